This design comes from an exercise in tuning for small area, a short achievable clock period and few clock cycles on the open sky130 flow, not from production work. At most, simulation tests tie the RTL to the original design; equivalence was not proved. Runs are listed by start time; runs that overlapped did not see each other's results, and the first one shown may already differ from the original design. The series may have gaps, and a smaller design here may also do less where the tests do not look. For runs 1 to 4 and 28, only the layout was checked, not whether the RTL still works. The clock port is modelled as an ideal driver; clocking choices that lean on that would not hold on a real chip. No activity file was given, so power comes from the tool's default toggle rates.

`config.mk`:
```
export PLATFORM = sky130hd
export DESIGN_NAME = gamepad_engine
export DESIGN_NICKNAME = gamepad_engine
export VERILOG_FILES = /design/flow/design.v
export SDC_FILE = /design/flow/constraint.sdc
export NUM_CORES = 4
export LEC_CHECK = 0
export CAP_MARGIN = 20
export CORE_MARGIN = 2
export CORE_UTILIZATION = 40
export SLEW_MARGIN = 20
```
`constraint.sdc`:
```
create_clock -name core_clock -period 5.0 [get_ports {clk}]
set_input_delay 1.0000 -clock core_clock [delete_from_list [all_inputs] [get_ports {clk}]]
set_output_delay 1.0000 -clock core_clock [all_outputs]
set_load 0.01 [all_outputs]
```
`design.v`:
```
`timescale 1ns/1ps
module gamepad_engine (
    input  wire        clk,
    input  wire        rst,                  
    input  wire [1:0]  cfg_topology,         
    input  wire        cfg_axis16,           
    input  wire        cfg_hat,              
    input  wire [3:0]  cfg_settle,           
    input  wire [7:0]  cfg_active_period,    
    input  wire [7:0]  cfg_idle_period,      
    input  wire        cmd_valid,
    input  wire [15:0] cmd,
    output wire        cmd_ready,
    output reg  [3:0]  sel,
    input  wire [3:0]  sense,
    output wire        adc_req,
    output wire [1:0]  adc_ch,
    input  wire        adc_ack,
    input  wire [15:0] adc_data,
    input  wire        adc_fail,
    output wire        sink_req,
    output wire        sink_op,              
    output wire [79:0] sink_data,
    input  wire        sink_ack,
    input  wire [7:0]  sink_peers,
    input  wire        sink_fail,
    output reg  [3:0]  result,
    output reg         halted,
    output reg  [2:0]  cause,
    output reg  [15:0] info
);
    localparam TOP_STROBE = 2'd0;
    localparam TOP_BINSEL = 2'd1;
    localparam TOP_DEMUX  = 2'd2;
    localparam OP_BTN_READ = 4'h1;
    localparam OP_AXES     = 4'h2;
    localparam OP_HAT      = 4'h3;
    localparam OP_ASSEMBLE = 4'h4;
    localparam OP_PUSH     = 4'h5;
    localparam OP_TICK     = 4'h6;
    localparam C_ILLEGAL = 3'd1;
    localparam C_PRECOND = 3'd2;
    localparam C_ADC     = 3'd4;
    localparam C_NOTIFY  = 3'd5;
    localparam S_IDLE     = 4'd0;
    localparam S_DECODE   = 4'd1;
    localparam S_QUERY    = 4'd2;
    localparam S_ADC      = 4'd3;
    localparam S_SEL_LOW  = 4'd4;
    localparam S_SEL_SET  = 4'd5;
    localparam S_SETTLE   = 4'd6;
    localparam S_SAMPLE   = 4'd7;
    localparam S_PACK     = 4'd8;
    localparam S_PUSH     = 4'd9;
    localparam S_DELAY    = 4'd10;
    localparam S_HALT     = 4'd11;
    reg [1:0] topology;
    reg       axis16;
    reg       hat_mode;
    reg [3:0] settle;
    reg [7:0] active_period;
    reg [7:0] idle_period;
    reg [3:0]  state;
    reg [15:0] cur_cmd;
    reg [1:0]  ch;
    reg [3:0]  cur_cell;           
    reg [3:0]  last_cell;      
    reg [3:0]  settle_cnt;
    reg [7:0]  delay_cnt;
    reg [11:0] btn_bits;
    reg [3:0]  dpad_bits;      
    reg [79:0] report;
    wire [3:0] op  = cur_cmd[15:12];
    wire [3:0] rsv = cur_cmd[11:8];
    wire [3:0] g   = cur_cmd[7:4];
    wire [3:0] i   = cur_cmd[3:0];
    wire no_operand_op = (op == OP_AXES) || (op == OP_HAT) || (op == OP_ASSEMBLE) ||
                         (op == OP_PUSH) || (op == OP_TICK);
    wire illegal = (op == 4'h0) || (op > OP_TICK) || (rsv != 4'h0) ||
                   (no_operand_op && cur_cmd[7:0] != 8'h00) ||
                   (op == OP_HAT && !hat_mode);
    wire precond = (op == OP_BTN_READ) && (g > 4'd3 || i > 4'd3);
    wire is_tick = (op == OP_TICK);
    wire [1:0] cg = cur_cell[3:2];
    wire [1:0] ci = cur_cell[1:0];
    reg        pressed;
    always @(*) begin
        case (topology)
            TOP_STROBE: pressed = sense[ci];
            TOP_BINSEL: pressed = sense[cg];
            default:    pressed = ~sense[cg];
        endcase
    end
    function [3:0] hat_encode(input u, input d, input l, input r);
        reg hl, hr;
        begin
            hl = l & ~r;
            hr = r & ~l;
            if (u)       hat_encode = hl ? 4'd8 : (hr ? 4'd2 : 4'd1);
            else if (d)  hat_encode = hl ? 4'd6 : (hr ? 4'd4 : 4'd5);
            else if (hl) hat_encode = 4'd7;
            else if (hr) hat_encode = 4'd3;
            else         hat_encode = 4'd0;
        end
    endfunction
    wire [3:0]  hat_code = hat_encode(dpad_bits[0], dpad_bits[1], dpad_bits[2], dpad_bits[3]);
    wire [15:0] btn16    = {hat_mode ? hat_code : 4'd0, btn_bits};
    assign cmd_ready = (state == S_IDLE) && !rst;
    assign adc_req   = (state == S_ADC);
    assign adc_ch    = ch;
    assign sink_req  = (state == S_QUERY) || (state == S_PUSH);
    assign sink_op   = (state == S_PUSH);
    assign sink_data = report;
    wire [3:0] next_cell = cur_cell + 4'd1;
    always @(posedge clk) begin
        if (rst) begin
            topology      <= cfg_topology;
            axis16        <= cfg_axis16;
            hat_mode      <= cfg_hat;
            settle        <= cfg_settle;
            active_period <= cfg_active_period;
            idle_period   <= cfg_idle_period;
            state         <= S_IDLE;
            cur_cmd       <= 16'h0000;
            ch            <= 2'd0;
            cur_cell          <= 4'd0;
            last_cell     <= 4'd0;
            settle_cnt    <= 4'd0;
            delay_cnt     <= 8'd0;
            btn_bits      <= 12'd0;
            dpad_bits     <= 4'd0;
            report        <= 80'd0;
            sel           <= 4'd0;
            result        <= 4'd0;
            halted        <= 1'b0;
            cause         <= 3'd0;
            info          <= 16'd0;
        end else begin
            case (state)
                S_IDLE: begin
                    if (cmd_valid) begin
                        cur_cmd <= cmd;
                        state   <= S_DECODE;
                    end
                end
                S_DECODE: begin
                    ch <= 2'd0;
                    if (illegal) begin
                        halted <= 1'b1;
                        cause  <= C_ILLEGAL;
                        info   <= cur_cmd;
                        state  <= S_HALT;
                    end else if (precond) begin
                        halted <= 1'b1;
                        cause  <= C_PRECOND;
                        info   <= {4'd0, g, 4'd0, i};
                        state  <= S_HALT;
                    end else begin
                        case (op)
                            OP_BTN_READ: begin
                                cur_cell      <= {g[1:0], i[1:0]};
                                last_cell <= {g[1:0], i[1:0]};
                                state     <= S_SEL_LOW;
                            end
                            OP_AXES:     state <= S_ADC;
                            OP_HAT: begin
                                cur_cell      <= 4'd12;
                                last_cell <= 4'd15;
                                state     <= S_SEL_LOW;
                            end
                            OP_ASSEMBLE: begin
                                cur_cell      <= 4'd0;
                                last_cell <= hat_mode ? 4'd15 : 4'd11;
                                state     <= S_ADC;
                            end
                            OP_PUSH:     state <= S_PUSH;
                            default: begin  
                                cur_cell      <= 4'd0;
                                last_cell <= hat_mode ? 4'd15 : 4'd11;
                                state     <= S_QUERY;
                            end
                        endcase
                    end
                end
                S_QUERY: begin
                    if (sink_ack) begin
                        if (sink_peers != 8'd0) begin
                            state <= S_ADC;
                        end else begin
                            delay_cnt <= idle_period;
                            state     <= S_DELAY;
                        end
                    end
                end
                S_ADC: begin
                    if (adc_ack) begin
                        if (adc_fail) begin
                            halted <= 1'b1;
                            cause  <= C_ADC;
                            info   <= {14'd0, ch};
                            state  <= S_HALT;
                        end else begin
                            if (axis16) begin
                                case (ch)
                                    2'd0: report[15:0]  <= adc_data;
                                    2'd1: report[31:16] <= adc_data;
                                    2'd2: report[47:32] <= adc_data;
                                    2'd3: report[63:48] <= adc_data;
                                endcase
                            end else begin
                                case (ch)
                                    2'd0: report[7:0]   <= adc_data[7:0];
                                    2'd1: report[15:8]  <= adc_data[7:0];
                                    2'd2: report[23:16] <= adc_data[7:0];
                                    2'd3: report[31:24] <= adc_data[7:0];
                                endcase
                            end
                            ch <= ch + 2'd1;
                            if (ch == 2'd3)
                                state <= (op == OP_AXES) ? S_IDLE : S_SEL_LOW;
                        end
                    end
                end
                S_SEL_LOW: begin
                    if (topology == TOP_STROBE)
                        sel <= 4'd0;
                    state <= S_SEL_SET;
                end
                S_SEL_SET: begin
                    if (topology == TOP_STROBE) begin
                        sel   <= 4'd1 << cg;
                        state <= S_SAMPLE;
                    end else begin
                        sel <= {2'b00, ci};
                        if (topology == TOP_DEMUX) begin
                            settle_cnt <= settle;
                            state      <= S_SETTLE;
                        end else begin
                            state <= S_SAMPLE;
                        end
                    end
                end
                S_SETTLE: begin
                    settle_cnt <= settle_cnt - 4'd1;
                    if (settle_cnt <= 4'd1)
                        state <= S_SAMPLE;
                end
                S_SAMPLE: begin
                    if (cg == 2'd3)
                        dpad_bits[ci] <= pressed;
                    else
                        btn_bits[cur_cell] <= pressed;
                    if (op == OP_BTN_READ) begin
                        result <= {3'd0, pressed};
                        state  <= S_IDLE;
                    end else if (cur_cell == last_cell) begin
                        state <= S_PACK;
                    end else begin
                        cur_cell  <= next_cell;
                        state <= S_SEL_LOW;
                    end
                end
                S_PACK: begin
                    if (op == OP_HAT) begin
                        result <= hat_code;
                        state  <= S_IDLE;
                    end else begin
                        if (axis16)
                            report[79:64] <= btn16;
                        else
                            report[47:32] <= btn16;
                        state <= is_tick ? S_PUSH : S_IDLE;
                    end
                end
                S_PUSH: begin
                    if (sink_ack) begin
                        if (sink_fail) begin
                            halted <= 1'b1;
                            cause  <= C_NOTIFY;
                            info   <= 16'd0;
                            state  <= S_HALT;
                        end else if (is_tick) begin
                            delay_cnt <= active_period;
                            state     <= S_DELAY;
                        end else begin
                            state <= S_IDLE;
                        end
                    end
                end
                S_DELAY: begin
                    delay_cnt <= delay_cnt - 8'd1;
                    if (delay_cnt <= 8'd1)
                        state <= S_IDLE;
                end
                default: ;  
            endcase
        end
    end
endmodule
```
`run.sh`:
```
#!/bin/bash
# synth_recipe.tcl (not shown) runs the flow's synth.tcl, then flattens the netlist and writes it again
# the make line also repeats each setting of config.mk as NAME=value (left out here)
make -C /OpenROAD-flow-scripts/flow DESIGN_CONFIG=/design/flow/config.mk WORK_HOME=/design/flow/orfs CLKGATE_MAP_FILE= SYNTH_SCRIPT=/design/flow/synth_recipe.tcl finish
```
==> key figures, run 1 <==
Worst setup path
  – Crit Path Class: reg2out
  – Worst r2r src: state[1]
  – FF-to-FF path depth: 6
  – R2r setup slk: between 1.5 and 2 ns
  – Critical path startpoint category: flip-flop
  – Worst Path Required: roughly 4.0 ns
  – R2R Path End: report[45]
  – Arr. time, crit path: 2.75 ns
  – CP max FO: 20
  – Crit end category: primary output

CTS
  – CTS tree: built
  – Post-CTS resize count: 0
  – Postcts setup bufs: 0
  – Clock latency on the worst-skew pair: ~0.44 ns
  – CTS H-tree depth: 4
  – Root buffer cell: clkbuf_16
  – Clock Path Buffers: 2
  – Clock slew at reported path FFs: around 0.080 ns
  – Hold buffer count at CTS: 0
  – Clock Sinks: 190
  – CTS Buf Count: 17

STA
  – Setup tns final: 0 ns
  – Hold Fails Final Rpt: 0
  – Max Slew Vio Count: 0
  – Skew final: approximately 0.011 ns
  – Fin crit share: 0.750
  – RSZ-0062 raised after global routing: false
  – Final Setup Violations: 0
  – Slew HR: 0.333
  – F_max: between 0.2 and 0.3 GHz
  – Fin crit period: 3.75 ns
  – Worst slew pin tran: 1.00 ns

Job
  – Max cap viols: 0

Routing
  – Via/cell ratio: ~5.4
  – Routed WL: between 20 and 30 mm
  – DRT iter0 DRCs: 576
  – Via count: around 7800
  – ANT nets after route: 0
  – Detailed-route wire length per cell: about 18 um
  – DRC Markers: 0
  – Drt first pass iters: 5

Global routing
  – Gr ovfl total: 0
  – Largest net degree at the start of global routing: 84
  – Vias in the first global route: between 7000 and 8000
  – GRT Util Overall: 0.222
  – Initial antenna violation count: 0
  – First-pass GRT wire length: around 40 mm

Place
  – Gpl congestion: 0.840
  – Port bufs: approximately 190
  – Post-DP HPWL: between 15 and 20 mm

Layout
  – Most frequent cells in the layout: clkdlybuf4s50_1, nand2_1, dfxtp_1
  – Share of cells above drive strength 1: 0.0619
  – Commonest non-fill, non-tap cell in the layout: clkdlybuf4s50_1
  – Final nets: between 1000 and 1500
  – P&R area growth vs syn: 30.5%
  – Fill count: around 2000
  – ANT cells: 0

Floorplanning
  – Die area: 0.0229 mm2
  – Die X: 151 um
  – Initial Util: 0.411
  – Chip height: 151 um
  – Core area: between 0.02 and 0.025 mm2
  – Site Rows: 53
  – I/O pin count: 189

Yosys
  – Sequential fraction of the synthesis area: 0.465
  – Syn nets: 1095
  – Syn_area_per_cell: roughly 8.7 um2
  – Number of synthesized flops with an enable pin: 24
  – Async SR Flop Fraction: 0
  – Synth Instances: 1004
  – Yosys Warn Count: 1
  – Synth unique cells: 77
  – Synth Cell Area: between 0.008 and 0.009 mm2
  – Most used DFF post-synth: dfxtp_1
  – Seq cells post-synth: 190

Pwr
  – Total chip power: roughly 0.0042 W
  – Power per Cell Area: ~370 mW/mm2
  – Worst IR Drop VDD: approximately 0.00022 V
  – Pleak: about 4 nW

Hold path
  – Beginning of the worst hold path: info[9]
  – Hold Crit Class: reg2reg
  – WHS Path Cells: 1
  – Hold endpoint: info[9]

Run status
  – Status: complete, no violations
## metal layers
layer / share of wire / vias up / GRT usage
met3: 0.045 / 26 / 0.0349
li1: - / 3903 / -
met4: 0.013 / 0 / 0.0593
met1: 0.47 / 3670 / 0.313
met5: 0 / - / 0
met2: 0.47 / 202 / 0.355
## sequential cells by signal, summed over array words and instances, names as in the netlist, 8 cells and up
signal / flops
active_period: 8
btn_bits: 12
info: 16
cur_cmd: 16
idle_period: 8
delay_cnt: 8
report: 80
## where the power goes
| group | leakage [nW] | switching [W] | internal, W |
|---|---|---|---|
| registers | 1.58 | 0.000152 | 0.00165 |
| logic | 2.07 | 0.000544 | 0.000407 |
| clock network | 0.304 | 0.000676 | 0.000744 |
| total | 3.95 | 0.00137 | 0.00280 |
## critical path: stages (launching register included)
cell	delay, ns
dfxtp_1	0.73
nor4bb_4	0.76
buf_4	0.27
clkdlybuf4s50_1	0.54
## how the worst max path moves through the flow
| stage | from | end | cells past startpoint |
|---|---|---|---|
| after floorplan | rst | cmd_ready | 4 |
| after global placement | adc_ack | report[45] | 6 |
| after detailed placement | adc_ack | report[45] | 6 |
| after CTS | state[3] | sink_op | 3 |
| after global routing | state[3] | sink_op | 3 |
| final | state[3] | sink_op | 3 |
## stage by stage
stage | hold WS (ns) | instances | area [um2] | setup slack, ns | util
3_3_place_gp | 0.437 | 1407 | 10700 | 1.51 | 0.507
4_1_cts | 0.458 | 1439 | 11300 | 1.24 | 0.536
2_1_floorplan | 0.444 | 1004 | 8690 | 2.24 | -
5_1_grt | 0.472 | 1439 | 11300 | 1.07 | 0.536
3_5_place_dp | 0.441 | 1407 | 10700 | 1.49 | 0.507
6_report | 0.454 | 1439 | 11300 | 1.25 | 0.536
## cell families after synthesis
group,count (synthesis),synth area share
buf+inv,92,0.0438
fa+ha+maj,16,0.0230
simple gates,414,0.219
compound gates,249,0.198
xor+xnor,6,0.00605
flops,190,0.465
mux,37,0.0456
## synthesized netlist by cell type, types with 9 or more instances
| cell type | instances | area [um2] |
|---|---|---|
| buf_2 | 13 | 65.1 |
| nand3_1 | 26 | 130 |
| a211oi_1 | 26 | 195 |
| clkbuf_1 | 51 | 191 |
| a22o_1 | 9 | 78.8 |
| nor2_1 | 125 | 469 |
| mux2i_1 | 34 | 340 |
| a311oi_1 | 15 | 131 |
| nand2b_1 | 12 | 75.1 |
| nor3_1 | 16 | 80.1 |
| inv_1 | 21 | 78.8 |
| nand2_1 | 167 | 627 |
| edfxtp_1 | 24 | 721 |
| a22oi_1 | 11 | 82.6 |
| dfxtp_1 | 166 | 3320 |
| o21ai_0 | 41 | 205 |
| nor4_1 | 15 | 93.8 |
| ha_1 | 16 | 200 |
| a21oi_1 | 77 | 385 |
## layout make-up
| class | count | area (um2) | area share |
|---|---|---|---|
| Clock buffer | 17 | 425 | 0.0375 |
| Clock inverter | 15 | 190 | 0.0168 |
| Inverter | 22 | 82.6 | 0.00728 |
| Multi-Input combinational cell | 722 | 4300 | 0.379 |
| Sequential cell | 190 | 4040 | 0.357 |
| Tap cell | 275 | 344 | 0.0303 |
| Timing Repair Buffer | 198 | 1960 | 0.173 |
==> run 2: changes to the inputs <==
==> design.v (replaced) <==
`timescale 1ns/1ps
module gamepad_engine (
    input  wire        clk,
    input  wire        rst,                  
    input  wire [1:0]  cfg_topology,         
    input  wire        cfg_axis16,           
    input  wire        cfg_hat,              
    input  wire [3:0]  cfg_settle,           
    input  wire [7:0]  cfg_active_period,    
    input  wire [7:0]  cfg_idle_period,      
    input  wire        cmd_valid,
    input  wire [15:0] cmd,
    output wire        cmd_ready,
    output reg  [3:0]  sel,
    input  wire [3:0]  sense,
    output wire        adc_req,
    output wire [1:0]  adc_ch,
    input  wire        adc_ack,
    input  wire [15:0] adc_data,
    input  wire        adc_fail,
    output wire        sink_req,
    output wire        sink_op,              
    output wire [79:0] sink_data,
    input  wire        sink_ack,
    input  wire [7:0]  sink_peers,
    input  wire        sink_fail,
    output reg  [3:0]  result,
    output wire        halted,
    output reg  [2:0]  cause,
    output wire [15:0] info
);
    localparam C_ILLEGAL = 3'd1;
    localparam C_PRECOND = 3'd2;
    localparam C_ADC     = 3'd4;
    localparam C_NOTIFY  = 3'd5;
    localparam S_IDLE = 4'd0;
    localparam S_DEC  = 4'd1;
    localparam S_QRY  = 4'd2;
    localparam S_ADC  = 4'd3;
    localparam S_SCAN = 4'd4;
    localparam S_FIN  = 4'd5;
    localparam S_PUSH = 4'd6;
    localparam S_DLY  = 4'd7;
    localparam S_HALT = 4'd8;
    reg [1:0] topology;
    reg       axis16;
    reg       hat_mode;
    reg [3:0] settle;
    reg [7:0] active_period;
    reg [7:0] idle_period;
    reg [3:0]  state;
    reg [15:0] cur_cmd;      
    reg [1:0]  pos;          
    reg [7:0]  cnt;          
    reg [3:0]  stab;         
    reg [63:0] axes;         
    reg [15:0] btn;          
    wire [2:0] op  = cur_cmd[14:12];
    wire [1:0] g   = cur_cmd[5:4];
    wire [1:0] i   = cur_cmd[1:0];
    wire is_btn  = (op == 3'd1);
    wire is_axes = (op == 3'd2);
    wire is_hat  = (op == 3'd3);
    wire is_tick = (op == 3'd6);
    wire full    = op[2] & ~op[0];           
    wire illegal = (cur_cmd[15:12] == 4'h0) || (cur_cmd[15:12] > 4'h6) ||
                   (cur_cmd[11:8] != 4'h0) ||
                   (cur_cmd[15:12] != 4'h1 && cur_cmd[7:0] != 8'h00) ||
                   (is_hat && !hat_mode);
    wire precond = cur_cmd[7:6] != 2'd0 || cur_cmd[3:2] != 2'd0;
    wire strobe = (topology == 2'd0);
    wire demux  = topology[1];
    function [3:0] hat_encode(input [3:0] d);    
        reg hl, hr;
        begin
            hl = d[2] & ~d[3];
            hr = d[3] & ~d[2];
            if (d[0])      hat_encode = hl ? 4'd8 : (hr ? 4'd2 : 4'd1);
            else if (d[1]) hat_encode = hl ? 4'd6 : (hr ? 4'd4 : 4'd5);
            else if (hl)   hat_encode = 4'd7;
            else if (hr)   hat_encode = 4'd3;
            else           hat_encode = 4'd0;
        end
    endfunction
    wire [15:0] btn16 = {hat_encode(btn[15:12]), btn[11:0]};
    assign cmd_ready = (state == S_IDLE) && !rst;
    assign halted    = (state == S_HALT);
    assign adc_req   = (state == S_ADC);
    assign adc_ch    = pos;
    assign sink_req  = (state == S_QRY) || (state == S_PUSH);
    assign sink_op   = (state == S_PUSH);
    assign sink_data = {btn16, axes[63:48], axis16 ? axes[47:32] : btn16, axes[31:0]};
    wire info_hi = (cause == C_ILLEGAL);
    wire info_pc = (cause == C_PRECOND);
    wire info_lo = info_hi || info_pc;
    wire info_ch = (cause == C_ADC);
    assign info = {cur_cmd[15:12] & {4{info_hi}},
                   info_hi ? cur_cmd[11:8] : (info_pc ? cur_cmd[7:4] : 4'd0),
                   cur_cmd[7:4] & {4{info_hi}},
                   cur_cmd[3:2] & {2{info_lo}},
                   info_lo ? cur_cmd[1:0] : (info_ch ? pos : 2'd0)};
    wire [3:0] col_sense = sense ^ {4{demux}};    
    wire [3:0] tgt       = strobe ? (4'd1 << pos) : {2'b00, pos};
    wire       at_tgt    = (sel == tgt);
    wire       settled   = !demux || (stab >= settle);
    wire       sample    = (state == S_SCAN) && at_tgt && settled;
    wire       last      = (pos == cnt[1:0]);
    wire       fix_sel   = !strobe && !is_btn && (sel[1:0] != 2'd3);
    wire       pressed   = strobe ? sense[i] : col_sense[g];
    wire [1:0] first_pos = is_btn ? (strobe ? g : i) :
                           strobe ? (is_hat ? 2'd3 : 2'd0) :
                           demux  ? sel[1:0] : 2'd0;
    wire [1:0] last_pos  = is_btn ? (strobe ? g : i) :
                           strobe ? {1'b1, hat_mode} : first_pos - 2'd1;
    function [3:0] sel_toward(input [1:0] p, input [3:0] cur, input stb);
        reg [3:0] t;
        begin
            t = stb ? (4'd1 << p) : {2'b00, p};
            if (stb && cur != 4'd0 && cur != t)
                sel_toward = 4'd0;
            else
                sel_toward = t;
        end
    endfunction
    reg [3:0] sel_nx;
    always @(*) begin
        sel_nx = sel;
        case (state)
            S_DEC:
                if (!illegal && !(is_btn && precond) && (is_btn || is_hat))
                    sel_nx = sel_toward(first_pos, sel, strobe);
            S_ADC:
                if (adc_ack && !adc_fail && pos == 2'd3 && !is_axes)
                    sel_nx = sel_toward(first_pos, sel, strobe);
            S_SCAN:
                if (sample) begin
                    if (!last)
                        sel_nx = sel_toward(pos + 2'd1, sel, strobe);
                end else
                    sel_nx = sel_toward(pos, sel, strobe);
            S_FIN:
                if (!strobe && !is_btn)
                    sel_nx = 4'd3;
            default: ;
        endcase
    end
    integer k;
    always @(posedge clk) begin
        if (rst) begin
            topology      <= cfg_topology;
            axis16        <= cfg_axis16;
            hat_mode      <= cfg_hat;
            settle        <= cfg_settle;
            active_period <= cfg_active_period;
            idle_period   <= cfg_idle_period;
            state         <= S_IDLE;
            cur_cmd       <= 16'd0;
            pos           <= 2'd0;
            cnt           <= 8'd0;
            stab          <= 4'd0;
            axes          <= 64'd0;
            btn           <= 16'd0;
            sel           <= 4'd0;
            result        <= 4'd0;
            cause         <= 3'd0;
        end else begin
            sel <= sel_nx;
            if (sel_nx != sel)
                stab <= 4'd0;
            else if (stab != 4'd15)
                stab <= stab + 4'd1;
            case (state)
                S_IDLE: begin
                    if (cmd_valid) begin
                        cur_cmd <= cmd;
                        state   <= (cmd == 16'h6000) ? S_QRY : S_DEC;
                    end
                end
                S_DEC: begin
                    pos <= 2'd0;
                    if (illegal) begin
                        cause <= C_ILLEGAL;
                        state <= S_HALT;
                    end else if (is_btn && precond) begin
                        cause <= C_PRECOND;
                        state <= S_HALT;
                    end else begin
                        case (op)
                            3'd1, 3'd3: begin
                                pos      <= first_pos;
                                cnt[1:0] <= last_pos;
                                state    <= S_SCAN;
                            end
                            3'd2, 3'd4: state <= S_ADC;
                            3'd5:       state <= S_PUSH;
                            default:    state <= S_QRY;
                        endcase
                    end
                end
                S_QRY: begin
                    pos <= 2'd0;
                    if (sink_ack) begin
                        if (sink_peers != 8'd0) begin
                            state <= S_ADC;
                        end else begin
                            cnt   <= idle_period;
                            state <= S_DLY;
                        end
                    end
                end
                S_ADC: begin
                    if (adc_ack) begin
                        if (adc_fail) begin
                            cause <= C_ADC;
                            state <= S_HALT;
                        end else begin
                            if (pos == 2'd0) axes[7:0] <= adc_data[7:0];
                            if (axis16 ? pos == 2'd0 : pos == 2'd1)
                                axes[15:8] <= axis16 ? adc_data[15:8] : adc_data[7:0];
                            if (axis16 ? pos == 2'd1 : pos == 2'd2)
                                axes[23:16] <= adc_data[7:0];
                            if (axis16 ? pos == 2'd1 : pos == 2'd3)
                                axes[31:24] <= axis16 ? adc_data[15:8] : adc_data[7:0];
                            if (pos == 2'd2) axes[47:32] <= adc_data;
                            if (pos == 2'd3) axes[63:48] <= adc_data;
                            pos <= pos + 2'd1;
                            if (pos == 2'd3) begin
                                if (is_axes) begin
                                    state <= S_IDLE;
                                end else begin
                                    pos      <= first_pos;
                                    cnt[1:0] <= last_pos;
                                    state    <= S_SCAN;
                                end
                            end
                        end
                    end
                end
                S_SCAN: begin
                    if (sample) begin
                        if (full) begin
                            for (k = 0; k < 4; k = k + 1) begin
                                if (strobe) begin
                                    if (pos == k[1:0]) btn[4*k +: 4] <= sense;
                                end else begin
                                    if (k < 3 || hat_mode) btn[4*k + pos] <= col_sense[k];
                                end
                            end
                        end
                        if (is_btn)
                            result <= {3'd0, pressed};
                        if (is_hat) begin
                            if (strobe) result <= sense;
                            else        result[pos] <= col_sense[3];
                        end
                        if (last) begin
                            if (is_hat || fix_sel)
                                state <= S_FIN;
                            else if (is_tick)
                                state <= S_PUSH;
                            else
                                state <= S_IDLE;
                        end else begin
                            pos <= pos + 2'd1;
                        end
                    end
                end
                S_FIN: begin
                    if (is_hat)
                        result <= hat_encode(result);
                    state <= is_tick ? S_PUSH : S_IDLE;
                end
                S_PUSH: begin
                    if (sink_ack) begin
                        if (sink_fail) begin
                            cause <= C_NOTIFY;
                            state <= S_HALT;
                        end else if (is_tick) begin
                            cnt   <= active_period;
                            state <= S_DLY;
                        end else begin
                            state <= S_IDLE;
                        end
                    end
                end
                S_DLY: begin
                    cnt <= cnt - 8'd1;
                    if (cnt[7:1] == 7'd0)
                        state <= S_IDLE;
                end
                default: ;  
            endcase
        end
    end
endmodule
==> key figures, run 2 <==
Yosys
  – Seq cells post-synth: between 100 and 150
  – Yosys Warn Count: 1
  – Synth unique cells: 83
  – Yosys top cell area share: 0.274
  – Sequential fraction of the synthesis area: 0.353
  – Post-synth top cells: nand2_1, dfxtp_1, a21oi_1
  – Synth Cell Area: just over 0.009 mm2
  – Most common cell in the netlist: nand2_1
  – Syn nets: between 1000 and 1500
  – Syn_area_per_cell: ~8 um2
  – Number of synthesized flops with an enable pin: 24
  – Top post-synthesis cells by area: dfxtp_1, nand2_1, edfxtp_1
  – Synth Instances: 1167
  – Synth area leader: dfxtp_1
  – Most used DFF post-synth: dfxtp_1
  – Async SR Flop Fraction: 0

STA
  – Hold Fails Final Rpt: 0
  – Setup tns final: 0 ns
  – Max Slew Vio Count: 0
  – Final hold slack: between 0.4 and 0.5 ns
  – F_max: around 0.26 GHz
  – RSZ-0062 raised after global routing: false
  – Fin crit period: around 3.9 ns
  – Skew final: ~0.010 ns
  – Worst slew pin tran: about 1.1 ns
  – Slew HR: 0.274
  – Final Setup Violations: 0
  – Fin crit share: 0.771

Layout
  – Share of cells above drive strength 1: 0.0688
  – Reg area: around 0.0032 mm2
  – Area of the multi-input gates: 0.00500 mm2
  – ANT cells: 0
  – P&R area growth vs syn: 23.5%
  – Final nets: 1345
  – Most frequent cells in the layout: nand2_1, clkdlybuf4s50_1, dfxtp_1
  – Fill count: about 2200
  – Finished Cell Area: around 0.011 mm2
  – Util after Layout: 0.501
  – Top reg by flops: axes
  – Commonest non-fill, non-tap cell in the layout: nand2_1
  – Max reg flops: between 60 and 70
  – Top Registers: axes (64), cur_cmd (16), btn (15)

Worst setup path
  – Largest stage delay, worst path: 1.07 ns
  – Worst Path Required: 5.33 ns
  – Crit end category: flip-flop
  – Crit Path Class: reg2reg
  – Crit-path cells: or2_1, o21ai_1, a221oi_4, mux2i_1, a221oi_2, a21oi_2, a211oi_2, o211ai_2, nor4_1
  – Critical path startpoint category: flip-flop
  – Arr. time, crit path: ~4.2 ns
  – Slowest CP cell: edfxtp_1
  – CP max FO: 29

Floorplanning
  – Core area: about 0.023 mm2
  – Die X: 155 um
  – Initial Util: 0.406
  – Die area: ~0.024 mm2
  – Chip height: approximately 160 um
  – I/O pin count: between 150 and 200
  – Site Rows: 55

Routing
  – DRC Markers: 0
  – Via count: around 8900
  – Routed WL: approximately 30 mm
  – Via/cell ratio: 5.71
  – Drt first pass iters: 6
  – Detailed-route wire length per cell: ~19 um
  – ANT nets after route: 0
  – DRT iter0 DRCs: 796

CTS
  – Root buffer cell: clkbuf_16
  – Hold buffer count at CTS: 0
  – Clock latency on the worst-skew pair: around 0.44 ns
  – Clock Path Buffers: 2
  – CTS tree: built
  – Clock Sinks: about 150
  – Clock slew at reported path FFs: 0.06 ns
  – CTS Buf Count: 17
  – CTS H-tree depth: 4
  – Postcts setup bufs: 0
  – Post-CTS resize count: 0

Hold path
  – Hold Crit Class: reg2reg

Job
  – Max cap viols: 0

Place
  – Gpl congestion: ~0.96
  – Port bufs: around 190
  – Post-DP HPWL: approximately 21 mm
  – Dpl cell area: between 0.01 and 0.015 mm2

Pwr
  – Internal power: 0.00262 W
  – Seq pwr share: 0.348
  – Clock share of power: 0.289
  – Sw Ratio: 0.409
  – Total chip power: approximately 0.0044 W
  – Net Sw Power: ~0.0018 W
  – Comb power frac: 0.363
  – Pleak: about 3.9 nW
  – Power per Cell Area: ~390 mW/mm2
  – Worst IR Drop VDD: around 0.00022 V

Global routing
  – Largest net degree at the start of global routing: a little over 80
  – GRT Util Overall: 0.242
  – First-pass GRT wire length: 46.0 mm
  – Vias in the first global route: around 8000
  – Gr ovfl total: 0
  – Initial antenna violation count: 0

Run status
  – Status: complete, no violations
==> run 2: metrics by stage <==
stage	setup slack, ns	std cells
detailed placement	1.20	1518
CTS	1.23	1550
floorplan	1.77	1167
finish	1.15	1550
global route	0.881	1550
global placement	1.27	1518
==> run 2: cells by family after synthesis <==
kind of cell | Yosys count | share of synthesized area
buffers and inverters | 171 | 0.0998
AND/OR/NAND/NOR | 440 | 0.225
XOR/XNOR | 20 | 0.0192
AO/OA/AOI/OAI | 327 | 0.228
multiplexers | 42 | 0.0506
adder cells (fa/ha/maj) | 18 | 0.0247
flip-flops | 149 | 0.353
==> run 2: area by class of cell <==
cell class              instances  area share
multi-input cells             847       0.444
inverters                      35      0.0116
well taps                     285      0.0316
clock inverters                15      0.0135
repair buffers                202       0.176
clock buffers                  17      0.0377
flip-flops and latches        149       0.286
==> run 2: routing by layer <==
| layer | global-route usage | vias to the layer above | wire (um) |
|---|---|---|---|
| li1 | - | 4273 | - |
| met1 | 0.325 | 4111 | 13100 |
| met2 | 0.388 | 424 | 13500 |
| met3 | 0.0496 | 48 | 2140 |
| met4 | 0.0842 | 0 | 705 |
| met5 | 0 | - | 0 |
==> run 2: power by group through the flow <==
stage	clock (W)	combinational (W)	sequential (W)
2_1_floorplan	0	0.00119	0.00143
3_3_place_gp	0	0.00158	0.00156
3_5_place_dp	0	0.00157	0.00156
6_report	0.00128	0.00160	0.00154
5_1_grt	0.00136	0.00176	0.00156
4_1_cts	0.00130	0.00158	0.00154
==> run 2: worst max-delay path: cells and delay by family, from the launching register on <==
family,cells,cell delay [ns]
AOI/OAI and AO/OA,6,1.53
DFF,1,1.07
muxes,1,0.21
and+or+nand+nor,2,0.92
==> run 2: final timing paths <==
check                                 start  endpoint  slack, ns  cells past startpoint
worst max-delay path            topology[1]   stab[0]       1.15                      9
worst min-delay path               axes[38]  axes[38]       0.45                      2
worst max register to register  topology[1]   stab[0]       1.15                      9
worst min register to register     axes[38]  axes[38]       0.45                      2
==> run 3: changes to the inputs <==
==> design.v (replaced) <==
`timescale 1ns/1ps
module gamepad_engine (
    input  wire        clk,
    input  wire        rst,                  
    input  wire [1:0]  cfg_topology,         
    input  wire        cfg_axis16,           
    input  wire        cfg_hat,              
    input  wire [3:0]  cfg_settle,           
    input  wire [7:0]  cfg_active_period,    
    input  wire [7:0]  cfg_idle_period,      
    input  wire        cmd_valid,
    input  wire [15:0] cmd,
    output wire        cmd_ready,
    output reg  [3:0]  sel,
    input  wire [3:0]  sense,
    output wire        adc_req,
    output wire [1:0]  adc_ch,
    input  wire        adc_ack,
    input  wire [15:0] adc_data,
    input  wire        adc_fail,
    output wire        sink_req,
    output wire        sink_op,              
    output wire [79:0] sink_data,
    input  wire        sink_ack,
    input  wire [7:0]  sink_peers,
    input  wire        sink_fail,
    output reg  [3:0]  result,
    output wire        halted,
    output reg  [2:0]  cause,
    output wire [15:0] info
);
    localparam C_ILLEGAL = 3'd1;
    localparam C_PRECOND = 3'd2;
    localparam C_ADC     = 3'd4;
    localparam C_NOTIFY  = 3'd5;
    localparam S_IDLE = 4'd0;
    localparam S_DEC  = 4'd1;
    localparam S_QRY  = 4'd2;
    localparam S_ADC  = 4'd3;
    localparam S_SCAN = 4'd4;
    localparam S_FIN  = 4'd5;
    localparam S_PUSH = 4'd6;
    localparam S_DLY  = 4'd7;
    localparam S_HALT = 4'd8;
    reg [1:0] topology;
    reg       axis16;
    reg       hat_mode;
    reg [3:0] settle_m1;     
    reg [7:0] active_period;
    reg [7:0] idle_period;
    reg [3:0]  state;
    reg [15:0] cur_cmd;      
    reg [1:0]  pos;          
    reg [7:0]  cnt;          
    reg [63:0] axes;         
    reg [15:0] btn;          
    wire [2:0] op  = cur_cmd[14:12];
    wire [1:0] g   = cur_cmd[5:4];
    wire [1:0] i   = cur_cmd[1:0];
    wire is_btn  = (op == 3'd1);
    wire is_axes = (op == 3'd2);
    wire is_hat  = (op == 3'd3);
    wire is_tick = (op == 3'd6);
    wire full    = op[2] & ~op[0];           
    wire illegal = (cur_cmd[15:12] == 4'h0) || (cur_cmd[15:12] > 4'h6) ||
                   (cur_cmd[11:8] != 4'h0) ||
                   (cur_cmd[15:12] != 4'h1 && cur_cmd[7:0] != 8'h00) ||
                   (is_hat && !hat_mode);
    wire precond = cur_cmd[7:6] != 2'd0 || cur_cmd[3:2] != 2'd0;
    wire strobe = (topology == 2'd0);
    wire demux  = topology[1];
    function [3:0] hat_encode(input [3:0] d);    
        reg hl, hr;
        begin
            hl = d[2] & ~d[3];
            hr = d[3] & ~d[2];
            if (d[0])      hat_encode = hl ? 4'd8 : (hr ? 4'd2 : 4'd1);
            else if (d[1]) hat_encode = hl ? 4'd6 : (hr ? 4'd4 : 4'd5);
            else if (hl)   hat_encode = 4'd7;
            else if (hr)   hat_encode = 4'd3;
            else           hat_encode = 4'd0;
        end
    endfunction
    wire [15:0] btn16 = {hat_encode(btn[15:12]), btn[11:0]};
    assign cmd_ready = (state == S_IDLE) && !rst;
    assign halted    = (state == S_HALT);
    assign adc_req   = (state == S_ADC);
    assign adc_ch    = pos;
    assign sink_req  = (state == S_QRY) || (state == S_PUSH);
    assign sink_op   = (state == S_PUSH);
    assign sink_data = {btn16, axes[63:48], axis16 ? axes[47:32] : btn16, axes[31:0]};
    wire info_hi = (cause == C_ILLEGAL);
    wire info_pc = (cause == C_PRECOND);
    wire info_lo = info_hi || info_pc;
    wire info_ch = (cause == C_ADC);
    assign info = {cur_cmd[15:12] & {4{info_hi}},
                   info_hi ? cur_cmd[11:8] : (info_pc ? cur_cmd[7:4] : 4'd0),
                   cur_cmd[7:4] & {4{info_hi}},
                   cur_cmd[3:2] & {2{info_lo}},
                   info_lo ? cur_cmd[1:0] : (info_ch ? pos : 2'd0)};
    wire [3:0]  sense_m   = sense & {4{~rst}};
    wire [3:0]  col_sense = (sense ^ {4{demux}}) & {4{~rst}};   
    wire [15:0] adc_m     = adc_data & {16{~rst}};
    wire [7:0]  adc_hl    = axis16 ? adc_m[15:8] : adc_m[7:0];
    wire accept   = (state == S_IDLE) && cmd_valid;
    wire decoding = (state == S_DEC);
    wire dec_ok   = !illegal && !(is_btn && precond);
    wire adc_wr   = (state == S_ADC) && adc_ack && !adc_fail;
    wire adc_last = adc_wr && pos == 2'd3;
    wire q_idle   = (state == S_QRY) && sink_ack && sink_peers == 8'd0;
    wire push_ok  = (state == S_PUSH) && sink_ack && !sink_fail;
    wire       scanning  = (state == S_SCAN);
    wire       sample    = scanning && (strobe ? (sel != 4'd0) : (!demux || cnt[7]));
    wire [1:0] first_pos = is_btn ? (strobe ? g : i) :
                           strobe ? (is_hat ? 2'd3 : 2'd0) : {2{demux & ~is_hat}};
    wire [1:0] last_pos  = is_btn ? (strobe ? g : i) :
                           strobe ? {1'b1, hat_mode} : {1'b1, ~demux | is_hat};
    wire       last      = (pos == last_pos);
    wire       pressed   = strobe ? sense_m[i] : col_sense[g];
    wire       scan_entry = (decoding && dec_ok && (is_btn || is_hat)) ||
                            (adc_last && !is_axes);
    wire ld_settle = accept || (sample && !last) ||
                     (scan_entry && !(full && sel[1:0] == 2'd3));
    wire ld_none   = !ld_settle && !q_idle && !push_ok;
    reg [3:0] sel_nx;
    always @(*) begin
        sel_nx = sel;
        if (scan_entry)
            sel_nx = strobe ? 4'd0 : {2'b00, first_pos};
        else if (scanning) begin
            if (strobe) begin
                if (sel == 4'd0)
                    sel_nx = 4'd1 << pos;
                else if (!last)
                    sel_nx = 4'd0;
            end else if (sample && !last)
                sel_nx = {2'b00, pos + 2'd1};
        end else if (state == S_FIN && !strobe && !is_btn)
            sel_nx = 4'd3;
    end
    integer k;
    always @(posedge clk) begin
        if (rst) begin
            topology      <= cfg_topology;
            axis16        <= cfg_axis16;
            hat_mode      <= cfg_hat;
            settle_m1     <= cfg_settle - 4'd1;
            active_period <= cfg_active_period;
            idle_period   <= cfg_idle_period;
        end
    end
    always @(posedge clk) begin
        if (rst || (adc_wr && pos == 2'd0))                          axes[7:0]   <= adc_m[7:0];
        if (rst || (adc_wr && (axis16 ? pos == 2'd0 : pos == 2'd1))) axes[15:8]  <= adc_hl;
        if (rst || (adc_wr && (axis16 ? pos == 2'd1 : pos == 2'd2))) axes[23:16] <= adc_m[7:0];
        if (rst || (adc_wr && (axis16 ? pos == 2'd1 : pos == 2'd3))) axes[31:24] <= adc_hl;
        if (rst || (adc_wr && pos == 2'd2))                          axes[47:32] <= adc_m;
        if (rst || (adc_wr && pos == 2'd3))                          axes[63:48] <= adc_m;
        for (k = 0; k < 16; k = k + 1) begin
            if (strobe) begin
                if (rst || (sample && full && pos == k / 4))
                    btn[k] <= sense_m[k % 4];
            end else begin
                if (rst || (sample && full && pos == k % 4 && (k < 12 || hat_mode)))
                    btn[k] <= col_sense[k / 4];
            end
        end
    end
    always @(posedge clk) begin
        if (accept)
            cur_cmd <= cmd;
        if (decoding || state == S_QRY)
            pos <= dec_ok && (is_btn || is_hat) ? first_pos : 2'd0;
        else if (adc_wr)
            pos <= adc_last ? first_pos : pos + 2'd1;
        else if (sample && !last)
            pos <= pos + 2'd1;
        cnt <= ({8{ld_settle}} & {4'd0, settle_m1}) |
               ({8{q_idle}}    & idle_period) |
               ({8{push_ok}}   & active_period) |
               ({8{ld_none}}   & (cnt - 8'd1));
    end
    always @(posedge clk) begin
        if (rst) begin
            state  <= S_IDLE;
            sel    <= 4'd0;
            result <= 4'd0;
            cause  <= 3'd0;
        end else begin
            sel <= sel_nx;
            case (state)
                S_IDLE:
                    if (cmd_valid)
                        state <= (cmd == 16'h6000) ? S_QRY : S_DEC;
                S_DEC: begin
                    if (illegal) begin
                        cause <= C_ILLEGAL;
                        state <= S_HALT;
                    end else if (is_btn && precond) begin
                        cause <= C_PRECOND;
                        state <= S_HALT;
                    end else begin
                        case (op)
                            3'd1, 3'd3: state <= S_SCAN;
                            3'd2, 3'd4: state <= S_ADC;
                            3'd5:       state <= S_PUSH;
                            default:    state <= S_QRY;
                        endcase
                    end
                end
                S_QRY:
                    if (sink_ack)
                        state <= (sink_peers != 8'd0) ? S_ADC : S_DLY;
                S_ADC: begin
                    if (adc_ack) begin
                        if (adc_fail) begin
                            cause <= C_ADC;
                            state <= S_HALT;
                        end else if (pos == 2'd3) begin
                            state <= is_axes ? S_IDLE : S_SCAN;
                        end
                    end
                end
                S_SCAN: begin
                    if (sample) begin
                        if (is_btn)
                            result <= {3'd0, pressed};
                        if (is_hat)
                            result <= strobe ? sense_m : {col_sense[3], result[3:1]};
                        if (last) begin
                            if (is_hat || (demux && !is_btn))
                                state <= S_FIN;
                            else if (is_tick)
                                state <= S_PUSH;
                            else
                                state <= S_IDLE;
                        end
                    end
                end
                S_FIN: begin
                    if (is_hat)
                        result <= hat_encode(result);
                    state <= is_tick ? S_PUSH : S_IDLE;
                end
                S_PUSH: begin
                    if (sink_ack) begin
                        if (sink_fail) begin
                            cause <= C_NOTIFY;
                            state <= S_HALT;
                        end else begin
                            state <= is_tick ? S_DLY : S_IDLE;
                        end
                    end
                end
                S_DLY:
                    if (cnt[7:1] == 7'd0)
                        state <= S_IDLE;
                default: ;  
            endcase
        end
    end
endmodule
==> flow/run.sh (new file) <==
#!/bin/bash
# Standard ORFS layout (standard.sh), with the smallest buffer on
# every input and output port instead of the default clkdlybuf4s50_1.
set -e
export BUFFER_PORTS_ARGS="-buffer_cell sky130_fd_sc_hd__buf_1"
bash standard.sh > standard.log 2>&1
==> standard.sh (new file) <==
#!/bin/bash
# synth_recipe.tcl (not shown) runs the flow's synth.tcl, then flattens the netlist and writes it again
# the make line also repeats each setting of config.mk as NAME=value (left out here)
make -C /OpenROAD-flow-scripts/flow DESIGN_CONFIG=/design/flow/config.mk WORK_HOME=/design/flow/orfs CLKGATE_MAP_FILE= SYNTH_SCRIPT=/design/flow/synth_recipe.tcl "${@:-finish}"
removed: run.sh
==> key figures, run 3 <==
Worst setup path
  – R2R Path End: btn[15]
  – Arr. time, crit path: between 1.5 and 2 ns
  – Critical path startpoint category: flip-flop
  – CP max FO: 8
  – Crit Path Class: reg2out
  – Worst Path Required: roughly 4 ns
  – Crit end category: primary output
  – Setup crit end: info[12]
  – Largest stage delay, worst path: around 0.43 ns
  – R2r setup slk: approximately 2.3 ns
  – Worst r2r src: state[2]
  – Slowest CP cell: dfxtp_1
  – Crit-path cells: nor2b_1, nor2b_1, and2_1, buf_1
  – CP most frequent cell: nor2b_1
  – FF-to-FF path depth: 6
  – Crit path from: cause[0]

Routing
  – DRT iter0 DRCs: about 320
  – ANT nets after route: 0
  – Detailed-route wire length per cell: about 18 um
  – Via/cell ratio: ~5.2
  – DRC Markers: 0
  – Routed WL: ~19 mm
  – Drt first pass iters: 5
  – Via count: between 5000 and 6000

STA
  – Hold Fails Final Rpt: 0
  – F_max: roughly 0.34 GHz
  – Final Setup Violations: 0
  – RSZ-0062 raised after global routing: false
  – Final hold slack: ~0.46 ns
  – Setup tns final: 0 ns
  – Skew final: 0.00877 ns
  – Fin crit share: 0.595
  – Worst slew pin tran: 1.06 ns
  – Fin crit period: 2.98 ns
  – Slew HR: 0.291
  – Max Slew Vio Count: 0

CTS
  – Hold buffer count at CTS: 0
  – Root buffer cell: clkbuf_16
  – CTS tree: built
  – CTS Buf Count: 17
  – Clock slew at reported path FFs: approximately 0.060 ns
  – CTS H-tree depth: 4
  – Clock latency on the worst-skew pair: 0.42 ns
  – Post-CTS resize count: 0
  – Clock Path Buffers: 2
  – Postcts setup bufs: 0
  – Clock Sinks: 145

Job
  – Max cap viols: 0

Place
  – Port bufs: ~190
  – Post-DP HPWL: 13.4 mm
  – Gpl congestion: 0.929
  – Cell Count Post-Placement: 1027

Yosys
  – Async SR Flop Fraction: 0
  – Synth unique cells: 67
  – Synth Instances: a little under 700
  – Top post-synthesis cells by area: edfxtp_1, dfxtp_1, buf_4
  – Synth area leader: edfxtp_1
  – Yosys Warn Count: 1
  – Most common cell in the netlist: edfxtp_1
  – Number of synthesized flops with an enable pin: 122
  – Seq cells post-synth: ~150
  – Yosys top cell area share: 0.487
  – Syn_area_per_cell: around 11 um2
  – Sequential fraction of the synthesis area: 0.548
  – Most used DFF post-synth: edfxtp_1
  – Post-synth top cells: edfxtp_1, nand2_1, buf_4
  – Syn nets: roughly 780
  – Synth Cell Area: roughly 0.0075 mm2

Run status
  – Status: complete, no violations

Layout
  – Share of cells above drive strength 1: 0.0947
  – Area of the multi-input gates: about 0.0027 mm2
  – Most frequent cells in the layout: buf_1, edfxtp_1, nand2_1
  – Commonest non-fill, non-tap cell in the layout: buf_1
  – Top Registers: axes (64), btn (16), cur_cmd (16)
  – ANT cells: 0
  – Fill count: 1805
  – P&R area growth vs syn: 13.7%
  – Final std cells w/o fill: 1058
  – Util after Layout: 0.460
  – Reg area: between 0.004 and 0.005 mm2
  – Final nets: about 900
  – Top reg by flops: axes
  – Max reg flops: 64

Pwr
  – Internal power: around 0.0027 W
  – Sw Ratio: 0.344
  – Worst IR Drop VDD: 0.000309 V
  – Seq pwr share: 0.423
  – Pleak: ~3.1 nW
  – Power per Cell Area: between 400 and 500 mW/mm2
  – Net Sw Power: around 0.0014 W
  – Comb power frac: 0.272
  – Clock share of power: 0.305

Global routing
  – Largest net degree at the start of global routing: 59
  – Initial antenna violation count: 0
  – GRT Util Overall: 0.185
  – First-pass GRT wire length: about 28 mm
  – Gr ovfl total: 0
  – Vias in the first global route: between 5000 and 6000

Floorplanning
  – Die X: between 100 and 150 um
  – Site Rows: 50
  – Initial Util: 0.405
  – Core area: between 0.015 and 0.02 mm2
  – I/O pin count: roughly 190
  – Chip height: 141 um
  – Die area: between 0.015 and 0.02 mm2

Hold path
  – WHS Path Cells: 2
  – Hold Crit Class: reg2reg
  – Beginning of the worst hold path: settle_m1[0]
run 3: worst min-delay path by stage:
stage,end,slack (ns)
global placement,cnt[0],0.45
CTS,cnt[0],0.46
detailed placement,cnt[0],0.45
finish,cnt[0],0.46
global route,cnt[0],0.48
floorplan,cnt[0],0.43
run 3: cell type report:
class,count,share of cell area
Timing Repair Buffer,192,0.0862
Clock inverter,14,0.0180
Tap cell,234,0.0342
Sequential cell,145,0.482
Clock buffer,17,0.0498
Inverter,23,0.0101
Multi-Input combinational cell,433,0.319
run 3: critical path: cells and delay by family (launching register included):
family	cells	cell delay, ns
DFF	1	0.43
buffers and inverters	1	0.16
and+or+nand+nor	3	0.97
run 3: stage by stage:
stage | power (W) | area (um2) | worst slack [ns]
finish | 0.00414 | 8550 | 2.02
CTS | 0.00417 | 8550 | 1.98
global route | 0.00437 | 8550 | 1.85
detailed placement | 0.00289 | 7970 | 2.14
global placement | 0.00289 | 7970 | 2.16
floorplan | 0.00258 | 7520 | 2.35
run 3: power by group through the flow:
| stage | Clock (W) | Sequential, W | Combinational [W] |
|---|---|---|---|
| 2_1_floorplan | 0 | 0.00166 | 0.000920 |
| 3_3_place_gp | 0 | 0.00177 | 0.00112 |
| 3_5_place_dp | 0 | 0.00177 | 0.00112 |
| 4_1_cts | 0.00129 | 0.00175 | 0.00113 |
| 5_1_grt | 0.00135 | 0.00177 | 0.00125 |
| 6_report | 0.00126 | 0.00175 | 0.00112 |
run 3: cells by family after synthesis:
family | Yosys count | synth area share
flops | 145 | 0.548
xor+xnor | 20 | 0.0233
fa+ha+maj | 10 | 0.0166
buf+inv | 112 | 0.0885
simple gates | 266 | 0.175
mux | 36 | 0.0552
compound gates | 101 | 0.0927
run 3: per-layer routing:
layer  GRT usage  vias up  part of all wire
met1       0.246     2619              0.45
li1            -     2666                 -
met4      0.0600        0             0.015
met3      0.0499       24             0.068
met5           0        -                 0
met2       0.295      223              0.46
==> run 4: changes to the inputs <==
--- a/config.mk
+++ b/config.mk
@@ -6,6 +6,8 @@
 export NUM_CORES = 4
 export LEC_CHECK = 0
+export ABC_AREA = 1
 export CAP_MARGIN = 20
 export CORE_MARGIN = 2
 export CORE_UTILIZATION = 40
+export SETUP_SLACK_MARGIN = 2.3
 export SLEW_MARGIN = 20
==> key figures, run 4 <==
Run status
  – Status: complete, no violations

Yosys
  – Synth Cell Area: about 0.0075 mm2
  – Yosys Warn Count: 1
  – Syn_area_per_cell: ~9.4 um2
  – Synth Instances: 795
  – Most used DFF post-synth: edfxtp_1
  – Post-synth top cells: nand2_1, edfxtp_1, inv_1
  – Most common cell in the netlist: nand2_1
  – Seq cells post-synth: around 150
  – Synth area leader: edfxtp_1
  – Number of synthesized flops with an enable pin: between 100 and 150
  – Synth unique cells: 42
  – Sequential fraction of the synthesis area: 0.550
  – Syn nets: 880
  – Async SR Flop Fraction: 0
  – Yosys top cell area share: 0.489
  – Top post-synthesis cells by area: edfxtp_1, nand2_1, dfxtp_1

Worst setup path
  – Crit Path Class: reg2out
  – Arr. time, crit path: roughly 1.7 ns
  – CP most frequent cell: nand2_1
  – Largest stage delay, worst path: about 0.40 ns
  – Slowest CP cell: edfxtp_1
  – R2r setup slk: about 2.8 ns
  – Worst Path Required: 4.00 ns
  – Crit end category: primary output
  – Critical path startpoint category: flip-flop
  – CP max FO: 2
  – Crit-path cells: inv_2, ha_4, nor2_2, a21oi_2, o21ai_2, nand2_1, nand2_1, buf_2

Pwr
  – Worst IR Drop VDD: between 0.0002 and 0.0003 V
  – Total chip power: 0.00415 W
  – Pleak: ~3.7 nW
  – Power per Cell Area: about 470 mW/mm2

Routing
  – Drt first pass iters: 5
  – Detailed-route wire length per cell: between 15 and 20 um
  – DRC Markers: 0
  – Via/cell ratio: 4.89
  – Via count: just under 6000
  – Routed WL: about 19 mm
  – DRT iter0 DRCs: roughly 350
  – ANT nets after route: 0

Floorplanning
  – Die X: between 100 and 150 um
  – Initial Util: 0.405
  – Die area: approximately 0.020 mm2
  – Core area: between 0.015 and 0.02 mm2
  – Site Rows: 50
  – Chip height: between 100 and 150 um
  – I/O pin count: 189

CTS
  – Clock Path Buffers: 2
  – Clock latency on the worst-skew pair: about 0.43 ns
  – Root buffer cell: clkbuf_16
  – Clock slew at reported path FFs: roughly 0.06 ns
  – CTS tree: built
  – CTS Buf Count: 17
  – CTS H-tree depth: 4
  – Hold buffer count at CTS: 0
  – Clock Sinks: 145

STA
  – Max Slew Vio Count: 0
  – RSZ-0062 raised after global routing: true
  – Skew final: between 0.01 and 0.015 ns
  – Setup ws final: between 2 and 2.5 ns
  – Setup tns final: 0 ns
  – Fin crit period: 2.65 ns
  – Fin crit share: 0.531
  – Worst slew pin tran: about 0.87 ns
  – Final Setup Violations: 0
  – Hold Fails Final Rpt: 0
  – F_max: 0.377 GHz
  – Slew HR: 0.418
  – Final hold slack: 0.457 ns

Global routing
  – GRT Util Overall: 0.196
  – Vias in the first global route: about 5600
  – First-pass GRT wire length: about 30 mm
  – Gr ovfl total: 0
  – Initial antenna violation count: 0
  – Largest net degree at the start of global routing: between 40 and 50

Layout
  – Top Registers: axes (64), btn (16), cur_cmd (16)
  – Final nets: between 1000 and 1500
  – ANT cells: 0
  – Share of cells above drive strength 1: 0.120
  – Top reg by flops: axes
  – Most frequent cells in the layout: nand2_1, buf_1, edfxtp_1
  – Max reg flops: 64
  – Commonest non-fill, non-tap cell in the layout: nand2_1
  – P&R area growth vs syn: 17.0%

Hold path
  – Hold Crit Class: reg2reg

Job
  – Max cap viols: 0

Place
  – Gpl congestion: about 0.88
  – Place WS: 2.15 ns
  – Port bufs: approximately 190
  – Post-DP HPWL: around 14 mm
[run 4: repair_timing]
item	in CTS	in global routing
hold endpoints to repair	0	0
resized for setup	11	11
endpoints found under the setup margin	21	18
setup buffers	2	1
pin swaps	1	3
[run 4: worst paths after layout]
kind / startpoint / to / cells after the start
hold reg to reg: settle_m1[0] / cnt[0] / 2
setup / recovery: btn[14] / sink_data[45] / 8
hold / removal: settle_m1[0] / cnt[0] / 2
setup reg to reg: pos[0] / axes[46] / 4
[run 4: stage by stage]
step            util  cell area, um2  std cells
2_1_floorplan      -            7500        795
3_3_place_gp   0.435            8050       1150
3_5_place_dp   0.435            8050       1150
4_1_cts        0.471            8730       1184
5_1_grt        0.474            8770       1185
6_report       0.474            8770       1185
[run 4: cell families after synthesis]
logic type | count (synthesis) | share of synthesized area
AND/OR/NAND/NOR | 348 | 0.215
XOR/XNOR | 10 | 0.0117
adder cells (fa/ha/maj) | 10 | 0.0167
buffers and inverters | 172 | 0.117
AO/OA/AOI/OAI | 110 | 0.0899
flip-flops | 145 | 0.550
[run 4: power breakdown]
part | total [W] | internal [W] | switching [W]
logic | 0.00117 | 0.000386 | 0.000782
registers | 0.00164 | 0.00151 | 0.000131
clock network | 0.00135 | 0.000834 | 0.000511
[run 4: layout make-up]
type                    instances  area [um2]
flip-flops and latches        145        4120
repair buffers                199         817
fillers                      1819        9740
clock inverters                14         186
inverters                      97         370
well taps                     234         293
multi-input cells             478        2550
clock buffers                  18         429
[run 4: critical path, delay by kind of cell (launching register included)]
family	cells	cell delay [ns]
AO/OA/AOI/OAI	2	0.17
adder cells (fa/ha/maj)	1	0.21
buffers and inverters	2	0.21
flip-flops	1	0.40
AND/OR/NAND/NOR	3	0.22
[run 4: layer usage]
| metal | up-vias | track usage | part of all wire |
|---|---|---|---|
| met5 | - | 0 | 0 |
| met4 | 0 | 0.0595 | 0.011 |
| met3 | 14 | 0.0465 | 0.071 |
| met2 | 247 | 0.316 | 0.47 |
| met1 | 2661 | 0.264 | 0.45 |
| li1 | 2872 | - | - |
==> run 5: changes to the inputs <==
--- a/design.v
+++ b/design.v
@@ -34,13 +34,5 @@
     localparam C_ADC     = 3'd4;
     localparam C_NOTIFY  = 3'd5;
-    localparam S_IDLE = 4'd0;
-    localparam S_DEC  = 4'd1;
-    localparam S_QRY  = 4'd2;
-    localparam S_ADC  = 4'd3;
-    localparam S_SCAN = 4'd4;
-    localparam S_FIN  = 4'd5;
-    localparam S_PUSH = 4'd6;
-    localparam S_DLY  = 4'd7;
-    localparam S_HALT = 4'd8;
+    reg st_idle, st_dec, st_qry, st_adc, st_scan, st_fin, st_push, st_dly, st_halt;
     reg [1:0] topology;
     reg       axis16;
@@ -49,5 +41,4 @@
     reg [7:0] active_period;
     reg [7:0] idle_period;
-    reg [3:0]  state;
     reg [15:0] cur_cmd;      
     reg [1:0]  pos;          
@@ -82,12 +73,11 @@
         end
     endfunction
-    wire [15:0] btn16 = {hat_encode(btn[15:12]), btn[11:0]};
-    assign cmd_ready = (state == S_IDLE) && !rst;
-    assign halted    = (state == S_HALT);
-    assign adc_req   = (state == S_ADC);
+    assign cmd_ready = st_idle && !rst;
+    assign halted    = st_halt;
+    assign adc_req   = st_adc;
     assign adc_ch    = pos;
-    assign sink_req  = (state == S_QRY) || (state == S_PUSH);
-    assign sink_op   = (state == S_PUSH);
-    assign sink_data = {btn16, axes[63:48], axis16 ? axes[47:32] : btn16, axes[31:0]};
+    assign sink_req  = st_qry || st_push;
+    assign sink_op   = st_push;
+    assign sink_data = {btn, axes[63:48], axis16 ? axes[47:32] : btn, axes[31:0]};
     wire info_hi = (cause == C_ILLEGAL);
     wire info_pc = (cause == C_PRECOND);
@@ -103,12 +93,12 @@
     wire [15:0] adc_m     = adc_data & {16{~rst}};
     wire [7:0]  adc_hl    = axis16 ? adc_m[15:8] : adc_m[7:0];
-    wire accept   = (state == S_IDLE) && cmd_valid;
-    wire decoding = (state == S_DEC);
+    wire accept   = st_idle && cmd_valid;
+    wire decoding = st_dec;
     wire dec_ok   = !illegal && !(is_btn && precond);
-    wire adc_wr   = (state == S_ADC) && adc_ack && !adc_fail;
+    wire adc_wr   = st_adc && adc_ack && !adc_fail;
     wire adc_last = adc_wr && pos == 2'd3;
-    wire q_idle   = (state == S_QRY) && sink_ack && sink_peers == 8'd0;
-    wire push_ok  = (state == S_PUSH) && sink_ack && !sink_fail;
-    wire       scanning  = (state == S_SCAN);
+    wire q_idle   = st_qry && sink_ack && sink_peers == 8'd0;
+    wire push_ok  = st_push && sink_ack && !sink_fail;
+    wire       scanning  = st_scan;
     wire       sample    = scanning && (strobe ? (sel != 4'd0) : (!demux || cnt[7]));
     wire [1:0] first_pos = is_btn ? (strobe ? g : i) :
@@ -118,4 +108,9 @@
     wire       last      = (pos == last_pos);
     wire       pressed   = strobe ? sense_m[i] : col_sense[g];
+    wire [3:0] dpad = strobe ? sense_m :
+                      demux  ? {btn[15], col_sense[3], btn[13:12]} :
+                               {col_sense[3], btn[14:12]};
+    wire [3:0] hat_code = hat_encode(dpad);
+    wire       hat_last = last && !rst;
     wire       scan_entry = (decoding && dec_ok && (is_btn || is_hat)) ||
                             (adc_last && !is_axes);
@@ -136,5 +131,5 @@
             end else if (sample && !last)
                 sel_nx = {2'b00, pos + 2'd1};
-        end else if (state == S_FIN && !strobe && !is_btn)
+        end else if (st_fin && !strobe && !is_btn)
             sel_nx = 4'd3;
     end
@@ -157,18 +152,21 @@
         if (rst || (adc_wr && pos == 2'd2))                          axes[47:32] <= adc_m;
         if (rst || (adc_wr && pos == 2'd3))                          axes[63:48] <= adc_m;
-        for (k = 0; k < 16; k = k + 1) begin
+        for (k = 0; k < 12; k = k + 1) begin
             if (strobe) begin
                 if (rst || (sample && full && pos == k / 4))
                     btn[k] <= sense_m[k % 4];
             end else begin
-                if (rst || (sample && full && pos == k % 4 && (k < 12 || hat_mode)))
+                if (rst || (sample && full && pos == k % 4))
                     btn[k] <= col_sense[k / 4];
             end
         end
+        for (k = 12; k < 16; k = k + 1)
+            if (rst || (sample && full && hat_mode && (last || pos == k % 4)))
+                btn[k] <= hat_last ? hat_code[k - 12] : col_sense[3];
     end
     always @(posedge clk) begin
         if (accept)
             cur_cmd <= cmd;
-        if (decoding || state == S_QRY)
+        if (decoding || st_qry)
             pos <= dec_ok && (is_btn || is_hat) ? first_pos : 2'd0;
         else if (adc_wr)
@@ -181,81 +179,60 @@
                ({8{ld_none}}   & (cnt - 8'd1));
     end
+    wire scan_done = sample && last;
+    wire to_fin    = is_hat || (demux && !is_btn);
+    wire dly_done  = st_dly && cnt[7:1] == 7'd0;
+    wire fault_ill = decoding && illegal;
+    wire fault_pre = decoding && !illegal && is_btn && precond;
+    wire fault_adc = st_adc && adc_ack && adc_fail;
+    wire fault_snk = st_push && sink_ack && sink_fail;
     always @(posedge clk) begin
         if (rst) begin
-            state  <= S_IDLE;
-            sel    <= 4'd0;
-            result <= 4'd0;
-            cause  <= 3'd0;
+            st_idle <= 1'b1;
+            st_dec  <= 1'b0;
+            st_qry  <= 1'b0;
+            st_adc  <= 1'b0;
+            st_scan <= 1'b0;
+            st_fin  <= 1'b0;
+            st_push <= 1'b0;
+            st_dly  <= 1'b0;
+            st_halt <= 1'b0;
+            sel     <= 4'd0;
+            result  <= 4'd0;
+            cause   <= 3'd0;
         end else begin
             sel <= sel_nx;
-            case (state)
-                S_IDLE:
-                    if (cmd_valid)
-                        state <= (cmd == 16'h6000) ? S_QRY : S_DEC;
-                S_DEC: begin
-                    if (illegal) begin
-                        cause <= C_ILLEGAL;
-                        state <= S_HALT;
-                    end else if (is_btn && precond) begin
-                        cause <= C_PRECOND;
-                        state <= S_HALT;
-                    end else begin
-                        case (op)
-                            3'd1, 3'd3: state <= S_SCAN;
-                            3'd2, 3'd4: state <= S_ADC;
-                            3'd5:       state <= S_PUSH;
-                            default:    state <= S_QRY;
-                        endcase
-                    end
-                end
-                S_QRY:
-                    if (sink_ack)
-                        state <= (sink_peers != 8'd0) ? S_ADC : S_DLY;
-                S_ADC: begin
-                    if (adc_ack) begin
-                        if (adc_fail) begin
-                            cause <= C_ADC;
-                            state <= S_HALT;
-                        end else if (pos == 2'd3) begin
-                            state <= is_axes ? S_IDLE : S_SCAN;
-                        end
-                    end
-                end
-                S_SCAN: begin
-                    if (sample) begin
-                        if (is_btn)
-                            result <= {3'd0, pressed};
-                        if (is_hat)
-                            result <= strobe ? sense_m : {col_sense[3], result[3:1]};
-                        if (last) begin
-                            if (is_hat || (demux && !is_btn))
-                                state <= S_FIN;
-                            else if (is_tick)
-                                state <= S_PUSH;
-                            else
-                                state <= S_IDLE;
-                        end
-                    end
-                end
-                S_FIN: begin
-                    if (is_hat)
-                        result <= hat_encode(result);
-                    state <= is_tick ? S_PUSH : S_IDLE;
-                end
-                S_PUSH: begin
-                    if (sink_ack) begin
-                        if (sink_fail) begin
-                            cause <= C_NOTIFY;
-                            state <= S_HALT;
-                        end else begin
-                            state <= is_tick ? S_DLY : S_IDLE;
-                        end
-                    end
-                end
-                S_DLY:
-                    if (cnt[7:1] == 7'd0)
-                        state <= S_IDLE;
-                default: ;  
-            endcase
+            st_idle <= (st_idle && !cmd_valid) ||
+                       (adc_last && is_axes) ||
+                       (scan_done && !to_fin && !is_tick) ||
+                       (st_fin && !is_tick) ||
+                       (push_ok && !is_tick) ||
+                       dly_done;
+            st_dec  <= accept && cmd != 16'h6000;
+            st_qry  <= (accept && cmd == 16'h6000) || (st_qry && !sink_ack);
+            st_adc  <= (decoding && dec_ok && (is_axes || op == 3'd4)) ||
+                       (st_qry && sink_ack && sink_peers != 8'd0) ||
+                       (st_adc && !(adc_ack && (adc_fail || pos == 2'd3)));
+            st_scan <= (decoding && dec_ok && (is_btn || is_hat)) ||
+                       (adc_last && !is_axes) ||
+                       (st_scan && !scan_done);
+            st_fin  <= scan_done && to_fin;
+            st_push <= (decoding && dec_ok && op == 3'd5) ||
+                       (scan_done && !to_fin && is_tick) ||
+                       (st_fin && is_tick) ||
+                       (st_push && !sink_ack);
+            st_dly  <= q_idle || (push_ok && is_tick) || (st_dly && !dly_done);
+            st_halt <= st_halt || fault_ill || fault_pre || fault_adc || fault_snk;
+            if (fault_ill) cause <= C_ILLEGAL;
+            if (fault_pre) cause <= C_PRECOND;
+            if (fault_adc) cause <= C_ADC;
+            if (fault_snk) cause <= C_NOTIFY;
+            if (sample) begin
+                if (is_btn)
+                    result <= {3'd0, pressed};
+                if (is_hat)
+                    result <= strobe ? sense_m : {col_sense[3], result[3:1]};
+            end
+            if (st_fin && is_hat)
+                result <= hat_encode(result);
         end
     end
--- a/config.mk
+++ b/config.mk
@@ -8,6 +8,6 @@
 export ABC_AREA = 1
 export CAP_MARGIN = 20
-export CORE_MARGIN = 2
-export CORE_UTILIZATION = 40
-export SETUP_SLACK_MARGIN = 2.3
+export CORE_AREA = 2.3 2.72 138.92 138.72
+export DIE_AREA = 0 0 141.11 141.11
+export SETUP_SLACK_MARGIN = 2.4
 export SLEW_MARGIN = 20
==> key figures, run 5 <==
Routing
  – Via count: about 5600
  – Via/cell ratio: 4.88
  – Routed WL: 18.4 mm
  – DRC Markers: 0
  – Drt first pass iters: 5
  – DRT iter0 DRCs: 294
  – Detailed-route wire length per cell: 15.9 um
  – ANT nets after route: 0

Yosys
  – Async SR Flop Fraction: 0
  – Synth unique cells: 47
  – Synth Cell Area: ~0.0074 mm2
  – Synth Instances: 750
  – Yosys top cell area share: 0.494
  – Post-synth top cells: nand2_1, edfxtp_1, inv_1
  – Most common cell in the netlist: nand2_1
  – Yosys Warn Count: 1
  – Top post-synthesis cells by area: edfxtp_1, dfxtp_1, nand2_1
  – Most used DFF post-synth: edfxtp_1
  – Synth area leader: edfxtp_1
  – Sequential fraction of the synthesis area: 0.570
  – Syn_area_per_cell: 9.88 um2
  – Seq cells post-synth: 150
  – Number of synthesized flops with an enable pin: 122
  – Syn nets: 835

Pwr
  – Comb power frac: 0.134
  – Clock share of power: 0.394
  – Worst IR Drop VDD: about 0.00024 V
  – Seq pwr share: 0.473
  – Internal power: 0.00239 W
  – Net Sw Power: approximately 0.00085 W
  – Total chip power: between 0.003 and 0.004 W
  – Power per Cell Area: 367 mW/mm2
  – Pleak: about 3.6 nW
  – Sw Ratio: 0.262

Worst setup path
  – R2r setup slk: approximately 2.7 ns
  – Worst r2r src: topology[1]
  – FF-to-FF path depth: 10
  – Slowest CP cell: buf_8
  – Arr. time, crit path: 1.56 ns
  – Critical path's top delay family: buffers and inverters
  – Crit end category: primary output
  – Largest stage delay, worst path: between 0.15 and 0.2 ns
  – CP max FO: 24
  – Critical path startpoint category: input port
  – R2R Path End: btn[14]
  – CP bufs+invs: 3
  – Worst Path Required: 4.00 ns
  – Crit Path Class: in2out
  – Crit-path cells: buf_8, buf_12, nor2_1, buf_2

Floorplanning
  – Die area: 0.0199 mm2
  – Die X: ~140 um
  – Core area: about 0.019 mm2
  – Site Rows: 50
  – I/O pin count: around 190
  – Chip height: about 140 um
  – Initial Util: 0.399

Layout
  – Most frequent cells in the layout: buf_1, nand2_1, edfxtp_1
  – Top reg by flops: axes
  – Fill count: between 1500 and 2000
  – Finished Cell Area: 0.00882 mm2
  – Area of the multi-input gates: 0.00237 mm2
  – Top Registers: axes (64), btn (16), cur_cmd (16)
  – Share of cells above drive strength 1: 0.114
  – P&R area growth vs syn: 19.0%
  – Max reg flops: 64
  – Reg area: approximately 0.0042 mm2
  – ANT cells: 0
  – Commonest non-fill, non-tap cell in the layout: buf_1
  – Final nets: 995

Global routing
  – First-pass GRT wire length: 28.3 mm
  – Initial antenna violation count: 0
  – Largest net degree at the start of global routing: 36
  – Gr ovfl total: 0
  – GRT Util Overall: 0.185
  – Vias in the first global route: 5383

STA
  – Slew HR: 0.449
  – Worst slew pin tran: 0.821 ns
  – Max Slew Vio Count: 0
  – Setup tns final: 0 ns
  – Hold Fails Final Rpt: 0
  – Fin crit period: between 2 and 3 ns
  – F_max: about 0.39 GHz
  – RSZ-0062 raised after global routing: false
  – Skew final: between 0.008 and 0.009 ns
  – Final hold slack: ~0.45 ns
  – Fin crit share: 0.511
  – Final Setup Violations: 0

CTS
  – Root buffer cell: clkbuf_16
  – CTS tree: built
  – Clock Sinks: 150
  – Clock latency on the worst-skew pair: ~0.43 ns
  – CTS H-tree depth: 4
  – CTS Buf Count: 17
  – Clock Path Buffers: 2
  – Hold buffer count at CTS: 0
  – Clock slew at reported path FFs: 0.06 ns

Place
  – Dpl cell area: 0.00803 mm2
  – Port bufs: 188
  – Gpl congestion: about 0.83
  – Post-DP HPWL: ~14 mm

Hold path
  – Hold Crit Class: reg2reg
  – WHS Path Cells: 2
  – Beginning of the worst hold path: settle_m1[0]
  – Hold endpoint: cnt[0]

Job
  – Max cap viols: 0

Run status
  – Status: complete, no violations
-- run 5: cell types whose count changed in the layout (fill, tap and decap cells not counted), sizes merged, moves of 5 or more --
cell,delta
o21ai,+7
buf,+5
nor2,-14
nand2,-71
a31oi,+5
mux2,+14
a22o,+8
dfxtp,+5
nand3,+13
inv,+14
a32o,-8
-- run 5: layout make-up --
type                            count  area share
Timing Repair Buffer              204       0.105
Sequential cell                   150       0.479
Tap cell                          234      0.0332
Multi-Input combinational cell    429       0.269
Clock inverter                     12      0.0163
Inverter                          108      0.0468
Clock buffer                       20      0.0507
-- run 5: per-layer routing --
metal,share of wire,global-route usage
met2,0.48,0.316
met5,0,0
met4,0.010,0.0511
met1,0.43,0.234
met3,0.074,0.0493
-- run 5: worst min-delay path: stages (launching register included) --
cell and delay (ns):
edfxtp_1 0.32, a21oi_1 0.06, nand2_1 0.04
-- run 5: metrics by stage --
| stage | util | instances | setup slack [ns] |
|---|---|---|---|
| after floorplan | - | 750 | 2.43 |
| after global placement | 0.432 | 1115 | 1.76 |
| after detailed placement | 0.432 | 1115 | 1.70 |
| after CTS | 0.470 | 1150 | 2.38 |
| after global routing | 0.475 | 1157 | 2.39 |
| final | 0.475 | 1157 | 2.44 |
-- run 5: cells by family after synthesis --
family,Yosys count,share of synthesized area
buffers and inverters,171,0.113
muxes,14,0.0213
and+or+nand+nor,275,0.170
xor gates and xnor gates,12,0.0142
AOI/OAI and AO/OA,118,0.0949
adders and majority gates,10,0.0169
DFF,150,0.570
-- run 5: how the worst max path moves through the flow --
stage,depth (start not counted),startpoint,slack (ns),endpoint
floorplan,3,rst,2.43,cmd_ready
global placement,9,rst,1.76,btn[12]
detailed placement,10,rst,1.70,btn[13]
CTS,4,rst,2.38,cmd_ready
global route,5,cause[1],2.39,info[10]
finish,4,rst,2.44,cmd_ready
-- run 5: timing repair --
item | 4_1_cts | 5_1_grt
setup buffers | 1 | 7
cloned | 2 | 0
gates resized for setup | 11 | 7
endpoints found under the setup margin | 43 | 36
pin swaps | 0 | 2
-- run 5: power groups by stage --
stage               sequential (W)  combinational, W  clock (W)
floorplan                  0.00154          0.000302          0
global placement           0.00156          0.000403          0
detailed placement         0.00156          0.000410          0
CTS                        0.00153          0.000428    0.00130
global route               0.00154          0.000488    0.00134
finish                     0.00153          0.000432    0.00128
Testbench counts for the RTL of run 5, summed over its fixed seeds: cycles 10,562.
==> run 6: changes to the inputs <==
--- a/config.mk
+++ b/config.mk
@@ -9,4 +9,6 @@
 export CAP_MARGIN = 20
 export CORE_AREA = 2.3 2.72 138.92 138.72
+export CTS_BUF_LIST = sky130_fd_sc_hd__clkbuf_8
+export CTS_CLUSTER_SIZE = 20
 export DIE_AREA = 0 0 141.11 141.11
 export SETUP_SLACK_MARGIN = 2.4
==> key figures, run 6 <==
Hold path
  – Beginning of the worst hold path: settle_m1[0]
  – Hold endpoint: cnt[0]
  – Hold Crit Class: reg2reg
  – WHS Path Cells: 2

Layout
  – P&R area growth vs syn: 16.6%
  – Commonest non-fill, non-tap cell in the layout: buf_1
  – Share of cells above drive strength 1: 0.121
  – Reg area: approximately 0.0042 mm2
  – Top Registers: axes (64), btn (16), cur_cmd (16)
  – Top reg by flops: axes
  – Fill count: 1814
  – ANT cells: 0
  – Area of the multi-input gates: between 0.002 and 0.0025 mm2
  – Final nets: ~1000
  – Max reg flops: 64
  – Util after Layout: 0.465
  – Most frequent cells in the layout: buf_1, nand2_1, edfxtp_1

Floorplanning
  – Die X: ~140 um
  – Chip height: between 100 and 150 um
  – Site Rows: 50
  – Core area: between 0.015 and 0.02 mm2
  – Die area: 0.0199 mm2
  – Initial Util: 0.399
  – I/O pin count: roughly 190

Run status
  – Status: complete, no violations

Yosys
  – Yosys top cell area share: 0.494
  – Seq cells post-synth: 150
  – Synth Cell Area: 0.00741 mm2
  – Top post-synthesis cells by area: edfxtp_1, dfxtp_1, nand2_1
  – Synth Instances: between 700 and 800
  – Syn nets: roughly 840
  – Sequential fraction of the synthesis area: 0.570
  – Most used DFF post-synth: edfxtp_1
  – Async SR Flop Fraction: 0
  – Syn_area_per_cell: approximately 10 um2
  – Yosys Warn Count: 1
  – Synth area leader: edfxtp_1
  – Most common cell in the netlist: nand2_1
  – Synth unique cells: 47
  – Post-synth top cells: nand2_1, edfxtp_1, inv_1
  – Number of synthesized flops with an enable pin: approximately 120

Job
  – Max cap viols: 0

Routing
  – DRT iter0 DRCs: 302
  – Via/cell ratio: 4.87
  – Drt first pass iters: 5
  – ANT nets after route: 0
  – Via count: between 5000 and 6000
  – Routed WL: approximately 19 mm
  – DRC Markers: 0
  – Detailed-route wire length per cell: 16.0 um

STA
  – Fin crit share: 0.512
  – RSZ-0062 raised after global routing: true
  – Skew final: roughly 0.011 ns
  – Setup tns final: 0 ns
  – Max Slew Vio Count: 0
  – Slew HR: 0.444
  – Final hold slack: 0.459 ns
  – Setup ws final: ~2.4 ns
  – Fin crit period: around 2.6 ns
  – Final Setup Violations: 0
  – F_max: about 0.39 GHz
  – Hold Fails Final Rpt: 0
  – Worst slew pin tran: roughly 0.83 ns

Global routing
  – First-pass GRT wire length: roughly 28 mm
  – Vias in the first global route: between 5000 and 6000
  – GRT Util Overall: 0.186
  – Largest net degree at the start of global routing: 36
  – Initial antenna violation count: 0
  – Gr ovfl total: 0

Worst setup path
  – Slowest CP cell: edfxtp_1
  – Critical path startpoint category: flip-flop
  – Worst Path Required: ~4 ns
  – Crit Path Class: reg2out
  – Arr. time, crit path: roughly 1.6 ns
  – FF-to-FF path depth: 8
  – Crit-path cells: buf_12, mux2_2, buf_1
  – R2r setup slk: roughly 2.7 ns
  – R2R Path End: btn[7]
  – Crit end category: primary output
  – CP max FO: 17
  – Largest stage delay, worst path: between 0.4 and 0.5 ns
  – Worst r2r src: topology[1]

CTS
  – CTS H-tree depth: 4
  – Clock Sinks: 150
  – CTS tree: built
  – Clock latency on the worst-skew pair: around 0.47 ns
  – Root buffer cell: clkbuf_8
  – Clock slew at reported path FFs: 0.09 ns
  – Clock Path Buffers: 2
  – CTS Buf Count: 17

Place
  – Post-DP HPWL: ~14 mm
  – Place WS: roughly 1.7 ns
  – Gpl congestion: approximately 0.83
  – Port bufs: roughly 190

Pwr
  – Pleak: roughly 3.5 nW
  – Worst IR Drop VDD: 0.000203 V
  – Power per Cell Area: approximately 340 mW/mm2
==> run 6: per-stage QoR <==
| stage | instance area [um2] | total power, W | std cells |
|---|---|---|---|
| global placement | 8030 | 0.00196 | 1115 |
| floorplan | 7410 | 0.00184 | 750 |
| finish | 8640 | 0.00291 | 1159 |
| detailed placement | 8030 | 0.00197 | 1115 |
| CTS | 8570 | 0.00292 | 1152 |
| global route | 8640 | 0.00303 | 1159 |
==> run 6: area by class of cell <==
class	count	share of cell area
sequential	150	0.489
multi-input combinational	429	0.275
timing repair buffer	206	0.108
inverter	108	0.0478
tap	234	0.0339
clock buffer	18	0.0287
clock inverter	14	0.0175
==> run 6: cells by family after synthesis <==
| logic type | count (synthesis) | share of synthesized area |
|---|---|---|
| AND/OR/NAND/NOR | 275 | 0.170 |
| buffers and inverters | 171 | 0.113 |
| multiplexers | 14 | 0.0213 |
| flip-flops | 150 | 0.570 |
| AO/OA/AOI/OAI | 118 | 0.0949 |
| XOR/XNOR | 12 | 0.0142 |
| adder cells (fa/ha/maj) | 10 | 0.0169 |
==> run 6: critical path, delay by kind of cell (launching register included) <==
kind     cells  cell delay (ns)
buf+inv      2             0.31
flops        1             0.43
mux          1             0.35
==> run 6: worst max path at each step <==
stage,from,to
after detailed placement,rst,btn[13]
after global routing,axis16,sink_data[36]
final,axis16,sink_data[36]
after global placement,rst,btn[12]
after CTS,rst,cmd_ready
after floorplan,rst,cmd_ready
==> run 6: per-layer routing <==
layer,share of wire,wire (um),GRT usage,up-vias
met5,0,0,0,-
met4,0.017,310,0.0637,0
met3,0.081,1500,0.0543,22
met2,0.47,8740,0.310,242
met1,0.43,7950,0.232,2580
li1,-,-,-,2797
==> run 6: power breakdown <==
part	internal (W)	total, W	switching (W)
Clock	0.000461	0.000948	0.000486
Combinational	0.000165	0.000431	0.000267
Sequential	0.00147	0.00153	0.0000611
Total	0.00209	0.00291	0.000814
==> run 6: what timing repair did <==
action	4_1_cts	5_1_grt
cloned	2	0
pin swaps	0	2
setup buffers	3	7
setup endpoints to repair	51	34
hold buffers	0	0
gates resized for setup	16	7
==> run 7: changes to the inputs <==
--- a/design.v
+++ b/design.v
@@ -27,11 +27,7 @@
     output reg  [3:0]  result,
     output wire        halted,
-    output reg  [2:0]  cause,
+    output wire [2:0]  cause,
     output wire [15:0] info
 );
-    localparam C_ILLEGAL = 3'd1;
-    localparam C_PRECOND = 3'd2;
-    localparam C_ADC     = 3'd4;
-    localparam C_NOTIFY  = 3'd5;
     reg st_idle, st_dec, st_qry, st_adc, st_scan, st_fin, st_push, st_dly, st_halt;
     reg [1:0] topology;
@@ -46,4 +42,5 @@
     reg [63:0] axes;         
     reg [15:0] btn;          
+    reg        f_ill, f_pre, f_adc, f_snk;    
     wire [2:0] op  = cur_cmd[14:12];
     wire [1:0] g   = cur_cmd[5:4];
@@ -79,14 +76,12 @@
     assign sink_req  = st_qry || st_push;
     assign sink_op   = st_push;
-    assign sink_data = {btn, axes[63:48], axis16 ? axes[47:32] : btn, axes[31:0]};
-    wire info_hi = (cause == C_ILLEGAL);
-    wire info_pc = (cause == C_PRECOND);
-    wire info_lo = info_hi || info_pc;
-    wire info_ch = (cause == C_ADC);
-    assign info = {cur_cmd[15:12] & {4{info_hi}},
-                   info_hi ? cur_cmd[11:8] : (info_pc ? cur_cmd[7:4] : 4'd0),
-                   cur_cmd[7:4] & {4{info_hi}},
+    assign sink_data = {btn, axes};
+    assign cause = {f_adc | f_snk, f_pre, f_ill | f_snk};
+    wire   info_lo = f_ill | f_pre;
+    assign info = {cur_cmd[15:12] & {4{f_ill}},
+                   (cur_cmd[11:8] & {4{f_ill}}) | (cur_cmd[7:4] & {4{f_pre}}),
+                   cur_cmd[7:4] & {4{f_ill}},
                    cur_cmd[3:2] & {2{info_lo}},
-                   info_lo ? cur_cmd[1:0] : (info_ch ? pos : 2'd0)};
+                   (cur_cmd[1:0] & {2{info_lo}}) | (pos & {2{f_adc}})};
     wire [3:0]  sense_m   = sense & {4{~rst}};
     wire [3:0]  col_sense = (sense ^ {4{demux}}) & {4{~rst}};   
@@ -150,18 +145,27 @@
         if (rst || (adc_wr && (axis16 ? pos == 2'd1 : pos == 2'd2))) axes[23:16] <= adc_m[7:0];
         if (rst || (adc_wr && (axis16 ? pos == 2'd1 : pos == 2'd3))) axes[31:24] <= adc_hl;
-        if (rst || (adc_wr && pos == 2'd2))                          axes[47:32] <= adc_m;
         if (rst || (adc_wr && pos == 2'd3))                          axes[63:48] <= adc_m;
+        for (k = 0; k < 16; k = k + 1) begin
+            if (btn_en[k])
+                btn[k] <= btn_d[k];
+            if (axis16 ? (rst || (adc_wr && pos == 2'd2)) : btn_en[k])
+                axes[32 + k] <= axis16 ? adc_m[k] : btn_d[k];
+        end
+    end
+    reg [15:0] btn_en, btn_d;
+    always @(*) begin
         for (k = 0; k < 12; k = k + 1) begin
             if (strobe) begin
-                if (rst || (sample && full && pos == k / 4))
-                    btn[k] <= sense_m[k % 4];
+                btn_en[k] = rst || (sample && full && pos == k / 4);
+                btn_d[k]  = sense_m[k % 4];
             end else begin
-                if (rst || (sample && full && pos == k % 4))
-                    btn[k] <= col_sense[k / 4];
+                btn_en[k] = rst || (sample && full && pos == k % 4);
+                btn_d[k]  = col_sense[k / 4];
             end
         end
-        for (k = 12; k < 16; k = k + 1)
-            if (rst || (sample && full && hat_mode && (last || pos == k % 4)))
-                btn[k] <= hat_last ? hat_code[k - 12] : col_sense[3];
+        for (k = 12; k < 16; k = k + 1) begin
+            btn_en[k] = rst || (sample && full && hat_mode && (last || pos == k % 4));
+            btn_d[k]  = hat_last ? hat_code[k - 12] : col_sense[3];
+        end
     end
     always @(posedge clk) begin
@@ -199,5 +203,8 @@
             sel     <= 4'd0;
             result  <= 4'd0;
-            cause   <= 3'd0;
+            f_ill   <= 1'b0;
+            f_pre   <= 1'b0;
+            f_adc   <= 1'b0;
+            f_snk   <= 1'b0;
         end else begin
             sel <= sel_nx;
@@ -223,8 +230,8 @@
             st_dly  <= q_idle || (push_ok && is_tick) || (st_dly && !dly_done);
             st_halt <= st_halt || fault_ill || fault_pre || fault_adc || fault_snk;
-            if (fault_ill) cause <= C_ILLEGAL;
-            if (fault_pre) cause <= C_PRECOND;
-            if (fault_adc) cause <= C_ADC;
-            if (fault_snk) cause <= C_NOTIFY;
+            if (fault_ill) f_ill <= 1'b1;
+            if (fault_pre) f_pre <= 1'b1;
+            if (fault_adc) f_adc <= 1'b1;
+            if (fault_snk) f_snk <= 1'b1;
             if (sample) begin
                 if (is_btn)
==> key figures, run 7 <==
Run status
  – Status: complete, no violations

Worst setup path
  – Worst Path Required: approximately 4.0 ns
  – R2R Path End: axes[45]
  – R2r setup slk: 2.62 ns
  – Crit Path Class: in2out
  – Critical path startpoint category: input port
  – Arr. time, crit path: around 1.7 ns
  – Crit end category: primary output
  – CP max FO: 22
  – FF-to-FF path depth: 11
  – Worst r2r src: topology[1]

CTS
  – CTS Buf Count: 17
  – Clock slew at reported path FFs: about 0.08 ns
  – CTS H-tree depth: 4
  – Hold buffer count at CTS: 0
  – Root buffer cell: clkbuf_8
  – Clock Path Buffers: 2
  – Clock Sinks: around 150
  – CTS tree: built
  – Clock latency on the worst-skew pair: around 0.48 ns

Floorplanning
  – Die X: roughly 140 um
  – Chip height: approximately 140 um
  – I/O pin count: between 150 and 200
  – Site Rows: 50
  – Die area: 0.0199 mm2
  – Initial Util: 0.385
  – Core area: 0.0186 mm2

Routing
  – Routed WL: approximately 19 mm
  – Via count: between 6000 and 7000
  – DRC Markers: 0
  – Drt first pass iters: 5
  – ANT nets after route: 0
  – DRT iter0 DRCs: 408
  – Via/cell ratio: approximately 4.9
  – Detailed-route wire length per cell: between 15 and 20 um

Yosys
  – Sequential fraction of the synthesis area: 0.593
  – Area fraction in compound gates after synthesis: 0.0876
  – Largest family of logic cells by synthesized area: simple AND/OR/NAND/NOR gates
  – Yosys top cell area share: 0.512
  – Top post-synthesis cells by area: edfxtp_1, nand2_1, dfxtp_1
  – Most common cell in the netlist: nand2_1
  – Post-synthesis adder-cell area fraction: 0.0175
  – Seq cells post-synth: 151
  – Syn_area_per_cell: between 9 and 10 um2
  – Synth Cell Area: 0.00716 mm2
  – Xor/xnor share of the synthesized area: 0.0122
  – Most used DFF post-synth: edfxtp_1
  – Yosys Warn Count: 1
  – Post-synth top cells: nand2_1, edfxtp_1, inv_1
  – Async SR Flop Fraction: 0
  – Synth unique cells: 43
  – Syn nets: between 800 and 900
  – Synth area leader: edfxtp_1
  – Synth Instances: 771
  – Post-synthesis simple-gate area fraction: 0.224
  – Number of synthesized flops with an enable pin: ~120
  – Post-synthesis mux area share: 0

Place
  – Post-DP HPWL: roughly 14 mm
  – Port bufs: between 150 and 200
  – Gpl congestion: between 0.8 and 0.9

Global routing
  – First-pass GRT wire length: 30.1 mm
  – GR Util met3: 0.0472
  – Met1 layer usage reported by global route: 0.256
  – Met2 GRT Util: 0.324
  – GRT Util Overall: 0.196
  – Gr ovfl total: 0
  – Vias in the first global route: ~5800
  – Busiest layer in global routing: met2
  – Initial antenna violation count: 0
  – Largest net degree at the start of global routing: 44

Layout
  – ANT cells: 0
  – Commonest non-fill, non-tap cell in the layout: nand2_1
  – P&R area growth vs syn: 20.8%
  – Top Registers: axes (64), btn (16), cur_cmd (16)
  – Top reg by flops: axes
  – Max reg flops: 64
  – Final nets: between 1000 and 1500
  – Most frequent cells in the layout: nand2_1, buf_1, edfxtp_1
  – Fill count: 1849
  – Share of cells above drive strength 1: 0.0865

Hold path
  – Hold endpoint: cnt[5]
  – Hold Crit Class: reg2reg
  – Beginning of the worst hold path: active_period[5]
  – WHS Path Cells: 2

STA
  – F_max: 0.371 GHz
  – Worst slew pin tran: between 0.7 and 0.8 ns
  – Hold Fails Final Rpt: 0
  – Skew final: about 0.013 ns
  – RSZ-0062 raised after global routing: true
  – Fin crit period: around 2.7 ns
  – Setup tns final: 0 ns
  – Slew HR: 0.468
  – Max Slew Vio Count: 0
  – Fin crit share: 0.540
  – Final Setup Violations: 0

Pwr
  – Total chip power: slightly below 0.003 W
  – Worst IR Drop VDD: 0.000201 V
  – Power per Cell Area: between 300 and 400 mW/mm2
  – Pleak: between 3 and 4 nW

Job
  – Max cap viols: 0
==> run 7: cell types whose count changed in the layout (fill, tap and decap cells not counted), sizes merged, moves of 5 or more <==
cell / change
mux2: -14
nor2: -13
o22ai: -7
nand3: +9
a21oi: -5
nand4: +6
nand2: +90
inv: -8
a22o: -7
o21ai: +7
o211ai: +5
==> run 7: stage by stage <==
step	cells	hold WS, ns	util	setup slack, ns	cell area (um2)
finish	1217	0.467	0.465	2.30	8640
global route	1217	0.489	0.465	2.26	8640
CTS	1213	0.468	0.459	2.12	8530
detailed placement	1179	0.449	0.437	1.90	8130
global placement	1179	0.444	0.437	1.94	8130
floorplan	771	0.435	-	2.41	7170
==> run 7: cell families after synthesis <==
group | after synthesis
DFF | 151
AOI/OAI and AO/OA | 109
xor gates and xnor gates | 10
adders and majority gates | 10
and+or+nand+nor | 368
buffers and inverters | 123
==> run 7: per-layer routing <==
metal | vias to the layer above | part of all wire
met3 | 25 | 0.075
met5 | - | 0
met1 | 2777 | 0.44
li1 | 2963 | -
met4 | 0 | 0.015
met2 | 246 | 0.47
==> run 7: critical path, cell delays in order <==
cell    delay, ns
buf_2        0.26
buf_12       0.22
nor2_4       0.05
buf_1        0.12
==> run 7: where the power goes <==
group / total, W / internal, W / switching [W]
clock network: 0.000923 / 0.000403 / 0.000519
registers: 0.00154 / 0.00148 / 0.0000591
logic: 0.000434 / 0.000152 / 0.000282
==> run 7: how the worst max path moves through the flow <==
stage,from,endpoint,slack [ns],cells after the start
global placement,rst,axes[45],1.94,12
floorplan,rst,cmd_ready,2.41,4
CTS,rst,cmd_ready,2.12,4
global route,rst,cmd_ready,2.26,4
detailed placement,rst,axes[45],1.90,12
finish,rst,cmd_ready,2.30,4
==> run 7: timing repair <==
| item | CTS | global route |
|---|---|---|
| endpoints found under the setup margin | 55 | 65 |
| pin swaps | 0 | 0 |
| gates resized for setup | 4 | 15 |
| setup buffers | 2 | 2 |
| cloned | 0 | 1 |
==> run 7: area by class of cell <==
cell class | count | area, um2 | share of cell area
timing repair buffer | 201 | 850 | 0.0983
clock buffer | 17 | 234 | 0.0271
clock inverter | 15 | 144 | 0.0166
inverter | 102 | 383 | 0.0443
tap | 234 | 293 | 0.0339
multi-input combinational | 497 | 2490 | 0.289
sequential | 151 | 4250 | 0.491
Testbench counts for the RTL of run 7, summed over its fixed seeds: cycles 10,562.
==> run 8: changes to the inputs <==
--- a/config.mk
+++ b/config.mk
@@ -10,6 +10,7 @@
 export CORE_AREA = 2.3 2.72 138.92 138.72
 export CTS_BUF_LIST = sky130_fd_sc_hd__clkbuf_8
-export CTS_CLUSTER_SIZE = 20
+export CTS_CLUSTER_DIAMETER = 120
+export CTS_CLUSTER_SIZE = 40
 export DIE_AREA = 0 0 141.11 141.11
-export SETUP_SLACK_MARGIN = 2.4
+export SETUP_SLACK_MARGIN = 2.6
 export SLEW_MARGIN = 20
==> key figures, run 8 <==
Worst setup path
  – CP max FO: 4
  – Slowest CP cell: clkbuf_16
  – Crit end category: primary output
  – Crit Path Class: in2out
  – Crit-path cells: clkbuf_16, buf_12, nor2_4, buf_6
  – Critical path startpoint category: input port
  – Largest stage delay, worst path: around 0.14 ns
  – Worst Path Required: about 4 ns
  – Arr. time, crit path: roughly 1.5 ns

CTS
  – CTS Buf Count: 17
  – Root buffer cell: clkbuf_8
  – Clock latency on the worst-skew pair: ~0.46 ns
  – CTS H-tree depth: 4
  – Clock slew at reported path FFs: 0.08 ns
  – Clock Path Buffers: 2
  – Clock Sinks: 151
  – CTS tree: built

Global routing
  – Largest net degree at the start of global routing: 42
  – GRT Util Overall: 0.199
  – Gr ovfl total: 0
  – First-pass GRT wire length: between 30 and 40 mm
  – Vias in the first global route: around 5700
  – Initial antenna violation count: 0

Layout
  – Most frequent cells in the layout: nand2_1, buf_1, edfxtp_1
  – ANT cells: 0
  – Top Registers: axes (64), btn (16), cur_cmd (16)
  – Share of cells above drive strength 1: 0.102
  – P&R area growth vs syn: 22.8%
  – Commonest non-fill, non-tap cell in the layout: nand2_1
  – Top reg by flops: axes
  – Max reg flops: 64
  – Final nets: 1058

STA
  – Final Setup Violations: 0
  – Setup tns final: 0 ns
  – Skew final: about 0.0097 ns
  – Fin crit period: approximately 2.5 ns
  – Hold Fails Final Rpt: 0
  – Fin crit share: 0.490
  – Max Slew Vio Count: 0
  – Setup ws final: 2.55 ns
  – F_max: 0.408 GHz
  – RSZ-0062 raised after global routing: true
  – Worst slew pin tran: just under 0.8 ns
  – Slew HR: 0.475

Yosys
  – Async SR Flop Fraction: 0
  – Top post-synthesis cells by area: edfxtp_1, nand2_1, dfxtp_1
  – Seq cells post-synth: between 150 and 200
  – Synth Cell Area: just over 0.007 mm2
  – Most used DFF post-synth: edfxtp_1
  – Post-synth top cells: nand2_1, edfxtp_1, inv_1
  – Sequential fraction of the synthesis area: 0.593
  – Yosys top cell area share: 0.512
  – Synth unique cells: 43
  – Synth Instances: ~770
  – Syn_area_per_cell: slightly above 9 um2
  – Most common cell in the netlist: nand2_1
  – Number of synthesized flops with an enable pin: between 100 and 150
  – Yosys Warn Count: 1
  – Synth area leader: edfxtp_1
  – Syn nets: 856

Routing
  – Drt first pass iters: 5
  – ANT nets after route: 0
  – Via count: about 6000
  – DRC Markers: 0
  – Routed WL: just under 20 mm
  – DRT iter0 DRCs: 285
  – Detailed-route wire length per cell: about 16 um
  – Via/cell ratio: approximately 4.9

Job
  – Max cap viols: 0

Place
  – Post-DP HPWL: approximately 14 mm
  – Place WS: about 1.8 ns
  – Gpl congestion: 0.977
  – Port bufs: between 150 and 200

Pwr
  – Worst IR Drop VDD: 0.000236 V
  – Power per Cell Area: about 330 mW/mm2
  – Pleak: between 3 and 4 nW

Floorplanning
  – Die X: around 140 um
  – I/O pin count: 189
  – Site Rows: 50
  – Chip height: about 140 um
  – Die area: around 0.020 mm2
  – Initial Util: 0.385
  – Core area: 0.0186 mm2

Hold path
  – Hold Crit Class: reg2reg

Run status
  – Status: complete, no violations
run 8: worst paths after layout:
| check | startpoint | end | slack [ns] | cells past startpoint |
|---|---|---|---|---|
| hold / removal | active_period[5] | cnt[5] | 0.47 | 2 |
| setup reg to reg | topology[1] | axes[35] | 2.73 | 12 |
| setup / recovery | rst | cmd_ready | 2.55 | 4 |
| hold reg to reg | active_period[5] | cnt[5] | 0.47 | 2 |
run 8: cells by family after synthesis:
| group | Yosys count | share of synthesized area |
|---|---|---|
| flops | 151 | 0.593 |
| buf+inv | 123 | 0.0659 |
| xor+xnor | 10 | 0.0122 |
| fa+ha+maj | 10 | 0.0175 |
| compound gates | 109 | 0.0876 |
| simple gates | 368 | 0.224 |
run 8: area by class of cell:
type                       instances  area, um2
inverter                         102        388
timing repair buffer             204        933
multi-input combinational        497       2550
sequential                       151       4250
clock buffer                      17        234
tap                              234        293
clock inverter                    15        143
fill                            1824       9790
run 8: metal layers:
layer | vias to the layer above | wire (um) | part of all wire | global-route usage
li1 | 2987 | - | - | -
met1 | 2737 | 8500 | 0.44 | 0.257
met2 | 231 | 9270 | 0.48 | 0.336
met3 | 21 | 1450 | 0.074 | 0.0455
met4 | 0 | 293 | 0.015 | 0.0584
met5 | - | 0 | 0 | 0
run 8: per-stage QoR:
step,cells,util,total power (W),hold slack [ns],instance area (um2)
after global placement,1175,0.437,0.00199,0.443,8120
final,1220,0.473,0.00291,0.466,8790
after global routing,1220,0.473,0.00305,0.497,8790
after detailed placement,1175,0.437,0.00199,0.449,8120
after floorplan,771,-,0.00184,0.435,7220
after CTS,1217,0.468,0.00292,0.467,8700
run 8: report_power, final:
| group | switching, W | internal (W) | total (W) |
|---|---|---|---|
| Clock | 0.000507 | 0.000404 | 0.000910 |
| Sequential | 0.0000569 | 0.00148 | 0.00154 |
| Combinational | 0.000293 | 0.000163 | 0.000456 |
run 8: critical path, delay by kind of cell:
| kind | cells | cell delay (ns) |
|---|---|---|
| buffers and inverters | 3 | 0.38 |
| and+or+nand+nor | 1 | 0.07 |
run 8: timing repair:
action | CTS | global route
setup buffers | 8 | 2
hold buffers | 0 | 0
endpoints found under the setup margin | 107 | 94
gates resized for setup | 19 | 17
cloned | 2 | 0
pin swaps | 1 | 1
==> run 9: changes to the inputs <==
--- a/config.mk
+++ b/config.mk
@@ -8,9 +8,7 @@
 export ABC_AREA = 1
 export CAP_MARGIN = 20
-export CORE_AREA = 2.3 2.72 138.92 138.72
+export CORE_AREA = 2.3 2.72 112.7 111.52
 export CTS_BUF_LIST = sky130_fd_sc_hd__clkbuf_8
-export CTS_CLUSTER_DIAMETER = 120
-export CTS_CLUSTER_SIZE = 40
-export DIE_AREA = 0 0 141.11 141.11
+export DIE_AREA = 0 0 115.0 114.24
 export SETUP_SLACK_MARGIN = 2.6
 export SLEW_MARGIN = 20
==> key figures, run 9 <==
Layout
  – Max reg flops: 64
  – Commonest non-fill, non-tap cell in the layout: nand2_1
  – Top reg by flops: axes
  – Most frequent cells in the layout: nand2_1, buf_1, edfxtp_1
  – Area of the multi-input gates: roughly 0.0025 mm2
  – Share of cells above drive strength 1: 0.108
  – Reg area: around 0.0042 mm2
  – Fill count: roughly 970
  – ANT cells: 0
  – Final std cells w/o fill: roughly 1100
  – P&R area growth vs syn: 21.6%
  – Final nets: between 1000 and 1500
  – Top Registers: axes (64), btn (16), cur_cmd (16)

Pwr
  – Clock share of power: 0.307
  – Seq pwr share: 0.535
  – Pleak: 3.66 nW
  – Power per Cell Area: approximately 330 mW/mm2
  – Net Sw Power: 0.000833 W
  – Comb power frac: 0.157
  – Worst IR Drop VDD: ~0.00022 V
  – Internal power: approximately 0.0020 W
  – Total chip power: around 0.0029 W
  – Sw Ratio: 0.289

Yosys
  – Yosys Warn Count: 1
  – Most used DFF post-synth: edfxtp_1
  – Seq cells post-synth: ~150
  – Async SR Flop Fraction: 0
  – Sequential fraction of the synthesis area: 0.593
  – Synth Cell Area: between 0.007 and 0.008 mm2
  – Synth unique cells: 43
  – Synth area leader: edfxtp_1
  – Number of synthesized flops with an enable pin: roughly 120
  – Post-synth top cells: nand2_1, edfxtp_1, inv_1
  – Most common cell in the netlist: nand2_1
  – Syn nets: roughly 860
  – Synth Instances: about 770
  – Syn_area_per_cell: approximately 9.3 um2
  – Yosys top cell area share: 0.512
  – Top post-synthesis cells by area: edfxtp_1, nand2_1, dfxtp_1

Global routing
  – First-pass GRT wire length: around 28 mm
  – GR Util met3: 0.0508
  – Gr ovfl total: 0
  – GRT Util Overall: 0.278
  – Vias in the first global route: 5759
  – Met2 GRT Util: 0.485
  – Largest net degree at the start of global routing: 42
  – Met1 layer usage reported by global route: 0.332
  – Busiest layer in global routing: met2
  – Initial antenna violation count: 0

STA
  – F_max: between 0.4 and 0.5 GHz
  – Skew final: ~0.013 ns
  – Setup tns final: 0 ns
  – Hold Fails Final Rpt: 0
  – Fin crit period: 2.43 ns
  – RSZ-0062 raised after global routing: true
  – Final Setup Violations: 0
  – Fin crit share: 0.487
  – Slew HR: 0.471
  – Worst slew pin tran: a little under 0.8 ns
  – Max Slew Vio Count: 0

CTS
  – Root buffer cell: clkbuf_8
  – CTS H-tree depth: 4
  – Clock slew at reported path FFs: roughly 0.080 ns
  – CTS Buf Count: 17
  – Clock latency on the worst-skew pair: 0.45 ns
  – Clock Sinks: about 150
  – CTS tree: built
  – Clock Path Buffers: 2

Floorplanning
  – Core area: 0.0120 mm2
  – Chip height: between 100 and 150 um
  – Die X: ~120 um
  – Die area: 0.0131 mm2
  – I/O pin count: 189
  – Initial Util: 0.596
  – Site Rows: 40

Worst setup path
  – Worst Path Required: 4.00 ns
  – Crit Path Class: in2out
  – Critical path startpoint category: input port
  – Arr. time, crit path: 1.43 ns
  – CP max FO: 2
  – Crit end category: primary output

Routing
  – Via/cell ratio: 5.44
  – DRT iter0 DRCs: 563
  – ANT nets after route: 0
  – Routed WL: about 18 mm
  – DRC Markers: 0
  – Detailed-route wire length per cell: between 15 and 20 um
  – Drt first pass iters: 6
  – Via count: between 6000 and 7000

Run status
  – Status: complete, no violations

Place
  – Cell Count Post-Placement: roughly 1100
  – Gpl congestion: approximately 0.94
  – Port bufs: 188
  – Post-DP HPWL: ~13 mm

Hold path
  – Hold Crit Class: reg2reg

Job
  – Max cap viols: 0
[run 9: logic make-up (layout without fill, tap and decap cells)]
| family | count (synthesis) | after routing | synth area share |
|---|---|---|---|
| AOI/OAI and AO/OA | 109 | 109 | 0.0876 |
| xor gates and xnor gates | 10 | 10 | 0.0122 |
| adders and majority gates | 10 | 10 | 0.0175 |
| buffers and inverters | 123 | 343 | 0.0659 |
| DFF | 151 | 151 | 0.593 |
| and+or+nand+nor | 368 | 368 | 0.224 |
[run 9: area by class of cell]
class | count | area share
Clock buffer | 17 | 0.0269
Multi-Input combinational cell | 497 | 0.293
Tap cell | 147 | 0.0211
Timing Repair inverter | 1 | 0.000863
Clock inverter | 15 | 0.0161
Inverter | 102 | 0.0447
Timing Repair Buffer | 208 | 0.109
Sequential cell | 151 | 0.488
[run 9: stage by stage]
| stage | area, um2 | worst slack (ns) | util | hold slack [ns] |
|---|---|---|---|---|
| 5_1_grt | 8700 | 2.56 | 0.724 | 0.506 |
| 3_3_place_gp | 8010 | 1.95 | 0.667 | 0.443 |
| 4_1_cts | 8530 | 2.52 | 0.711 | 0.476 |
| 6_report | 8700 | 2.57 | 0.724 | 0.469 |
| 2_1_floorplan | 7220 | 2.54 | - | 0.435 |
| 3_5_place_dp | 8010 | 1.91 | 0.667 | 0.453 |
[run 9: power groups by stage]
stage / Sequential (W) / Combinational, W / Clock (W)
floorplan: 0.00158 / 0.000261 / 0
global placement: 0.00157 / 0.000400 / 0
detailed placement: 0.00157 / 0.000411 / 0
CTS: 0.00154 / 0.000433 / 0.000894
global route: 0.00155 / 0.000504 / 0.000945
finish: 0.00154 / 0.000453 / 0.000886
[run 9: final timing paths]
path,from,end,slack [ns],cells past startpoint
worst min register to register,active_period[6],cnt[6],0.47,2
worst max register to register,topology[1],axes[33],2.74,11
worst min-delay path,active_period[6],cnt[6],0.47,2
worst max-delay path,rst,cmd_ready,2.57,4
[run 9: timing repair]
action,4_1_cts,5_1_grt
cloned,2,1
hold buffers,0,0
resized for setup,14,19
setup buffers,6,10
pin swaps,0,3
setup endpoints to repair,78,95
[run 9: worst max-delay path, cell delays in order]
cell and delay [ns]:
clkbuf_16 0.13, buf_16 0.13, nor2_4 0.07, buf_6 0.10
[run 9: layer usage]
metal	vias to the layer above	share of wire
met5	-	0
met4	0	0.032
met2	302	0.50
met1	2859	0.39
li1	2991	-
met3	36	0.072
==> run 10: changes to the inputs <==
==> flow/run.sh (replaced) <==
#!/bin/bash
# Standard ORFS layout (standard.sh) with the smallest buffer on every
# input and output port, and a post-CTS step that keeps the rst -> cmd_ready
# path off rst's fanout tree (flow/post_cts.tcl).
set -e
export BUFFER_PORTS_ARGS="-buffer_cell sky130_fd_sc_hd__buf_1"
export POST_CTS_TCL="$PWD/flow/post_cts.tcl"
bash standard.sh > standard.log 2>&1
==> flow/post_cts.tcl (new file) <==
# Sourced by ORFS at the end of CTS (POST_CTS_TCL).
# The only path from an input to an output is rst -> cmd_ready. Timing
# repair hangs the cmd_ready gate behind the buffer tree that fans rst out to
# the rest of the design; move that gate's rst input back onto the net of
# rst's port buffer (the tree is made of non-inverting buffers only, so the
# logic is unchanged).
set block [ord::get_db_block]

proc pc_driver {net} {
  foreach it [$net getITerms] {
    if {[$it isOutputSignal]} { return $it }
  }
  return ""
}

proc pc_is_buffer {inst} {
  return [regexp {^sky130_fd_sc_hd__(clk)?buf_[0-9]+$} [[$inst getMaster] getName]]
}

set rst_port_net [[$block findBTerm rst] getNet]
set rst_buf ""
foreach it [$rst_port_net getITerms] { set rst_buf [$it getInst] }
set rst_net [[$rst_buf findITerm X] getNet]
puts "post_cts: rst port buffer [$rst_buf getName] drives [$rst_net getName]"

set out_buf [[pc_driver [[$block findBTerm cmd_ready] getNet]] getInst]
set gate [[pc_driver [[$out_buf findITerm A] getNet]] getInst]
puts "post_cts: cmd_ready gate [$gate getName] ([[$gate getMaster] getName])"

foreach it [$gate getITerms] {
  if {![$it isInputSignal]} { continue }
  set net [$it getNet]
  if {$net eq "NULL"} { continue }
  set hops 0
  while {$net ne $rst_net} {
    set d [pc_driver $net]
    if {$d eq "" || ![pc_is_buffer [$d getInst]]} { break }
    set net [[[$d getInst] findITerm A] getNet]
    incr hops
  }
  if {$net eq $rst_net && $hops > 0} {
    puts "post_cts: pin [$it getMTerm] moved past $hops buffer(s) onto [$rst_net getName]"
    $it disconnect
    $it connect $rst_net
  }
}
estimate_parasitics -placement
report_checks -to [get_ports cmd_ready]
--- a/config.mk
+++ b/config.mk
@@ -8,7 +8,9 @@
 export ABC_AREA = 1
 export CAP_MARGIN = 20
-export CORE_AREA = 2.3 2.72 112.7 111.52
+export CORE_AREA = 2.3 2.72 138.92 138.72
 export CTS_BUF_LIST = sky130_fd_sc_hd__clkbuf_8
-export DIE_AREA = 0 0 115.0 114.24
+export CTS_CLUSTER_DIAMETER = 120
+export CTS_CLUSTER_SIZE = 40
+export DIE_AREA = 0 0 141.11 141.11
 export SETUP_SLACK_MARGIN = 2.6
 export SLEW_MARGIN = 20
==> key figures, run 10 <==
Yosys
  – Syn_area_per_cell: between 9 and 10 um2
  – Syn nets: about 860
  – Seq cells post-synth: 151
  – Most used DFF post-synth: edfxtp_1
  – Post-synth top cells: nand2_1, edfxtp_1, inv_1
  – Synth unique cells: between 40 and 50
  – Top post-synthesis cells by area: edfxtp_1, nand2_1, dfxtp_1
  – Synth Cell Area: 0.00716 mm2
  – Sequential fraction of the synthesis area: 0.593
  – Yosys Warn Count: 1
  – Yosys top cell area share: 0.512
  – Synth Instances: slightly below 800
  – Most common cell in the netlist: nand2_1
  – Async SR Flop Fraction: 0
  – Number of synthesized flops with an enable pin: 122
  – Synth area leader: edfxtp_1

Layout
  – ANT cells: 0
  – P&R area growth vs syn: 22.7%
  – Area of the multi-input gates: roughly 0.0025 mm2
  – Util after Layout: 0.473
  – Final std cells w/o fill: around 1200
  – Top Registers: axes (64), btn (16), cur_cmd (16)
  – Most frequent cells in the layout: nand2_1, buf_1, edfxtp_1
  – Reg area: 0.00425 mm2
  – Fill count: ~1800
  – Top reg by flops: axes
  – Commonest non-fill, non-tap cell in the layout: nand2_1
  – Share of cells above drive strength 1: 0.103
  – Max reg flops: 64
  – Final nets: between 1000 and 1500

Pwr
  – Pleak: between 3 and 4 nW
  – Power per Cell Area: approximately 330 mW/mm2
  – Worst IR Drop VDD: between 0.0002 and 0.00025 V
  – Total chip power: between 0.002 and 0.003 W

STA
  – Fin crit share: 0.474
  – Fin crit period: between 2 and 2.5 ns
  – Hold Fails Final Rpt: 0
  – Final Setup Violations: 0
  – Slew HR: 0.472
  – Skew final: about 0.011 ns
  – Worst slew pin tran: roughly 0.79 ns
  – RSZ-0062 raised after global routing: true
  – Setup tns final: 0 ns
  – F_max: 0.422 GHz
  – Max Slew Vio Count: 0

Worst setup path
  – Critical path startpoint category: flip-flop
  – R2r setup slk: between 2 and 3 ns
  – FF-to-FF path depth: 12
  – Crit path from: cur_cmd[1]
  – Crit Path Class: reg2out
  – Largest stage delay, worst path: around 0.44 ns
  – Worst r2r src: topology[1]
  – Worst Path Required: around 4 ns
  – Crit-path cells: inv_1, o22ai_1, buf_1
  – R2R Path End: axes[43]
  – Arr. time, crit path: roughly 1.4 ns
  – Slowest CP cell: edfxtp_1
  – Crit end category: primary output
  – CP max FO: 4

Global routing
  – Vias in the first global route: between 5000 and 6000
  – Largest net degree at the start of global routing: 42
  – Initial antenna violation count: 0
  – GRT Util Overall: 0.198
  – First-pass GRT wire length: just over 30 mm
  – Gr ovfl total: 0

CTS
  – CTS tree: built
  – Clock latency on the worst-skew pair: roughly 0.46 ns
  – Clock Sinks: roughly 150
  – Clock slew at reported path FFs: approximately 0.09 ns

Routing
  – ANT nets after route: 0
  – Via/cell ratio: about 5
  – Detailed-route wire length per cell: about 16 um
  – Via count: between 6000 and 7000
  – Routed WL: slightly below 20 mm
  – Drt first pass iters: 5
  – DRC Markers: 0
  – DRT iter0 DRCs: 321

Hold path
  – Hold Crit Class: reg2reg
  – Beginning of the worst hold path: active_period[5]
  – WHS Path Cells: 2
  – Hold endpoint: cnt[5]

Floorplanning
  – Die X: between 100 and 150 um
  – I/O pin count: between 150 and 200
  – Site Rows: 50
  – Initial Util: 0.385
  – Core area: 0.0186 mm2
  – Die area: between 0.015 and 0.02 mm2
  – Chip height: ~140 um

Place
  – Port bufs: between 150 and 200
  – Post-DP HPWL: around 14 mm
  – Cell Count Post-Placement: about 1200
  – Gpl congestion: approximately 1

Run status
  – Status: complete, no violations

Job
  – Max cap viols: 0
-- run 10: cell counts after synthesis --
Identical to the previous run, type by type.
-- run 10: cell type report --
cell class                      instances  area share
Multi-Input combinational cell        497       0.290
Inverter                              102      0.0442
Clock buffer                           17      0.0266
Tap cell                              234      0.0333
Timing Repair Buffer                  204       0.106
Clock inverter                         15      0.0162
Sequential cell                       151       0.484
-- run 10: cell families after synthesis --
logic type | Yosys count | share of synthesized area
and+or+nand+nor | 368 | 0.224
DFF | 151 | 0.593
buffers and inverters | 123 | 0.0659
AOI/OAI and AO/OA | 109 | 0.0876
xor gates and xnor gates | 10 | 0.0122
adders and majority gates | 10 | 0.0175
-- run 10: per-layer routing --
| metal | track usage | part of all wire | vias up |
|---|---|---|---|
| met5 | 0 | 0 | - |
| met4 | 0.0584 | 0.015 | 0 |
| met3 | 0.0455 | 0.081 | 21 |
| met2 | 0.335 | 0.48 | 276 |
| met1 | 0.256 | 0.43 | 2733 |
| li1 | - | - | 2990 |
-- run 10: critical path, delay by kind of cell, from the launching register on --
kind	cells	cell delay [ns]
AOI/OAI and AO/OA	1	0.18
DFF	1	0.44
buffers and inverters	2	0.29
-- run 10: how the worst max path moves through the flow --
stage,endpoint,slack (ns),cells past startpoint
2_1_floorplan,cmd_ready,2.54,4
3_3_place_gp,axes[45],1.86,13
3_5_place_dp,axes[45],1.84,13
5_1_grt,axes[45],2.55,14
6_report,info[1],2.63,3
-- run 10: stage by stage --
step           setup WS (ns)  hold WS [ns]  instance area (um2)
6_report                2.63         0.465                 8780
5_1_grt                 2.55         0.497                 8780
3_3_place_gp            1.86         0.443                 8120
3_5_place_dp            1.84         0.449                 8120
2_1_floorplan           2.54         0.435                 7220
-- run 10: report_power, final --
part | leakage [nW] | switching [W] | internal [W]
registers | 1.46 | 0.0000566 | 0.00148
clock network | 0.189 | 0.000505 | 0.000404
logic | 2.01 | 0.000292 | 0.000163
==> run 11: changes to the inputs <==
--- a/config.mk
+++ b/config.mk
@@ -13,4 +13,4 @@
 export CTS_CLUSTER_SIZE = 40
 export DIE_AREA = 0 0 141.11 141.11
-export SETUP_SLACK_MARGIN = 2.6
+export SETUP_SLACK_MARGIN = 2.75
 export SLEW_MARGIN = 20
==> key figures, run 11 <==
Yosys
  – Post-synth top cells: nand2_1, edfxtp_1, inv_1
  – Yosys Warn Count: 1
  – Synth unique cells: 43
  – Synth Instances: ~770
  – Sequential fraction of the synthesis area: 0.593
  – Synth Cell Area: ~0.0072 mm2
  – Most common cell in the netlist: nand2_1
  – Top post-synthesis cells by area: edfxtp_1, nand2_1, dfxtp_1
  – Synth area leader: edfxtp_1
  – Syn nets: approximately 860
  – Yosys top cell area share: 0.512
  – Syn_area_per_cell: between 9 and 10 um2
  – Most used DFF post-synth: edfxtp_1
  – Number of synthesized flops with an enable pin: 122
  – Seq cells post-synth: about 150
  – Async SR Flop Fraction: 0

Routing
  – DRT iter0 DRCs: 331
  – Drt first pass iters: 5
  – Routed WL: slightly above 20 mm
  – Via/cell ratio: 4.94
  – ANT nets after route: 0
  – Detailed-route wire length per cell: ~16 um
  – DRC Markers: 0
  – Via count: about 6200

STA
  – RSZ-0062 raised after global routing: true
  – Fin crit share: 0.465
  – Max Slew Vio Count: 0
  – Fin crit period: 2.32 ns
  – Skew final: approximately 0.015 ns
  – Hold Fails Final Rpt: 0
  – F_max: between 0.4 and 0.5 GHz
  – Worst slew pin tran: 0.762 ns
  – Slew HR: 0.491
  – Final Setup Violations: 0
  – Setup ws final: roughly 2.7 ns
  – Setup tns final: 0 ns

Layout
  – Max reg flops: 64
  – ANT cells: 0
  – Reg area: 0.00426 mm2
  – Top Registers: axes (64), btn (16), cur_cmd (16)
  – P&R area growth vs syn: 29.3%
  – Commonest non-fill, non-tap cell in the layout: nand2_1
  – Top reg by flops: axes
  – Share of cells above drive strength 1: 0.180
  – Most frequent cells in the layout: nand2_1, buf_1, edfxtp_1
  – Area of the multi-input gates: around 0.0027 mm2
  – Fill count: ~1800
  – Final nets: 1090

Place
  – Place WS: about 2.0 ns
  – Post-DP HPWL: between 10 and 15 mm
  – Gpl congestion: between 0.8 and 0.9
  – Port bufs: 188

Global routing
  – Gr ovfl total: 0
  – Initial antenna violation count: 0
  – Largest net degree at the start of global routing: a little over 40
  – GRT Util Overall: 0.201
  – First-pass GRT wire length: 30.8 mm
  – Vias in the first global route: 5914

Floorplanning
  – Die area: 0.0199 mm2
  – Initial Util: 0.385
  – I/O pin count: roughly 190
  – Site Rows: 50
  – Die X: roughly 140 um
  – Core area: roughly 0.019 mm2
  – Chip height: roughly 140 um

CTS
  – Clock slew at reported path FFs: 0.09 ns
  – Clock Sinks: ~150
  – CTS tree: built
  – Clock latency on the worst-skew pair: ~0.46 ns

Job
  – Max cap viols: 0

Worst setup path
  – Worst Path Required: about 4 ns
  – Critical path startpoint category: flip-flop
  – Crit Path Class: reg2out
  – Crit end category: primary output
  – Arr. time, crit path: around 1.3 ns
  – CP max FO: 7

Pwr
  – Pleak: around 3.9 nW
  – Total chip power: approximately 0.0030 W
  – Power per Cell Area: roughly 330 mW/mm2
  – Worst IR Drop VDD: roughly 0.00018 V

Run status
  – Status: complete, no violations

Hold path
  – Hold Crit Class: reg2reg
run 11: layout make-up:
type	instances	area share
tap	234	0.0316
timing repair inverter	1	0.000946
clock buffer	17	0.0253
clock inverter	15	0.0197
timing repair buffer	235	0.132
inverter	102	0.0433
multi-input combinational	497	0.288
sequential	151	0.460
run 11: layer usage:
layer  vias up  track usage  share of wire
met5         -            0              0
met4         0       0.0621          0.017
met3        25       0.0445          0.070
met2       236        0.344           0.48
met1      2872        0.254           0.43
li1       3046            -              -
run 11: final timing paths:
path / cells past startpoint / to / start / slack [ns]
worst max-delay path: 3 / info[10] / f_ill / 2.68
worst min-delay path: 2 / cnt[5] / active_period[5] / 0.47
worst max register to register: 11 / axes[43] / topology[1] / 2.87
worst min register to register: 2 / cnt[5] / active_period[5] / 0.47
run 11: cell families after synthesis:
kind of cell / synth area share
AO/OA/AOI/OAI: 0.0876
XOR/XNOR: 0.0122
adder cells (fa/ha/maj): 0.0175
buffers and inverters: 0.0659
flip-flops: 0.593
AND/OR/NAND/NOR: 0.224
run 11: where the power goes:
group	switching [W]	total (W)	internal, W	leakage [nW]
Sequential	0.0000594	0.00154	0.00148	1.46
Clock	0.000529	0.000994	0.000465	0.207
Combinational	0.000311	0.000499	0.000189	2.26
Total	0.000899	0.00303	0.00213	3.93
run 11: worst max-delay path, cell delays in order, from the launching register on:
cell     delay, ns
dfxtp_4       0.39
buf_6         0.14
a22o_1        0.20
buf_2         0.14
run 11: per-stage QoR:
step / cell area, um2 / hold slack (ns) / util / cells
2_1_floorplan: 7240 / 0.435 / - / 771
3_3_place_gp: 8150 / 0.446 / 0.438 / 1176
3_5_place_dp: 8150 / 0.447 / 0.438 / 1176
5_1_grt: 9260 / 0.488 / 0.498 / 1252
6_report: 9260 / 0.468 / 0.498 / 1252
==> run 12: changes to the inputs <==
--- a/design.v
+++ b/design.v
@@ -104,4 +104,5 @@
     wire       pressed   = strobe ? sense_m[i] : col_sense[g];
     wire [3:0] dpad = strobe ? sense_m :
+                      is_hat ? {col_sense[3], result[3:1]} :
                       demux  ? {btn[15], col_sense[3], btn[13:12]} :
                                {col_sense[3], btn[14:12]};
@@ -126,5 +127,5 @@
             end else if (sample && !last)
                 sel_nx = {2'b00, pos + 2'd1};
-        end else if (st_fin && !strobe && !is_btn)
+        end else if (st_fin)
             sel_nx = 4'd3;
     end
@@ -184,5 +185,5 @@
     end
     wire scan_done = sample && last;
-    wire to_fin    = is_hat || (demux && !is_btn);
+    wire to_fin    = demux && full;
     wire dly_done  = st_dly && cnt[7:1] == 7'd0;
     wire fault_ill = decoding && illegal;
@@ -238,8 +239,6 @@
                     result <= {3'd0, pressed};
                 if (is_hat)
-                    result <= strobe ? sense_m : {col_sense[3], result[3:1]};
+                    result <= last ? hat_code : {col_sense[3], result[3:1]};
             end
-            if (st_fin && is_hat)
-                result <= hat_encode(result);
         end
     end
--- a/config.mk
+++ b/config.mk
@@ -13,4 +13,4 @@
 export CTS_CLUSTER_SIZE = 40
 export DIE_AREA = 0 0 141.11 141.11
-export SETUP_SLACK_MARGIN = 2.75
+export SETUP_SLACK_MARGIN = 2.6
 export SLEW_MARGIN = 20
==> key figures, run 12 <==
Layout
  – Reg area: roughly 0.0042 mm2
  – Top Registers: axes (64), btn (16), cur_cmd (16)
  – Area of the multi-input gates: between 0.002 and 0.0025 mm2
  – Finished Cell Area: 0.00858 mm2
  – Top reg by flops: axes
  – Final nets: 1031
  – ANT cells: 0
  – Share of cells above drive strength 1: 0.101
  – Fill count: roughly 1800
  – Commonest non-fill, non-tap cell in the layout: nand2_1
  – Final std cells w/o fill: between 1000 and 1500
  – Max reg flops: 64
  – P&R area growth vs syn: 22.6%
  – Most frequent cells in the layout: nand2_1, buf_1, edfxtp_1

Worst setup path
  – Crit end category: flip-flop
  – Critical path's top delay family: compound AO/OA/AOI/OAI gates
  – CP bufs+invs: 1
  – Critical path startpoint category: input port
  – Slowest CP cell: ha_1
  – Largest stage delay, worst path: 0.31 ns
  – R2r setup slk: 2.71 ns
  – CP most frequent cell: nand2_1
  – Crit-path cells: buf_8, nor2_4, o21ai_4, nor2_1, a211oi_2, o31ai_2, ha_1, nand2_1, o211ai_1, o21ai_1, nand2_1, nand2_1
  – CP max FO: 8
  – FF-to-FF path depth: 12
  – R2R Path End: axes[35]
  – Crit Path Class: in2reg
  – Arr. time, crit path: ~2.7 ns
  – Worst Path Required: ~5.3 ns
  – Worst r2r src: topology[1]

Routing
  – DRT iter0 DRCs: between 300 and 400
  – Drt first pass iters: 5
  – ANT nets after route: 0
  – DRC Markers: 0
  – Via/cell ratio: between 4 and 5
  – Detailed-route wire length per cell: approximately 16 um
  – Routed WL: 19.5 mm
  – Via count: 5826

Yosys
  – Async SR Flop Fraction: 0
  – Synth Cell Area: approximately 0.0070 mm2
  – Yosys top cell area share: 0.523
  – Syn nets: slightly above 800
  – Synth unique cells: 45
  – Number of synthesized flops with an enable pin: around 120
  – Post-synth top cells: nand2_1, edfxtp_1, inv_1
  – Most used DFF post-synth: edfxtp_1
  – Top post-synthesis cells by area: edfxtp_1, nand2_1, dfxtp_1
  – Synth Instances: 746
  – Most common cell in the netlist: nand2_1
  – Seq cells post-synth: ~150
  – Syn_area_per_cell: between 9 and 10 um2
  – Synth area leader: edfxtp_1
  – Yosys Warn Count: 1
  – Sequential fraction of the synthesis area: 0.606

Place
  – Dpl cell area: ~0.0080 mm2
  – Post-DP HPWL: roughly 14 mm
  – Port bufs: 188
  – Cell Count Post-Placement: ~1200
  – Gpl congestion: 0.843

Pwr
  – Comb power frac: 0.153
  – Worst IR Drop VDD: 0.000270 V
  – Power per Cell Area: 344 mW/mm2
  – Seq pwr share: 0.524
  – Sw Ratio: 0.278
  – Clock share of power: 0.322
  – Net Sw Power: approximately 0.00082 W
  – Pleak: 3.57 nW
  – Internal power: between 0.002 and 0.0025 W

Job
  – Max cap viols: 0

Global routing
  – Largest net degree at the start of global routing: 38
  – Gr ovfl total: 0
  – First-pass GRT wire length: between 20 and 30 mm
  – Initial antenna violation count: 0
  – GRT Util Overall: 0.195
  – Vias in the first global route: between 5000 and 6000

Floorplanning
  – Initial Util: 0.377
  – Chip height: ~140 um
  – I/O pin count: approximately 190
  – Core area: between 0.015 and 0.02 mm2
  – Die area: between 0.015 and 0.02 mm2
  – Die X: ~140 um
  – Site Rows: 50

CTS
  – Clock slew at reported path FFs: about 0.08 ns
  – CTS tree: built
  – Clock latency on the worst-skew pair: ~0.45 ns
  – Clock Sinks: around 150

STA
  – Setup tns final: 0 ns
  – Hold Fails Final Rpt: 0
  – Skew final: 0.0170 ns
  – Fin crit period: approximately 2.4 ns
  – Final Setup Violations: 0
  – F_max: between 0.4 and 0.5 GHz
  – Max Slew Vio Count: 0
  – Slew HR: 0.423
  – RSZ-0062 raised after global routing: true
  – Fin crit share: 0.474
  – Worst slew pin tran: 0.865 ns

Hold path
  – WHS Path Cells: 2
  – Hold Crit Class: reg2reg
  – Hold endpoint: cnt[7]
  – Beginning of the worst hold path: active_period[7]

Run status
  – Status: complete, no violations
run 12: cell count changes after synthesis, moves of 3 or more:
cell	change
a21oi_1	+7
a22o_1	+4
inv_1	-4
nand2_1	-16
nand3_1	-13
nand3_2	-3
nor2_1	+13
o211ai_1	-5
o21ai_2	-3
run 12: final cells by class:
class | instances | area share
Multi-Input combinational cell | 474 | 0.278
Tap cell | 234 | 0.0341
Clock buffer | 17 | 0.0273
Clock inverter | 14 | 0.0189
Sequential cell | 151 | 0.495
Timing Repair Buffer | 203 | 0.102
Inverter | 101 | 0.0445
run 12: worst max-delay path by stage:
stage | from | end | slack, ns | cells after the start
2_1_floorplan | rst | axes[44] | 2.37 | 11
3_3_place_gp | rst | cmd_ready | 2.01 | 4
3_5_place_dp | adc_ack | axes[30] | 1.89 | 7
5_1_grt | topology[1] | axes[43] | 2.52 | 12
6_report | rst | axes[45] | 2.63 | 12
run 12: kinds of logic (layout without fill, tap and decap cells):
family                   Yosys count  count (layout)  synth area share
AO/OA/AOI/OAI                    111             111            0.0901
XOR/XNOR                           9               9            0.0113
adder cells (fa/ha/maj)            8               8            0.0143
buffers and inverters            121             335            0.0667
flip-flops                       151             151             0.606
AND/OR/NAND/NOR                  346             346             0.212
run 12: routing by layer:
metal  track usage  wire (um)
met3        0.0435       1160
met1         0.255       8700
met4        0.0474        203
met2         0.332       9410
met5             0          0
run 12: tightest hold or removal path: stages (launching register included):
cell	delay [ns]
edfxtp_1	0.32
nand2_1	0.05
nand3_1	0.06
run 12: stage by stage:
step | util | power [W] | hold WS (ns) | setup slack, ns
global placement | 0.429 | 0.00200 | 0.437 | 2.01
floorplan | - | 0.00184 | 0.421 | 2.37
global route | 0.462 | 0.00309 | 0.487 | 2.52
detailed placement | 0.429 | 0.00200 | 0.444 | 1.89
finish | 0.462 | 0.00295 | 0.460 | 2.63
run 12: power groups by stage:
stage	combinational, W	sequential (W)	clock [W]
floorplan	0.000260	0.00158	0
global placement	0.000416	0.00158	0
detailed placement	0.000423	0.00158	0
global route	0.000508	0.00156	0.00103
finish	0.000453	0.00155	0.000953
Testbench counts for the RTL of run 12, summed over its fixed seeds: cycles 10,562.
==> run 13: changes to the inputs <==
==> flow/run.sh (replaced) <==
#!/bin/bash
# Standard ORFS layout (standard.sh) with the smallest buffer on every
# input and output port, a clock tree without dummy balancing loads, and a
# post-CTS step that keeps the rst -> cmd_ready path off rst's fanout tree
# (flow/post_cts.tcl).
set -e
export BUFFER_PORTS_ARGS="-buffer_cell sky130_fd_sc_hd__buf_1"
export CTS_ARGS="-sink_clustering_enable -repair_clock_nets -buf_list sky130_fd_sc_hd__clkbuf_8 -sink_clustering_size 40 -sink_clustering_max_diameter 120 -dont_use_dummy_load"
export POST_CTS_TCL="$PWD/flow/post_cts.tcl"
bash standard.sh > standard.log 2>&1
--- a/config.mk
+++ b/config.mk
@@ -15,2 +15,3 @@
 export SETUP_SLACK_MARGIN = 2.6
 export SLEW_MARGIN = 20
+export TNS_END_PERCENT = 10
==> key figures, run 13 <==
Run status
  – Status: complete, no violations

Floorplanning
  – Die area: 0.0199 mm2
  – I/O pin count: 189
  – Site Rows: 50
  – Chip height: around 140 um
  – Initial Util: 0.377
  – Die X: 141 um
  – Core area: 0.0186 mm2

STA
  – Setup ws final: 2.52 ns
  – Worst slew pin tran: 0.752 ns
  – Hold Fails Final Rpt: 0
  – Final hold slack: roughly 0.45 ns
  – Fin crit share: 0.497
  – Skew final: ~0.027 ns
  – Setup tns final: 0 ns
  – Final Setup Violations: 0
  – F_max: just over 0.4 GHz
  – Slew HR: 0.497
  – Fin crit period: 2.48 ns
  – RSZ-0062 raised after global routing: true
  – Max Slew Vio Count: 0

Layout
  – P&R area growth vs syn: 19.6%
  – Most frequent cells in the layout: nand2_1, buf_1, edfxtp_1
  – Top reg by flops: axes
  – Top Registers: axes (64), btn (16), cur_cmd (16)
  – ANT cells: 0
  – Final nets: 1035
  – Commonest non-fill, non-tap cell in the layout: nand2_1
  – Max reg flops: 64
  – Share of cells above drive strength 1: 0.0832

Worst setup path
  – Crit end category: primary output
  – R2r setup slk: approximately 2.7 ns
  – Crit-path cells: inv_1, o21ai_0, buf_1
  – Critical path startpoint category: flip-flop
  – Slowest CP cell: edfxtp_1
  – Largest stage delay, worst path: 0.49 ns
  – Arr. time, crit path: 1.48 ns
  – CP max FO: 6
  – Worst Path Required: about 4.0 ns
  – Crit Path Class: reg2out

Global routing
  – GRT Util Overall: 0.194
  – Initial antenna violation count: 0
  – Largest net degree at the start of global routing: 32
  – Gr ovfl total: 0
  – Vias in the first global route: ~5500
  – First-pass GRT wire length: about 30 mm

Place
  – Place WS: between 2 and 2.5 ns
  – Post-DP HPWL: roughly 15 mm
  – Gpl congestion: approximately 0.9
  – Port bufs: roughly 190

Yosys
  – Async SR Flop Fraction: 0
  – Syn_area_per_cell: around 9.4 um2
  – Synth unique cells: 45
  – Yosys Warn Count: 1
  – Synth Instances: 746
  – Syn nets: 829
  – Yosys top cell area share: 0.523
  – Post-synth top cells: nand2_1, edfxtp_1, inv_1
  – Most common cell in the netlist: nand2_1
  – Seq cells post-synth: roughly 150
  – Sequential fraction of the synthesis area: 0.606
  – Synth area leader: edfxtp_1
  – Most used DFF post-synth: edfxtp_1
  – Top post-synthesis cells by area: edfxtp_1, nand2_1, dfxtp_1
  – Synth Cell Area: roughly 0.0070 mm2
  – Number of synthesized flops with an enable pin: approximately 120

Pwr
  – Power per Cell Area: ~320 mW/mm2
  – Pleak: approximately 3.5 nW
  – Total chip power: about 0.0027 W
  – Worst IR Drop VDD: roughly 0.00022 V

Routing
  – Via/cell ratio: 4.87
  – DRT iter0 DRCs: between 300 and 400
  – Drt first pass iters: 5
  – Detailed-route wire length per cell: between 15 and 20 um
  – Via count: between 5000 and 6000
  – Routed WL: ~19 mm
  – DRC Markers: 0
  – ANT nets after route: 0

CTS
  – Clock latency on the worst-skew pair: about 0.46 ns
  – CTS tree: built
  – Clock slew at reported path FFs: 0.08 ns
  – Clock Sinks: 151

Job
  – Max cap viols: 0

Hold path
  – Hold Crit Class: reg2reg
## run 13: cell count changes in the layout (fill, tap and decap cells not counted), sizes merged
cell / previous run / this run
clkinv: 7 / 1
clkinvlp: 1 / 0
bufinv: 3 / 0
bufbuf: 1 / 0
clkbuf: 20 / 17
buf: 199 / 207
inv: 104 / 100
## run 13: cells by family after synthesis
kind of cell / count (synthesis) / share of synthesized area
buf+inv: 121 / 0.0667
simple gates: 346 / 0.212
xor+xnor: 9 / 0.0113
flops: 151 / 0.606
fa+ha+maj: 8 / 0.0143
compound gates: 111 / 0.0901
## run 13: report_power, final
| part | total, W | switching, W | internal, W |
|---|---|---|---|
| clock | 0.000688 | 0.000388 | 0.000299 |
| combinational | 0.000448 | 0.000290 | 0.000158 |
| sequential | 0.00154 | 0.0000578 | 0.00149 |
## run 13: cell type report
| type | count | area (um2) |
|---|---|---|
| Timing Repair Buffer | 207 | 878 |
| Inverter | 101 | 382 |
| Tap cell | 234 | 293 |
| Fill cell | 1847 | 10200 |
| Sequential cell | 151 | 4250 |
| Clock buffer | 17 | 234 |
| Multi-Input combinational cell | 474 | 2340 |
## run 13: final timing paths
kind                start       end  cells after the start
min          settle_m1[0]    cnt[0]                      2
max            cur_cmd[4]   info[8]                      3
min reg2reg  settle_m1[0]    cnt[0]                      2
max reg2reg   cur_cmd[14]  axes[45]                     11
## run 13: per-layer routing
metal | global-route usage | part of all wire | vias to the layer above
li1 | - | - | 2870
met1 | 0.254 | 0.43 | 2641
met2 | 0.323 | 0.48 | 233
met3 | 0.0438 | 0.074 | 27
met4 | 0.0600 | 0.015 | 0
met5 | 0 | 0 | -
## run 13: worst max-delay path, delay by kind of cell (launching register included)
family	cells	cell delay (ns)
DFF	1	0.49
AOI/OAI and AO/OA	1	0.25
buffers and inverters	2	0.28
## run 13: stage by stage
stage	std cells	util	area, um2
6_report	1184	0.451	8380
5_1_grt	1184	0.451	8380
3_5_place_dp	1157	0.431	8000
3_3_place_gp	1157	0.431	8000
2_1_floorplan	746	-	7030
==> run 14: changes to the inputs <==
--- a/config.mk
+++ b/config.mk
@@ -7,5 +7,5 @@
 export LEC_CHECK = 0
 export ABC_AREA = 1
-export CAP_MARGIN = 20
+export CAP_MARGIN = 0
 export CORE_AREA = 2.3 2.72 138.92 138.72
 export CTS_BUF_LIST = sky130_fd_sc_hd__clkbuf_8
@@ -14,4 +14,3 @@
 export DIE_AREA = 0 0 141.11 141.11
 export SETUP_SLACK_MARGIN = 2.6
-export SLEW_MARGIN = 20
-export TNS_END_PERCENT = 10
+export SLEW_MARGIN = 0
==> key figures, run 14 <==
Yosys
  – Number of synthesized flops with an enable pin: between 100 and 150
  – Seq cells post-synth: approximately 150
  – Yosys top cell area share: 0.523
  – Yosys Warn Count: 1
  – Synth unique cells: 45
  – Most common cell in the netlist: nand2_1
  – Most used DFF post-synth: edfxtp_1
  – Sequential fraction of the synthesis area: 0.606
  – Async SR Flop Fraction: 0
  – Syn_area_per_cell: approximately 9.4 um2
  – Synth Cell Area: between 0.007 and 0.008 mm2
  – Post-synth top cells: nand2_1, edfxtp_1, inv_1
  – Synth Instances: between 700 and 800
  – Syn nets: ~830
  – Synth area leader: edfxtp_1
  – Top post-synthesis cells by area: edfxtp_1, nand2_1, dfxtp_1

Routing
  – Drt first pass iters: 4
  – ANT nets after route: 0
  – Via/cell ratio: just under 5
  – Routed WL: approximately 19 mm
  – Detailed-route wire length per cell: between 15 and 20 um
  – DRC Markers: 0
  – Via count: 5820
  – DRT iter0 DRCs: 314

Place
  – Post-DP HPWL: about 14 mm
  – Dpl cell area: between 0.007 and 0.008 mm2
  – Gpl congestion: between 0.8 and 0.9
  – Port bufs: ~190
  – Cell Count Post-Placement: around 1200

Pwr
  – Seq pwr share: 0.575
  – Worst IR Drop VDD: between 0.0002 and 0.0003 V
  – Clock share of power: 0.256
  – Internal power: roughly 0.0020 W
  – Power per Cell Area: 321 mW/mm2
  – Sw Ratio: 0.277
  – Pleak: approximately 3.5 nW
  – Net Sw Power: between 0.0007 and 0.0008 W
  – Comb power frac: 0.169

STA
  – Slew HR: 0.412
  – Fin crit period: 2.37 ns
  – Setup tns final: 0 ns
  – Hold Fails Final Rpt: 0
  – RSZ-0062 raised after global routing: true
  – Skew final: approximately 0.029 ns
  – F_max: around 0.42 GHz
  – Final Setup Violations: 0
  – Max Slew Vio Count: 0
  – Worst slew pin tran: approximately 0.88 ns
  – Fin crit share: 0.473

Floorplanning
  – Site Rows: 50
  – Die area: approximately 0.02 mm2
  – Core area: around 0.019 mm2
  – Die X: 141 um
  – Chip height: 141 um
  – I/O pin count: roughly 190
  – Initial Util: 0.377

Global routing
  – Largest net degree at the start of global routing: 38
  – Gr ovfl total: 0
  – GRT Util Overall: 0.194
  – Vias in the first global route: 5410
  – First-pass GRT wire length: approximately 30 mm
  – Initial antenna violation count: 0

Worst setup path
  – Worst Path Required: about 5.3 ns
  – Arr. time, crit path: roughly 2.7 ns
  – Crit-path cells: buf_8, nor2_4, o21ai_4, nor2_1, a211oi_2, o31ai_2, ha_1, nand2_1, o211ai_1, o21ai_1, nand2_1, nand2_1
  – Largest stage delay, worst path: 0.31 ns
  – CP bufs+invs: 1
  – CP max FO: 8
  – Crit Path Class: in2reg
  – Crit end category: flip-flop
  – CP most frequent cell: nand2_1
  – Slowest CP cell: ha_1
  – Critical path's top delay family: compound AO/OA/AOI/OAI gates
  – Critical path startpoint category: input port

Layout
  – Max reg flops: 64
  – Most frequent cells in the layout: nand2_1, buf_1, edfxtp_1
  – Share of cells above drive strength 1: 0.0900
  – Top Registers: axes (64), btn (16), cur_cmd (16)
  – Finished Cell Area: 0.00842 mm2
  – Commonest non-fill, non-tap cell in the layout: nand2_1
  – Fill count: 1840
  – Reg area: 0.00425 mm2
  – Top reg by flops: axes
  – ANT cells: 0
  – Final nets: between 1000 and 1500
  – Area of the multi-input gates: 0.00240 mm2
  – Final std cells w/o fill: about 1200
  – P&R area growth vs syn: 20.2%

CTS
  – Clock slew at reported path FFs: roughly 0.08 ns
  – Clock latency on the worst-skew pair: 0.45 ns
  – CTS tree: built
  – Clock Sinks: around 150

Hold path
  – Hold Crit Class: reg2reg

Job
  – Max cap viols: 0

Run status
  – Status: complete, no violations
run 14: changes by cell type in the layout (fill, tap and decap cells not counted), moves of 2 or more:
cell      delta
o21ai_4      +2
buf_1        -3
inv_2        +2
o21ai_0      -5
inv_1        -2
clkbuf_2     +3
buf_4        -8
o21ai_2      +2
run 14: layout make-up:
type                            count  area share
Clock buffer                       17      0.0278
Inverter                          101      0.0453
Multi-Input combinational cell    474       0.285
Sequential cell                   151       0.505
Tap cell                          234      0.0348
Timing Repair Buffer              201       0.102
run 14: worst register-to-register path: cells and delay by family, from the launching register on:
kind / cells / cell delay, ns
compound gates: 5 / 0.72
flops: 1 / 0.42
fa+ha+maj: 1 / 0.34
simple gates: 5 / 0.34
buf+inv: 1 / 0.20
run 14: stage by stage:
step | total power (W) | hold slack (ns) | setup WS, ns | util
after floorplan | 0.00184 | 0.421 | 2.37 | -
after global placement | 0.00200 | 0.437 | 2.01 | 0.429
after detailed placement | 0.00200 | 0.444 | 1.89 | 0.429
after global routing | 0.00283 | 0.481 | 2.54 | 0.453
final | 0.00270 | 0.453 | 2.63 | 0.453
run 14: logic make-up (layout without fill, tap and decap cells):
kind of cell,Yosys count,in the layout,share of synthesized area
simple gates,346,346,0.212
buf+inv,121,319,0.0667
flops,151,151,0.606
xor+xnor,9,9,0.0113
compound gates,111,111,0.0901
fa+ha+maj,8,8,0.0143
run 14: power groups by stage:
| stage | combinational [W] | sequential, W | clock [W] |
|---|---|---|---|
| floorplan | 0.000260 | 0.00158 | 0 |
| global route | 0.000512 | 0.00156 | 0.000757 |
| global placement | 0.000416 | 0.00158 | 0 |
| finish | 0.000457 | 0.00155 | 0.000690 |
| detailed placement | 0.000423 | 0.00158 | 0 |
run 14: metal layers:
metal	GRT usage	routed length, um	vias up
met5	0	0	-
met4	0.0484	201	0
met3	0.0421	1170	16
met2	0.325	9320	220
met1	0.256	8630	2723
li1	-	-	2861
run 14: worst paths after layout:
check	slack, ns	endpoint	cells past startpoint	from
min reg2reg	0.45	cnt[4]	2	idle_period[4]
min	0.45	cnt[4]	2	idle_period[4]
max	2.63	axes[45]	12	rst
max reg2reg	2.71	axes[45]	12	topology[1]
==> run 15: changes to the inputs <==
--- a/config.mk
+++ b/config.mk
@@ -7,5 +7,5 @@
 export LEC_CHECK = 0
 export ABC_AREA = 1
-export CAP_MARGIN = 0
+export CAP_MARGIN = 20
 export CORE_AREA = 2.3 2.72 138.92 138.72
 export CTS_BUF_LIST = sky130_fd_sc_hd__clkbuf_8
@@ -13,4 +13,4 @@
 export CTS_CLUSTER_SIZE = 40
 export DIE_AREA = 0 0 141.11 141.11
-export SETUP_SLACK_MARGIN = 2.6
-export SLEW_MARGIN = 0
+export SETUP_SLACK_MARGIN = 2.55
+export SLEW_MARGIN = 20
==> key figures, run 15 <==
Yosys
  – Syn nets: ~830
  – Async SR Flop Fraction: 0
  – Most common cell in the netlist: nand2_1
  – Top post-synthesis cells by area: edfxtp_1, nand2_1, dfxtp_1
  – Yosys top cell area share: 0.523
  – Synth Cell Area: 0.00700 mm2
  – Seq cells post-synth: between 150 and 200
  – Sequential fraction of the synthesis area: 0.606
  – Synth unique cells: 45
  – Synth area leader: edfxtp_1
  – Most used DFF post-synth: edfxtp_1
  – Number of synthesized flops with an enable pin: between 100 and 150
  – Syn_area_per_cell: between 9 and 10 um2
  – Post-synth top cells: nand2_1, edfxtp_1, inv_1
  – Yosys Warn Count: 1
  – Synth Instances: between 700 and 800

Worst setup path
  – Crit Path Class: in2out
  – FF-to-FF path depth: 12
  – CP max FO: 8
  – Critical path startpoint category: input port
  – Arr. time, crit path: between 1 and 1.5 ns
  – Crit end category: primary output
  – Worst Path Required: ~4.0 ns

Floorplanning
  – Initial Util: 0.377
  – I/O pin count: ~190
  – Core area: around 0.019 mm2
  – Site Rows: 50
  – Die X: roughly 140 um
  – Die area: about 0.02 mm2
  – Chip height: ~140 um

STA
  – Hold Fails Final Rpt: 0
  – Final Setup Violations: 0
  – Fin crit share: 0.476
  – Setup tns final: 0 ns
  – RSZ-0062 raised after global routing: true
  – F_max: 0.420 GHz
  – Slew HR: 0.454
  – Worst slew pin tran: 0.814 ns
  – Fin crit period: 2.38 ns
  – Max Slew Vio Count: 0
  – Skew final: 0.0363 ns
  – Final hold slack: about 0.46 ns

CTS
  – Clock Sinks: 151
  – Clock slew at reported path FFs: 0.06 ns
  – Clock latency on the worst-skew pair: 0.46 ns
  – CTS tree: built

Pwr
  – Pleak: 3.47 nW
  – Power per Cell Area: between 300 and 400 mW/mm2
  – Worst IR Drop VDD: between 0.00015 and 0.0002 V

Place
  – Gpl congestion: around 0.9
  – Post-DP HPWL: ~14 mm
  – Cell Count Post-Placement: ~1200
  – Port bufs: between 150 and 200

Global routing
  – Largest net degree at the start of global routing: 32
  – Met1 layer usage reported by global route: 0.248
  – Busiest layer in global routing: met2
  – First-pass GRT wire length: 29.3 mm
  – Met2 GRT Util: 0.320
  – Vias in the first global route: ~5500
  – GR Util met3: 0.0537
  – GRT Util Overall: 0.194
  – Initial antenna violation count: 0
  – Gr ovfl total: 0

Routing
  – DRT iter0 DRCs: roughly 380
  – Detailed-route wire length per cell: approximately 16 um
  – DRC Markers: 0
  – ANT nets after route: 0
  – Drt first pass iters: 5
  – Via count: a little under 6000
  – Via/cell ratio: slightly below 5
  – Routed WL: between 15 and 20 mm

Layout
  – Top reg by flops: axes
  – Area of the multi-input gates: 0.00237 mm2
  – Top Registers: axes (64), btn (16), cur_cmd (16)
  – Most frequent cells in the layout: nand2_1, buf_1, edfxtp_1
  – Max reg flops: 64
  – Commonest non-fill, non-tap cell in the layout: nand2_1
  – Reg area: ~0.0042 mm2
  – P&R area growth vs syn: 20.1%
  – Final std cells w/o fill: between 1000 and 1500
  – Final nets: between 1000 and 1500
  – Fill count: 1833
  – Util after Layout: 0.453
  – Share of cells above drive strength 1: 0.0834
  – ANT cells: 0

Hold path
  – Hold Crit Class: reg2reg
  – WHS Path Cells: 2

Run status
  – Status: complete, no violations

Job
  – Max cap viols: 0
-- run 15: worst paths after layout --
check	to	slack, ns	startpoint
min reg2reg	cnt[6]	0.46	active_period[6]
min	cnt[6]	0.46	active_period[6]
max reg2reg	axes[43]	2.62	topology[1]
max	cmd_ready	2.62	rst
-- run 15: area by class of cell --
class,instances,area share
timing repair buffer,204,0.105
clock buffer,17,0.0278
sequential,151,0.505
inverter,101,0.0454
multi-input combinational,474,0.282
tap,234,0.0348
-- run 15: metal layers --
| layer | up-vias | share of wire |
|---|---|---|
| met5 | - | 0 |
| met4 | 0 | 0.023 |
| met3 | 34 | 0.068 |
| met2 | 242 | 0.47 |
| met1 | 2645 | 0.44 |
| li1 | 2870 | - |
-- run 15: cell families (layout without fill, tap and decap cells) --
family | after synthesis | count (layout) | share of synthesized area
AOI/OAI and AO/OA | 111 | 111 | 0.0901
xor gates and xnor gates | 9 | 9 | 0.0113
adders and majority gates | 8 | 8 | 0.0143
buffers and inverters | 121 | 322 | 0.0667
DFF | 151 | 151 | 0.606
and+or+nand+nor | 346 | 346 | 0.212
-- run 15: per-stage QoR --
stage	cell area, um2	worst slack (ns)	power (W)
2_1_floorplan	7040	2.37	0.00184
3_3_place_gp	7970	1.97	0.00200
3_5_place_dp	7970	1.89	0.00200
5_1_grt	8410	2.54	0.00284
6_report	8410	2.62	0.00270
-- run 15: worst max-delay path: stages --
cell    delay, ns
buf_8        0.14
nor2_2       0.11
buf_2        0.13
-- run 15: power by group --
group / leakage, nW / total, W / internal, W / switching [W]
Sequential: 1.45 / 0.00155 / 0.00149 / 0.0000624
Clock: 0.122 / 0.000690 / 0.000300 / 0.000390
Combinational: 1.90 / 0.000459 / 0.000166 / 0.000294
Total: 3.47 / 0.00270 / 0.00195 / 0.000746
==> run 16: changes to the inputs <==
--- a/config.mk
+++ b/config.mk
@@ -13,4 +13,4 @@
 export CTS_CLUSTER_SIZE = 40
 export DIE_AREA = 0 0 141.11 141.11
-export SETUP_SLACK_MARGIN = 2.55
+export SETUP_SLACK_MARGIN = 2.65
 export SLEW_MARGIN = 20
==> key figures, run 16 <==
Pwr
  – Power per Cell Area: 317 mW/mm2
  – Total chip power: about 0.0027 W
  – Worst IR Drop VDD: about 0.00020 V
  – Pleak: around 3.5 nW

Yosys
  – Most used DFF post-synth: edfxtp_1
  – Syn_area_per_cell: roughly 9.4 um2
  – Async SR Flop Fraction: 0
  – Synth Instances: 746
  – Sequential fraction of the synthesis area: 0.606
  – Yosys Warn Count: 1
  – Seq cells post-synth: between 150 and 200
  – Synth area leader: edfxtp_1
  – Most common cell in the netlist: nand2_1
  – Yosys top cell area share: 0.523
  – Synth unique cells: 45
  – Post-synth top cells: nand2_1, edfxtp_1, inv_1
  – Number of synthesized flops with an enable pin: between 100 and 150
  – Synth Cell Area: between 0.007 and 0.008 mm2
  – Syn nets: around 830
  – Top post-synthesis cells by area: edfxtp_1, nand2_1, dfxtp_1

Layout
  – Top reg by flops: axes
  – Top Registers: axes (64), btn (16), cur_cmd (16)
  – Final std cells w/o fill: between 1000 and 1500
  – Max reg flops: 64
  – ANT cells: 0
  – Final nets: between 1000 and 1500
  – P&R area growth vs syn: 21.6%
  – Finished Cell Area: between 0.008 and 0.009 mm2
  – Most frequent cells in the layout: nand2_1, buf_1, edfxtp_1
  – Util after Layout: 0.458
  – Commonest non-fill, non-tap cell in the layout: nand2_1
  – Fill count: between 1500 and 2000
  – Share of cells above drive strength 1: 0.106

Worst setup path
  – Crit-path cells: clkbuf_16, buf_4, nor2_4, buf_6
  – Critical path's top delay family: buffers and inverters
  – Largest stage delay, worst path: 0.15 ns
  – CP max FO: 8
  – CP bufs+invs: 3
  – Arr. time, crit path: 1.46 ns
  – Worst Path Required: roughly 4.0 ns
  – Slowest CP cell: clkbuf_16
  – Critical path startpoint category: input port
  – FF-to-FF path depth: 11
  – Crit Path Class: in2out
  – Total number of cells along the worst setup path: 4
  – Crit end category: primary output

Routing
  – ANT nets after route: 0
  – Drt first pass iters: 5
  – Met3 WL: around 1.1 mm
  – Routed WL: a little under 20 mm
  – Via/cell ratio: 4.94
  – DR WL met2: ~9.4 mm
  – DRT iter0 DRCs: 328
  – Max Used Layer: met4
  – Detailed-route wire length per cell: 16.4 um
  – DRC Markers: 0
  – DRT met1 WL: about 8.6 mm
  – Via count: about 5900

Place
  – Post-DP HPWL: around 14 mm
  – Gpl congestion: approximately 0.87
  – Port bufs: ~190
  – Cell Count Post-Placement: roughly 1200
  – Dpl cell area: 0.00797 mm2

Global routing
  – Gr ovfl total: 0
  – Vias in the first global route: 5507
  – Initial antenna violation count: 0
  – GRT Util Overall: 0.195
  – First-pass GRT wire length: 29.5 mm
  – Largest net degree at the start of global routing: 38

STA
  – Fin crit share: 0.493
  – Setup tns final: 0 ns
  – Hold Fails Final Rpt: 0
  – Fin crit period: 2.46 ns
  – Skew final: 0.0482 ns
  – RSZ-0062 raised after global routing: true
  – Worst slew pin tran: between 0.8 and 0.9 ns
  – F_max: between 0.4 and 0.5 GHz
  – Slew HR: 0.418
  – Final Setup Violations: 0
  – Max Slew Vio Count: 0

CTS
  – Clock Sinks: 151
  – Clock slew at reported path FFs: about 0.070 ns
  – CTS tree: built
  – Clock latency on the worst-skew pair: 0.46 ns

Hold path
  – WHS Path Cells: 2
  – Hold Crit Class: reg2reg

Floorplanning
  – I/O pin count: ~190
  – Initial Util: 0.377
  – Die area: ~0.02 mm2
  – Site Rows: 50
  – Chip height: 141 um
  – Core area: 0.0186 mm2
  – Die X: 141 um

Job
  – Max cap viols: 0

Run status
  – Status: complete, no violations
## run 16: changes by cell type in the layout (fill, tap and decap cells not counted), moves of 2 or more
cell      previous run  this run
o21ai_1              7        11
a21oi_1             33        31
nor2_2               3         5
buf_1              186       182
nand2_1            208       205
a21oi_2              0         2
buf_4               12        20
nand2_2              7         9
o21ai_0             45        39
o21ai_4              2         5
nor2_1              60        57
clkbuf_2             0         4
## run 16: stage by stage
| step | setup WS, ns | hold slack [ns] |
|---|---|---|
| 3_3_place_gp | 1.87 | 0.442 |
| 3_5_place_dp | 1.79 | 0.444 |
| 2_1_floorplan | 2.37 | 0.421 |
| 6_report | 2.54 | 0.458 |
| 5_1_grt | 2.49 | 0.490 |
## run 16: report_power, final
group / switching [W] / internal, W / leakage, nW
Combinational: 0.000299 / 0.000168 / 1.95
Sequential: 0.0000610 / 0.00149 / 1.45
Clock: 0.000386 / 0.000300 / 0.122
Total: 0.000746 / 0.00195 / 3.52
## run 16: cell type report
class,count,area (um2),area share
repair buffers,210,906,0.106
flip-flops and latches,151,4250,0.499
multi-input cells,474,2450,0.288
inverters,101,384,0.0451
well taps,234,293,0.0344
clock buffers,17,234,0.0275
## run 16: path summary, 6_finish.rpt
path,slack (ns),end,from
setup reg to reg,2.78,axes[44],topology[1]
hold / removal,0.46,cnt[6],idle_period[6]
setup / recovery,2.54,cmd_ready,rst
hold reg to reg,0.46,cnt[6],idle_period[6]
## run 16: routing by layer
layer	vias up	global-route usage
met2	220	0.331
li1	2876	-
met5	-	0
met4	0	0.0605
met1	2742	0.253
met3	24	0.0387
## run 16: cells by family (layout without fill, tap and decap cells)
family | after synthesis | in the layout | share of synthesized area
and+or+nand+nor | 346 | 346 | 0.212
AOI/OAI and AO/OA | 111 | 111 | 0.0901
buffers and inverters | 121 | 328 | 0.0667
adders and majority gates | 8 | 8 | 0.0143
xor gates and xnor gates | 9 | 9 | 0.0113
DFF | 151 | 151 | 0.606
## run 16: worst reg2reg max path, stage by stage, from the launching register on
cell and delay (ns):
edfxtp_1 0.44, buf_4 0.21, nand2_1 0.13, o21ai_4 0.09, nor2_2 0.10, a211oi_2 0.05
o31ai_2 0.23, ha_2 0.35, xnor2_2 0.17, o21ai_2 0.08, nand2_1 0.06, nand2_1 0.04
==> run 17: changes to the inputs <==
--- a/config.mk
+++ b/config.mk
@@ -13,4 +13,4 @@
 export CTS_CLUSTER_SIZE = 40
 export DIE_AREA = 0 0 141.11 141.11
-export SETUP_SLACK_MARGIN = 2.65
+export SETUP_SLACK_MARGIN = 2.6
 export SLEW_MARGIN = 20
==> key figures, run 17 <==
Worst setup path
  – Critical path startpoint category: input port
  – Crit end category: flip-flop
  – CP max FO: 8
  – R2r setup slk: approximately 2.7 ns
  – Setup crit end: axes[45]
  – Arr. time, crit path: 2.66 ns
  – R2R Path End: axes[45]
  – Crit path from: rst
  – Crit Path Class: in2reg
  – FF-to-FF path depth: 12
  – Worst Path Required: 5.29 ns
  – Worst r2r src: topology[1]

Layout
  – Util after Layout: 0.453
  – Reg area: between 0.004 and 0.005 mm2
  – Final nets: between 1000 and 1500
  – Area of the multi-input gates: around 0.0024 mm2
  – P&R area growth vs syn: 20.2%
  – Top reg by flops: axes
  – Commonest non-fill, non-tap cell in the layout: nand2_1
  – Share of cells above drive strength 1: 0.0900
  – Top Registers: axes (64), btn (16), cur_cmd (16)
  – Fill count: ~1800
  – Most frequent cells in the layout: nand2_1, buf_1, edfxtp_1
  – Max reg flops: 64
  – ANT cells: 0

Floorplanning
  – I/O pin count: approximately 190
  – Die X: 141 um
  – Initial Util: 0.377
  – Core area: about 0.019 mm2
  – Die area: about 0.02 mm2
  – Site Rows: 50
  – Chip height: roughly 140 um

Run status
  – Status: complete, no violations

Routing
  – Via count: between 5000 and 6000
  – Routed WL: ~19 mm
  – Drt first pass iters: 4
  – Via/cell ratio: approximately 4.9
  – ANT nets after route: 0
  – DRT iter0 DRCs: around 310
  – DRC Markers: 0
  – Detailed-route wire length per cell: 16.4 um

Global routing
  – Gr ovfl total: 0
  – First-pass GRT wire length: a little under 30 mm
  – Largest net degree at the start of global routing: 38
  – GRT Util Overall: 0.194
  – Vias in the first global route: ~5400
  – Initial antenna violation count: 0

Yosys
  – Yosys Warn Count: 1
  – Most common cell in the netlist: nand2_1
  – Async SR Flop Fraction: 0
  – Sequential fraction of the synthesis area: 0.606
  – Largest family of logic cells by synthesized area: simple AND/OR/NAND/NOR gates
  – Synth Instances: approximately 750
  – Most used DFF post-synth: edfxtp_1
  – Xor/xnor share of the synthesized area: 0.0113
  – Post-synth top cells: nand2_1, edfxtp_1, inv_1
  – Number of synthesized flops with an enable pin: roughly 120
  – Seq cells post-synth: about 150
  – Top post-synthesis cells by area: edfxtp_1, nand2_1, dfxtp_1
  – Synth Cell Area: about 0.007 mm2
  – Yosys top cell area share: 0.523
  – Syn_area_per_cell: 9.39 um2
  – Post-synthesis adder-cell area fraction: 0.0143
  – Syn nets: between 800 and 900
  – Synth unique cells: between 40 and 50
  – Post-synthesis mux area share: 0
  – Synth area leader: edfxtp_1
  – Post-synthesis simple-gate area fraction: 0.212
  – Area fraction in compound gates after synthesis: 0.0901

Hold path
  – Hold Crit Class: reg2reg

Pwr
  – Pleak: approximately 3.5 nW
  – Worst IR Drop VDD: about 0.00025 V
  – Power per Cell Area: between 300 and 400 mW/mm2

STA
  – RSZ-0062 raised after global routing: true
  – Worst slew pin tran: slightly below 0.9 ns
  – Slew HR: 0.412
  – Fin crit period: approximately 2.4 ns
  – F_max: roughly 0.42 GHz
  – Hold Fails Final Rpt: 0
  – Setup tns final: 0 ns
  – Final Setup Violations: 0
  – Max Slew Vio Count: 0
  – Fin crit share: 0.473
  – Skew final: 0.0291 ns

CTS
  – Clock latency on the worst-skew pair: roughly 0.45 ns
  – Clock Sinks: between 150 and 200
  – CTS tree: built
  – Clock slew at reported path FFs: approximately 0.08 ns

Place
  – Gpl congestion: ~0.84
  – Post-DP HPWL: between 10 and 15 mm
  – Port bufs: ~190

Job
  – Max cap viols: 0
-- run 17: final cells by class --
class                   instances  share of cell area
flip-flops and latches        151               0.505
repair buffers                201               0.102
well taps                     234              0.0348
inverters                     101              0.0453
clock buffers                  17              0.0278
multi-input cells             474               0.285
-- run 17: worst max-delay path: stages --
cell and delay (ns):
buf_8 0.14, nor2_4 0.14, o21ai_4 0.07, nor2_1 0.14, a211oi_2 0.06, o31ai_2 0.27, ha_1 0.31, nand2_1 0.08
o211ai_1 0.10, o21ai_1 0.21, nand2_1 0.07, nand2_1 0.06
-- run 17: report_power, final --
part	internal, W	switching (W)
logic	0.000165	0.000292
registers	0.00149	0.0000654
clock network	0.000300	0.000391
-- run 17: routing by layer --
metal  track usage  part of all wire  vias up
met5             0                 0        -
li1              -                 -     2861
met1         0.256              0.45     2723
met2         0.325              0.48      220
met4        0.0484             0.010        0
met3        0.0421             0.061       16
-- run 17: through the flow --
step / total power [W] / cell area [um2] / setup WS [ns] / instances / hold slack, ns
2_1_floorplan: 0.00184 / 7040 / 2.37 / 746 / 0.421
3_3_place_gp: 0.00200 / 7970 / 2.01 / 1152 / 0.437
3_5_place_dp: 0.00200 / 7970 / 1.89 / 1152 / 0.444
5_1_grt: 0.00283 / 8420 / 2.54 / 1178 / 0.481
6_report: 0.00270 / 8420 / 2.63 / 1178 / 0.453
-- run 17: how the worst min path moves through the flow --
stage                      from  endpoint  depth (start not counted)
6_report         idle_period[4]    cnt[4]                          2
5_1_grt          idle_period[4]    cnt[4]                          2
3_5_place_dp   active_period[7]    cnt[7]                          2
3_3_place_gp       settle_m1[1]    cnt[1]                          2
2_1_floorplan      settle_m1[0]    cnt[0]                          2
-- run 17: kinds of logic after synthesis --
| group | after synthesis |
|---|---|
| adder cells (fa/ha/maj) | 8 |
| AND/OR/NAND/NOR | 346 |
| XOR/XNOR | 9 |
| flip-flops | 151 |
| AO/OA/AOI/OAI | 111 |
| buffers and inverters | 121 |
==> run 18: changes to the inputs <==
--- a/config.mk
+++ b/config.mk
@@ -6,5 +6,4 @@
 export NUM_CORES = 4
 export LEC_CHECK = 0
-export ABC_AREA = 1
 export CAP_MARGIN = 20
 export CORE_AREA = 2.3 2.72 138.92 138.72
==> key figures, run 18 <==
Global routing
  – First-pass GRT wire length: 30.0 mm
  – Vias in the first global route: between 5000 and 6000
  – Gr ovfl total: 0
  – GRT Util Overall: 0.196
  – Initial antenna violation count: 0
  – Largest net degree at the start of global routing: 54

CTS
  – Clock latency on the worst-skew pair: approximately 0.47 ns
  – Clock Sinks: approximately 150
  – CTS tree: built
  – Clock slew at reported path FFs: ~0.070 ns

Hold path
  – Beginning of the worst hold path: f_snk
  – WHS Path Cells: 2
  – Hold Crit Class: reg2reg
  – Hold endpoint: f_snk

Pwr
  – Sw Ratio: 0.273
  – Seq pwr share: 0.556
  – Pleak: around 3.5 nW
  – Worst IR Drop VDD: ~0.00017 V
  – Net Sw Power: about 0.00076 W
  – Power per Cell Area: between 200 and 300 mW/mm2
  – Internal power: roughly 0.002 W
  – Comb power frac: 0.196
  – Clock share of power: 0.248

Place
  – Post-DP HPWL: 13.6 mm
  – Gpl congestion: between 0.8 and 0.9
  – Port bufs: about 190

Layout
  – ANT cells: 0
  – Commonest non-fill, non-tap cell in the layout: buf_1
  – Max reg flops: 64
  – Util after Layout: 0.501
  – Most frequent cells in the layout: buf_1, edfxtp_1, buf_4
  – Final nets: 962
  – Top Registers: axes (64), btn (16), cur_cmd (16)
  – Share of cells above drive strength 1: 0.234
  – P&R area growth vs syn: 31.1%
  – Area of the multi-input gates: roughly 0.0030 mm2
  – Top reg by flops: axes
  – Reg area: roughly 0.0043 mm2
  – Fill count: about 1700

Yosys
  – Most common cell in the netlist: edfxtp_1
  – Post-synthesis simple-gate area fraction: 0.155
  – Post-synthesis adder-cell area fraction: 0.0141
  – Top post-synthesis cells by area: edfxtp_1, dfxtp_1, a21oi_1
  – Xor/xnor share of the synthesized area: 0.0160
  – Area fraction in compound gates after synthesis: 0.145
  – Number of synthesized flops with an enable pin: 122
  – Yosys Warn Count: 1
  – Async SR Flop Fraction: 0
  – Yosys top cell area share: 0.516
  – Most used DFF post-synth: edfxtp_1
  – Synth Instances: 624
  – Syn_area_per_cell: 11.4 um2
  – Largest family of logic cells by synthesized area: simple AND/OR/NAND/NOR gates
  – Synth area leader: edfxtp_1
  – Sequential fraction of the synthesis area: 0.598
  – Post-synth top cells: edfxtp_1, nand2_1, a21oi_1
  – Synth Cell Area: 0.00710 mm2
  – Syn nets: just over 700
  – Synth unique cells: between 60 and 70
  – Post-synthesis mux area share: 0.0326
  – Seq cells post-synth: around 150

STA
  – F_max: 0.401 GHz
  – Worst slew pin tran: about 0.94 ns
  – Fin crit share: 0.498
  – RSZ-0062 raised after global routing: true
  – Hold Fails Final Rpt: 0
  – Max Slew Vio Count: 0
  – Skew final: roughly 0.033 ns
  – Fin crit period: between 2 and 2.5 ns
  – Setup tns final: 0 ns
  – Final Setup Violations: 0
  – Slew HR: 0.372

Floorplanning
  – Die area: around 0.02 mm2
  – Site Rows: 50
  – Die X: approximately 140 um
  – Core area: between 0.015 and 0.02 mm2
  – Initial Util: 0.382
  – I/O pin count: ~190
  – Chip height: approximately 140 um

Worst setup path
  – Critical path startpoint category: flip-flop
  – Crit Path Class: reg2reg
  – FF-to-FF path depth: 8
  – R2r setup slk: 2.51 ns
  – CP max FO: 8
  – Worst r2r src: topology[1]
  – R2R Path End: axes[46]
  – Crit path from: topology[1]
  – Crit end category: flip-flop
  – Arr. time, crit path: between 2 and 3 ns
  – Worst Path Required: about 5.3 ns

Run status
  – Status: complete, no violations

Routing
  – Routed WL: 20.1 mm
  – Drt first pass iters: 7
  – Via count: just under 6000
  – Detailed-route wire length per cell: 18.1 um
  – DRC Markers: 0
  – ANT nets after route: 0
  – DRT iter0 DRCs: between 300 and 400
  – Via/cell ratio: 5.24

Job
  – Max cap viols: 0
-- run 18: cell count changes in the layout (fill, tap and decap cells not counted), moves of 20 or more --
cell,previous run,this run
buf_4,10,65
nand3_1,34,8
nor2_1,59,38
o21ai_0,44,24
nand2_1,208,56
inv_1,91,34
-- run 18: worst max-delay path, stage by stage, from the launching register on --
cell and delay, ns:
edfxtp_1 0.49, or3b_4 0.47, a21oi_4 0.20, o211ai_4 0.11, o211ai_4 0.36, buf_6 0.15
mux2_4 0.29, o21ai_1 0.12, nor2b_2 0.15
-- run 18: worst max path at each step --
stage,endpoint,slack (ns),cells after the start
after floorplan,axes[45],2.48,8
after global placement,cnt[2],1.80,8
after detailed placement,cnt[5],1.75,8
after global routing,axes[46],2.39,8
final,axes[46],2.51,8
-- run 18: metrics by stage --
step,cell area (um2),hold WS (ns),worst slack (ns),instances,power (W)
2_1_floorplan,7160,0.429,2.48,624,0.00184
6_report,9300,0.452,2.51,1111,0.00277
3_5_place_dp,8010,0.445,1.75,1021,0.00199
5_1_grt,9300,0.493,2.39,1111,0.00290
3_3_place_gp,8010,0.441,1.80,1021,0.00198
-- run 18: routing by layer --
layer / share of wire / global-route usage / up-vias
met2: 0.46 / 0.321 / 277
met3: 0.075 / 0.0462 / 39
met1: 0.44 / 0.257 / 2722
met5: 0 / 0 / -
li1: - / - / 2788
met4: 0.022 / 0.0637 / 0
-- run 18: cells by family (layout without fill, tap and decap cells) --
family	after synthesis	in the layout
simple gates	212	212
compound gates	154	156
flops	151	151
buf+inv	66	317
mux	20	20
xor+xnor	13	13
fa+ha+maj	8	8
-- run 18: final cells by class --
| cell class | count | share of cell area |
|---|---|---|
| Sequential cell | 151 | 0.457 |
| Multi-Input combinational cell | 409 | 0.325 |
| Timing Repair Buffer | 264 | 0.146 |
| Tap cell | 234 | 0.0315 |
| Clock buffer | 17 | 0.0252 |
| Inverter | 36 | 0.0148 |
-- run 18: power by group through the flow --
| stage | Combinational (W) | Clock (W) | Sequential, W |
|---|---|---|---|
| 3_5_place_dp | 0.000409 | 0 | 0.00158 |
| 2_1_floorplan | 0.000266 | 0 | 0.00158 |
| 3_3_place_gp | 0.000406 | 0 | 0.00158 |
| 5_1_grt | 0.000592 | 0.000755 | 0.00155 |
| 6_report | 0.000542 | 0.000687 | 0.00154 |
==> run 19: changes to the inputs <==
--- a/config.mk
+++ b/config.mk
@@ -6,4 +6,5 @@
 export NUM_CORES = 4
 export LEC_CHECK = 0
+export ABC_AREA = 1
 export CAP_MARGIN = 20
 export CORE_AREA = 2.3 2.72 138.92 138.72
@@ -12,4 +13,5 @@
 export CTS_CLUSTER_SIZE = 40
 export DIE_AREA = 0 0 141.11 141.11
+export PLACE_DENSITY = 0.8
 export SETUP_SLACK_MARGIN = 2.6
 export SLEW_MARGIN = 20
==> key figures, run 19 <==
Worst setup path
  – Crit Path Class: in2out
  – Crit-path cells: clkbuf_16, nor2_2, buf_2
  – Worst r2r src: topology[1]
  – Critical path's top delay family: buffers and inverters
  – Largest stage delay, worst path: 0.15 ns
  – R2R Path End: axes[36]
  – Critical path startpoint category: input port
  – Arr. time, crit path: between 1 and 1.5 ns
  – FF-to-FF path depth: 12
  – CP bufs+invs: 2
  – CP max FO: 6
  – R2r setup slk: around 2.7 ns
  – Slowest CP cell: clkbuf_16
  – Worst Path Required: ~4.0 ns
  – Crit end category: primary output

Layout
  – P&R area growth vs syn: 21.0%
  – Final nets: 1039
  – Util after Layout: 0.456
  – Final std cells w/o fill: ~1200
  – Max reg flops: 64
  – Top reg by flops: axes
  – Most frequent cells in the layout: nand2_1, buf_1, edfxtp_1
  – Finished Cell Area: ~0.0085 mm2
  – Share of cells above drive strength 1: 0.0996
  – Commonest non-fill, non-tap cell in the layout: nand2_1
  – ANT cells: 0
  – Top Registers: axes (64), btn (16), cur_cmd (16)

Global routing
  – Vias in the first global route: about 5700
  – Gr ovfl total: 0
  – Initial antenna violation count: 0
  – GRT Util Overall: 0.199
  – First-pass GRT wire length: roughly 30 mm
  – Largest net degree at the start of global routing: 38

CTS
  – CTS tree: built
  – Clock slew at reported path FFs: about 0.07 ns
  – Clock latency on the worst-skew pair: 0.46 ns
  – Clock Sinks: approximately 150

Pwr
  – Power per Cell Area: between 300 and 400 mW/mm2
  – Pleak: 3.51 nW
  – Worst IR Drop VDD: roughly 0.00019 V

STA
  – Hold Fails Final Rpt: 0
  – Setup tns final: 0 ns
  – RSZ-0062 raised after global routing: true
  – F_max: approximately 0.42 GHz
  – Final Setup Violations: 0
  – Fin crit share: 0.477
  – Setup ws final: 2.62 ns
  – Slew HR: 0.378
  – Worst slew pin tran: 0.934 ns
  – Fin crit period: around 2.4 ns
  – Skew final: ~0.021 ns
  – Max Slew Vio Count: 0

Yosys
  – Number of synthesized flops with an enable pin: 122
  – Async SR Flop Fraction: 0
  – Sequential fraction of the synthesis area: 0.606
  – Most common cell in the netlist: nand2_1
  – Post-synthesis mux area share: 0
  – Synth Instances: roughly 750
  – Largest family of logic cells by synthesized area: simple AND/OR/NAND/NOR gates
  – Area fraction in compound gates after synthesis: 0.0901
  – Xor/xnor share of the synthesized area: 0.0113
  – Post-synth top cells: nand2_1, edfxtp_1, inv_1
  – Most used DFF post-synth: edfxtp_1
  – Post-synthesis adder-cell area fraction: 0.0143
  – Yosys Warn Count: 1
  – Syn nets: 829
  – Synth Cell Area: ~0.007 mm2
  – Synth area leader: edfxtp_1
  – Top post-synthesis cells by area: edfxtp_1, nand2_1, dfxtp_1
  – Seq cells post-synth: 151
  – Syn_area_per_cell: between 9 and 10 um2
  – Yosys top cell area share: 0.523
  – Synth unique cells: 45
  – Post-synthesis simple-gate area fraction: 0.212

Hold path
  – Beginning of the worst hold path: settle_m1[0]
  – WHS Path Cells: 2
  – Hold Crit Class: reg2reg
  – Hold endpoint: cnt[0]

Floorplanning
  – Core area: ~0.019 mm2
  – Site Rows: 50
  – Initial Util: 0.377
  – Chip height: around 140 um
  – Die X: between 100 and 150 um
  – Die area: 0.0199 mm2
  – I/O pin count: around 190

Place
  – Post-DP HPWL: 14.9 mm
  – Dpl cell area: 0.00796 mm2
  – Cell Count Post-Placement: roughly 1200
  – Place WS: between 1.5 and 2 ns
  – Gpl congestion: 0.874
  – Port bufs: 188

Run status
  – Status: complete, no violations

Routing
  – Drt first pass iters: 5
  – Detailed-route wire length per cell: about 17 um
  – ANT nets after route: 0
  – DRC Markers: 0
  – Via/cell ratio: a little over 5
  – Via count: ~6000
  – DRT iter0 DRCs: 358
  – Routed WL: about 20 mm

Job
  – Max cap viols: 0
run 19: cell count changes in the layout (fill, tap and decap cells not counted), sizes merged, moves of 21 or more:
cell	delta
nand2b	-21
nor2	+24
buf	-56
nand3	+30
nand2	+160
inv	+64
run 19: cell type report:
cell class / count / area (um2)
clock buffer: 17 / 234
fill: 1824 / 10100
inverter: 101 / 382
multi-input combinational: 474 / 2390
sequential: 151 / 4250
tap: 234 / 293
timing repair buffer: 211 / 925
run 19: through the flow:
stage               hold WS (ns)  power (W)
floorplan                  0.421    0.00184
global placement           0.442    0.00200
detailed placement         0.441    0.00201
global route               0.475    0.00285
finish                     0.442    0.00272
run 19: logic make-up after synthesis:
family                     Yosys count
and+or+nand+nor                    346
DFF                                151
buffers and inverters              121
AOI/OAI and AO/OA                  111
xor gates and xnor gates             9
adders and majority gates            8
run 19: worst max path at each step:
stage,start,end,cells after the start
final,rst,cmd_ready,3
after global routing,rst,axes[45],12
after detailed placement,rst,axes[44],11
after global placement,rst,axes[44],11
after floorplan,rst,axes[44],11
run 19: worst reg2reg max path, stage by stage (launching register included):
cell and delay [ns]:
edfxtp_1 0.38, inv_2 0.11, nand2_4 0.22, nor2_2 0.10, inv_2 0.07, nand2_1 0.09
inv_2 0.13, nand2_2 0.15, o21ai_2 0.31, nand2_1 0.16, nand2_1 0.14, nand2_1 0.06
nand2_1 0.09
run 19: where the power goes:
| part | internal, W | leakage (nW) | switching (W) |
|---|---|---|---|
| sequential | 0.00149 | 1.45 | 0.0000614 |
| combinational | 0.000169 | 1.94 | 0.000302 |
| clock | 0.000300 | 0.122 | 0.000398 |
run 19: metal layers:
| metal | part of all wire | GRT usage |
|---|---|---|
| met3 | 0.077 | 0.0425 |
| met1 | 0.42 | 0.255 |
| met2 | 0.48 | 0.338 |
| met4 | 0.023 | 0.0658 |
| met5 | 0 | 0 |
==> run 20: changes to the inputs <==
--- a/config.mk
+++ b/config.mk
@@ -13,5 +13,5 @@
 export CTS_CLUSTER_SIZE = 40
 export DIE_AREA = 0 0 141.11 141.11
-export PLACE_DENSITY = 0.8
+export GPL_TIMING_DRIVEN = 0
 export SETUP_SLACK_MARGIN = 2.6
 export SLEW_MARGIN = 20
==> key figures, run 20 <==
Run status
  – Status: complete, no violations

STA
  – F_max: between 0.3 and 0.4 GHz
  – Fin crit period: between 2 and 3 ns
  – Final hold slack: ~0.44 ns
  – Fin crit share: 0.534
  – Setup tns final: 0 ns
  – RSZ-0062 raised after global routing: true
  – Slew HR: 0.499
  – Skew final: about 0.034 ns
  – Worst slew pin tran: about 0.75 ns
  – Max Slew Vio Count: 0
  – Setup ws final: approximately 2.3 ns
  – Hold Fails Final Rpt: 0
  – Final Setup Violations: 0

Worst setup path
  – Crit-path cells: buf_16, buf_12, buf_8, buf_8, nor2_4, o21ai_4, nor2_2, a211oi_2, o31ai_2, ha_2, xnor2_2, o21ai_2, nand2_1, nand2_1
  – Critical path startpoint category: input port
  – Critical path's top delay family: compound AO/OA/AOI/OAI gates
  – Crit Path Class: in2reg
  – Worst r2r src: topology[1]
  – R2r setup slk: around 2.5 ns
  – CP bufs+invs: 4
  – R2R Path End: axes[45]
  – Largest stage delay, worst path: approximately 0.34 ns
  – Worst Path Required: between 5 and 6 ns
  – Arr. time, crit path: 2.86 ns
  – Slowest CP cell: ha_2
  – FF-to-FF path depth: 10
  – CP max FO: 3
  – Crit end category: flip-flop

Layout
  – Most frequent cells in the layout: nand2_1, buf_1, edfxtp_1
  – Share of cells above drive strength 1: 0.113
  – Top Registers: axes (64), btn (16), cur_cmd (16)
  – Top reg by flops: axes
  – Commonest non-fill, non-tap cell in the layout: nand2_1
  – Final nets: between 1000 and 1500
  – P&R area growth vs syn: 24.0%
  – Finished Cell Area: between 0.008 and 0.009 mm2
  – Max reg flops: 64
  – ANT cells: 0

Yosys
  – Sequential fraction of the synthesis area: 0.606
  – Seq cells post-synth: 151
  – Synth Cell Area: roughly 0.007 mm2
  – Yosys Warn Count: 1
  – Yosys top cell area share: 0.523
  – Most used DFF post-synth: edfxtp_1
  – Synth Instances: 746
  – Most common cell in the netlist: nand2_1
  – Number of synthesized flops with an enable pin: ~120
  – Synth unique cells: 45
  – Syn nets: 829
  – Post-synth top cells: nand2_1, edfxtp_1, inv_1
  – Syn_area_per_cell: 9.39 um2
  – Synth area leader: edfxtp_1
  – Top post-synthesis cells by area: edfxtp_1, nand2_1, dfxtp_1
  – Async SR Flop Fraction: 0

CTS
  – Clock Sinks: 151
  – Clock slew at reported path FFs: roughly 0.08 ns
  – CTS tree: built
  – Clock latency on the worst-skew pair: between 0.4 and 0.5 ns

Floorplanning
  – Core area: 0.0186 mm2
  – Chip height: ~140 um
  – Initial Util: 0.377
  – I/O pin count: 189
  – Die area: between 0.015 and 0.02 mm2
  – Site Rows: 50
  – Die X: roughly 140 um

Pwr
  – Power per Cell Area: 315 mW/mm2
  – Pleak: 3.60 nW
  – Worst IR Drop VDD: between 0.0002 and 0.0003 V
  – Total chip power: between 0.002 and 0.003 W

Global routing
  – Largest net degree at the start of global routing: 19
  – First-pass GRT wire length: around 30 mm
  – GRT Util Overall: 0.203
  – Gr ovfl total: 0
  – Initial antenna violation count: 0
  – Vias in the first global route: 5756

Routing
  – Routed WL: 19.8 mm
  – Via/cell ratio: roughly 4.9
  – Detailed-route wire length per cell: 16.4 um
  – Drt first pass iters: 5
  – DRT iter0 DRCs: approximately 350
  – DRC Markers: 0
  – ANT nets after route: 0
  – Via count: 5951

Place
  – Place WS: between 1 and 1.5 ns
  – Post-DP HPWL: roughly 15 mm
  – Port bufs: approximately 190
  – Gpl congestion: approximately 0.91
  – Dpl cell area: 0.00804 mm2

Hold path
  – Hold endpoint: cnt[5]
  – Hold Crit Class: reg2reg
  – WHS Path Cells: 2
  – Beginning of the worst hold path: idle_period[5]

Job
  – Max cap viols: 0
## run 20: cell counts after synthesis
Identical to the previous run, type by type.
## run 20: per-layer routing
layer  part of all wire  GRT usage  vias up
met3              0.070     0.0486       25
met1               0.42      0.253     2769
met4              0.018     0.0679        0
li1                   -          -     2928
met5                  0          0        -
met2               0.49      0.345      229
## run 20: cell families (layout without fill, tap and decap cells)
logic type | Yosys count | in the layout | synth area share
flops | 151 | 151 | 0.606
fa+ha+maj | 8 | 8 | 0.0143
simple gates | 346 | 346 | 0.212
compound gates | 111 | 111 | 0.0901
buf+inv | 121 | 347 | 0.0667
xor+xnor | 9 | 9 | 0.0113
## run 20: how the worst max path moves through the flow
stage	cells past startpoint	slack [ns]	end	from
finish	14	2.33	axes[44]	rst
global placement	6	0.88	cmd_ready	rst
floorplan	11	2.37	axes[44]	rst
detailed placement	6	1.39	axes[1]	rst
global route	15	2.17	axes[45]	rst
## run 20: cell type report
type / instances / area [um2]
fill: 1871 / 9900
inverter: 101 / 382
tap: 234 / 293
sequential: 151 / 4250
multi-input combinational: 474 / 2430
timing repair buffer: 209 / 938
buffer: 20 / 156
clock buffer: 17 / 234
## run 20: where the power goes
group / switching [W] / leakage [nW] / internal (W) / total (W)
clock: 0.000396 / 0.122 / 0.000300 / 0.000696
combinational: 0.000317 / 2.02 / 0.000184 / 0.000501
sequential: 0.0000535 / 1.45 / 0.00149 / 0.00154
total: 0.000767 / 3.60 / 0.00197 / 0.00274
## run 20: worst register-to-register path, stage by stage (launching register included)
cell,delay [ns]
edfxtp_1,0.36
buf_4,0.19
nor2_4,0.22
buf_1,0.48
o31ai_2,0.17
ha_2,0.38
nand2_1,0.06
o211ai_1,0.14
o21ai_1,0.12
nand2_1,0.07
nand2_1,0.05
## run 20: stage by stage
step / instances / utilization
floorplan: 746 / -
global placement: 1168 / 0.432
detailed placement: 1168 / 0.432
global route: 1206 / 0.467
finish: 1206 / 0.467
==> run 21: changes to the inputs <==
--- a/flow/run.sh
+++ b/flow/run.sh
@@ -7,4 +7,5 @@
 export BUFFER_PORTS_ARGS="-buffer_cell sky130_fd_sc_hd__buf_1"
 export CTS_ARGS="-sink_clustering_enable -repair_clock_nets -buf_list sky130_fd_sc_hd__clkbuf_8 -sink_clustering_size 40 -sink_clustering_max_diameter 120 -dont_use_dummy_load"
+export SKIP_GATE_CLONING=1
 export POST_CTS_TCL="$PWD/flow/post_cts.tcl"
 bash standard.sh > standard.log 2>&1
--- a/config.mk
+++ b/config.mk
@@ -13,5 +13,4 @@
 export CTS_CLUSTER_SIZE = 40
 export DIE_AREA = 0 0 141.11 141.11
-export GPL_TIMING_DRIVEN = 0
 export SETUP_SLACK_MARGIN = 2.6
 export SLEW_MARGIN = 20
==> key figures, run 21 <==
Run status
  – Status: complete, no violations

Yosys
  – Synth unique cells: 45
  – Most used DFF post-synth: edfxtp_1
  – Yosys Warn Count: 1
  – Sequential fraction of the synthesis area: 0.606
  – Post-synth top cells: nand2_1, edfxtp_1, inv_1
  – Synth Instances: around 750
  – Synth Cell Area: 0.00700 mm2
  – Syn_area_per_cell: approximately 9.4 um2
  – Most common cell in the netlist: nand2_1
  – Syn nets: just over 800
  – Seq cells post-synth: roughly 150
  – Number of synthesized flops with an enable pin: 122
  – Synth area leader: edfxtp_1
  – Async SR Flop Fraction: 0
  – Top post-synthesis cells by area: edfxtp_1, nand2_1, dfxtp_1
  – Yosys top cell area share: 0.523

Hold path
  – Hold Crit Class: reg2reg
  – WHS Path Cells: 2
  – Hold endpoint: cnt[4]
  – Beginning of the worst hold path: idle_period[4]

STA
  – Final Setup Violations: 0
  – Hold Fails Final Rpt: 0
  – F_max: 0.417 GHz
  – Setup tns final: 0 ns
  – Final hold slack: between 0.4 and 0.5 ns
  – Skew final: approximately 0.026 ns
  – Slew HR: 0.415
  – Fin crit period: around 2.4 ns
  – RSZ-0062 raised after global routing: true
  – Worst slew pin tran: approximately 0.88 ns
  – Fin crit share: 0.480
  – Max Slew Vio Count: 0

Layout
  – Final std cells w/o fill: ~1200
  – Fill count: 1844
  – Reg area: approximately 0.0042 mm2
  – Final nets: 1029
  – Top Registers: axes (64), btn (16), cur_cmd (16)
  – ANT cells: 0
  – Most frequent cells in the layout: nand2_1, buf_1, edfxtp_1
  – Util after Layout: 0.453
  – Max reg flops: 64
  – Share of cells above drive strength 1: 0.0890
  – Area of the multi-input gates: approximately 0.0024 mm2
  – Top reg by flops: axes
  – Commonest non-fill, non-tap cell in the layout: nand2_1
  – P&R area growth vs syn: 20.1%

Worst setup path
  – Worst r2r src: topology[1]
  – CP max FO: 7
  – Critical path startpoint category: input port
  – Worst Path Required: about 5.3 ns
  – Crit end category: flip-flop
  – FF-to-FF path depth: 12
  – R2R Path End: axes[45]
  – Arr. time, crit path: roughly 2.7 ns
  – R2r setup slk: about 2.7 ns
  – Crit Path Class: in2reg

Routing
  – DRC Markers: 0
  – Detailed-route wire length per cell: about 16 um
  – Routed WL: slightly below 20 mm
  – ANT nets after route: 0
  – Drt first pass iters: 5
  – Via/cell ratio: a little under 5
  – DRT iter0 DRCs: roughly 280
  – Via count: 5783

Place
  – Post-DP HPWL: ~14 mm
  – Cell Count Post-Placement: between 1000 and 1500
  – Gpl congestion: about 0.84
  – Port bufs: 188

Global routing
  – Largest net degree at the start of global routing: 38
  – Initial antenna violation count: 0
  – Vias in the first global route: about 5400
  – First-pass GRT wire length: between 20 and 30 mm
  – Gr ovfl total: 0
  – GRT Util Overall: 0.194

Floorplanning
  – Initial Util: 0.377
  – Site Rows: 50
  – Die X: between 100 and 150 um
  – I/O pin count: between 150 and 200
  – Chip height: 141 um
  – Die area: ~0.020 mm2
  – Core area: between 0.015 and 0.02 mm2

Pwr
  – Pleak: between 3 and 4 nW
  – Power per Cell Area: 320 mW/mm2
  – Worst IR Drop VDD: between 0.0002 and 0.00025 V

CTS
  – CTS tree: built
  – Clock slew at reported path FFs: around 0.08 ns
  – Clock Sinks: ~150
  – Clock latency on the worst-skew pair: 0.45 ns

Job
  – Max cap viols: 0
## run 21: cell counts after synthesis
Identical to the previous run, type by type.
## run 21: how the worst max path moves through the flow
stage / endpoint / cells after the start / slack [ns] / from
after floorplan: axes[44] / 11 / 2.37 / rst
after global placement: cmd_ready / 4 / 2.01 / rst
after detailed placement: axes[30] / 7 / 1.89 / adc_ack
after global routing: axes[45] / 13 / 2.50 / sense[3]
final: axes[45] / 12 / 2.60 / rst
## run 21: metrics by stage
stage	cell area (um2)	power (W)	worst slack [ns]
floorplan	7040	0.00184	2.37
global placement	7970	0.00200	2.01
detailed placement	7970	0.00200	1.89
global route	8410	0.00282	2.50
finish	8410	0.00269	2.60
## run 21: kinds of logic (layout without fill, tap and decap cells)
group	Yosys count	in the layout	synth area share
AND/OR/NAND/NOR	346	346	0.212
XOR/XNOR	9	9	0.0113
AO/OA/AOI/OAI	111	111	0.0901
buffers and inverters	121	319	0.0667
adder cells (fa/ha/maj)	8	8	0.0143
flip-flops	151	151	0.606
## run 21: area by class of cell
type	instances	share of cell area
Tap cell	234	0.0348
Sequential cell	151	0.505
Timing Repair Buffer	201	0.102
Multi-Input combinational cell	474	0.285
Inverter	101	0.0454
Clock buffer	17	0.0278
## run 21: metal layers
| metal | wire (um) | global-route usage | vias to the layer above |
|---|---|---|---|
| met5 | 0 | 0 | - |
| met4 | 259 | 0.0484 | 0 |
| met3 | 1180 | 0.0431 | 14 |
| met2 | 9260 | 0.325 | 222 |
| met1 | 8600 | 0.256 | 2683 |
| li1 | - | - | 2864 |
## run 21: critical path: stages
cell	delay (ns)
buf_6	0.14
nor2_4	0.15
o21ai_4	0.09
nor2_1	0.14
a211oi_2	0.06
o31ai_2	0.26
ha_1	0.31
nand2_1	0.08
o211ai_1	0.11
o21ai_1	0.22
nand2_1	0.07
nand2_1	0.06
## run 21: report_power, final
part / switching (W) / internal (W)
clock network: 0.000391 / 0.000300
registers: 0.0000645 / 0.00149
logic: 0.000290 / 0.000158
==> run 22: changes to the inputs <==
--- a/flow/run.sh
+++ b/flow/run.sh
@@ -7,5 +7,4 @@
 export BUFFER_PORTS_ARGS="-buffer_cell sky130_fd_sc_hd__buf_1"
 export CTS_ARGS="-sink_clustering_enable -repair_clock_nets -buf_list sky130_fd_sc_hd__clkbuf_8 -sink_clustering_size 40 -sink_clustering_max_diameter 120 -dont_use_dummy_load"
-export SKIP_GATE_CLONING=1
 export POST_CTS_TCL="$PWD/flow/post_cts.tcl"
 bash standard.sh > standard.log 2>&1
--- a/flow/post_cts.tcl
+++ b/flow/post_cts.tcl
@@ -47,2 +47,34 @@
 estimate_parasitics -placement
 report_checks -to [get_ports cmd_ready]
+
+# Timing repair leaves some gates larger than the final timing needs. Try each
+# upsized gate and buffer (port buffers included, flip-flops and the clock
+# tree not) at smaller drive strengths, and keep the smallest one that leaves
+# the design's worst setup slack where it was.
+set ws0 [sta::worst_slack -max]
+set target [expr {$ws0 - 0.005}]
+set n_down 0
+foreach inst [get_cells *] {
+  set name [get_full_name $inst]
+  set master [get_property $inst ref_name]
+  if {![regexp {^(sky130_fd_sc_hd__[a-z0-9]+)_([0-9]+)$} $master -> base drive]} { continue }
+  if {$drive <= 1} { continue }
+  if {[regexp {^(clkbuf|clkload)} $name]} { continue }
+  if {[regexp {df|clkbuf|clkinv|tap|fill|conb} $base]} { continue }
+  foreach d {1 2 4 6 8} {
+    if {$d >= $drive} { break }
+    set cand ${base}_$d
+    if {[llength [get_lib_cells -quiet */$cand]] == 0} { continue }
+    replace_cell $inst $cand
+    estimate_parasitics -placement
+    if {[sta::worst_slack -max] >= $target} {
+      incr n_down
+      puts "post_cts: $name $master -> $cand"
+      break
+    }
+    replace_cell $inst $master
+  }
+}
+estimate_parasitics -placement
+puts "post_cts: downsized $n_down cells, worst slack $ws0 -> [sta::worst_slack -max]"
+report_design_area
==> key figures, run 22 <==
Routing
  – Detailed-route wire length per cell: about 16 um
  – ANT nets after route: 0
  – Via/cell ratio: roughly 4.9
  – Drt first pass iters: 5
  – Via count: between 5000 and 6000
  – DRT iter0 DRCs: 330
  – DRC Markers: 0
  – Routed WL: 19.4 mm

STA
  – Worst slew pin tran: 0.881 ns
  – Skew final: between 0.02 and 0.03 ns
  – Setup tns final: 0 ns
  – Final Setup Violations: 0
  – Fin crit period: 2.35 ns
  – RSZ-0062 raised after global routing: true
  – Hold Fails Final Rpt: 0
  – Slew HR: 0.413
  – F_max: approximately 0.42 GHz
  – Max Slew Vio Count: 0
  – Fin crit share: 0.471

Place
  – Post-DP HPWL: 14.5 mm
  – Cell Count Post-Placement: 1152
  – Port bufs: ~190
  – Gpl congestion: between 0.8 and 0.9

Yosys
  – Top post-synthesis cells by area: edfxtp_1, nand2_1, dfxtp_1
  – Synth unique cells: 45
  – Most used DFF post-synth: edfxtp_1
  – Yosys top cell area share: 0.523
  – Async SR Flop Fraction: 0
  – Post-synth top cells: nand2_1, edfxtp_1, inv_1
  – Number of synthesized flops with an enable pin: between 100 and 150
  – Synth Cell Area: 0.00700 mm2
  – Synth Instances: roughly 750
  – Sequential fraction of the synthesis area: 0.606
  – Yosys Warn Count: 1
  – Synth area leader: edfxtp_1
  – Seq cells post-synth: between 150 and 200
  – Syn_area_per_cell: 9.39 um2
  – Syn nets: just over 800
  – Most common cell in the netlist: nand2_1

Global routing
  – Largest net degree at the start of global routing: 38
  – Met1 layer usage reported by global route: 0.257
  – Vias in the first global route: between 5000 and 6000
  – First-pass GRT wire length: a little under 30 mm
  – Busiest layer in global routing: met2
  – GRT Util Overall: 0.194
  – Met2 GRT Util: 0.325
  – GR Util met3: 0.0421
  – Gr ovfl total: 0
  – Initial antenna violation count: 0

Floorplanning
  – I/O pin count: 189
  – Initial Util: 0.377
  – Chip height: 141 um
  – Die X: 141 um
  – Site Rows: 50
  – Core area: between 0.015 and 0.02 mm2
  – Die area: roughly 0.020 mm2

Layout
  – Max reg flops: 64
  – Top reg by flops: axes
  – ANT cells: 0
  – Final std cells w/o fill: between 1000 and 1500
  – Commonest non-fill, non-tap cell in the layout: nand2_1
  – P&R area growth vs syn: 19.9%
  – Most frequent cells in the layout: nand2_1, buf_1, edfxtp_1
  – Share of cells above drive strength 1: 0.0750
  – Fill count: roughly 1800
  – Top Registers: axes (64), btn (16), cur_cmd (16)
  – Final nets: just over 1000

Worst setup path
  – Crit path from: rst
  – Critical path's top delay family: buffers and inverters
  – Slowest CP cell: buf_8
  – Crit end category: primary output
  – Worst Path Required: approximately 4 ns
  – Largest stage delay, worst path: around 0.13 ns
  – Crit Path Class: in2out
  – Crit-path cells: buf_8, nor2_2, buf_2
  – Worst r2r src: topology[1]
  – Arr. time, crit path: 1.35 ns
  – CP bufs+invs: 2
  – CP max FO: 8
  – Critical path startpoint category: input port

CTS
  – Clock latency on the worst-skew pair: 0.45 ns
  – Clock Sinks: about 150
  – Clock slew at reported path FFs: approximately 0.080 ns
  – CTS tree: built

Hold path
  – Hold Crit Class: reg2reg
  – Beginning of the worst hold path: idle_period[4]

Pwr
  – Power per Cell Area: 321 mW/mm2
  – Worst IR Drop VDD: approximately 0.00025 V
  – Pleak: about 3.5 nW

Job
  – Max cap viols: 0

Run status
  – Status: complete, no violations
run 22: cell counts after synthesis:
No cell type changed its count.
run 22: cells by family after synthesis:
| logic type | Yosys count | synth area share |
|---|---|---|
| AOI/OAI and AO/OA | 111 | 0.0901 |
| xor gates and xnor gates | 9 | 0.0113 |
| adders and majority gates | 8 | 0.0143 |
| buffers and inverters | 121 | 0.0667 |
| DFF | 151 | 0.606 |
| and+or+nand+nor | 346 | 0.212 |
run 22: stage by stage:
stage,util,worst slack [ns],total power (W),cell area [um2],hold slack [ns]
finish,0.452,2.65,0.00269,8390,0.451
global route,0.452,2.55,0.00282,8390,0.481
detailed placement,0.429,1.89,0.00200,7970,0.444
global placement,0.429,2.01,0.00200,7970,0.437
floorplan,-,2.37,0.00184,7040,0.421
run 22: worst paths after layout:
path	endpoint	slack, ns	cells past startpoint
max	cmd_ready	2.65	3
min	cnt[4]	0.45	2
max reg2reg	axes[44]	2.72	12
min reg2reg	cnt[4]	0.45	2
run 22: cell type report:
type / instances / area, um2 / share of cell area
well taps: 234 / 293 / 0.0349
clock buffers: 17 / 234 / 0.0279
flip-flops and latches: 151 / 4250 / 0.506
repair buffers: 204 / 840 / 0.100
multi-input cells: 474 / 2390 / 0.285
inverters: 101 / 382 / 0.0455
run 22: worst register-to-register path: stages (launching register included):
cell and delay, ns:
edfxtp_1 0.41, buf_2 0.22, nor2_4 0.25, nand2_1 0.08, nand3_1 0.17, nand2_1 0.08
nand2_1 0.10, nand3_4 0.17, inv_4 0.15, o21ai_0 0.11, nand2_1 0.12, nand2_1 0.06
nand2_1 0.07
run 22: where the power goes:
group	internal, W	switching [W]	leakage, nW
logic	0.000158	0.000293	1.89
clock network	0.000300	0.000391	0.122
registers	0.00149	0.0000635	1.45
run 22: layer usage:
metal / routed length, um / share of wire
met5: 0 / 0
met4: 200 / 0.010
met3: 1180 / 0.061
met2: 9350 / 0.48
met1: 8680 / 0.45
==> run 23: changes to the inputs <==
--- a/flow/run.sh
+++ b/flow/run.sh
@@ -2,6 +2,6 @@
 # Standard ORFS layout (standard.sh) with the smallest buffer on every
 # input and output port, a clock tree without dummy balancing loads, and a
-# post-CTS step that keeps the rst -> cmd_ready path off rst's fanout tree
-# (flow/post_cts.tcl).
+# post-CTS step (flow/post_cts.tcl) that keeps the rst -> cmd_ready path off
+# rst's fanout tree and downsizes gates the timing does not need.
 set -e
 export BUFFER_PORTS_ARGS="-buffer_cell sky130_fd_sc_hd__buf_1"
==> key figures, run 23 <==
Global routing
  – First-pass GRT wire length: 29.4 mm
  – GRT Util Overall: 0.194
  – Vias in the first global route: 5400
  – Largest net degree at the start of global routing: 38
  – Initial antenna violation count: 0
  – Gr ovfl total: 0

CTS
  – Clock slew at reported path FFs: around 0.080 ns
  – Clock Sinks: 151
  – Clock latency on the worst-skew pair: roughly 0.45 ns
  – CTS tree: built

Yosys
  – Sequential fraction of the synthesis area: 0.606
  – Most used DFF post-synth: edfxtp_1
  – Synth area leader: edfxtp_1
  – Number of synthesized flops with an enable pin: 122
  – Synth Instances: approximately 750
  – Seq cells post-synth: 151
  – Post-synth top cells: nand2_1, edfxtp_1, inv_1
  – Syn_area_per_cell: about 9.4 um2
  – Synth unique cells: 45
  – Yosys Warn Count: 1
  – Synth Cell Area: ~0.007 mm2
  – Async SR Flop Fraction: 0
  – Top post-synthesis cells by area: edfxtp_1, nand2_1, dfxtp_1
  – Yosys top cell area share: 0.523
  – Most common cell in the netlist: nand2_1
  – Syn nets: just over 800

Run status
  – Status: complete, no violations

Floorplanning
  – I/O pin count: ~190
  – Core area: between 0.015 and 0.02 mm2
  – Chip height: around 140 um
  – Die X: 141 um
  – Site Rows: 50
  – Initial Util: 0.377
  – Die area: around 0.020 mm2

Worst setup path
  – Worst r2r src: topology[1]
  – Crit Path Class: in2out
  – Critical path startpoint category: input port
  – R2r setup slk: 2.72 ns
  – R2R Path End: axes[44]
  – Crit end category: primary output
  – FF-to-FF path depth: 12
  – Worst Path Required: 4.00 ns
  – Arr. time, crit path: between 1 and 1.5 ns
  – Crit path from: rst
  – CP max FO: 8

STA
  – Skew final: approximately 0.026 ns
  – Max Slew Vio Count: 0
  – Fin crit share: 0.471
  – Final Setup Violations: 0
  – Setup tns final: 0 ns
  – Hold Fails Final Rpt: 0
  – Fin crit period: ~2.4 ns
  – RSZ-0062 raised after global routing: true
  – Slew HR: 0.413
  – Worst slew pin tran: approximately 0.88 ns
  – F_max: approximately 0.42 GHz

Layout
  – Top reg by flops: axes
  – Max reg flops: 64
  – Area of the multi-input gates: ~0.0024 mm2
  – Top Registers: axes (64), btn (16), cur_cmd (16)
  – Final nets: approximately 1000
  – Fill count: between 1500 and 2000
  – Util after Layout: 0.452
  – Share of cells above drive strength 1: 0.0750
  – P&R area growth vs syn: 19.9%
  – Commonest non-fill, non-tap cell in the layout: nand2_1
  – ANT cells: 0
  – Most frequent cells in the layout: nand2_1, buf_1, edfxtp_1
  – Reg area: about 0.0042 mm2

Routing
  – Via count: 5829
  – Routed WL: roughly 19 mm
  – ANT nets after route: 0
  – Via/cell ratio: between 4 and 5
  – DRT iter0 DRCs: 330
  – DRT met1 WL: 8.68 mm
  – Met3 WL: roughly 1.2 mm
  – DRC Markers: 0
  – DR WL met2: just over 9 mm
  – Detailed-route wire length per cell: 16.4 um
  – Drt first pass iters: 5
  – Max Used Layer: met4

Pwr
  – Power per Cell Area: roughly 320 mW/mm2
  – Pleak: 3.47 nW
  – Worst IR Drop VDD: around 0.00025 V

Place
  – Port bufs: between 150 and 200
  – Post-DP HPWL: between 10 and 15 mm
  – Gpl congestion: ~0.84

Hold path
  – Hold endpoint: cnt[4]
  – Hold Crit Class: reg2reg
  – WHS Path Cells: 2
  – Beginning of the worst hold path: idle_period[4]

Job
  – Max cap viols: 0
==> run 23: per-stage QoR <==
| stage | hold WS (ns) | instance area, um2 | instances | power, W | setup WS, ns |
|---|---|---|---|---|---|
| after floorplan | 0.421 | 7040 | 746 | 0.00184 | 2.37 |
| after detailed placement | 0.444 | 7970 | 1152 | 0.00200 | 1.89 |
| final | 0.451 | 8390 | 1181 | 0.00269 | 2.65 |
| after global placement | 0.437 | 7970 | 1152 | 0.00200 | 2.01 |
| after global routing | 0.481 | 8390 | 1181 | 0.00282 | 2.55 |
==> run 23: how the worst max path moves through the flow <==
stage,slack (ns),to,cells past startpoint
floorplan,2.37,axes[44],11
global placement,2.01,cmd_ready,4
detailed placement,1.89,axes[30],7
global route,2.55,st_push,12
finish,2.65,cmd_ready,3
==> run 23: layer usage <==
layer | vias up | track usage
li1 | 2876 | -
met1 | 2711 | 0.257
met2 | 222 | 0.325
met3 | 20 | 0.0421
met4 | 0 | 0.0484
met5 | - | 0
==> run 23: kinds of logic (layout without fill, tap and decap cells) <==
logic type | after synthesis | in the layout | share of synthesized area
XOR/XNOR | 9 | 9 | 0.0113
AND/OR/NAND/NOR | 346 | 346 | 0.212
flip-flops | 151 | 151 | 0.606
adder cells (fa/ha/maj) | 8 | 8 | 0.0143
AO/OA/AOI/OAI | 111 | 111 | 0.0901
buffers and inverters | 121 | 322 | 0.0667
==> run 23: report_power, final <==
group | switching [W] | internal (W) | leakage [nW]
sequential | 0.0000635 | 0.00149 | 1.45
clock | 0.000391 | 0.000300 | 0.122
combinational | 0.000293 | 0.000158 | 1.89
==> run 23: final cells by class <==
| type | instances | area share |
|---|---|---|
| clock buffers | 17 | 0.0279 |
| inverters | 101 | 0.0455 |
| multi-input cells | 474 | 0.285 |
| flip-flops and latches | 151 | 0.506 |
| well taps | 234 | 0.0349 |
| repair buffers | 204 | 0.100 |
==> run 23: critical path, stage by stage <==
cell	delay [ns]
buf_8	0.13
nor2_2	0.09
buf_2	0.13
==> run 24: changes to the inputs <==
--- a/flow/run.sh
+++ b/flow/run.sh
@@ -7,4 +7,5 @@
 export BUFFER_PORTS_ARGS="-buffer_cell sky130_fd_sc_hd__buf_1"
 export CTS_ARGS="-sink_clustering_enable -repair_clock_nets -buf_list sky130_fd_sc_hd__clkbuf_8 -sink_clustering_size 40 -sink_clustering_max_diameter 120 -dont_use_dummy_load"
+export SKIP_INCREMENTAL_REPAIR=1
 export POST_CTS_TCL="$PWD/flow/post_cts.tcl"
 bash standard.sh > standard.log 2>&1
==> key figures, run 24 <==
Layout
  – Max reg flops: 64
  – Top reg by flops: axes
  – ANT cells: 0
  – Top Registers: axes (64), btn (16), cur_cmd (16)
  – Finished Cell Area: 0.00821 mm2
  – Most frequent cells in the layout: nand2_1, buf_1, edfxtp_1
  – Final nets: just over 1000
  – Util after Layout: 0.442
  – Commonest non-fill, non-tap cell in the layout: nand2_1
  – Share of cells above drive strength 1: 0.0489
  – P&R area growth vs syn: 17.3%

Yosys
  – Synth Instances: roughly 750
  – Yosys Warn Count: 1
  – Synth area leader: edfxtp_1
  – Post-synth top cells: nand2_1, edfxtp_1, inv_1
  – Sequential fraction of the synthesis area: 0.606
  – Number of synthesized flops with an enable pin: 122
  – Most common cell in the netlist: nand2_1
  – Syn nets: 829
  – Synth Cell Area: between 0.007 and 0.008 mm2
  – Async SR Flop Fraction: 0
  – Seq cells post-synth: 151
  – Yosys top cell area share: 0.523
  – Synth unique cells: 45
  – Syn_area_per_cell: roughly 9.4 um2
  – Most used DFF post-synth: edfxtp_1
  – Top post-synthesis cells by area: edfxtp_1, nand2_1, dfxtp_1

Global routing
  – Vias in the first global route: 5400
  – Largest net degree at the start of global routing: 38
  – First-pass GRT wire length: a little under 30 mm
  – Initial antenna violation count: 0
  – Met2 GRT Util: 0.325
  – GRT Util Overall: 0.194
  – Busiest layer in global routing: met2
  – GR Util met3: 0.0421
  – Gr ovfl total: 0
  – Met1 layer usage reported by global route: 0.257

Worst setup path
  – Worst Path Required: ~5.1 ns
  – Crit end category: flip-flop
  – CP most frequent cell: inv_1
  – Slowest CP cell: nor3_1
  – Largest stage delay, worst path: 0.45 ns
  – R2r setup slk: between 2 and 3 ns
  – Crit Path Class: in2reg
  – FF-to-FF path depth: 12
  – CP max FO: 8
  – R2R Path End: axes[44]
  – Arr. time, crit path: 2.59 ns
  – Worst r2r src: cur_cmd[13]
  – Crit-path cells: buf_1, inv_1, nor3_1, inv_1, nor2_1, inv_1, o21ai_2
  – Critical path startpoint category: input port

Hold path
  – WHS Path Cells: 2
  – Hold Crit Class: reg2reg
  – Hold endpoint: cnt[4]
  – Beginning of the worst hold path: idle_period[4]

STA
  – Setup tns final: 0 ns
  – Final Setup Violations: 0
  – Slew HR: 0.448
  – Worst slew pin tran: roughly 0.83 ns
  – Skew final: 0.0249 ns
  – Fin crit period: approximately 2.5 ns
  – F_max: between 0.3 and 0.4 GHz
  – Fin crit share: 0.502
  – Hold Fails Final Rpt: 0
  – Max Slew Vio Count: 0

Routing
  – Routed WL: between 15 and 20 mm
  – DRC Markers: 0
  – Detailed-route wire length per cell: 16.4 um
  – DRT iter0 DRCs: roughly 330
  – Via/cell ratio: between 4 and 5
  – Via count: around 5700
  – Drt first pass iters: 5
  – ANT nets after route: 0

CTS
  – Clock Sinks: 151
  – CTS tree: built
  – Clock slew at reported path FFs: ~0.08 ns
  – Clock latency on the worst-skew pair: ~0.45 ns

Run status
  – Status: complete, no violations

Place
  – Dpl cell area: 0.00797 mm2
  – Gpl congestion: around 0.84
  – Post-DP HPWL: roughly 14 mm
  – Port bufs: approximately 190

Pwr
  – Power per Cell Area: 325 mW/mm2
  – Worst IR Drop VDD: ~0.00025 V
  – Pleak: between 3 and 4 nW
  – Total chip power: about 0.0027 W

Job
  – Max cap viols: 0

Floorplanning
  – Initial Util: 0.377
  – Site Rows: 50
  – Die area: between 0.015 and 0.02 mm2
  – Chip height: 141 um
  – I/O pin count: roughly 190
  – Core area: roughly 0.019 mm2
  – Die X: 141 um
-- run 24: per-stage QoR --
stage | setup WS, ns | hold WS [ns] | std cells
global route | 2.33 | 0.481 | 1174
global placement | 2.01 | 0.437 | 1152
finish | 2.49 | 0.453 | 1174
detailed placement | 1.89 | 0.444 | 1152
floorplan | 2.37 | 0.421 | 746
-- run 24: how the worst max path moves through the flow --
stage / from / endpoint / slack, ns / depth (start not counted)
5_1_grt: cur_cmd[13] / axes[44] / 2.33 / 12
3_5_place_dp: adc_ack / axes[30] / 1.89 / 7
2_1_floorplan: rst / axes[44] / 2.37 / 11
3_3_place_gp: rst / cmd_ready / 2.01 / 4
6_report: adc_ack / axes[24] / 2.49 / 7
-- run 24: cell type report --
cell class	instances	area, um2
repair buffers	197	778
inverters	101	382
fillers	1866	10400
clock buffers	17	234
flip-flops and latches	151	4250
well taps	234	293
multi-input cells	474	2280
-- run 24: layer usage --
| layer | wire length (um) | share of wire | up-vias |
|---|---|---|---|
| met5 | 0 | 0 | - |
| met3 | 1140 | 0.059 | 18 |
| li1 | - | - | 2862 |
| met1 | 8670 | 0.45 | 2649 |
| met2 | 9230 | 0.48 | 212 |
| met4 | 238 | 0.012 | 0 |
-- run 24: logic make-up (layout without fill, tap and decap cells) --
family                     Yosys count  after routing  share of synthesized area
AOI/OAI and AO/OA                  111            111                     0.0901
xor gates and xnor gates             9              9                     0.0113
adders and majority gates            8              8                     0.0143
buffers and inverters              121            315                     0.0667
DFF                                151            151                      0.606
and+or+nand+nor                    346            346                      0.212
-- run 24: report_power, final --
part           internal [W]  switching (W)  total [W]
sequential          0.00149      0.0000640    0.00155
clock              0.000300       0.000390   0.000689
combinational      0.000144       0.000283   0.000427
total               0.00193       0.000736    0.00267
-- run 24: worst max-delay path, delay by kind of cell --
kind                   cells  cell delay (ns)
AND/OR/NAND/NOR            2             0.63
buffers and inverters      4             0.54
AO/OA/AOI/OAI              1             0.41
==> run 25: changes to the inputs <==
==> flow/run.sh (replaced) <==
#!/bin/bash
# Standard ORFS layout (standard.sh) with the smallest buffer on every
# input and output port, a clock tree without dummy balancing loads, and two
# hooks: after CTS (flow/post_cts.tcl) keep the rst -> cmd_ready path off
# rst's fanout tree and downsize gates the timing does not need; after global
# routing (flow/post_grt.tcl) downsize again what the incremental repair
# upsized (flow/downsize.tcl).
set -e
export BUFFER_PORTS_ARGS="-buffer_cell sky130_fd_sc_hd__buf_1"
export CTS_ARGS="-sink_clustering_enable -repair_clock_nets -buf_list sky130_fd_sc_hd__clkbuf_8 -sink_clustering_size 40 -sink_clustering_max_diameter 120 -dont_use_dummy_load"
export POST_CTS_TCL="$PWD/flow/post_cts.tcl"
export POST_GLOBAL_ROUTE_TCL="$PWD/flow/post_grt.tcl"
bash standard.sh > standard.log 2>&1
==> flow/downsize.tcl (new file) <==
# Timing repair leaves some gates larger than the final timing needs. Try each
# upsized gate and buffer (port buffers included, flip-flops and the clock
# tree not) at smaller drive strengths, and keep the smallest one that leaves
# the design's worst setup slack where it was.
proc downsize_gates {parasitics} {
  estimate_parasitics $parasitics
  set ws0 [sta::worst_slack -max]
  set target [expr {$ws0 - 0.005}]
  set n_down 0
  foreach inst [get_cells *] {
    set name [get_full_name $inst]
    set master [get_property $inst ref_name]
    if {![regexp {^(sky130_fd_sc_hd__[a-z0-9]+)_([0-9]+)$} $master -> base drive]} { continue }
    if {$drive <= 1} { continue }
    if {[regexp {^(clkbuf|clkload)} $name]} { continue }
    if {[regexp {df|clkbuf|clkinv|tap|fill|conb} $base]} { continue }
    foreach d {1 2 4 6 8} {
      if {$d >= $drive} { break }
      set cand ${base}_$d
      if {[llength [get_lib_cells -quiet */$cand]] == 0} { continue }
      replace_cell $inst $cand
      estimate_parasitics $parasitics
      if {[sta::worst_slack -max] >= $target} {
        incr n_down
        puts "post_cts: $name $master -> $cand"
        break
      }
      replace_cell $inst $master
    }
  }
  estimate_parasitics $parasitics
  puts "post_cts: downsized $n_down cells, worst slack $ws0 -> [sta::worst_slack -max]"
  report_design_area
}
--- a/flow/post_cts.tcl
+++ b/flow/post_cts.tcl
@@ -48,33 +48,4 @@
 report_checks -to [get_ports cmd_ready]
 
-# Timing repair leaves some gates larger than the final timing needs. Try each
-# upsized gate and buffer (port buffers included, flip-flops and the clock
-# tree not) at smaller drive strengths, and keep the smallest one that leaves
-# the design's worst setup slack where it was.
-set ws0 [sta::worst_slack -max]
-set target [expr {$ws0 - 0.005}]
-set n_down 0
-foreach inst [get_cells *] {
-  set name [get_full_name $inst]
-  set master [get_property $inst ref_name]
-  if {![regexp {^(sky130_fd_sc_hd__[a-z0-9]+)_([0-9]+)$} $master -> base drive]} { continue }
-  if {$drive <= 1} { continue }
-  if {[regexp {^(clkbuf|clkload)} $name]} { continue }
-  if {[regexp {df|clkbuf|clkinv|tap|fill|conb} $base]} { continue }
-  foreach d {1 2 4 6 8} {
-    if {$d >= $drive} { break }
-    set cand ${base}_$d
-    if {[llength [get_lib_cells -quiet */$cand]] == 0} { continue }
-    replace_cell $inst $cand
-    estimate_parasitics -placement
-    if {[sta::worst_slack -max] >= $target} {
-      incr n_down
-      puts "post_cts: $name $master -> $cand"
-      break
-    }
-    replace_cell $inst $master
-  }
-}
-estimate_parasitics -placement
-puts "post_cts: downsized $n_down cells, worst slack $ws0 -> [sta::worst_slack -max]"
-report_design_area
+source [file join [file dirname [info script]] downsize.tcl]
+downsize_gates -placement
==> flow/post_grt.tcl (new file) <==
# Sourced by ORFS at the end of global routing (POST_GLOBAL_ROUTE_TCL).
# The incremental repair after global routing upsizes gates again; downsize
# the ones the final timing does not need, route the changed nets
# incrementally and rewrite the route guides for detailed routing.
source [file join [file dirname [info script]] downsize.tcl]
global_route -start_incremental
downsize_gates -global_routing
global_route -end_incremental
estimate_parasitics -global_routing
write_guides $::env(RESULTS_DIR)/route.guide
==> key figures, run 25 <==
Run status
  – Status: complete, no violations

Layout
  – Final nets: between 1000 and 1500
  – Max reg flops: 64
  – Share of cells above drive strength 1: 0.0602
  – ANT cells: 0
  – Most frequent cells in the layout: nand2_1, buf_1, edfxtp_1
  – P&R area growth vs syn: 18.3%
  – Final std cells w/o fill: 1181
  – Top Registers: axes (64), btn (16), cur_cmd (16)
  – Commonest non-fill, non-tap cell in the layout: nand2_1
  – Top reg by flops: axes

Place
  – Port bufs: 188
  – Cell Count Post-Placement: approximately 1200
  – Post-DP HPWL: about 14 mm
  – Gpl congestion: about 0.84

CTS
  – Clock latency on the worst-skew pair: around 0.45 ns
  – Clock slew at reported path FFs: 0.08 ns
  – Clock Sinks: 151
  – CTS tree: built

Routing
  – Drt first pass iters: 5
  – Via count: a little under 6000
  – Via/cell ratio: about 4.9
  – ANT nets after route: 0
  – Routed WL: about 19 mm
  – DRC Markers: 0
  – Detailed-route wire length per cell: 16.5 um
  – DRT iter0 DRCs: approximately 320

Floorplanning
  – Die area: 0.0199 mm2
  – Chip height: about 140 um
  – Die X: 141 um
  – Site Rows: 50
  – Initial Util: 0.377
  – I/O pin count: approximately 190
  – Core area: between 0.015 and 0.02 mm2

STA
  – Worst slew pin tran: between 0.8 and 0.9 ns
  – Setup tns final: 0 ns
  – F_max: 0.421 GHz
  – Hold Fails Final Rpt: 0
  – Max Slew Vio Count: 0
  – Slew HR: 0.429
  – Skew final: ~0.026 ns
  – Fin crit share: 0.475
  – Fin crit period: between 2 and 2.5 ns
  – Final Setup Violations: 0

Yosys
  – Top post-synthesis cells by area: edfxtp_1, nand2_1, dfxtp_1
  – Async SR Flop Fraction: 0
  – Syn nets: approximately 830
  – Syn_area_per_cell: ~9.4 um2
  – Synth area leader: edfxtp_1
  – Number of synthesized flops with an enable pin: roughly 120
  – Yosys top cell area share: 0.523
  – Most common cell in the netlist: nand2_1
  – Yosys Warn Count: 1
  – Most used DFF post-synth: edfxtp_1
  – Sequential fraction of the synthesis area: 0.606
  – Post-synth top cells: nand2_1, edfxtp_1, inv_1
  – Synth Instances: ~750
  – Seq cells post-synth: 151
  – Synth Cell Area: about 0.007 mm2
  – Synth unique cells: 45

Pwr
  – Worst IR Drop VDD: between 0.0002 and 0.0003 V
  – Total chip power: between 0.002 and 0.003 W
  – Power per Cell Area: between 300 and 400 mW/mm2
  – Pleak: 3.42 nW

Worst setup path
  – Arr. time, crit path: around 2.6 ns
  – Critical path startpoint category: input port
  – Worst Path Required: approximately 5.2 ns
  – Crit Path Class: in2reg
  – CP max FO: 8
  – Crit end category: flip-flop

Global routing
  – Gr ovfl total: 0
  – Initial antenna violation count: 0
  – Largest net degree at the start of global routing: 38
  – Vias in the first global route: 5400
  – GRT Util Overall: 0.194
  – First-pass GRT wire length: 29.4 mm

Job
  – Max cap viols: 0

Hold path
  – Hold Crit Class: reg2reg
==> run 25: cell counts after synthesis <==
No cell type changed its count.
==> run 25: kinds of logic (layout without fill, tap and decap cells) <==
family | count (synthesis) | in the layout | synth area share
AOI/OAI and AO/OA | 111 | 111 | 0.0901
buffers and inverters | 121 | 322 | 0.0667
adders and majority gates | 8 | 8 | 0.0143
and+or+nand+nor | 346 | 346 | 0.212
xor gates and xnor gates | 9 | 9 | 0.0113
DFF | 151 | 151 | 0.606
==> run 25: through the flow <==
stage                     hold WS [ns]  cell area [um2]  worst slack, ns   util
after floorplan                  0.421             7040             2.37      -
after global placement           0.437             7970             2.01  0.429
after detailed placement         0.444             7970             1.89  0.429
final                            0.451             8280             2.62  0.446
==> run 25: final cells by class <==
class	count	area, um2
clock buffers	17	234
repair buffers	204	808
well taps	234	293
flip-flops and latches	151	4250
inverters	101	382
fillers	1869	10300
multi-input cells	474	2320
==> run 25: worst paths after layout <==
kind             startpoint       end  slack [ns]  depth (start not counted)
max                     rst  axes[44]        2.62                         11
min          idle_period[4]    cnt[4]        0.45                          2
max reg2reg      cur_cmd[4]    cnt[2]        2.68                         12
min reg2reg  idle_period[4]    cnt[4]        0.45                          2
==> run 25: power by group <==
part / switching, W / leakage, nW / internal, W
Clock: 0.000390 / 0.122 / 0.000300
Combinational: 0.000288 / 1.84 / 0.000149
Sequential: 0.0000638 / 1.45 / 0.00149
Total: 0.000742 / 3.42 / 0.00193
==> run 25: routing by layer <==
layer	vias to the layer above	wire length, um	track usage
li1	2871	-	-
met1	2708	8590	0.257
met2	243	9430	0.325
met3	16	1270	0.0421
met4	0	195	0.0484
met5	-	0	0
==> run 25: critical path, stage by stage <==
cell	delay, ns
buf_6	0.13
nor2_2	0.16
o21ai_4	0.09
nor2_2	0.12
a211oi_2	0.05
o31ai_2	0.27
ha_1	0.30
xnor2_1	0.21
o21ai_1	0.12
nand2_1	0.07
nand2_1	0.05
==> run 26: changes to the inputs <==
==> flow/run.sh (replaced) <==
#!/bin/bash
# Standard ORFS layout (standard.sh) with the smallest buffer on every
# input and output port, a clock tree without dummy balancing loads, and a
# post-CTS step (flow/post_cts.tcl) that keeps the rst -> cmd_ready path off
# rst's fanout tree and downsizes gates the timing does not need.
set -e
export BUFFER_PORTS_ARGS="-buffer_cell sky130_fd_sc_hd__buf_1"
export CTS_ARGS="-sink_clustering_enable -repair_clock_nets -buf_list sky130_fd_sc_hd__clkbuf_8 -sink_clustering_size 40 -sink_clustering_max_diameter 120 -dont_use_dummy_load"
export POST_CTS_TCL="$PWD/flow/post_cts.tcl"
bash standard.sh > standard.log 2>&1
--- a/flow/post_cts.tcl
+++ b/flow/post_cts.tcl
@@ -48,4 +48,33 @@
 report_checks -to [get_ports cmd_ready]
 
-source [file join [file dirname [info script]] downsize.tcl]
-downsize_gates -placement
+# Timing repair leaves some gates larger than the final timing needs. Try each
+# upsized gate and buffer (port buffers included, flip-flops and the clock
+# tree not) at smaller drive strengths, and keep the smallest one that leaves
+# the design's worst setup slack where it was.
+set ws0 [sta::worst_slack -max]
+set target [expr {$ws0 - 0.005}]
+set n_down 0
+foreach inst [get_cells *] {
+  set name [get_full_name $inst]
+  set master [get_property $inst ref_name]
+  if {![regexp {^(sky130_fd_sc_hd__[a-z0-9]+)_([0-9]+)$} $master -> base drive]} { continue }
+  if {$drive <= 1} { continue }
+  if {[regexp {^(clkbuf|clkload)} $name]} { continue }
+  if {[regexp {df|clkbuf|clkinv|tap|fill|conb} $base]} { continue }
+  foreach d {1 2 4 6 8} {
+    if {$d >= $drive} { break }
+    set cand ${base}_$d
+    if {[llength [get_lib_cells -quiet */$cand]] == 0} { continue }
+    replace_cell $inst $cand
+    estimate_parasitics -placement
+    if {[sta::worst_slack -max] >= $target} {
+      incr n_down
+      puts "post_cts: $name $master -> $cand"
+      break
+    }
+    replace_cell $inst $master
+  }
+}
+estimate_parasitics -placement
+puts "post_cts: downsized $n_down cells, worst slack $ws0 -> [sta::worst_slack -max]"
+report_design_area
--- a/config.mk
+++ b/config.mk
@@ -13,4 +13,4 @@
 export CTS_CLUSTER_SIZE = 40
 export DIE_AREA = 0 0 141.11 141.11
-export SETUP_SLACK_MARGIN = 2.6
+export SETUP_SLACK_MARGIN = 2.55
 export SLEW_MARGIN = 20
removed: flow/downsize.tcl
removed: flow/post_grt.tcl
==> key figures, run 26 <==
Routing
  – ANT nets after route: 0
  – Via count: approximately 5900
  – Detailed-route wire length per cell: ~16 um
  – DRT iter0 DRCs: 353
  – Routed WL: roughly 20 mm
  – Via/cell ratio: between 4 and 5
  – DRC Markers: 0
  – Drt first pass iters: 5

Job
  – Max cap viols: 0

Worst setup path
  – Crit-path cells: buf_8, nor2_1, clkbuf_2
  – Largest stage delay, worst path: 0.14 ns
  – Crit end category: primary output
  – Critical path startpoint category: input port
  – CP max FO: 8
  – Arr. time, crit path: 1.40 ns
  – Crit Path Class: in2out
  – Worst Path Required: 4.00 ns
  – Slowest CP cell: clkbuf_2

Run status
  – Status: complete, no violations

Yosys
  – Top post-synthesis cells by area: edfxtp_1, nand2_1, dfxtp_1
  – Synth area leader: edfxtp_1
  – Synth unique cells: 45
  – Seq cells post-synth: around 150
  – Async SR Flop Fraction: 0
  – Sequential fraction of the synthesis area: 0.606
  – Number of synthesized flops with an enable pin: ~120
  – Syn_area_per_cell: about 9.4 um2
  – Most common cell in the netlist: nand2_1
  – Most used DFF post-synth: edfxtp_1
  – Yosys Warn Count: 1
  – Yosys top cell area share: 0.523
  – Syn nets: 829
  – Synth Cell Area: about 0.0070 mm2
  – Post-synth top cells: nand2_1, edfxtp_1, inv_1
  – Synth Instances: roughly 750

Global routing
  – First-pass GRT wire length: 29.3 mm
  – Vias in the first global route: around 5500
  – GRT Util Overall: 0.194
  – Gr ovfl total: 0
  – Largest net degree at the start of global routing: 32
  – Initial antenna violation count: 0

Floorplanning
  – Core area: about 0.019 mm2
  – I/O pin count: 189
  – Die X: 141 um
  – Initial Util: 0.377
  – Die area: 0.0199 mm2
  – Site Rows: 50
  – Chip height: between 100 and 150 um

Place
  – Port bufs: between 150 and 200
  – Dpl cell area: between 0.007 and 0.008 mm2
  – Gpl congestion: roughly 0.9
  – Cell Count Post-Placement: 1152
  – Post-DP HPWL: roughly 14 mm

Layout
  – Top Registers: axes (64), btn (16), cur_cmd (16)
  – Finished Cell Area: ~0.0084 mm2
  – Top reg by flops: axes
  – Final nets: 1036
  – Final std cells w/o fill: between 1000 and 1500
  – Share of cells above drive strength 1: 0.0726
  – Commonest non-fill, non-tap cell in the layout: nand2_1
  – ANT cells: 0
  – P&R area growth vs syn: 19.4%
  – Max reg flops: between 60 and 70
  – Most frequent cells in the layout: nand2_1, buf_1, edfxtp_1

Pwr
  – Power per Cell Area: 322 mW/mm2
  – Internal power: 0.00195 W
  – Comb power frac: 0.169
  – Clock share of power: 0.256
  – Net Sw Power: between 0.0007 and 0.0008 W
  – Worst IR Drop VDD: around 0.00019 V
  – Total chip power: roughly 0.0027 W
  – Sw Ratio: 0.276
  – Pleak: roughly 3.5 nW
  – Seq pwr share: 0.575

Hold path
  – Hold Crit Class: reg2reg

STA
  – Fin crit share: 0.480
  – RSZ-0062 raised after global routing: true
  – Final Setup Violations: 0
  – Max Slew Vio Count: 0
  – Worst slew pin tran: ~0.84 ns
  – Final hold slack: about 0.46 ns
  – Skew final: roughly 0.035 ns
  – Hold Fails Final Rpt: 0
  – Slew HR: 0.435
  – F_max: about 0.42 GHz
  – Fin crit period: between 2 and 2.5 ns
  – Setup tns final: 0 ns

CTS
  – Clock latency on the worst-skew pair: between 0.4 and 0.5 ns
  – Clock Sinks: 151
  – CTS tree: built
  – Clock slew at reported path FFs: 0.08 ns
run 26: per-stage QoR:
stage,setup WS (ns),util
after floorplan,2.37,-
after global placement,1.97,0.429
after detailed placement,1.89,0.429
after global routing,2.50,0.450
final,2.60,0.450
run 26: cells by family after synthesis:
kind of cell    Yosys count  synth area share
compound gates          111            0.0901
xor+xnor                  9            0.0113
fa+ha+maj                 8            0.0143
buf+inv                 121            0.0667
flops                   151             0.606
simple gates            346             0.212
run 26: worst paths after layout:
| check | start | endpoint | slack (ns) | cells past startpoint |
|---|---|---|---|---|
| max | rst | cmd_ready | 2.60 | 3 |
| min | active_period[4] | cnt[4] | 0.46 | 2 |
| max reg2reg | topology[1] | axes[43] | 2.62 | 12 |
| min reg2reg | active_period[4] | cnt[4] | 0.46 | 2 |
run 26: power groups by stage:
stage	registers (W)	logic (W)	clock network [W]
global placement	0.00158	0.000417	0
detailed placement	0.00158	0.000422	0
global route	0.00156	0.000511	0.000762
finish	0.00155	0.000456	0.000688
floorplan	0.00158	0.000260	0
run 26: cell type report:
type	count	area, um2
Clock buffer	17	234
Fill cell	1839	10200
Inverter	101	379
Multi-Input combinational cell	474	2340
Sequential cell	151	4250
Tap cell	234	293
Timing Repair Buffer	208	871
run 26: critical path: cells and delay by family:
family	cells	cell delay, ns
and+or+nand+nor	1	0.12
buffers and inverters	2	0.27
run 26: metal layers:
metal	share of wire	global-route usage	vias up	wire length, um
met2	0.47	0.319	252	9140
li1	-	-	2882	-
met1	0.44	0.249	2695	8550
met3	0.071	0.0537	26	1380
met5	0	0	-	0
met4	0.020	0.0647	0	396
==> run 27: changes to the inputs <==
--- a/config.mk
+++ b/config.mk
@@ -13,4 +13,4 @@
 export CTS_CLUSTER_SIZE = 40
 export DIE_AREA = 0 0 141.11 141.11
-export SETUP_SLACK_MARGIN = 2.55
+export SETUP_SLACK_MARGIN = 2.65
 export SLEW_MARGIN = 20
==> key figures, run 27 <==
Yosys
  – Post-synth top cells: nand2_1, edfxtp_1, inv_1
  – Synth unique cells: 45
  – Synth Cell Area: between 0.007 and 0.008 mm2
  – Yosys Warn Count: 1
  – Sequential fraction of the synthesis area: 0.606
  – Synth Instances: 746
  – Async SR Flop Fraction: 0
  – Seq cells post-synth: 151
  – Number of synthesized flops with an enable pin: around 120
  – Syn nets: 829
  – Most used DFF post-synth: edfxtp_1
  – Synth area leader: edfxtp_1
  – Yosys top cell area share: 0.523
  – Syn_area_per_cell: between 9 and 10 um2
  – Top post-synthesis cells by area: edfxtp_1, nand2_1, dfxtp_1
  – Most common cell in the netlist: nand2_1

Floorplanning
  – I/O pin count: approximately 190
  – Die X: approximately 140 um
  – Chip height: 141 um
  – Initial Util: 0.377
  – Die area: between 0.015 and 0.02 mm2
  – Site Rows: 50
  – Core area: around 0.019 mm2

Layout
  – Share of cells above drive strength 1: 0.0865
  – P&R area growth vs syn: 20.8%
  – Final std cells w/o fill: ~1200
  – Commonest non-fill, non-tap cell in the layout: nand2_1
  – Top reg by flops: axes
  – Fill count: 1872
  – ANT cells: 0
  – Max reg flops: 64
  – Final nets: about 1000
  – Most frequent cells in the layout: nand2_1, buf_1, edfxtp_1
  – Top Registers: axes (64), btn (16), cur_cmd (16)

Routing
  – Detailed-route wire length per cell: 16.3 um
  – Routed WL: between 15 and 20 mm
  – Via count: just under 6000
  – DRT iter0 DRCs: about 310
  – DRC Markers: 0
  – Drt first pass iters: 5
  – Via/cell ratio: about 4.9
  – ANT nets after route: 0

Worst setup path
  – R2r setup slk: about 2.7 ns
  – Worst Path Required: 4.00 ns
  – R2R Path End: axes[43]
  – Arr. time, crit path: ~1.4 ns
  – Crit path from: rst
  – Crit Path Class: in2out
  – Setup crit end: cmd_ready
  – FF-to-FF path depth: 12
  – CP max FO: 8
  – Critical path startpoint category: input port
  – Worst r2r src: topology[0]
  – Crit end category: primary output

STA
  – Slew HR: 0.414
  – Final Setup Violations: 0
  – Fin crit period: roughly 2.4 ns
  – F_max: between 0.4 and 0.5 GHz
  – Worst slew pin tran: ~0.9 ns
  – Fin crit share: 0.472
  – RSZ-0062 raised after global routing: true
  – Max Slew Vio Count: 0
  – Setup ws final: around 2.6 ns
  – Setup tns final: 0 ns
  – Hold Fails Final Rpt: 0
  – Skew final: ~0.047 ns

Run status
  – Status: complete, no violations

Place
  – Port bufs: approximately 190
  – Place WS: 1.79 ns
  – Gpl congestion: roughly 0.87
  – Post-DP HPWL: 14.4 mm
  – Cell Count Post-Placement: roughly 1200

Hold path
  – Hold Crit Class: reg2reg

CTS
  – CTS tree: built
  – Clock Sinks: about 150
  – Clock latency on the worst-skew pair: roughly 0.46 ns
  – Clock slew at reported path FFs: ~0.070 ns

Pwr
  – Worst IR Drop VDD: ~0.0002 V
  – Power per Cell Area: 319 mW/mm2
  – Total chip power: 0.00270 W
  – Pleak: between 3 and 4 nW

Global routing
  – Vias in the first global route: 5519
  – Initial antenna violation count: 0
  – Gr ovfl total: 0
  – First-pass GRT wire length: 29.5 mm
  – Largest net degree at the start of global routing: 38
  – GRT Util Overall: 0.195

Job
  – Max cap viols: 0
==> run 27: cell count changes in the layout (fill, tap and decap cells not counted), sizes merged <==
cell / delta
bufbuf: -1
clkbuf: +5
buf: +4
==> run 27: critical path: stages <==
cell and delay [ns]:
clkbuf_16 0.15, nor2_1 0.08, buf_2 0.13
==> run 27: power breakdown <==
group / internal [W] / leakage (nW) / total [W] / switching, W
registers: 0.00149 / 1.45 / 0.00155 / 0.0000604
logic: 0.000164 / 1.91 / 0.000462 / 0.000297
clock network: 0.000300 / 0.122 / 0.000688 / 0.000389
total: 0.00195 / 3.49 / 0.00270 / 0.000747
==> run 27: logic make-up after synthesis <==
group,after synthesis,share of synthesized area
fa+ha+maj,8,0.0143
flops,151,0.606
buf+inv,121,0.0667
xor+xnor,9,0.0113
compound gates,111,0.0901
simple gates,346,0.212
==> run 27: worst min path at each step <==
stage | from | to | slack [ns] | depth (start not counted)
after detailed placement | active_period[5] | cnt[5] | 0.44 | 2
after floorplan | settle_m1[0] | cnt[0] | 0.42 | 2
after global placement | active_period[7] | cnt[7] | 0.44 | 2
final | idle_period[6] | cnt[6] | 0.46 | 2
after global routing | settle_m1[2] | cnt[2] | 0.49 | 2
==> run 27: layout make-up <==
class | instances | area [um2] | area share
Inverter | 101 | 384 | 0.0454
Sequential cell | 151 | 4250 | 0.502
Multi-Input combinational cell | 474 | 2400 | 0.284
Timing Repair Buffer | 216 | 897 | 0.106
Tap cell | 234 | 293 | 0.0346
Clock buffer | 17 | 234 | 0.0277
==> run 27: routing by layer <==
metal  track usage  wire (um)  vias to the layer above
met4        0.0642        421                        0
met2         0.330       9370                      233
met5             0          0                        -
li1              -          -                     2891
met1         0.253       8510                     2727
met3        0.0387       1150                       25
==> run 27: metrics by stage <==
step                      area, um2  utilization  hold slack [ns]
final                          8460        0.455            0.458
after global routing           8460        0.455            0.490
after detailed placement       7970        0.429            0.444
after global placement         7970        0.429            0.442
after floorplan                7040            -            0.421
==> run 28: changes to the inputs <==
--- a/design.v
+++ b/design.v
@@ -111,5 +111,7 @@
     wire       scan_entry = (decoding && dec_ok && (is_btn || is_hat)) ||
                             (adc_last && !is_axes);
-    wire ld_settle = accept || (sample && !last) ||
+    wire       early     = adc_last && full && demux && sel[1:0] == 2'd3 && cnt[7];
+    wire       col_read  = sample || early;
+    wire ld_settle = accept || (sample && !last) || early ||
                      (scan_entry && !(full && sel[1:0] == 2'd3));
     wire ld_none   = !ld_settle && !q_idle && !push_ok;
@@ -117,5 +119,7 @@
     always @(*) begin
         sel_nx = sel;
-        if (scan_entry)
+        if (early)
+            sel_nx = 4'd0;
+        else if (scan_entry)
             sel_nx = strobe ? 4'd0 : {2'b00, first_pos};
         else if (scanning) begin
@@ -161,10 +165,10 @@
                 btn_d[k]  = sense_m[k % 4];
             end else begin
-                btn_en[k] = rst || (sample && full && pos == k % 4);
+                btn_en[k] = rst || (col_read && full && pos == k % 4);
                 btn_d[k]  = col_sense[k / 4];
             end
         end
         for (k = 12; k < 16; k = k + 1) begin
-            btn_en[k] = rst || (sample && full && hat_mode && (last || pos == k % 4));
+            btn_en[k] = rst || (col_read && full && hat_mode && (last || pos == k % 4));
             btn_d[k]  = hat_last ? hat_code[k - 12] : col_sense[3];
         end
@@ -176,5 +180,5 @@
             pos <= dec_ok && (is_btn || is_hat) ? first_pos : 2'd0;
         else if (adc_wr)
-            pos <= adc_last ? first_pos : pos + 2'd1;
+            pos <= (adc_last && !early) ? first_pos : pos + 2'd1;
         else if (sample && !last)
             pos <= pos + 2'd1;
--- a/config.mk
+++ b/config.mk
@@ -13,4 +13,4 @@
 export CTS_CLUSTER_SIZE = 40
 export DIE_AREA = 0 0 141.11 141.11
-export SETUP_SLACK_MARGIN = 2.65
+export SETUP_SLACK_MARGIN = 2.6
 export SLEW_MARGIN = 20
==> key figures, run 28 <==
Run status
  – Status: complete, no violations

Pwr
  – Pleak: 3.62 nW
  – Internal power: 0.00194 W
  – Comb power frac: 0.174
  – Sw Ratio: 0.284
  – Worst IR Drop VDD: between 0.0001 and 0.00015 V
  – Seq pwr share: 0.565
  – Clock share of power: 0.260
  – Power per Cell Area: roughly 310 mW/mm2
  – Net Sw Power: 0.000770 W

Hold path
  – Hold Crit Class: reg2reg
  – WHS Path Cells: 2
  – Beginning of the worst hold path: settle_m1[1]
  – Hold endpoint: cnt[1]

Yosys
  – Number of synthesized flops with an enable pin: 122
  – Sequential fraction of the synthesis area: 0.594
  – Largest family of logic cells by synthesized area: simple AND/OR/NAND/NOR gates
  – Top post-synthesis cells by area: edfxtp_1, nand2_1, dfxtp_1
  – Yosys Warn Count: 1
  – Syn nets: around 840
  – Yosys top cell area share: 0.513
  – Synth unique cells: 47
  – Area fraction in compound gates after synthesis: 0.0936
  – Synth Instances: between 700 and 800
  – Most common cell in the netlist: nand2_1
  – Post-synthesis simple-gate area fraction: 0.217
  – Most used DFF post-synth: edfxtp_1
  – Syn_area_per_cell: around 9.4 um2
  – Synth area leader: edfxtp_1
  – Post-synth top cells: nand2_1, edfxtp_1, inv_1
  – Post-synthesis mux area share: 0
  – Seq cells post-synth: 151
  – Async SR Flop Fraction: 0
  – Synth Cell Area: just over 0.007 mm2
  – Xor/xnor share of the synthesized area: 0.0110
  – Post-synthesis adder-cell area fraction: 0.0140

STA
  – RSZ-0062 raised after global routing: true
  – Max Slew Vio Count: 0
  – Fin crit period: around 2.5 ns
  – Setup tns final: 0 ns
  – Fin crit share: 0.494
  – F_max: approximately 0.41 GHz
  – Worst slew pin tran: 0.828 ns
  – Slew HR: 0.444
  – Final Setup Violations: 0
  – Skew final: ~0.034 ns
  – Hold Fails Final Rpt: 0
  – Setup ws final: ~2.5 ns

Layout
  – Fill count: roughly 1900
  – Top Registers: axes (64), btn (16), cur_cmd (16)
  – Final nets: roughly 1100
  – Commonest non-fill, non-tap cell in the layout: nand2_1
  – ANT cells: 0
  – P&R area growth vs syn: 21.9%
  – Share of cells above drive strength 1: 0.108
  – Max reg flops: 64
  – Top reg by flops: axes
  – Most frequent cells in the layout: nand2_1, buf_1, edfxtp_1
  – Final std cells w/o fill: approximately 1200

Routing
  – DRC Markers: 0
  – Detailed-route wire length per cell: 16.6 um
  – Via count: a little over 6000
  – DRT iter0 DRCs: around 510
  – Routed WL: 20.4 mm
  – Drt first pass iters: 5
  – ANT nets after route: 0
  – Via/cell ratio: about 5

Global routing
  – Gr ovfl total: 0
  – Initial antenna violation count: 0
  – GRT Util Overall: 0.204
  – Largest net degree at the start of global routing: 39
  – Vias in the first global route: slightly below 6000
  – First-pass GRT wire length: approximately 31 mm

Worst setup path
  – Critical path's top delay family: buffers and inverters
  – Largest stage delay, worst path: 0.20 ns
  – Worst Path Required: 5.38 ns
  – FF-to-FF path depth: 12
  – R2R Path End: axes[47]
  – Crit end category: flip-flop
  – CP max FO: 4
  – Crit Path Class: in2reg
  – CP bufs+invs: 11
  – R2r setup slk: between 2 and 3 ns
  – CP most frequent cell: buf_1
  – Worst r2r src: topology[1]
  – Critical path startpoint category: input port
  – Arr. time, crit path: 2.85 ns
  – Crit-path cells: clkbuf_16, buf_8, inv_16, nand2_4, nand2_4, buf_1, buf_1, buf_1, buf_1, buf_1, buf_1, buf_1, nand3_2, a21oi_2, buf_2, nand2_1, nand2_1
  – Slowest CP cell: a21oi_2

Place
  – Post-DP HPWL: about 15 mm
  – Place WS: roughly 1.9 ns
  – Gpl congestion: just under 0.9
  – Port bufs: 188
  – Cell Count Post-Placement: approximately 1200

Floorplanning
  – Site Rows: 50
  – Core area: approximately 0.019 mm2
  – I/O pin count: around 190
  – Initial Util: 0.384
  – Die area: roughly 0.02 mm2
  – Die X: between 100 and 150 um
  – Chip height: 141 um

Job
  – Max cap viols: 0

CTS
  – Clock slew at reported path FFs: 0.09 ns
  – Clock Sinks: 151
  – CTS tree: built
  – Clock latency on the worst-skew pair: ~0.46 ns
## run 28: changes by cell type after synthesis, sizes merged, moves of 4 or more
cell | previous run | this run
a21oi | 34 | 30
buf | 7 | 14
clkbuf | 13 | 8
nand2 | 217 | 227
nand4 | 10 | 4
o211ai | 2 | 8
o21ai | 58 | 54
## run 28: cells by family (layout without fill, tap and decap cells)
family	Yosys count	after routing
adder cells (fa/ha/maj)	8	8
XOR/XNOR	9	9
AO/OA/AOI/OAI	115	115
buffers and inverters	123	356
AND/OR/NAND/NOR	355	355
flip-flops	151	151
## run 28: worst min-delay path: cells and delay by family, from the launching register on
| family | cells | cell delay [ns] |
|---|---|---|
| flip-flops | 1 | 0.33 |
| AND/OR/NAND/NOR | 1 | 0.05 |
| AO/OA/AOI/OAI | 1 | 0.06 |
## run 28: how the worst max path moves through the flow
stage | from | slack, ns | endpoint | depth (start not counted)
6_report | rst | 2.53 | result[3] | 17
5_1_grt | rst | 2.48 | axes[45] | 15
3_5_place_dp | rst | 1.87 | axes[44] | 13
3_3_place_gp | rst | 1.90 | axes[44] | 13
2_1_floorplan | rst | 2.44 | axes[44] | 12
## run 28: power groups by stage
| stage | Clock, W | Sequential, W | Combinational (W) |
|---|---|---|---|
| after floorplan | 0 | 0.00158 | 0.000262 |
| after global placement | 0 | 0.00157 | 0.000420 |
| after detailed placement | 0 | 0.00157 | 0.000427 |
| after global routing | 0.000770 | 0.00155 | 0.000529 |
| final | 0.000707 | 0.00154 | 0.000473 |
## run 28: area by class of cell
| type | instances | area [um2] | share of cell area |
|---|---|---|---|
| timing repair buffer | 237 | 1030 | 0.118 |
| inverter | 101 | 407 | 0.0467 |
| sequential | 151 | 4250 | 0.488 |
| tap | 234 | 293 | 0.0336 |
| timing repair inverter | 1 | 3.75 | 0.000431 |
| multi-input combinational | 487 | 2490 | 0.286 |
| clock buffer | 17 | 234 | 0.0269 |
## run 28: layer usage
| metal | share of wire | global-route usage | up-vias | routed length [um] |
|---|---|---|---|---|
| met5 | 0 | 0 | - | 0 |
| met4 | 0.017 | 0.0626 | 0 | 353 |
| met3 | 0.071 | 0.0425 | 24 | 1460 |
| met2 | 0.48 | 0.343 | 269 | 9690 |
| met1 | 0.44 | 0.264 | 2870 | 8890 |
| li1 | - | - | 2991 | - |
## run 28: per-stage QoR
| stage | utilization | area, um2 | power, W | hold WS [ns] |
|---|---|---|---|---|
| floorplan | - | 7200 | 0.00184 | 0.421 |
| global placement | 0.437 | 8110 | 0.00199 | 0.438 |
| detailed placement | 0.437 | 8110 | 0.00200 | 0.454 |
| global route | 0.468 | 8700 | 0.00284 | 0.465 |
| finish | 0.468 | 8700 | 0.00272 | 0.447 |

what the ideal ports hide:
Ports are ideal in the flow. The routed layouts listed here were re-timed in OpenROAD.
Step 1 sets driving cells, clkbuf_16 on the clock port and buf_2 on the other inputs (assumed; they add their load-dependent delay and slew).
Step 2 adds t to the input delays and takes it off the output delays; t is the mean of the earliest and latest rising clock arrival at the registers after step 1. Input paths then give back, and output paths get back, about the clock's delay inside the block.
a / b / c = ideal / step 1 / step 2; a / b = the first two.
run	t (ns)	slack for setup (ns)	worst setup path at the end	pins driven straight from the clock port
run 1	0.484	1.252 / 1.207 / 1.437	input to register	1
run 2	0.474	1.146 / 1.146 / 1.146	register to register	1
run 3	0.466	2.024 / 1.976 / 2.125	input to register	1
run 4	0.467	2.345 / 2.303 / 2.328	input to register	1
run 5	0.459	2.444 / 2.391 / 2.062	input to register	1
run 6	0.506	2.439 / 2.393 / 2.055	input to register	1
run 7	0.504	2.302 / 2.266 / 2.054	input to register	1
run 8	0.494	2.549 / 2.495 / 2.128	input to register	1
run 9	0.482	2.566 / 2.481 / 2.183	input to register	1
run 10	0.494	2.630 / 2.593 / 2.137	input to register	1
run 11	0.488	2.677 / 2.628 / 2.230	input to register	1
run 12	0.476	2.632 / 2.581 / 2.133	input to register	1
run 13	0.481	2.517 / 2.482 / 2.107	input to register	1
run 14	0.474	2.633 / 2.583 / 2.124	input to register	1
run 15	0.479	2.618 / 2.555 / 2.165	input to register	1
run 16	0.470	2.537 / 2.498 / 2.206	input to register	1
run 17	0.474	2.633 / 2.583 / 2.124	input to register	1
run 18	0.484	2.508 / 2.508 / 2.041	input to register	1
run 19	0.480	2.616 / 2.532 / 2.126	input to register	1
run 20	0.469	2.328 / 2.297 / 1.828	input to register	1
run 21	0.478	2.601 / 2.584 / 2.110	input to register	1
run 22	0.473	2.645 / 2.589 / 2.186	input to register	1
run 23	0.473	2.645 / 2.589 / 2.186	input to register	1
run 24	0.472	2.488 / 2.504 / 2.032	input to register	1
run 25	0.474	2.625 / 2.589 / 2.138	input to register	1
run 26	0.478	2.598 / 2.535 / 2.189	input to register	1
run 27	0.474	2.640 / 2.600 / 2.165	input to register	1
run 28	0.477	2.532 / 2.524 / 2.048	input to register	1
After both steps setup and hold are still met in every run listed.
